What follows belongs to an exercise in optimizing a design on an open flow for small area, a short achievable clock period and few clock cycles per item; a production flow would make more cautious choices. At most, simulation tests tie the RTL to the original design; equivalence was not proved. Runs are listed by start time; runs that overlapped did not see each other's results, and the first one shown may already differ from the original design. Some runs may be left out. An edit can pass the tests and still lose a function that they never use. The RTL of run 3 was laid out without a check of its function. Power is estimated from default activity; no workload was simulated.

$ cat flow/run.sh
#!/bin/bash
# synth_recipe.tcl (not shown) runs the flow's synth.tcl, then flattens the netlist and writes it again
# the make line also repeats each setting of config.mk as NAME=value (left out here)
make -C /OpenROAD-flow-scripts/flow DESIGN_CONFIG=/design/flow/config.mk WORK_HOME=/design/flow/orfs CLKGATE_MAP_FILE= SYNTH_SCRIPT=/design/flow/synth_recipe.tcl finish
$ cat flow/config.mk
export PLATFORM = sky130hd
export DESIGN_NAME = bpe
export DESIGN_NICKNAME = bpe
export VERILOG_FILES = /design/flow/design.v
export SDC_FILE = /design/flow/constraint.sdc
export NUM_CORES = 4
export LEC_CHECK = 0
export CAP_MARGIN = 20
export CORE_MARGIN = 2
export CORE_UTILIZATION = 40
export SLEW_MARGIN = 20
$ cat flow/constraint.sdc
create_clock -name core_clock -period 10.0 [get_ports {clk}]
set_input_delay 2.0000 -clock core_clock [delete_from_list [all_inputs] [get_ports {clk}]]
set_output_delay 2.0000 -clock core_clock [all_outputs]
set_load 0.01 [all_outputs]
$ cat flow/design.v
module bpe (
    input  wire        clk,
    input  wire        rst,
    input  wire        reg_req,
    input  wire        reg_we,
    input  wire [5:0]  reg_addr,
    input  wire [31:0] reg_wdata,
    output reg  [31:0] reg_rdata,
    output wire        reg_ack,
    output wire        mem_req,
    output wire        mem_we,
    output wire [31:0] mem_addr,
    output wire [7:0]  mem_wdata,
    input  wire [7:0]  mem_rdata,
    input  wire        mem_ack,
    output wire        irq
);
  reg        ie;
  reg        done;
  reg        ovr;
  reg [3:0]  err;
  reg [31:0] cmd;
  reg [31:0] wdata;
  reg [31:0] rdata;
  reg [31:0] result;
  reg [31:0] sbase;
  reg [28:0] slen;
  reg [31:0] spos;
  reg [31:0] dbase;
  reg [28:0] dlen;
  reg [31:0] dpos;
  localparam [31:0] CFG = 32'h0000_2000;
  localparam [2:0] S_IDLE  = 3'd0,
                   S_CHECK = 3'd1,
                   S_SRD   = 3'd2,
                   S_DSEL  = 3'd3,
                   S_DRD   = 3'd4,
                   S_WR    = 3'd5,
                   S_FIN   = 3'd6;
  reg [2:0] state;
  reg [2:0] k;               
  reg [7:0] sb [0:4];        
  reg [7:0] db [0:4];        
  wire busy = (state != S_IDLE);
  wire [3:0] op  = cmd[3:0];
  wire       ord = cmd[4];
  wire       adv = cmd[5];
  wire [5:0] w   = cmd[13:8];
  wire illegal   = (cmd[7:6] != 2'b0) || (cmd[31:14] != 18'b0) || (op > 4'd5);
  wire width_bad = (w > 6'd32);
  wire is_set    = (op == 4'd0);
  wire is_seqset = (op == 4'd1);
  wire is_get    = (op == 4'd2);
  wire is_seqclr = (op == 4'd4);
  wire is_copy   = (op == 4'd5);
  wire uses_src = is_get | is_copy;
  wire uses_dst = ~is_get;
  wire is_seq   = is_seqset | is_seqclr;
  wire [32:0] s_end = {1'b0, spos} + {27'b0, w};
  wire [32:0] d_end = {1'b0, dpos} + {27'b0, w};
  wire src_oob = uses_src && (s_end > {1'b0, slen, 3'b0});
  wire dst_oob = uses_dst && (d_end > {1'b0, dlen, 3'b0});
  wire [2:0] ss = spos[2:0];
  wire [2:0] ds = dpos[2:0];
  wire [5:0] s_last = {3'b0, ss} + w - 6'd1;
  wire [5:0] d_last = {3'b0, ds} + w - 6'd1;
  wire [2:0] sn = s_last[5:3] + 3'd1;     
  wire [2:0] dn = d_last[5:3] + 3'd1;
  wire [5:0] de = {dn, 3'b0} - {3'b0, ds} - w;   
  wire d_rd0    = (ds != 3'd0) || (!is_seq && dn == 3'd1 && de != 6'd0);
  wire d_rdlast = !is_seq && dn != 3'd1 && de != 6'd0;
  wire [31:0] s_addr = sbase + {3'b0, spos[31:3]} + {29'b0, k};
  wire [31:0] d_addr = dbase + {3'b0, dpos[31:3]} + {29'b0, k};
  wire [39:0] mask_w = ~(40'hFF_FFFF_FFFF << w);
  wire [39:0] sx = ord ? {sb[0], sb[1], sb[2], sb[3], sb[4]}
                       : {sb[4], sb[3], sb[2], sb[1], sb[0]};
  wire [5:0]  s_sh = ord ? (6'd40 - {3'b0, ss} - w) : {3'b0, ss};
  wire [39:0] s_val = (sx >> s_sh) & mask_w;
  wire [31:0] vm = is_copy ? s_val[31:0] :
                   (is_set | is_seqset) ? (wdata & mask_w[31:0]) : 32'b0;
  wire [39:0] dx = ord ? {db[0], db[1], db[2], db[3], db[4]}
                       : {db[4], db[3], db[2], db[1], db[0]};
  wire [5:0]  d_sh = ord ? (6'd40 - {3'b0, ds} - w) : {3'b0, ds};
  wire [39:0] fm   = mask_w << d_sh;
  wire [39:0] mask_ds = ~(40'hFF_FFFF_FFFF << ds);
  wire [39:0] keep = ord ? (mask_ds << (6'd40 - {3'b0, ds})) : mask_ds;
  wire [39:0] vsh  = {8'b0, vm} << d_sh;
  wire [39:0] dnew = is_seq ? ((dx & keep) | vsh) : ((dx & ~fm) | vsh);
  reg [7:0] wr_byte;
  always @(*) begin
    case (k)
      3'd0:    wr_byte = ord ? dnew[39:32] : dnew[7:0];
      3'd1:    wr_byte = ord ? dnew[31:24] : dnew[15:8];
      3'd2:    wr_byte = ord ? dnew[23:16] : dnew[23:16];
      3'd3:    wr_byte = ord ? dnew[15:8]  : dnew[31:24];
      default: wr_byte = ord ? dnew[7:0]   : dnew[39:32];
    endcase
  end
  wire mem_rd_src = (state == S_SRD);
  wire mem_rd_dst = (state == S_DRD);
  wire mem_wr     = (state == S_WR);
  assign mem_req   = (mem_rd_src | mem_rd_dst | mem_wr) & ~rst;
  assign mem_we    = mem_wr;
  assign mem_addr  = mem_rd_src ? s_addr : d_addr;
  assign mem_wdata = wr_byte;
  assign reg_ack = reg_req & ~rst;
  assign irq     = ie & done;
  always @(*) begin
    case (reg_addr[5:2])
      4'd0:    reg_rdata = {31'b0, ie};
      4'd1:    reg_rdata = {20'b0, err, 5'b0, ovr, done, busy};
      4'd2:    reg_rdata = cmd;
      4'd3:    reg_rdata = wdata;
      4'd4:    reg_rdata = rdata;
      4'd5:    reg_rdata = result;
      4'd6:    reg_rdata = sbase;
      4'd7:    reg_rdata = {3'b0, slen};
      4'd8:    reg_rdata = spos;
      4'd9:    reg_rdata = dbase;
      4'd10:   reg_rdata = {3'b0, dlen};
      4'd11:   reg_rdata = dpos;
      4'd12:   reg_rdata = CFG;
      default: reg_rdata = 32'b0;
    endcase
  end
  wire host_wr = reg_req & reg_we;
  always @(posedge clk) begin
    if (rst) begin
      ie     <= 1'b0;
      done   <= 1'b0;
      ovr    <= 1'b0;
      err    <= 4'd0;
      cmd    <= 32'b0;
      wdata  <= 32'b0;
      rdata  <= 32'b0;
      result <= 32'b0;
      sbase  <= 32'b0;
      slen   <= 29'b0;
      spos   <= 32'b0;
      dbase  <= 32'b0;
      dlen   <= 29'b0;
      dpos   <= 32'b0;
      state  <= S_IDLE;
      k      <= 3'd0;
    end else begin
      if (host_wr) begin
        case (reg_addr[5:2])
          4'd0: ie <= reg_wdata[0];
          4'd1: begin
            if (reg_wdata[1]) done <= 1'b0;
            if (reg_wdata[2]) ovr  <= 1'b0;
          end
          4'd2: begin
            if (busy) ovr <= 1'b1;
            else begin
              cmd   <= reg_wdata;
              done  <= 1'b0;
              err   <= 4'd0;
              state <= S_CHECK;
            end
          end
          4'd3:  if (busy) ovr <= 1'b1; else wdata <= reg_wdata;
          4'd6:  if (busy) ovr <= 1'b1; else sbase <= reg_wdata;
          4'd7:  if (busy) ovr <= 1'b1; else slen  <= reg_wdata[28:0];
          4'd8:  if (busy) ovr <= 1'b1; else spos  <= reg_wdata;
          4'd9:  if (busy) ovr <= 1'b1; else dbase <= reg_wdata;
          4'd10: if (busy) ovr <= 1'b1; else dlen  <= reg_wdata[28:0];
          4'd11: if (busy) ovr <= 1'b1; else dpos  <= reg_wdata;
          default: ;
        endcase
      end
      case (state)
        S_CHECK: begin
          k <= 3'd0;
          if (illegal) begin
            err   <= 4'd3;
            done  <= 1'b1;
            state <= S_IDLE;
          end else if (width_bad) begin
            err   <= 4'd1;
            done  <= 1'b1;
            state <= S_IDLE;
          end else if (w == 6'd0) begin
            if (is_get) begin
              rdata  <= 32'b0;
              result <= spos;
            end else if (is_copy) begin
              result <= 32'b0;
            end else begin
              result <= dpos;
            end
            done  <= 1'b1;
            state <= S_IDLE;
          end else if (src_oob || dst_oob) begin
            err   <= 4'd2;
            done  <= 1'b1;
            state <= S_IDLE;
          end else if (uses_src) begin
            state <= S_SRD;
          end else begin
            state <= S_DSEL;
          end
        end
        S_SRD: begin
          if (mem_ack) begin
            sb[k] <= mem_rdata;
            if (k == sn - 3'd1) begin
              k     <= 3'd0;
              state <= is_copy ? S_DSEL : S_FIN;
            end else begin
              k <= k + 3'd1;
            end
          end
        end
        S_DSEL: begin
          if (d_rd0) begin
            k     <= 3'd0;
            state <= S_DRD;
          end else if (d_rdlast) begin
            k     <= dn - 3'd1;
            state <= S_DRD;
          end else begin
            k     <= 3'd0;
            state <= S_WR;
          end
        end
        S_DRD: begin
          if (mem_ack) begin
            db[k] <= mem_rdata;
            if (k == 3'd0 && d_rdlast) begin
              k <= dn - 3'd1;
            end else begin
              k     <= 3'd0;
              state <= S_WR;
            end
          end
        end
        S_WR: begin
          if (mem_ack) begin
            if (k == dn - 3'd1) state <= S_FIN;
            else                k     <= k + 3'd1;
          end
        end
        S_FIN: begin
          if (is_get) begin
            rdata  <= s_val[31:0];
            result <= s_end[31:0];
            if (adv) spos <= s_end[31:0];
          end else if (is_copy) begin
            result <= {26'b0, w};
            if (adv) begin
              spos <= s_end[31:0];
              dpos <= d_end[31:0];
            end
          end else begin
            result <= d_end[31:0];
            if (adv) dpos <= d_end[31:0];
          end
          done  <= 1'b1;
          state <= S_IDLE;
        end
        default: ;
      endcase
    end
  end
endmodule
==> metrics.md, run 1 <==
| Metric | Value |
|---|---|
| Outcome | complete, no violations |
| R2r worst-path depth | 22 |
| Compound-gate portion of the synthesized area | 0.291 |
| Hold Startpoint | rdata[21]$_SDFFE_PP0P_ |
| Clock share of power | 0.485 |
| P per Cell Area | 101 mW/mm² |
| Post-CTS sizing | 0 |
| Final wirelength | about 180,000 µm |
| Final worst setup slack | around 380 ps |
| Pre-Repair DR Iteration Count | 7 |
| Endpoints failing hold | 0 |
| Hold slack | ~460 ps |
| Die width | just over 300 µm |
| CP Max Fanout | 9 |
| Largest net degree at the start of global routing | 86 |
| DR WL/cell | between 20 and 30 µm |
| Largest family of logic cells by synthesized area | compound AO/OA/AOI/OAI gates |
| Flop2flop setup slack | roughly 2200 ps |
| Clock Latency Late Sink | about 640 ps |
| Max IR drop VDD | around 0.00011 V |
| Synth unique cells | 96 |
| Vias in the first global route | between 30k and 40k |
| First-iteration detailed-routing DRC count | 5,877 |
| Ys flop type | dfxtp_1 |
| Hold Path Sink | rdata[21]$_SDFFE_PP0P_ |
| Final Setup Violations | 0 |
| CP Capture Type | output port |
| Drc violations | 0 |
| Mapped Cells | 4,817 |
| Slew @ Worst Pin | between 1000 and 1500 ps |
| First-pass GRT wire length | 257,000 µm |
| CP required | roughly 8000 ps |
| Int Pwr | approximately 2.9 mW |
| Post-synthesis simple-gate area fraction | 0.228 |
| Register area share after synthesis | 0.251 |
| Syn avg cell area | 7.40 µm² |
| NumNets Final | about 5k |
| Hold_buf cts | 0 |
| Synth Net Count | approximately 5k |
| Synth top area cells | dfxtp_1, nand2_1, ha_1, edfxtp_1, a21oi_1 |
| Most common cell on crit path | mux2i_1 |
| IO Pins | 127 |
| Antenna violations before repair | 6 |
| Startpoint Class | flop |
| WP buf/inv | 3 |
| Synth Cell Area | about 0.036 mm² |
| Largest area contributor in the netlist | dfxtp_1 |
| Period utilisation layout | 0.962 |
| Worst clock skew | a little under 60 ps |
| Xor/xnor share of the synthesized area | 0.0327 |
| Ant. Diodes | 0 |
| FFs w/ async S/R, synth | 0 |
| Delay-heaviest family, CP | compound AO/OA/AOI/OAI gates |
| RR Startpoint | dpos[1]$_SDFF_PP0_ |
| Root Driver | clkbuf_16 |
| Adder-cell share of the synthesized area | 0.0860 |
| Die area | around 0.09 mm² |
| Final std cells w/o fill | 5,970 |
| Hpwl dp | between 100,000 and 150,000 µm |
| Top cell type's share of synthesized area | 0.184 |
| Core Box Area | slightly below 0.09 mm² |
| NetSw | 1.10 mW |
| Post-synth EDFFs | 80 |
| Critical path type | flop to output port |
| Vias | roughly 41k |
| Final TNS setup | 0 ps |
| Lkg Pwr | ~15 nW |
| Starting Density | 0.403 |
| FP Rows | 109 |
| Tmin final | around 9600 ps |
| Multiplexer share of the synthesized area | 0.0497 |
| Die Ht | 302 µm |
| Reg2Reg Capture Point | state[0]$_SDFF_PP0_ |
| Yosys reg bits | slightly above 400 |
| DR vias/cell | 6.81 |
| Cells along the critical path | inv_1 -> ha_1 -> fa_1 -> mux2i_1 -> nand3_1 -> o22ai_1 -> a211oi_1 -> o32ai_1 -> nor4_1 -> o32ai_1 -> o21ai_0 -> mux2i_1 -> mux2i_1 -> a2111oi_0 -> a31oi_1 -> buf_4 -> clkdlybuf4s50_1 |
| Hold Path Stages | 2 |
| RD Place Congestion | 1.06 |
| Max-Cap Viols | 0 |
| RSZ-0062 raised after global routing | no |
| Share of layout cells above drive strength 1 | 0.0766 |
| Switch share | 0.273 |
| Combinational fraction of design power | 0.093 |
| Hold Crit Class | flop to flop |
| CTS tree | built |
| Reg clk slew, reported paths | about 70 ps |
| Yosys warns | 1 |
| DP Worst Slack | 1310 ps |
| Postcts setup bufs | 0 |
| Slew Viols, Final | 0 |
| Max stage delay on crit path | slightly above 800 ps |
| Inst Count DP | approximately 5.9k |
| Synth-to-Final Area Change | 12.0% |
| H-tree depth | 2 |
| Post-route ant nets | 0 |
| CTS max path bufs | 3 |
| Num CTS Buffers | 48 |
| GR Overflow Total | 0 |
| Worst path arrival time | 7620 ps |
| Clock sink count | between 400 and 500 |
| Max frequency | slightly above 100 MHz |
| Register share of total power | 0.422 |
| GRT Util Overall | 0.377 |
| Rel. slew slack | 0.142 |
| CP max stage cell | o32ai_1 |
| I/O Buffers | 124 |
[worst min-delay path, stage by stage (launching register included)]
cell     delay (ps)
dfxtp_1         310
nand2_1          50
a21oi_1          50
[synthesized netlist by cell type (all sizes together), types with 116 or more instances]
| cell type | count |
|---|---|
| nand3 | 215 |
| ha | 221 |
| a21oi | 436 |
| o21ai | 222 |
| mux2i | 120 |
| nor3 | 122 |
| a22oi | 116 |
| nor2 | 344 |
| nand2 | 758 |
| dfxtp | 327 |
| inv | 156 |
| clkbuf | 318 |
[registers in the layout, indices dropped and copies added, names as in the netlist]
| name | count |
|---|---|
| db | 40 |
| dbase | 32 |
| rdata | 32 |
| dlen | 29 |
| err | 4 |
| slen | 29 |
| dpos | 32 |
| cmd | 32 |
| wdata | 32 |
| sbase | 32 |
| done | 1 |
| spos | 32 |
| state | 3 |
| ie | 1 |
| k | 3 |
| sb | 40 |
| ovr | 1 |
| result | 32 |
[per-stage QoR]
stage	utilization	power (mW)	cell area [µm²]
2_1_floorplan	-	1.92	35600
3_3_place_gp	0.432	2.09	38200
3_5_place_dp	0.432	2.09	38200
4_1_cts	0.452	4.00	39900
5_1_grt	0.452	4.08	39900
6_report	0.452	4.01	39900
[final cells by class]
cell class | instances | area, µm²
multi-input combinational | 3854 | 24700
clock buffer | 63 | 1370
inverter | 160 | 601
timing repair buffer | 294 | 2520
sequential | 407 | 8950
tap | 1165 | 1460
clock inverter | 27 | 343
fill | 9001 | 48500
[how the worst max path moves through the flow]
stage / start / to / slack (ps) / cells after the start
after floorplan: cmd[9]$_SDFFE_PP0P_ / mem_wdata[5] / 2240 / 20
after global placement: spos[2]$_SDFF_PP0_ / mem_wdata[3] / 1380 / 16
after detailed placement: spos[2]$_SDFF_PP0_ / mem_wdata[3] / 1310 / 16
after CTS: spos[2]$_SDFF_PP0_ / mem_wdata[3] / 610 / 16
after global routing: spos[2]$_SDFF_PP0_ / mem_wdata[7] / 100 / 17
final: spos[2]$_SDFF_PP0_ / mem_wdata[7] / 380 / 17
[power by group through the flow]
| stage | Clock, mW | Sequential (mW) | Combinational [mW] |
|---|---|---|---|
| detailed placement | 0 | 1.73 | 0.357 |
| global placement | 0 | 1.73 | 0.357 |
| global route | 2.00 | 1.69 | 0.389 |
| CTS | 1.95 | 1.69 | 0.359 |
| floorplan | 0 | 1.72 | 0.199 |
| finish | 1.95 | 1.69 | 0.375 |
[per-layer routing]
metal | share of wire | track usage
met5 | 0.00024 | 0
met4 | 0.047 | 0.149
met3 | 0.12 | 0.0913
met2 | 0.41 | 0.551
met1 | 0.42 | 0.531
[cells in the final DEF, fill, tap and decap left out, drive strengths merged, types with 72 or more instances in the layout]
cell / Yosys / layout
dfxtp: 327 / 327
nand2: 758 / 758
xnor2: 78 / 78
inv: 156 / 160
mux2i: 120 / 120
o21ai: 222 / 222
nand3: 215 / 215
a22oi: 116 / 116
nand4: 72 / 72
a221oi: 101 / 101
buf: 78 / 171
clkdlybuf4s50: 0 / 123
a211oi: 86 / 86
edfxtp: 80 / 80
ha: 221 / 221
a21oi: 436 / 436
nor3: 122 / 122
nor2: 344 / 344
[cell families (layout without fill, tap and decap cells)]
kind of cell / after synthesis / count (layout)
AOI/OAI and AO/OA: 1538 / 1538
xor gates and xnor gates: 133 / 133
adders and majority gates: 236 / 236
buffers and inverters: 556 / 544
DFF: 407 / 407
muxes: 159 / 159
and+or+nand+nor: 1788 / 1788
Testbench counts, summed over its fixed seeds: cycles 46,100, commands 2,400.
==> run 2, diff against run 1 <==
==> flow/design.v (replaced) <==
module bpe (
    input  wire        clk,
    input  wire        rst,
    input  wire        reg_req,
    input  wire        reg_we,
    input  wire [5:0]  reg_addr,
    input  wire [31:0] reg_wdata,
    output reg  [31:0] reg_rdata,
    output wire        reg_ack,
    output wire        mem_req,
    output wire        mem_we,
    output wire [31:0] mem_addr,
    output wire [7:0]  mem_wdata,
    input  wire [7:0]  mem_rdata,
    input  wire        mem_ack,
    output wire        irq
);
  reg        ie;
  reg        done;
  reg        ovr;
  reg [1:0]  err;            
  reg [31:0] cmd;
  reg [31:0] wdata;
  reg [31:0] rdata;
  reg [31:0] result;
  reg [31:0] sbase;
  reg [28:0] slen;
  reg [31:0] spos;
  reg [31:0] dbase;
  reg [28:0] dlen;
  reg [31:0] dpos;
  localparam [31:0] CFG = 32'h0000_2000;
  localparam [1:0] S_IDLE = 2'd0,    
                   S_FIN  = 2'd1,    
                   S_SRC  = 2'd2,    
                   S_DST  = 2'd3;    
  reg [1:0] state;
  reg [1:0] code;            
  reg [2:0] c;               
  reg       rdone;           
  reg [7:0] old;             
  reg [31:0] val;            
  wire busy = (state != S_IDLE);
  wire in_src = (state == S_SRC);
  wire in_dst = (state == S_DST);
  wire [3:0] ra      = reg_addr[5:2];
  wire       host_wr = reg_req & reg_we;
  wire       accept  = host_wr & (ra == 4'd2) & ~busy;
  wire [3:0] op  = cmd[3:0];
  wire       ord = cmd[4];
  wire       adv = cmd[5];
  wire [5:0] w   = cmd[13:8];
  wire is_set  = (op == 4'd0);
  wire is_sset = (op == 4'd1);
  wire is_get  = (op == 4'd2);
  wire is_seq  = (op == 4'd1) | (op == 4'd4);
  wire is_copy = (op == 4'd5);
  wire [5:0]  w_eff = busy ? w : reg_wdata[13:8];
  wire [32:0] s_end = {1'b0, spos} + {27'b0, w_eff};
  wire [32:0] d_end = {1'b0, dpos} + {27'b0, w_eff};
  wire        s_oob = s_end > {1'b0, slen, 3'b0};
  wire        d_oob = d_end > {1'b0, dlen, 3'b0};
  wire [3:0] a_op      = reg_wdata[3:0];
  wire       a_illegal = (reg_wdata[7:6] != 2'b0) || (reg_wdata[31:14] != 18'b0) || (a_op > 4'd5);
  wire       a_wbad    = (reg_wdata[13:8] > 6'd32);
  wire       a_w0      = (reg_wdata[13:8] == 6'd0);
  wire       a_src     = (a_op == 4'd2) | (a_op == 4'd5);
  wire       a_dst     = (a_op != 4'd2);
  wire       a_oob     = (a_src & s_oob) | (a_dst & d_oob);
  wire [1:0] a_code    = a_illegal ? 2'd3 : a_wbad ? 2'd1 : a_w0 ? 2'd0 : a_oob ? 2'd2 : 2'd0;
  wire       a_go      = ~a_illegal & ~a_wbad & ~a_w0 & ~a_oob;
  wire [2:0] lo3 = in_src ? spos[2:0] : dpos[2:0];
  wire [5:0] lw  = {3'b0, lo3} + w;               
  wire [5:0] lwm = lw - 6'd1;
  wire [2:0] nm1 = lwm[5:3];                       
  wire [2:0] de  = 3'd0 - lw[2:0];                 
  wire [2:0] sh  = ord ? de : lo3;
  wire [5:0] T   = w + {3'b0, sh};                 
  wire [2:0] k   = ord ? (nm1 - c) : c;            
  wire       last = (c == nm1);
  wire [31:0] base   = in_src ? sbase : dbase;
  wire [28:0] pos_hi = in_src ? spos[31:3] : dpos[31:3];
  assign mem_addr = base + {3'b0, pos_hi} + {29'b0, k};
  wire [7:0] lowm;
  genvar gi;
  generate
    for (gi = 0; gi < 8; gi = gi + 1) begin : g_lowm
      assign lowm[gi] = ({1'b0, gi[2:0]} + {1'b0, sh}) < 4'd8;
    end
  endgenerate
  wire [15:0] rr  = {mem_rdata, mem_rdata} >> sh;
  wire [7:0]  rot = rr[7:0];                       
  wire [31:0] val_next;
  wire [31:0] tm;                                  
  generate
    for (gi = 0; gi < 32; gi = gi + 1) begin : g_val
      wire hit = ((c == gi / 8) & lowm[gi % 8]) | ((c == gi / 8 + 1) & ~lowm[gi % 8]);
      assign val_next[gi] = hit ? rot[gi % 8] : val[gi];
      assign tm[gi] = (gi < w);
    end
  endgenerate
  wire [31:0] vsrc = is_copy ? val : (is_set | is_sset) ? wdata : 32'b0;
  reg  [7:0]  lane_c, lane_p;
  always @(*) begin
    case (c[1:0])
      2'd0: begin lane_c = vsrc[7:0];   lane_p = vsrc[31:24]; end
      2'd1: begin lane_c = vsrc[15:8];  lane_p = vsrc[7:0];   end
      2'd2: begin lane_c = vsrc[23:16]; lane_p = vsrc[15:8];  end
      default: begin lane_c = vsrc[31:24]; lane_p = vsrc[23:16]; end
    endcase
  end
  wire [7:0]  pre = (lowm & lane_c) | (~lowm & lane_p);
  wire [15:0] ol  = {pre, pre} << sh;
  wire [7:0]  out = ol[15:8];                      
  wire [7:0] fm, keep;
  generate
    for (gi = 0; gi < 8; gi = gi + 1) begin : g_merge
      wire ge0   = (c != 3'd0) | (gi[2:0] >= sh);           
      wire ltw   = {c, gi[2:0]} < T;                        
      assign fm[gi]   = ge0 & ltw;
      assign keep[gi] = is_seq ? (ord ? ~ltw : ~ge0) : ~(ge0 & ltw);
    end
  endgenerate
  wire [7:0] dnew      = (fm & out) | (~fm & keep & old);
  wire       need_read = (|keep) & ~rdone;
  assign mem_req   = (in_src | in_dst) & ~rst;
  assign mem_we    = in_dst & ~need_read;
  assign mem_wdata = dnew;
  wire src_ack = in_src & mem_ack;
  wire dst_ack = in_dst & mem_ack;
  wire finish  = (state == S_FIN) | (src_ack & last & is_get) | (dst_ack & ~need_read & last);
  assign reg_ack = reg_req & ~rst;
  assign irq     = ie & done;
  always @(*) begin
    case (ra)
      4'd0:    reg_rdata = {31'b0, ie};
      4'd1:    reg_rdata = {22'b0, err, 5'b0, ovr, done, busy};
      4'd2:    reg_rdata = cmd;
      4'd3:    reg_rdata = wdata;
      4'd4:    reg_rdata = rdata;
      4'd5:    reg_rdata = result;
      4'd6:    reg_rdata = sbase;
      4'd7:    reg_rdata = {3'b0, slen};
      4'd8:    reg_rdata = spos;
      4'd9:    reg_rdata = dbase;
      4'd10:   reg_rdata = {3'b0, dlen};
      4'd11:   reg_rdata = dpos;
      4'd12:   reg_rdata = CFG;
      default: reg_rdata = 32'b0;
    endcase
  end
  always @(posedge clk) begin
    if (rst) begin
      ie     <= 1'b0;
      done   <= 1'b0;
      ovr    <= 1'b0;
      err    <= 2'd0;
      cmd    <= 32'b0;
      wdata  <= 32'b0;
      rdata  <= 32'b0;
      result <= 32'b0;
      sbase  <= 32'b0;
      slen   <= 29'b0;
      spos   <= 32'b0;
      dbase  <= 32'b0;
      dlen   <= 29'b0;
      dpos   <= 32'b0;
      state  <= S_IDLE;
      code   <= 2'd0;
      c      <= 3'd0;
      rdone  <= 1'b0;
    end else begin
      if (host_wr) begin
        case (ra)
          4'd0: ie <= reg_wdata[0];
          4'd1: begin
            if (reg_wdata[1]) done <= 1'b0;
            if (reg_wdata[2]) ovr  <= 1'b0;
          end
          4'd2: begin
            if (busy) ovr <= 1'b1;
            else begin
              cmd   <= reg_wdata;
              done  <= 1'b0;
              err   <= 2'd0;
              code  <= a_code;
              c     <= 3'd0;
              rdone <= 1'b0;
              state <= a_go ? (a_src ? S_SRC : S_DST) : S_FIN;
            end
          end
          4'd3:  if (busy) ovr <= 1'b1; else wdata <= reg_wdata;
          4'd6:  if (busy) ovr <= 1'b1; else sbase <= reg_wdata;
          4'd7:  if (busy) ovr <= 1'b1; else slen  <= reg_wdata[28:0];
          4'd8:  if (busy) ovr <= 1'b1; else spos  <= reg_wdata;
          4'd9:  if (busy) ovr <= 1'b1; else dbase <= reg_wdata;
          4'd10: if (busy) ovr <= 1'b1; else dlen  <= reg_wdata[28:0];
          4'd11: if (busy) ovr <= 1'b1; else dpos  <= reg_wdata;
          default: ;
        endcase
      end
      if (src_ack) begin
        val <= val_next;
        if (last) begin
          c     <= 3'd0;
          rdone <= 1'b0;
          if (!is_get) state <= S_DST;
        end else begin
          c <= c + 3'd1;
        end
      end
      if (dst_ack) begin
        if (need_read) begin
          old   <= mem_rdata;
          rdone <= 1'b1;
        end else begin
          c     <= c + 3'd1;
          rdone <= 1'b0;
        end
      end
      if (finish) begin
        state <= S_IDLE;
        done  <= 1'b1;
        err   <= code;
        if (code == 2'd0) begin
          if (is_get) begin
            rdata  <= val_next & tm;
            result <= s_end[31:0];
            if (adv) spos <= s_end[31:0];
          end else if (is_copy) begin
            result <= {26'b0, w};
            if (adv) begin
              spos <= s_end[31:0];
              dpos <= d_end[31:0];
            end
          end else begin
            result <= d_end[31:0];
            if (adv) dpos <= d_end[31:0];
          end
        end
      end
    end
  end
endmodule
==> metrics.md, run 2 <==
| Metric | Value |
|---|---|
| Hpwl dp | around 77,000 µm |
| Die area | ~0.066 mm² |
| Fill cells | between 6k and 7k |
| Synth Cell Area | 0.0254 mm² |
| Num CTS Buffers | 45 |
| RD Place Congestion | 0.980 |
| Clock share of power | 0.486 |
| Startpoint Class | flop |
| Storage element area | roughly 0.0077 mm² |
| Endpoints failing hold | 0 |
| Int Pwr | about 2.5 mW |
| Clock sink count | 367 |
| CP max stage cell | fa_1 |
| Most common cell in the netlist | nand2_1 |
| Yosys warns | 1 |
| Vias | 26.8k |
| FP Rows | between 90 and 100 |
| Vias in the first global route | between 20k and 25k |
| Pre-Repair DR Iteration Count | 8 |
| Max-Cap Viols | 0 |
| Die Ht | between 200 and 300 µm |
| H-tree depth | 2 |
| CP required | about 8000 ps |
| RSZ-0062 raised after global routing | no |
| Xor/xnor share of the synthesized area | 0.0350 |
| Lkg Pwr | between 10 and 15 nW |
| Compound-gate portion of the synthesized area | 0.247 |
| Slew @ Worst Pin | 1170 ps |
| Syn avg cell area | 7.50 µm² |
| Mapped Cells | roughly 3.4k |
| Drc violations | 0 |
| Max frequency | roughly 110 MHz |
| Tmin final | 9440 ps |
| NetSw | about 0.9 mW |
| Hold Crit Class | flop to flop |
| Clock Latency Late Sink | 610 ps |
| Antenna violations before repair | 3 |
| Root Driver | clkbuf_16 |
| Reg clk slew, reported paths | ~60 ps |
| Hold Path Stages | 2 |
| NumNets Final | between 3k and 4k |
| Synth top area cells | dfxtp_1, nand2_1, ha_1, a21oi_1, edfxtp_1 |
| GR Overflow Total | 0 |
| Reg2Reg Capture Point | spos[9]$_SDFF_PP0_ |
| Post-synthesis simple-gate area fraction | 0.242 |
| Worst path arrival time | 7440 ps |
| Flop2flop setup slack | between 1500 and 2000 ps |
| Final worst setup slack | about 560 ps |
| Register share of total power | 0.437 |
| Final wirelength | 111,000 µm |
| Ys flop type | dfxtp_1 |
| Combinational fraction of design power | 0.077 |
| Starting Density | 0.404 |
| I/O Buffers | roughly 120 |
| GRT Util Overall | 0.326 |
| Multiplexer share of the synthesized area | 0.0352 |
| Switch share | 0.262 |
| Largest family of logic cells by synthesized area | compound AO/OA/AOI/OAI gates |
| IO Pins | 127 |
| Hold Startpoint | cmd[16]$_SDFFE_PP0P_ |
| P per Cell Area | approximately 120 mW/mm² |
| Die width | approximately 260 µm |
| Share of layout cells above drive strength 1 | 0.0711 |
| Slew Viols, Final | 0 |
| Largest area contributor in the netlist | dfxtp_1 |
| Hold slack | 458 ps |
| CP Capture Type | output port |
| Max stage delay on crit path | a little under 600 ps |
| Rel. slew slack | 0.215 |
| Adder-cell share of the synthesized area | 0.0774 |
| FFs w/ async S/R, synth | 0 |
| Critical path type | flop to output port |
| RR Startpoint | state[0]$_SDFF_PP0_ |
| First-pass GRT wire length | ~160,000 µm |
| CP Max Fanout | 7 |
| Synth-to-Final Area Change | 13.6% |
| Top cell type's share of synthesized area | 0.257 |
| Final Setup Violations | 0 |
| Period utilisation layout | 0.944 |
| Post-route ant nets | 0 |
| Register area share after synthesis | 0.305 |
| Most frequent cells in the layout | nand2_1, dfxtp_1, a21oi_1, nor2_1, ha_1 |
| Largest net degree at the start of global routing | roughly 110 |
| DR vias/cell | 6.32 |
| CTS max path bufs | 3 |
| R2r worst-path depth | 23 |
| Yosys reg bits | around 370 |
| Top post-synthesis cells by count | nand2_1, dfxtp_1, a21oi_1 |
| Synth Net Count | 3,595 |
| First-iteration detailed-routing DRC count | between 3k and 4k |
| Hold Path Sink | cmd[16]$_SDFFE_PP0P_ |
| Multi-input gate area | 0.0164 mm² |
| Core Box Area | 0.0630 mm² |
| CTS tree | built |
| DR WL/cell | between 20 and 30 µm |
| Commonest non-fill, non-tap cell in the layout | nand2_1 |
| Outcome | complete, no violations |
| Final TNS setup | 0 ps |
| Hold_buf cts | 0 |
| Synth unique cells | just over 90 |
| Post-synth EDFFs | 40 |
| Max IR drop VDD | 0.0000953 V |
| Critical path origin | state[0]$_SDFF_PP0_ |
| DP Worst Slack | between 600 and 700 ps |
| Worst clock skew | approximately 31 ps |
## run 2: worst max-delay path by stage
stage	end	slack, ps	cells past startpoint
floorplan	mem_addr[22]	1850	26
global placement	mem_addr[22]	650	26
detailed placement	mem_addr[22]	660	26
CTS	mem_addr[22]	7	26
global route	mem_addr[31]	60	28
finish	mem_addr[30]	560	28
## run 2: cells by family (layout without fill, tap and decap cells)
group           after synthesis  count (layout)
buf+inv                     387             386
flops                       367             367
fa+ha+maj                   152             152
simple gates               1381            1381
mux                          83              83
compound gates              922             922
xor+xnor                    100             100
other cells                   0               4
## run 2: worst max-delay path, delay by kind of cell (launching register included)
family	cells	cell delay, ps
buffers and inverters	6	1080
adder cells (fa/ha/maj)	6	2240
AND/OR/NAND/NOR	5	660
AO/OA/AOI/OAI	7	1640
XOR/XNOR	4	840
flip-flops	1	380
## run 2: per-layer routing
metal  track usage  wire length [µm]  vias up
met1         0.450             46000    12900
met4         0.129              4420        2
li1              -                 -    12100
met2         0.490             48000     1574
met3        0.0758             12400      246
met5             0                 7        -
## run 2: stage by stage
stage	utilization	power, mW	std cells	area, µm²
3_3_place_gp	0.434	1.79	4156	27400
3_5_place_dp	0.434	1.79	4156	27400
4_1_cts	0.458	3.45	4235	28800
5_1_grt	0.459	3.53	4237	28900
2_1_floorplan	-	1.68	3392	25400
6_report	0.459	3.45	4241	28900
## run 2: what timing repair did
item | CTS | global route
setup buffers | 0 | 1
endpoints found under the setup margin | 1 | 4
pin swaps | 0 | 1
resized for setup | 1 | 8
## run 2: area by class of cell
type	count	area share
Antenna cell	4	0.000347
Clock inverter	18	0.00658
Clock buffer	61	0.0442
Multi-Input combinational cell	2638	0.567
Sequential cell	367	0.268
Timing Repair Buffer	199	0.0632
Tap cell	846	0.0366
Inverter	108	0.0140
## run 2: power groups by stage
stage	Sequential [mW]	Combinational [mW]	Clock [mW]
6_report	1.51	0.267	1.68
3_3_place_gp	1.54	0.256	0
2_1_floorplan	1.53	0.143	0
4_1_cts	1.51	0.257	1.68
3_5_place_dp	1.54	0.256	0
5_1_grt	1.51	0.279	1.74
Testbench counts for the RTL of run 2, summed over its fixed seeds: cycles 39,462, commands 2,400.
==> run 3, diff against run 2 <==
==> flow/design.v (replaced) <==
module bpe_add #(parameter N = 32) (
    input  wire [N-1:0] a,
    input  wire [N-1:0] b,
    input  wire         ci,
    output wire [N-1:0] s,
    output wire         co
);
  localparam L = $clog2(N + 1);
  wire [N:0] g0 = {a & b, ci};
  wire [N:0] p0 = {a ^ b, 1'b0};
  wire [N:0] g [0:L];
  wire [N:0] p [0:L];
  assign g[0] = g0;
  assign p[0] = p0;
  genvar l, i;
  generate
    for (l = 0; l < L; l = l + 1) begin : g_lvl
      for (i = 0; i <= N; i = i + 1) begin : g_bit
        if ((i >> l) & 1) begin : g_node
          localparam integer J = ((i >> l) << l) - 1;
          assign g[l+1][i] = g[l][i] | (p[l][i] & g[l][J]);
          assign p[l+1][i] = p[l][i] & p[l][J];
        end else begin : g_pass
          assign g[l+1][i] = g[l][i];
          assign p[l+1][i] = p[l][i];
        end
      end
    end
  endgenerate
  assign s  = p0[N:1] ^ g[L][N-1:0];
  assign co = g[L][N];
endmodule
module bpe (
    input  wire        clk,
    input  wire        rst,
    input  wire        reg_req,
    input  wire        reg_we,
    input  wire [5:0]  reg_addr,
    input  wire [31:0] reg_wdata,
    output reg  [31:0] reg_rdata,
    output wire        reg_ack,
    output wire        mem_req,
    output wire        mem_we,
    output wire [31:0] mem_addr,
    output wire [7:0]  mem_wdata,
    input  wire [7:0]  mem_rdata,
    input  wire        mem_ack,
    output wire        irq
);
  reg        ie;
  reg        done;
  reg        ovr;
  reg [1:0]  err;            
  reg [31:0] cmd;
  reg [31:0] wdata;
  reg [31:0] rdata;
  reg [31:0] result;
  reg [31:0] sbase;
  reg [28:0] slen;
  reg [31:0] spos;
  reg [31:0] dbase;
  reg [28:0] dlen;
  reg [31:0] dpos;
  localparam [31:0] CFG = 32'h0000_2000;
  localparam [1:0] S_IDLE = 2'd0,    
                   S_FIN  = 2'd1,    
                   S_SRC  = 2'd2,    
                   S_DST  = 2'd3;    
  reg [1:0] state;
  reg [1:0] code;            
  reg [2:0] k;               
  reg [31:0] addr;           
  reg [4:0] coh;             
  reg       rdone;           
  reg [7:0] old;             
  reg [31:0] val;            
  reg [2:0] sh;              
  reg [2:0] nm1;             
  reg [2:0] tq;              
  reg       rd_first;        
  reg       rd_last;         
  wire busy   = (state != S_IDLE);
  wire in_src = (state == S_SRC);
  wire in_dst = (state == S_DST);
  wire [3:0] ra      = reg_addr[5:2];
  wire       host_wr = reg_req & reg_we;
  wire       accept  = host_wr & (ra == 4'd2) & ~busy;
  wire [3:0] op  = cmd[3:0];
  wire       ord = cmd[4];
  wire       adv = cmd[5];
  wire [5:0] w   = cmd[13:8];
  wire is_set  = (op == 4'd0);
  wire is_sset = (op == 4'd1);
  wire is_get  = (op == 4'd2);
  wire is_seq  = (op == 4'd1) | (op == 4'd4);
  wire is_copy = (op == 4'd5);
  wire [5:0]  w_eff = busy ? w : reg_wdata[13:8];
  wire [31:0] s_end, d_end;
  wire        s_end_c, d_end_c;
  bpe_add #(32) u_send (.a(spos), .b({26'b0, w_eff}), .ci(1'b0), .s(s_end), .co(s_end_c));
  bpe_add #(32) u_dend (.a(dpos), .b({26'b0, w_eff}), .ci(1'b0), .s(d_end), .co(d_end_c));
  wire        s_ge, d_ge;
  bpe_add #(33) u_sdif (.a({1'b0, slen, 3'b0}), .b(~{s_end_c, s_end}), .ci(1'b1), .s(), .co(s_ge));
  bpe_add #(33) u_ddif (.a({1'b0, dlen, 3'b0}), .b(~{d_end_c, d_end}), .ci(1'b1), .s(), .co(d_ge));
  wire        s_oob = ~s_ge;
  wire        d_oob = ~d_ge;
  wire [3:0] a_op      = reg_wdata[3:0];
  wire       a_illegal = (reg_wdata[7:6] != 2'b0) || (reg_wdata[31:14] != 18'b0) || (a_op > 4'd5);
  wire       a_wbad    = (reg_wdata[13:8] > 6'd32);
  wire       a_w0      = (reg_wdata[13:8] == 6'd0);
  wire       a_src     = (a_op == 4'd2) | (a_op == 4'd5);
  wire       a_dst     = (a_op != 4'd2);
  wire       a_oob     = (a_src & s_oob) | (a_dst & d_oob);
  wire [1:0] a_code    = a_illegal ? 2'd3 : a_wbad ? 2'd1 : a_w0 ? 2'd0 : a_oob ? 2'd2 : 2'd0;
  wire       a_go      = ~a_illegal & ~a_wbad & ~a_w0 & ~a_oob;
  wire [5:0] p_w   = busy ? w : reg_wdata[13:8];
  wire       p_ord = busy ? ord : reg_wdata[4];
  wire [3:0] p_op  = busy ? op : a_op;
  wire       p_seq = (p_op == 4'd1) | (p_op == 4'd4);
  wire       p_s   = ~busy & a_src;                 
  wire [2:0] p_lo  = p_s ? spos[2:0] : dpos[2:0];
  wire [5:0] p_lw  = {3'b0, p_lo} + p_w;            
  wire [5:0] p_lwm = p_lw - 6'd1;
  wire [2:0] p_nm1 = p_lwm[5:3];
  wire [2:0] p_de  = 3'd0 - p_lw[2:0];              
  wire [2:0] p_sh  = p_ord ? p_de : p_lo;
  wire [2:0] p_tq  = p_ord ? ~p_lo : p_lwm[2:0];
  wire       p_rd0 = (p_lo != 3'd0) | (~p_seq & (p_nm1 == 3'd0) & (p_lw != 6'd8));
  wire       p_rdl = ~p_seq & (p_nm1 != 3'd0) & (p_lw[2:0] != 3'd0);
  wire [4:0] p_coh = p_ord ? (5'd1 << p_nm1) : 5'd1;
  wire        a_inc  = busy & ~(in_src & klast);     
  wire [31:0] a_base = p_s ? sbase : dbase;
  wire [28:0] a_pos  = p_s ? spos[31:3] : dpos[31:3];
  wire [31:0] a_sum;
  bpe_add #(32) u_addr (.a(a_inc ? addr : a_base), .b(a_inc ? 32'b0 : {3'b0, a_pos}),
                        .ci(a_inc), .s(a_sum), .co());
  assign mem_addr = addr;
  wire kfirst = (k == 3'd0);
  wire klast  = (k == nm1);
  wire cfirst = coh[0];
  wire clast  = ord ? kfirst : klast;
  wire [7:0] gem, ltm, lowm;
  genvar gi;
  generate
    for (gi = 0; gi < 8; gi = gi + 1) begin : g_thr
      assign gem[gi]  = (gi[2:0] >= sh);
      assign ltm[gi]  = (gi[2:0] <= tq);
      assign lowm[gi] = (gi[2:0] <= ~sh);
    end
  endgenerate
  wire [15:0] rr  = {mem_rdata, mem_rdata} >> sh;
  wire [7:0]  rot = rr[7:0];                       
  wire [31:0] val_next;
  wire [31:0] tm;                                  
  generate
    for (gi = 0; gi < 32; gi = gi + 1) begin : g_val
      wire hit = (coh[gi / 8] & lowm[gi % 8]) | (coh[gi / 8 + 1] & ~lowm[gi % 8]);
      assign val_next[gi] = hit ? rot[gi % 8] : val[gi];
      assign tm[gi] = (gi < w);
    end
  endgenerate
  wire [31:0] vsrc = ({32{is_copy}} & val) | ({32{is_set | is_sset}} & wdata);
  wire [7:0]  lane_c = ({8{coh[0]}} & vsrc[7:0])   | ({8{coh[1]}} & vsrc[15:8]) |
                       ({8{coh[2]}} & vsrc[23:16]) | ({8{coh[3]}} & vsrc[31:24]);
  wire [7:0]  lane_p = ({8{coh[1]}} & vsrc[7:0])   | ({8{coh[2]}} & vsrc[15:8]) |
                       ({8{coh[3]}} & vsrc[23:16]) | ({8{coh[4]}} & vsrc[31:24]);
  wire [7:0]  pre = (lowm & lane_c) | (~lowm & lane_p);
  wire [15:0] ol  = {pre, pre} << sh;
  wire [7:0]  out = ol[15:8];                      
  wire [7:0] ge0 = {8{~cfirst}} | gem;             
  wire [7:0] ltw = {8{~clast}}  | ltm;             
  wire [7:0] fm  = ge0 & ltw;
  wire [7:0] keep = is_seq ? (ord ? ~ltw : ~ge0) : ~fm;
  wire [7:0] dnew = (fm & out) | (keep & old);
  wire       need_read = ~rdone & ((kfirst & rd_first) | (klast & rd_last));
  assign mem_req   = (in_src | in_dst) & ~rst;
  assign mem_we    = in_dst & ~need_read;
  assign mem_wdata = dnew;
  wire src_ack = in_src & mem_ack;
  wire dst_ack = in_dst & mem_ack;
  wire finish  = (state == S_FIN) | (src_ack & klast & is_get) | (dst_ack & ~need_read & klast);
  wire to_dst  = src_ack & klast & ~is_get;        
  wire step    = (src_ack & ~klast) | (dst_ack & ~need_read & ~klast);
  wire load_p  = accept | to_dst;
  assign reg_ack = reg_req & ~rst;
  assign irq     = ie & done;
  always @(*) begin
    case (ra)
      4'd0:    reg_rdata = {31'b0, ie};
      4'd1:    reg_rdata = {22'b0, err, 5'b0, ovr, done, busy};
      4'd2:    reg_rdata = cmd;
      4'd3:    reg_rdata = wdata;
      4'd4:    reg_rdata = rdata;
      4'd5:    reg_rdata = result;
      4'd6:    reg_rdata = sbase;
      4'd7:    reg_rdata = {3'b0, slen};
      4'd8:    reg_rdata = spos;
      4'd9:    reg_rdata = dbase;
      4'd10:   reg_rdata = {3'b0, dlen};
      4'd11:   reg_rdata = dpos;
      4'd12:   reg_rdata = CFG;
      default: reg_rdata = 32'b0;
    endcase
  end
  wire [31:0] wd_m = reg_wdata & {32{~rst}};
  wire        idle_wr = host_wr & ~busy;
  wire        fin_ok  = finish & (code == 2'd0) & ~rst;
  wire        eng     = busy & ~rst;            
  always @(posedge clk) begin
    if (rst | (host_wr & (ra == 4'd0)))  ie    <= wd_m[0];
    if (rst | (accept))                  cmd   <= wd_m;
    if (rst | (idle_wr & (ra == 4'd3)))  wdata <= wd_m;
    if (rst | (idle_wr & (ra == 4'd6)))  sbase <= wd_m;
    if (rst | (idle_wr & (ra == 4'd7)))  slen  <= wd_m[28:0];
    if (rst | (idle_wr & (ra == 4'd9)))  dbase <= wd_m;
    if (rst | (idle_wr & (ra == 4'd10))) dlen  <= wd_m[28:0];
    if (rst | (idle_wr & (ra == 4'd8)) | (fin_ok & adv & (is_get | is_copy)))
      spos <= eng ? s_end : wd_m;
    if (rst | (idle_wr & (ra == 4'd11)) | (fin_ok & adv & ~is_get))
      dpos <= eng ? d_end : wd_m;
    if (rst | (fin_ok & is_get))
      rdata <= val_next & tm & {32{~rst}};
    if (rst | fin_ok)
      result <= ({32{~rst & is_get}} & s_end) |
                ({32{~rst & is_copy}} & {26'b0, w}) |
                ({32{~rst & ~is_get & ~is_copy}} & d_end);
    if (src_ack) val <= val_next;
    if (dst_ack & need_read) old <= mem_rdata;
    if (load_p | step) addr <= a_sum;
    if (load_p) begin
      sh       <= p_sh;
      nm1      <= p_nm1;
      tq       <= p_tq;
      rd_first <= p_rd0;
      rd_last  <= p_rdl;
    end
  end
  always @(posedge clk) begin
    if (rst) begin
      done   <= 1'b0;
      ovr    <= 1'b0;
      err    <= 2'd0;
      state  <= S_IDLE;
      code   <= 2'd0;
      k      <= 3'd0;
      coh    <= 5'd0;
      rdone  <= 1'b0;
    end else begin
      if (host_wr) begin
        case (ra)
          4'd1: begin
            if (reg_wdata[1]) done <= 1'b0;
            if (reg_wdata[2]) ovr  <= 1'b0;
          end
          4'd2: begin
            if (busy) ovr <= 1'b1;
            else begin
              done  <= 1'b0;
              err   <= 2'd0;
              code  <= a_code;
              state <= a_go ? (a_src ? S_SRC : S_DST) : S_FIN;
            end
          end
          4'd3, 4'd6, 4'd7, 4'd8, 4'd9, 4'd10, 4'd11:
            if (busy) ovr <= 1'b1;
          default: ;
        endcase
      end
      if (load_p) begin
        k     <= 3'd0;
        coh   <= p_coh;
        rdone <= 1'b0;
      end
      if (to_dst) state <= S_DST;
      if (dst_ack & need_read) rdone <= 1'b1;
      if (step) begin
        k     <= k + 3'd1;
        coh   <= ord ? {1'b0, coh[4:1]} : {coh[3:0], 1'b0};
        rdone <= 1'b0;
      end
      if (finish) begin
        state <= S_IDLE;
        done  <= 1'b1;
        err   <= code;
      end
    end
  end
endmodule
--- a/flow/config.mk
+++ b/flow/config.mk
@@ -8,4 +8,5 @@
 export CAP_MARGIN = 20
 export CORE_MARGIN = 2
 export CORE_UTILIZATION = 40
+export SETUP_SLACK_MARGIN = 4.5
 export SLEW_MARGIN = 20
==> metrics.md, run 3 <==
| Metric | Value |
|---|---|
| Mapped Cells | ~2.2k |
| Post-route ant nets | 0 |
| Most common cell in the netlist | edfxtp_1 |
| Final wirelength | slightly above 100,000 µm |
| Dpl cell area | roughly 0.026 mm² |
| FP Rows | 90 |
| Starting Density | 0.403 |
| Hpwl dp | roughly 65,000 µm |
| Hold Crit Class | flop to flop |
| CP Capture Type | output port |
| Slew @ Worst Pin | around 1200 ps |
| Hold slack | about 510 ps |
| Root Driver | clkbuf_16 |
| Worst path arrival time | about 3500 ps |
| NumNets Final | 2,638 |
| Ys flop type | edfxtp_1 |
| Switch share | 0.294 |
| Hold_buf cts | 0 |
| Tmin final | between 5000 and 6000 ps |
| Slew Viols, Final | 0 |
| Num CTS Buffers | 48 |
| Syn avg cell area | roughly 11 µm² |
| First-pass GRT wire length | 143,000 µm |
| IO Pins | between 100 and 150 |
| Core Box Area | around 0.060 mm² |
| Reg clk slew, reported paths | around 60 ps |
| Final worst setup slack | 4480 ps |
| Commonest non-fill, non-tap cell in the layout | edfxtp_1 |
| Top post-synthesis cells by count | edfxtp_1, nand2_1, a21oi_1 |
| RSZ-0062 raised after global routing | yes |
| Antenna violations before repair | 4 |
| CTS tree | built |
| Pre-Repair DR Iteration Count | 5 |
| Fin area | between 0.03 and 0.04 mm² |
| Int Pwr | 3.28 mW |
| GRT Util Overall | 0.313 |
| Combinational fraction of design power | 0.180 |
| RR Startpoint | state[0]$_SDFFE_PP0P_ |
| CP Max Fanout | 7 |
| Synth top area cells | edfxtp_1, ha_1, nand2_1, a22oi_1, a21oi_1 |
| Die width | about 250 µm |
| Most frequent cells in the layout | edfxtp_1, nand2_1, a21oi_1, buf_4, a22oi_1 |
| Yosys warns | 3 |
| Largest net degree at the start of global routing | 54 |
| Die Ht | around 250 µm |
| Synth Cell Area | between 0.02 and 0.025 mm² |
| CTS max path bufs | 3 |
| Clock sink count | a little over 400 |
| Synth unique cells | 95 |
| Register share of total power | 0.456 |
| DR vias/cell | ~6.6 |
| DP Worst Slack | roughly 2300 ps |
| CP required | ~8000 ps |
| Largest area contributor in the netlist | edfxtp_1 |
| Yosys reg bits | just over 400 |
| Endpoints failing hold | 0 |
| Period utilisation layout | 0.552 |
| Outcome | complete, no violations |
| Lkg Pwr | 11.5 nW |
| DR WL/cell | between 30 and 40 µm |
| Synth Net Count | between 2k and 2.5k |
| Register area share after synthesis | 0.507 |
| GR Overflow Total | 0 |
| Startpoint Class | input port |
| Die area | around 0.063 mm² |
| NetSw | 1.37 mW |
| Max IR drop VDD | around 0.00012 V |
| Max-Cap Viols | 0 |
| Max frequency | 181 MHz |
| Critical path type | input port to output port |
| Final Setup Violations | 0 |
| FFs w/ async S/R, synth | 0 |
| H-tree depth | 2 |
| Drc violations | 0 |
| Post-synth EDFFs | just under 400 |
| Vias in the first global route | ~20k |
| I/O Buffers | between 100 and 150 |
| P per Cell Area | roughly 150 mW/mm² |
| Clock share of power | 0.364 |
| Rel. slew slack | 0.166 |
| Critical path origin | reg_addr[2] |
| Synth-to-Final Area Change | 26.3% |
| Worst clock skew | 36.2 ps |
| Final TNS setup | 0 ps |
| RD Place Congestion | 0.946 |
| Hold Startpoint | code[0]$_SDFFE_PP0P_ |
| Top cell type's share of synthesized area | 0.493 |
| First-iteration detailed-routing DRC count | 3,120 |
| Share of layout cells above drive strength 1 | 0.229 |
| Clock Latency Late Sink | a little over 600 ps |
| Vias | between 20k and 25k |
run 3: cell types whose count changed after synthesis, moves of 31 or more:
cell / delta
nand2b_1: -31
nor3_1: -73
a311oi_1: -41
o22ai_1: +31
dfxtp_1: -310
clkbuf_1: -141
nand2_1: -548
nor2_1: -41
ha_1: -32
edfxtp_1: +358
a21oi_1: -151
inv_1: -43
run 3: stage by stage:
step | power [mW] | utilization | cells
final | 4.64 | 0.509 | 3285
after global placement | 2.83 | 0.440 | 3049
after detailed placement | 2.84 | 0.440 | 3049
after global routing | 4.76 | 0.509 | 3280
after floorplan | 2.54 | - | 2226
after CTS | 4.58 | 0.497 | 3237
run 3: final timing paths:
check,to,slack [ps],depth (start not counted)
min,code[0]$_SDFFE_PP0P_,510,2
max reg2reg,state[0]$_SDFFE_PP0P_,4550,22
min reg2reg,code[0]$_SDFFE_PP0P_,510,2
max,reg_rdata[1],4480,10
run 3: worst max-delay path, cell delays in order:
cell,delay (ps)
buf_12,90
nand2b_4,160
nor3_4,60
buf_12,130
buf_8,130
buf_16,160
buf_12,140
a222oi_1,300
nand3_1,170
buf_2,180
run 3: metal layers:
layer	GRT usage	vias up	share of wire	routed length (µm)
met1	0.418	10600	0.38	38900
met5	0	-	0	0
met3	0.0681	335	0.12	12300
met4	0.156	0	0.061	6250
met2	0.481	1586	0.44	45000
li1	-	9085	-	-
run 3: kinds of logic after synthesis:
logic type,count (synthesis),synth area share
xor+xnor,93,0.0342
mux,99,0.0462
flops,415,0.507
compound gates,646,0.184
buf+inv,195,0.0316
simple gates,658,0.132
fa+ha+maj,120,0.0647
run 3: timing repair:
action	CTS	global route
resized for setup	390	103
setup buffers	95	38
pin swaps	84	79
gates cloned	12	5
endpoints found under the setup margin	81	55
run 3: power by group through the flow:
stage                     Sequential (mW)  Clock (mW)  Combinational [mW]
final                                2.12        1.69               0.837
after global routing                 2.12        1.75               0.889
after CTS                            2.11        1.69               0.788
after detailed placement             2.14           0               0.704
after global placement               2.14           0               0.692
after floorplan                      2.10           0               0.441
run 3: cell type report:
class	instances	area (µm²)
diodes	5	12.5
clock buffers	56	1250
clock inverters	25	180
fillers	5313	29500
inverters	64	251
multi-input cells	1619	12500
flip-flops and latches	415	12300
well taps	782	978
repair buffers	319	3200
==> run 4, diff against run 3 <==
--- a/flow/design.v
+++ b/flow/design.v
@@ -5,7 +5,7 @@
     output wire [N-1:0] s,
     output wire         co
 );
-  localparam L = $clog2(N + 1);
+  localparam L = 6;           
   wire [N:0] g0 = {a & b, ci};
   wire [N:0] p0 = {a ^ b, 1'b0};
   wire [N:0] g [0:L];
--- a/flow/config.mk
+++ b/flow/config.mk
@@ -8,5 +8,5 @@
 export CAP_MARGIN = 20
 export CORE_MARGIN = 2
 export CORE_UTILIZATION = 40
-export SETUP_SLACK_MARGIN = 4.5
+export SETUP_SLACK_MARGIN = 3.5
 export SLEW_MARGIN = 20
==> metrics.md, run 4 <==
| Metric | Value |
|---|---|
| Vias | a little over 20k |
| Drc violations | 0 |
| Reg2Reg Capture Point | state[0]$_SDFFE_PP0P_ |
| DR WL/cell | 30.0 µm |
| Top cell type's share of synthesized area | 0.493 |
| Synth top area cells | edfxtp_1, ha_1, nand2_1, a22oi_1, a21oi_1 |
| Syn avg cell area | about 11 µm² |
| First-iteration detailed-routing DRC count | between 2k and 3k |
| Largest net degree at the start of global routing | between 70 and 80 |
| Worst path arrival time | about 4400 ps |
| FP Rows | 90 |
| Max-Cap Viols | 0 |
| Die area | roughly 0.063 mm² |
| Share of layout cells above drive strength 1 | 0.107 |
| Hold Path Sink | code[0]$_SDFFE_PP0P_ |
| Flop2flop setup slack | slightly above 4000 ps |
| H-tree depth | 2 |
| CTS max path bufs | 3 |
| Synth unique cells | 95 |
| DR vias/cell | about 6.5 |
| Yosys warns | 3 |
| DP Worst Slack | ~2100 ps |
| Synth Cell Area | between 0.02 and 0.025 mm² |
| FFs w/ async S/R, synth | 0 |
| Final wirelength | between 90,000 and 100,000 µm |
| Die width | ~250 µm |
| Outcome | complete, no violations |
| Core Box Area | approximately 0.060 mm² |
| Hold Startpoint | code[0]$_SDFFE_PP0P_ |
| Ys flop type | edfxtp_1 |
| Hpwl dp | around 65,000 µm |
| Most common cell in the netlist | edfxtp_1 |
| Max stage delay on crit path | between 900 and 1000 ps |
| Hold Path Stages | 2 |
| Max IR drop VDD | about 0.00012 V |
| Lkg Pwr | 10.4 nW |
| Period utilisation layout | 0.641 |
| Critical path type | flop to output port |
| Reg clk slew, reported paths | about 50 ps |
| CP required | around 8000 ps |
| Pre-Repair DR Iteration Count | 7 |
| IO Pins | ~130 |
| Slew Viols, Final | 0 |
| Register area share after synthesis | 0.507 |
| NumNets Final | between 2k and 3k |
| Root Driver | clkbuf_16 |
| Post-synth EDFFs | a little under 400 |
| Die Ht | 250 µm |
| GRT Util Overall | 0.295 |
| Endpoints failing hold | 0 |
| Largest area contributor in the netlist | edfxtp_1 |
| Tmin final | 6410 ps |
| Top post-synthesis cells by count | edfxtp_1, nand2_1, a21oi_1 |
| CP max stage cell | dfxtp_1 |
| Commonest non-fill, non-tap cell in the layout | edfxtp_1 |
| RD Place Congestion | about 1 |
| Most common cell on crit path | mux2i_1 |
| RSZ-0062 raised after global routing | yes |
| Critical path origin | coh[3]$_SDFFE_PP0P_ |
| Final worst setup slack | between 3000 and 4000 ps |
| Startpoint Class | flop |
| Finished Core Util | 0.470 |
| Yosys reg bits | 415 |
| Cells along the critical path | inv_1 -> nor2_1 -> a32oi_1 -> a21oi_1 -> o31ai_1 -> mux2i_1 -> mux2i_1 -> mux2_2 -> o221ai_1 -> clkdlybuf4s50_1 |
| Post-route ant nets | 0 |
| Clock Latency Late Sink | between 600 and 700 ps |
| Vias in the first global route | 19.8k |
| P per Cell Area | approximately 160 mW/mm² |
| Synth-to-Final Area Change | 16.5% |
| CTS tree | built |
| Worst clock skew | 39.3 ps |
| CP Capture Type | output port |
| Tot Pwr | about 4.5 mW |
| Num CTS Buffers | between 40 and 50 |
| I/O Buffers | 124 |
| Synth Net Count | between 2k and 2.5k |
| Rel. slew slack | 0.255 |
| Mapped Cells | 2,226 |
| Antenna violations before repair | 2 |
| Final Setup Violations | 0 |
| GR Overflow Total | 0 |
| Max frequency | about 160 MHz |
| Final TNS setup | 0 ps |
| R2r worst-path depth | 21 |
| Hold Crit Class | flop to flop |
| CP Max Fanout | 19 |
| First-pass GRT wire length | 136,000 µm |
| RR Startpoint | state[0]$_SDFFE_PP0P_ |
| Hold slack | between 400 and 500 ps |
| Most frequent cells in the layout | edfxtp_1, nand2_1, a21oi_1, a22oi_1, clkdlybuf4s50_1 |
| Starting Density | 0.403 |
| Slew @ Worst Pin | ~1100 ps |
| Clock sink count | between 400 and 500 |
-- run 4: stage by stage --
stage,cell area [µm²],cells
after floorplan,24200,2226
after global placement,26400,3047
after detailed placement,26400,3048
after CTS,28200,3144
after global routing,28200,3147
final,28200,3148
-- run 4: how the worst max path moves through the flow --
| stage | to | slack, ps |
|---|---|---|
| floorplan | dpos[0]$_DFFE_PP_ | 2850 |
| global placement | state[0]$_SDFFE_PP0P_ | 2190 |
| detailed placement | state[0]$_SDFFE_PP0P_ | 2140 |
| CTS | reg_rdata[13] | 3480 |
| global route | state[0]$_SDFFE_PP0P_ | 3480 |
| finish | mem_wdata[0] | 3590 |
-- run 4: repair_timing --
item	in CTS	in global routing
setup buffers	13	3
pin swaps	5	2
hold buffers	0	0
setup endpoints to repair	59	29
resized for setup	47	17
-- run 4: per-layer routing --
| metal | vias up | wire (µm) | global-route usage |
|---|---|---|---|
| li1 | 8784 | - | - |
| met1 | 10100 | 37500 | 0.404 |
| met2 | 1452 | 42500 | 0.460 |
| met3 | 248 | 10300 | 0.0571 |
| met4 | 0 | 4140 | 0.118 |
| met5 | - | 0 | 0 |
-- run 4: worst max-delay path: cells and delay by family, from the launching register on --
kind,cells,cell delay [ps]
buffers and inverters,2,1050
DFF,1,910
AOI/OAI and AO/OA,4,830
muxes,3,730
and+or+nand+nor,1,300
-- run 4: power breakdown --
| part | total (mW) | switching, mW | internal, mW | leakage [nW] |
|---|---|---|---|---|
| Clock | 1.70 | 0.741 | 0.957 | 0.699 |
| Combinational | 0.728 | 0.454 | 0.274 | 5.58 |
| Sequential | 2.11 | 0.0895 | 2.02 | 4.10 |
| Total | 4.54 | 1.28 | 3.25 | 10.4 |
-- run 4: layout make-up --
| cell class | instances | area (µm²) |
|---|---|---|
| fillers | 5493 | 31900 |
| flip-flops and latches | 415 | 12300 |
| multi-input cells | 1616 | 11400 |
| repair buffers | 187 | 1840 |
| clock buffers | 61 | 1250 |
| well taps | 782 | 978 |
| inverters | 64 | 240 |
| clock inverters | 22 | 209 |
| diodes | 1 | 2.50 |
-- run 4: cell families (layout without fill, tap and decap cells) --
logic type               Yosys count  in the layout  synth area share
AND/OR/NAND/NOR                  658            658             0.132
AO/OA/AOI/OAI                    646            646             0.184
flip-flops                       415            415             0.507
buffers and inverters            195            334            0.0316
adder cells (fa/ha/maj)          120            120            0.0647
multiplexers                      99             99            0.0462
XOR/XNOR                          93             93            0.0342
other                              0              1                 0
Testbench counts for the RTL of run 4, summed over its fixed seeds: cycles 39,462, commands 2,400.
==> run 5, diff against run 4 <==
--- a/flow/design.v
+++ b/flow/design.v
@@ -37,7 +37,7 @@
     input  wire        reg_we,
     input  wire [5:0]  reg_addr,
     input  wire [31:0] reg_wdata,
-    output reg  [31:0] reg_rdata,
+    output wire [31:0] reg_rdata,
     output wire        reg_ack,
     output wire        mem_req,
     output wire        mem_we,
@@ -182,26 +182,56 @@
   wire to_dst  = src_ack & klast & ~is_get;        
   wire step    = (src_ack & ~klast) | (dst_ack & ~need_read & ~klast);
   wire load_p  = accept | to_dst;
-  assign reg_ack = reg_req & ~rst;
-  assign irq     = ie & done;
+  reg  [3:0]  pr;
+  reg         stale;
+  reg  [31:0] rdq;
+  reg  [31:0] rmux;
+  wire        rd_req = reg_req & ~reg_we;
+  wire        rd_hit = (ra == pr) & ~stale;
+  assign reg_ack   = reg_req & ~rst & (reg_we | rd_hit);
+  assign reg_rdata = rdq;
+  assign irq       = ie & done;
+  reg [3:0] pr_succ;
   always @(*) begin
-    case (ra)
-      4'd0:    reg_rdata = {31'b0, ie};
-      4'd1:    reg_rdata = {22'b0, err, 5'b0, ovr, done, busy};
-      4'd2:    reg_rdata = cmd;
-      4'd3:    reg_rdata = wdata;
-      4'd4:    reg_rdata = rdata;
-      4'd5:    reg_rdata = result;
-      4'd6:    reg_rdata = sbase;
-      4'd7:    reg_rdata = {3'b0, slen};
-      4'd8:    reg_rdata = spos;
-      4'd9:    reg_rdata = dbase;
-      4'd10:   reg_rdata = {3'b0, dlen};
-      4'd11:   reg_rdata = dpos;
-      4'd12:   reg_rdata = CFG;
-      default: reg_rdata = 32'b0;
+    case (pr)
+      4'd1:    pr_succ = is_get ? 4'd4 : 4'd5;    
+      4'd4:    pr_succ = 4'd5;                    
+      4'd5:    pr_succ = 4'd8;                    
+      4'd8:    pr_succ = 4'd11;                   
+      default: pr_succ = 4'd1;
     endcase
   end
+  wire [3:0] pr_next = (rd_req & ~rd_hit) ? ra :
+                       finish             ? 4'd1 :
+                       (rd_req & rd_hit)  ? pr_succ : pr;
+  always @(*) begin
+    case (pr_next)
+      4'd0:    rmux = {31'b0, ie};
+      4'd1:    rmux = {22'b0, err, 5'b0, ovr, done, busy};
+      4'd2:    rmux = cmd;
+      4'd3:    rmux = wdata;
+      4'd4:    rmux = rdata;
+      4'd5:    rmux = result;
+      4'd6:    rmux = sbase;
+      4'd7:    rmux = {3'b0, slen};
+      4'd8:    rmux = spos;
+      4'd9:    rmux = dbase;
+      4'd10:   rmux = {3'b0, dlen};
+      4'd11:   rmux = dpos;
+      4'd12:   rmux = CFG;
+      default: rmux = 32'b0;
+    endcase
+  end
+  always @(posedge clk) begin
+    rdq <= rmux;
+    if (rst) begin
+      pr    <= 4'd1;
+      stale <= 1'b1;
+    end else begin
+      pr    <= pr_next;
+      stale <= host_wr | finish;
+    end
+  end
   wire [31:0] wd_m = reg_wdata & {32{~rst}};
   wire        idle_wr = host_wr & ~busy;
   wire        fin_ok  = finish & (code == 2'd0) & ~rst;
--- a/flow/config.mk
+++ b/flow/config.mk
@@ -8,5 +8,5 @@
 export CAP_MARGIN = 20
 export CORE_MARGIN = 2
 export CORE_UTILIZATION = 40
-export SETUP_SLACK_MARGIN = 3.5
+export SETUP_SLACK_MARGIN = 5
 export SLEW_MARGIN = 20
==> metrics.md, run 5 <==
| Metric | Value |
|---|---|
| Outcome | complete, no violations |
| Period utilisation layout | 0.551 |
| Synth top area cells | edfxtp_1, ha_1, dfxtp_1, a21oi_1, mux2i_1 |
| Synth unique cells | 87 |
| Post-route ant nets | 0 |
| Reg clk slew, reported paths | ~60 ps |
| Yosys warns | 3 |
| CP Capture Type | flop |
| GRT Util Overall | 0.319 |
| Hold_buf cts | 0 |
| Syn avg cell area | roughly 11 µm² |
| Endpoints failing hold | 0 |
| RD Place Congestion | between 0.9 and 1 |
| Ys flop type | edfxtp_1 |
| Vias | roughly 23k |
| Antenna violations before repair | 7 |
| Clock Latency Late Sink | around 640 ps |
| Root Driver | clkbuf_16 |
| CP required | around 11,000 ps |
| IO Pins | around 130 |
| NumNets Final | between 2k and 3k |
| Max IR drop VDD | 0.000123 V |
| P per Cell Area | 162 mW/mm² |
| Share of layout cells above drive strength 1 | 0.245 |
| Num CTS Buffers | 52 |
| Die width | between 200 and 300 µm |
| CTS tree | built |
| Vias in the first global route | 22.5k |
| Multi-input gate area | between 0.01 and 0.015 mm² |
| Hold Startpoint | code[0]$_SDFFE_PP0P_ |
| Rel. slew slack | 0.242 |
| Synth Cell Area | between 0.02 and 0.03 mm² |
| Drc violations | 0 |
| First-pass GRT wire length | 156,000 µm |
| Final Setup Violations | 0 |
| RSZ-0062 raised after global routing | yes |
| Commonest non-fill, non-tap cell in the layout | edfxtp_1 |
| DR vias/cell | roughly 6.5 |
| Synth Net Count | 2,587 |
| First-iteration detailed-routing DRC count | 3,253 |
| Top cell type's share of synthesized area | 0.458 |
| Clock sink count | 452 |
| RR Startpoint | state[0]$_SDFFE_PP0P_ |
| DR WL/cell | 30.7 µm |
| Mapped Cells | between 2k and 2.5k |
| Final std cells w/o fill | roughly 3.6k |
| Slew @ Worst Pin | 1140 ps |
| Die Ht | between 200 and 300 µm |
| Most frequent cells in the layout | edfxtp_1, nand2_1, buf_4, a21oi_1, clkdlybuf4s50_1 |
| Max-Cap Viols | 0 |
| Yosys reg bits | around 450 |
| Fill cells | around 5.5k |
| Largest net degree at the start of global routing | 76 |
| Slew Viols, Final | 0 |
| Top post-synthesis cells by count | edfxtp_1, nand2_1, a21oi_1 |
| FP Rows | 93 |
| GR Overflow Total | 0 |
| Critical path type | input port to flop |
| Inst Count DP | 3,302 |
| Post-synth EDFFs | around 400 |
| Max frequency | approximately 180 MHz |
| Die area | 0.0673 mm² |
| H-tree depth | 2 |
| Most common cell in the netlist | edfxtp_1 |
| Worst path arrival time | between 6000 and 7000 ps |
| Critical path origin | reg_wdata[10] |
| Pre-Repair DR Iteration Count | 8 |
| Largest area contributor in the netlist | edfxtp_1 |
| Tmin final | 5510 ps |
| Hold Crit Class | flop to flop |
| CTS max path bufs | 3 |
| I/O Buffers | 124 |
| FFs w/ async S/R, synth | 0 |
| Storage element area | approximately 0.013 mm² |
| Register area share after synthesis | 0.499 |
| Lkg Pwr | 12.4 nW |
| Tot Pwr | about 5.4 mW |
| Final TNS setup | 0 ps |
| Hold slack | roughly 490 ps |
| Starting Density | 0.405 |
| Core Box Area | 0.0645 mm² |
| Synth-to-Final Area Change | 29.0% |
| Hpwl dp | between 70,000 and 80,000 µm |
| Final wirelength | 110,000 µm |
| Startpoint Class | input port |
| Worst clock skew | 26.1 ps |
| CP Max Fanout | 7 |
-- run 5: worst paths after layout --
path | cells past startpoint | slack (ps) | endpoint
worst max-delay path | 21 | 4490 | state[0]$_SDFFE_PP0P_
worst min-delay path | 2 | 490 | err[0]$_SDFFE_PP0P_
worst max register to register | 21 | 4570 | state[0]$_SDFFE_PP0P_
worst min register to register | 2 | 490 | err[0]$_SDFFE_PP0P_
-- run 5: routing by layer --
layer,GRT usage,vias to the layer above,part of all wire
met3,0.0749,359,0.12
met1,0.413,11500,0.38
met4,0.167,8,0.062
met2,0.496,1603,0.44
li1,-,9805,-
met5,0,-,0.00055
-- run 5: cell families after synthesis --
group / Yosys count / share of synthesized area
AND/OR/NAND/NOR: 725 / 0.141
XOR/XNOR: 97 / 0.0325
AO/OA/AOI/OAI: 677 / 0.177
adder cells (fa/ha/maj): 120 / 0.0601
buffers and inverters: 207 / 0.0333
flip-flops: 452 / 0.499
multiplexers: 138 / 0.0571
-- run 5: final cells by class --
type	count	area share
clock inverters	31	0.0114
clock buffers	67	0.0440
inverters	58	0.00647
flip-flops and latches	452	0.387
multi-input cells	1761	0.420
well taps	855	0.0318
repair buffers	352	0.0987
diodes	2	0.000149
-- run 5: stage by stage --
| stage | setup WS [ps] | utilization | cell area [µm²] |
|---|---|---|---|
| 4_1_cts | 4610 | 0.507 | 32700 |
| 6_report | 4490 | 0.522 | 33700 |
| 3_3_place_gp | 2210 | 0.443 | 28500 |
| 5_1_grt | 4430 | 0.522 | 33700 |
| 3_5_place_dp | 2210 | 0.443 | 28500 |
| 2_1_floorplan | 4700 | - | 26400 |
-- run 5: power breakdown --
group          internal [mW]  switching, mW  leakage [nW]
clock                   1.24          0.872         0.914
sequential              2.19          0.106          4.37
combinational          0.416          0.618          7.09
-- run 5: critical path: stages --
cell and delay [ps]:
clkbuf_4 160, nand2_2 90, nand2_4 90, ha_4 290
a21oi_2 70, o21bai_1 180, a21oi_2 90, buf_6 140
o21bai_4 130, buf_12 160, nand4_1 160, xor2_2 250
ha_1 340, and3_4 210, o2111ai_2 100, a211o_1 330
a31oi_4 210, o21ai_2 100, a221o_1 430, nor3b_4 350
a31oi_1 130
-- run 5: timing repair --
action                                  in CTS  in global routing
gates cloned                                 7                  1
endpoints found under the setup margin     188                 53
resized for setup                          358                129
setup buffers                              125                 43
pin swaps                                  104                 84
Testbench counts for the RTL of run 5, summed over its fixed seeds: cycles 39,462, commands 2,400.
==> run 6, diff against run 5 <==
--- a/flow/config.mk
+++ b/flow/config.mk
@@ -8,5 +8,5 @@
 export CAP_MARGIN = 20
 export CORE_MARGIN = 2
 export CORE_UTILIZATION = 40
-export SETUP_SLACK_MARGIN = 5
+export SETUP_SLACK_MARGIN = 4.6
 export SLEW_MARGIN = 20
==> metrics.md, run 6 <==
| Metric | Value |
|---|---|
| Outcome | complete, no violations |
| M3 GR Usage | 0.0640 |
| DR WL/cell | about 30 µm |
| Share of layout cells above drive strength 1 | 0.215 |
| Hold_buf cts | 0 |
| DR vias/cell | around 6.5 |
| CP Capture Point | state[0]$_SDFFE_PP0P_ |
| Max frequency | about 180 MHz |
| Startpoint Class | input port |
| CP required | around 10,000 ps |
| Critical path type | input port to flop |
| FFs w/ async S/R, synth | 0 |
| Hold Crit Class | flop to flop |
| Hold slack | 475 ps |
| Drc violations | 0 |
| Yosys warns | 3 |
| Syn avg cell area | roughly 11 µm² |
| RD Place Congestion | a little under 1 |
| Vias | between 20k and 25k |
| Post-route ant nets | 0 |
| Yosys reg bits | about 450 |
| Synth-to-Final Area Change | 25.7% |
| I/O Buffers | approximately 120 |
| Slew @ Worst Pin | between 1000 and 1500 ps |
| Worst clock skew | just under 40 ps |
| Reg2Reg Capture Point | state[0]$_SDFFE_PP0P_ |
| Synth unique cells | 87 |
| GR Overflow Total | 0 |
| Num CTS Buffers | 54 |
| Lkg Pwr | 12.2 nW |
| Synth Net Count | 2,587 |
| Top post-synthesis cells by count | edfxtp_1, nand2_1, a21oi_1 |
| Max-Cap Viols | 0 |
| Met2 Usage GRT | 0.479 |
| GRT Max-Usage Layer | met2 |
| CTS tree | built |
| Commonest non-fill, non-tap cell in the layout | edfxtp_1 |
| Clock sink count | roughly 450 |
| WP buf/inv | 4 |
| Critical Path Stages | 22 |
| NumNets Final | 2,831 |
| Final wirelength | roughly 110,000 µm |
| Synth top area cells | edfxtp_1, ha_1, dfxtp_1, a21oi_1, mux2i_1 |
| Cells along the critical path | buf_12 -> nand2_4 -> nand2_8 -> ha_4 -> a21o_1 -> a21oi_2 -> o21bai_1 -> a21oi_2 -> buf_6 -> o21bai_4 -> buf_4 -> nand3_1 -> xor2_1 -> ha_1 -> nand3_2 -> a211o_1 -> a31oi_4 -> o21ai_2 -> a221o_1 -> nor3b_4 -> buf_6 -> a31oi_4 |
| Most frequent cells in the layout | edfxtp_1, nand2_1, buf_4, a21oi_1, clkdlybuf4s50_1 |
| Clock Latency Late Sink | between 600 and 700 ps |
| Fin area | about 0.033 mm² |
| CTS max path bufs | 3 |
| Vias in the first global route | approximately 22k |
| Rel. slew slack | 0.182 |
| Worst path arrival time | between 5000 and 6000 ps |
| Pre-Repair DR Iteration Count | 6 |
| Final TNS setup | 0 ps |
| IO Pins | 127 |
| Die Ht | roughly 260 µm |
| Mapped Cells | between 2k and 2.5k |
| Die width | between 200 and 300 µm |
| GRT Util Overall | 0.308 |
| Endpoints failing hold | 0 |
| Top cell type's share of synthesized area | 0.458 |
| Inst Count DP | roughly 3.3k |
| Reg clk slew, reported paths | ~60 ps |
| Period utilisation layout | 0.550 |
| Largest net degree at the start of global routing | between 60 and 70 |
| First-iteration detailed-routing DRC count | ~3.3k |
| Hpwl dp | a little over 70,000 µm |
| CP Max Fanout | 6 |
| Delay-heaviest family, CP | compound AO/OA/AOI/OAI gates |
| CP max stage cell | xor2_1 |
| Most common cell in the netlist | edfxtp_1 |
| Tmin final | 5500 ps |
| Register area share after synthesis | 0.499 |
| Ys flop type | edfxtp_1 |
| Met1 GRT Util | 0.412 |
| Root Driver | clkbuf_16 |
| Critical path origin | reg_wdata[9] |
| FP Rows | 93 |
| Synth Cell Area | 0.0261 mm² |
| Max stage delay on crit path | 430 ps |
| Final Setup Violations | 0 |
| H-tree depth | 2 |
| Flop2flop setup slack | roughly 4600 ps |
| Core Box Area | 0.0645 mm² |
| Max IR drop VDD | approximately 0.00014 V |
| RR Startpoint | state[1]$_SDFFE_PP0P_ |
| RSZ-0062 raised after global routing | yes |
| Die area | between 0.06 and 0.07 mm² |
| Dpl cell area | roughly 0.028 mm² |
| Final std cells w/o fill | 3,562 |
| Antenna violations before repair | 3 |
| CP Capture Type | flop |
| R2r worst-path depth | 23 |
| P per Cell Area | between 150 and 200 mW/mm² |
| Post-synth EDFFs | 398 |
| First-pass GRT wire length | between 150,000 and 200,000 µm |
| Largest area contributor in the netlist | edfxtp_1 |
| Starting Density | 0.405 |
| Slew Viols, Final | 0 |
## run 6: final cells by class
| class | count | area (µm²) |
|---|---|---|
| Timing Repair Buffer | 336 | 3040 |
| Clock buffer | 66 | 1450 |
| Fill cell | 5726 | 31700 |
| Multi-Input combinational cell | 1758 | 13600 |
| Tap cell | 855 | 1070 |
| Clock inverter | 36 | 432 |
| Sequential cell | 452 | 13000 |
| Inverter | 58 | 221 |
| Antenna cell | 1 | 2.50 |
## run 6: how the worst min path moves through the flow
stage	start	to	slack [ps]	cells past startpoint
after detailed placement	result[24]$_DFFE_PP_	rdq[24]$_DFF_P_	460	2
after global placement	code[0]$_SDFFE_PP0P_	err[0]$_SDFFE_PP0P_	480	2
after global routing	result[24]$_DFFE_PP_	rdq[24]$_DFF_P_	500	2
after floorplan	result[17]$_DFFE_PP_	rdq[17]$_DFF_P_	420	2
after CTS	result[24]$_DFFE_PP_	rdq[24]$_DFF_P_	480	2
final	result[24]$_DFFE_PP_	rdq[24]$_DFF_P_	480	2
## run 6: cell families after synthesis
family / share of synthesized area
flops: 0.499
simple gates: 0.141
xor+xnor: 0.0325
compound gates: 0.177
buf+inv: 0.0333
mux: 0.0571
fa+ha+maj: 0.0601
## run 6: power by group
part	switching (mW)	internal [mW]	leakage [nW]
sequential	0.103	2.20	4.37
clock	0.859	1.24	0.921
combinational	0.587	0.377	6.89
## run 6: worst register-to-register path, delay by kind of cell (launching register included)
family                     cells  cell delay [ps]
AOI/OAI and AO/OA             10             1910
and+or+nand+nor                6             1360
adders and majority gates      3              690
DFF                            1              670
buffers and inverters          3              450
xor gates and xnor gates       1              160
## run 6: what timing repair did
action	CTS	global route
setup buffers	111	33
pin swaps	65	66
gates cloned	3	1
endpoints found under the setup margin	66	72
gates resized for setup	217	129
## run 6: per-stage QoR
step                utilization  power (mW)  worst slack (ps)
global route              0.509        5.51              4430
CTS                       0.498        5.30              4510
finish                    0.509        5.36              4500
floorplan                     -        2.77              4170
detailed placement        0.441        3.13              1840
global placement          0.441        3.12              1840
## run 6: layer usage
layer	vias to the layer above	wire length, µm
met4	4	6150
met5	-	22
met2	1611	47400
met3	336	12500
li1	9771	-
met1	11500	40700
==> run 7, diff against run 6 <==
--- a/flow/design.v
+++ b/flow/design.v
@@ -99,11 +99,15 @@
   wire        s_end_c, d_end_c;
   bpe_add #(32) u_send (.a(spos), .b({26'b0, w_eff}), .ci(1'b0), .s(s_end), .co(s_end_c));
   bpe_add #(32) u_dend (.a(dpos), .b({26'b0, w_eff}), .ci(1'b0), .s(d_end), .co(d_end_c));
-  wire        s_ge, d_ge;
-  bpe_add #(33) u_sdif (.a({1'b0, slen, 3'b0}), .b(~{s_end_c, s_end}), .ci(1'b1), .s(), .co(s_ge));
-  bpe_add #(33) u_ddif (.a({1'b0, dlen, 3'b0}), .b(~{d_end_c, d_end}), .ci(1'b1), .s(), .co(d_ge));
-  wire        s_oob = ~s_ge;
-  wire        d_oob = ~d_ge;
+  wire [32:0] s_q, d_q;
+  bpe_add #(33) u_sq (.a({1'b0, slen, 3'b0}), .b(~{1'b0, spos}), .ci(1'b1), .s(s_q), .co());
+  bpe_add #(33) u_dq (.a({1'b0, dlen, 3'b0}), .b(~{1'b0, dpos}), .ci(1'b1), .s(d_q), .co());
+  wire        s_qneg   = s_q[32];
+  wire        d_qneg   = d_q[32];
+  wire        s_qsmall = (s_q[32:6] == 27'b0);
+  wire        d_qsmall = (d_q[32:6] == 27'b0);
+  wire        s_oob = s_qneg | (s_qsmall & (s_q[5:0] < reg_wdata[13:8]));
+  wire        d_oob = d_qneg | (d_qsmall & (d_q[5:0] < reg_wdata[13:8]));
   wire [3:0] a_op      = reg_wdata[3:0];
   wire       a_illegal = (reg_wdata[7:6] != 2'b0) || (reg_wdata[31:14] != 18'b0) || (a_op > 4'd5);
   wire       a_wbad    = (reg_wdata[13:8] > 6'd32);
==> flow/flow/run.sh (new file) <==
#!/bin/bash
# The standard layout, with plain buffers (not delay cells) on the ports.
set -euo pipefail
bash standard.sh BUFFER_PORTS_ARGS="-buffer_cell sky130_fd_sc_hd__buf_2" finish > flow_make.log 2>&1
==> flow/standard.sh (new file) <==
#!/bin/bash
# synth_recipe.tcl (not shown) runs the flow's synth.tcl, then flattens the netlist and writes it again
# the make line also repeats each setting of config.mk as NAME=value (left out here)
make -C /OpenROAD-flow-scripts/flow DESIGN_CONFIG=/design/flow/config.mk WORK_HOME=/design/flow/orfs CLKGATE_MAP_FILE= SYNTH_SCRIPT=/design/flow/synth_recipe.tcl "${@:-finish}"
--- a/flow/config.mk
+++ b/flow/config.mk
@@ -8,5 +8,5 @@
 export CAP_MARGIN = 20
 export CORE_MARGIN = 2
 export CORE_UTILIZATION = 40
-export SETUP_SLACK_MARGIN = 4.6
+export SETUP_SLACK_MARGIN = 5
 export SLEW_MARGIN = 20
removed: flow/run.sh
==> metrics.md, run 7 <==
| Metric | Value |
|---|---|
| Fin area | roughly 0.033 mm² |
| Max stage delay on crit path | about 400 ps |
| Clock share of power | 0.370 |
| Switch share | 0.299 |
| DR vias/cell | 6.47 |
| Slew Viols, Final | 0 |
| Die area | ~0.07 mm² |
| Worst clock skew | 19.6 ps |
| Endpoints failing hold | 0 |
| CTS max path bufs | 3 |
| Cells along the critical path | buf_12 -> or3b_4 -> a21oi_4 -> and2_4 -> buf_12 -> buf_12 -> mux2i_1 -> o21ai_1 -> ha_1 -> buf_4 -> a21oi_4 -> o21ai_4 -> nor4_2 -> buf_4 -> a211oi_4 -> a21oi_2 -> a22o_1 -> a22oi_2 -> buf_12 -> a31o_2 -> a21boi_1 -> a221oi_1 |
| Most common cell on crit path | buf_12 |
| H-tree depth | 2 |
| Yosys reg bits | ~450 |
| Startpoint Class | input port |
| FP Rows | 95 |
| Top post-synthesis cells by count | edfxtp_1, nand2_1, a21oi_1 |
| GRT Util Overall | 0.316 |
| Max IR drop VDD | 0.000114 V |
| Root Driver | clkbuf_16 |
| Core Box Area | about 0.067 mm² |
| Yosys warns | 3 |
| Antenna violations before repair | 3 |
| Hpwl dp | a little under 80,000 µm |
| Die Ht | 264 µm |
| RSZ-0062 raised after global routing | yes |
| Fill cells | 6,015 |
| Rel. slew slack | 0.202 |
| Worst path arrival time | slightly below 6000 ps |
| GR Overflow Total | 0 |
| CP required | between 10,000 and 15,000 ps |
| WP buf/inv | 6 |
| Starting Density | 0.404 |
| Period utilisation layout | 0.558 |
| Dpl cell area | about 0.029 mm² |
| Most common cell in the netlist | edfxtp_1 |
| DR WL/cell | about 30 µm |
| Synth Net Count | about 2.8k |
| Synth top area cells | edfxtp_1, ha_1, dfxtp_1, a21oi_1, mux2i_1 |
| Top cell type's share of synthesized area | 0.441 |
| Largest area contributor in the netlist | edfxtp_1 |
| First-iteration detailed-routing DRC count | 3,387 |
| Commonest non-fill, non-tap cell in the layout | edfxtp_1 |
| Clock sink count | roughly 450 |
| Vias in the first global route | between 20k and 25k |
| CP Max Fanout | 6 |
| Num CTS Buffers | 51 |
| P per Cell Area | roughly 160 mW/mm² |
| Finished Core Util | 0.497 |
| First-pass GRT wire length | roughly 160,000 µm |
| Inst Count DP | around 3.5k |
| NetSw | roughly 1.6 mW |
| Largest net degree at the start of global routing | 74 |
| Register share of total power | 0.432 |
| Slew @ Worst Pin | between 1000 and 1500 ps |
| Clock Latency Late Sink | between 600 and 700 ps |
| Lkg Pwr | around 13 nW |
| Synth unique cells | 84 |
| Reg clk slew, reported paths | approximately 60 ps |
| Vias | around 24k |
| Drc violations | 0 |
| Mapped Cells | about 2.6k |
| Critical path type | input port to flop |
| Delay-heaviest family, CP | compound AO/OA/AOI/OAI gates |
| Tmin final | approximately 5600 ps |
| RD Place Congestion | approximately 0.96 |
| Synth Cell Area | about 0.027 mm² |
| Tot Pwr | ~5.3 mW |
| CTS tree | built |
| Ys flop type | edfxtp_1 |
| CP max stage cell | or3b_4 |
| Final wirelength | between 100,000 and 150,000 µm |
| I/O Buffers | approximately 120 |
| Max frequency | 179 MHz |
| Final std cells w/o fill | about 3.7k |
| Hold Crit Class | flop to flop |
| Syn avg cell area | between 10 and 15 µm² |
| Int Pwr | roughly 3.7 mW |
| Die width | 264 µm |
| Share of layout cells above drive strength 1 | 0.242 |
| Post-route ant nets | 0 |
| CP Capture Type | flop |
| Ant. Diodes | 0 |
| Outcome | complete, no violations |
| FFs w/ async S/R, synth | 0 |
| Combinational fraction of design power | 0.198 |
| Final Setup Violations | 0 |
| Max-Cap Viols | 0 |
| Pre-Repair DR Iteration Count | 7 |
| NumNets Final | between 3k and 4k |
| Post-synth EDFFs | between 300 and 400 |
| Final TNS setup | 0 ps |
| Register area share after synthesis | 0.481 |
| Synth-to-Final Area Change | 23.1% |
| Most frequent cells in the layout | edfxtp_1, nand2_1, buf_4, a21oi_1, inv_1 |
| IO Pins | about 130 |
run 7: changes by cell type after synthesis, sizes merged, moves of 17 or more:
cell    change
xnor2      +25
a21o       +17
a22o       +21
nand2      -30
a221oi     +21
a22oi      +45
o22ai      +22
inv        +81
run 7: final timing paths:
| path | from | end | cells after the start | slack [ps] |
|---|---|---|---|---|
| setup / recovery | reg_wdata[0] | addr[31]$_DFFE_PP_ | 22 | 4420 |
| hold / removal | err[0]$_SDFFE_PP0P_ | err[0]$_SDFFE_PP0P_ | 2 | 500 |
| setup reg to reg | spos[3]$_DFFE_PP_ | state[1]$_SDFFE_PP0P_ | 20 | 4460 |
| hold reg to reg | err[0]$_SDFFE_PP0P_ | err[0]$_SDFFE_PP0P_ | 2 | 500 |
run 7: worst reg2reg max path, stage by stage, from the launching register on:
cell and delay [ps]:
edfxtp_1 420, inv_2 80, ha_1 280, or4b_4 500, a221oi_4 360, a311o_2 270
a41o_1 230, a41o_1 220, o41ai_2 90, o21ba_2 220, fa_1 540, nand2_1 80
nor3_2 100, o2111ai_1 130, nor4_1 230, o2111ai_1 190, a2111oi_2 290, nand4_1 280
a2111oi_4 420, a41oi_4 230, a32o_1 310
run 7: power by group through the flow:
stage / sequential, mW / clock, mW / combinational (mW)
2_1_floorplan: 2.27 / 0 / 0.547
4_1_cts: 2.28 / 1.96 / 0.964
6_report: 2.28 / 1.96 / 1.05
3_3_place_gp: 2.32 / 0 / 0.829
3_5_place_dp: 2.32 / 0 / 0.842
5_1_grt: 2.29 / 2.03 / 1.11
run 7: layout make-up:
class,count,area (µm²),area share
multi-input combinational,1841,14500,0.434
sequential,452,13000,0.391
timing repair buffer,329,2540,0.0761
clock buffer,59,1310,0.0392
tap,873,1090,0.0328
inverter,138,533,0.0160
clock inverter,33,367,0.0110
run 7: repair_timing:
action / 4_1_cts / 5_1_grt
pin swaps: 102 / 66
hold buffers: 0 / 0
setup buffers: 125 / 35
setup endpoints to repair: 119 / 63
gates cloned: 7 / 0
resized for setup: 238 / 83
run 7: kinds of logic after synthesis:
kind of cell / after synthesis / share of synthesized area
compound gates: 751 / 0.189
simple gates: 703 / 0.132
flops: 452 / 0.481
buf+inv: 274 / 0.0393
fa+ha+maj: 138 / 0.0685
mux: 134 / 0.0534
xor+xnor: 114 / 0.0369
run 7: stage by stage:
stage | hold slack [ps] | worst slack [ps]
6_report | 505 | 4420
3_3_place_gp | 479 | 2030
3_5_place_dp | 485 | 1930
4_1_cts | 502 | 4350
5_1_grt | 516 | 4330
2_1_floorplan | 444 | 4320
run 7: routing by layer:
layer | vias to the layer above | GRT usage | wire length, µm
met5 | - | 0 | 13
met4 | 2 | 0.146 | 6310
met3 | 317 | 0.0666 | 12300
met2 | 1563 | 0.491 | 49900
met1 | 11900 | 0.422 | 44200
li1 | 10300 | - | -
Testbench counts for the RTL of run 7, summed over its fixed seeds: cycles 39,462, commands 2,400.
==> run 8, diff against run 7 <==
==> flow/design.v: back to that of run 4 <==
==> flow/run.sh (new file) <==
#!/bin/bash
# synth_recipe.tcl (not shown) runs the flow's synth.tcl, then flattens the netlist and writes it again
# the make line also repeats each setting of config.mk as NAME=value (left out here)
make -C /OpenROAD-flow-scripts/flow DESIGN_CONFIG=/design/flow/config.mk WORK_HOME=/design/flow/orfs CLKGATE_MAP_FILE= SYNTH_SCRIPT=/design/flow/synth_recipe.tcl finish
--- a/flow/config.mk
+++ b/flow/config.mk
@@ -8,5 +8,5 @@
 export CAP_MARGIN = 20
 export CORE_MARGIN = 2
 export CORE_UTILIZATION = 40
-export SETUP_SLACK_MARGIN = 5
+export SETUP_SLACK_MARGIN = 4.5
 export SLEW_MARGIN = 20
removed: flow/flow/run.sh
removed: flow/standard.sh
==> metrics.md, run 8 <==
| Metric | Value |
|---|---|
| Outcome | complete, no violations |
| Max IR drop VDD | about 0.00012 V |
| Synth-to-Final Area Change | 26.3% |
| CP Capture Type | output port |
| CTS tree | built |
| Post-route ant nets | 0 |
| H-tree depth | 2 |
| Synth unique cells | 95 |
| Hold Path Stages | 2 |
| RSZ-0062 raised after global routing | yes |
| Synth Net Count | between 2k and 2.5k |
| IO Pins | around 130 |
| Die Ht | between 200 and 300 µm |
| Switch share | 0.294 |
| Period utilisation layout | 0.552 |
| Commonest non-fill, non-tap cell in the layout | edfxtp_1 |
| Clock Latency Late Sink | between 600 and 700 ps |
| Clock sink count | 415 |
| Largest net degree at the start of global routing | 54 |
| Syn avg cell area | 10.9 µm² |
| Vias in the first global route | 20.4k |
| RD Place Congestion | roughly 0.95 |
| Num CTS Buffers | 48 |
| Flop2flop setup slack | approximately 4600 ps |
| DR WL/cell | between 30 and 40 µm |
| Hpwl dp | roughly 65,000 µm |
| DR vias/cell | between 6 and 7 |
| Dpl cell area | 0.0265 mm² |
| Final wirelength | between 100,000 and 150,000 µm |
| Worst clock skew | 36.2 ps |
| Top cell type's share of synthesized area | 0.493 |
| Clock share of power | 0.364 |
| Yosys reg bits | between 400 and 500 |
| FP Rows | 90 |
| Yosys warns | 3 |
| Worst path arrival time | about 3500 ps |
| Largest area contributor in the netlist | edfxtp_1 |
| Core Box Area | 0.0601 mm² |
| CP Max Fanout | 7 |
| Vias | about 22k |
| Synth Cell Area | between 0.02 and 0.025 mm² |
| Hold Crit Class | flop to flop |
| Drc violations | 0 |
| FFs w/ async S/R, synth | 0 |
| Max frequency | ~180 MHz |
| Int Pwr | ~3.3 mW |
| Starting Density | 0.403 |
| Ys flop type | edfxtp_1 |
| Fill cells | 5,313 |
| Lkg Pwr | 11.5 nW |
| GRT Util Overall | 0.313 |
| R2r worst-path depth | 22 |
| Synth top area cells | edfxtp_1, ha_1, nand2_1, a22oi_1, a21oi_1 |
| Rel. slew slack | 0.166 |
| Die width | 250 µm |
| Register share of total power | 0.456 |
| Endpoints failing hold | 0 |
| I/O Buffers | about 120 |
| P per Cell Area | between 150 and 200 mW/mm² |
| Slew Viols, Final | 0 |
| Pre-Repair DR Iteration Count | 5 |
| First-pass GRT wire length | around 140,000 µm |
| NumNets Final | about 2.6k |
| Die area | roughly 0.063 mm² |
| CTS max path bufs | 3 |
| Fin area | 0.0306 mm² |
| Top post-synthesis cells by count | edfxtp_1, nand2_1, a21oi_1 |
| Tmin final | around 5500 ps |
| GR Overflow Total | 0 |
| Register area share after synthesis | 0.507 |
| Post-synth EDFFs | between 300 and 400 |
| Final TNS setup | 0 ps |
| Reg clk slew, reported paths | 60 ps |
| Mapped Cells | between 2k and 2.5k |
| Antenna violations before repair | 4 |
| Combinational fraction of design power | 0.180 |
| Final Setup Violations | 0 |
| Critical path type | input port to output port |
| Startpoint Class | input port |
| Most common cell in the netlist | edfxtp_1 |
| First-iteration detailed-routing DRC count | roughly 3.1k |
| Most frequent cells in the layout | edfxtp_1, nand2_1, a21oi_1, buf_4, a22oi_1 |
| CP required | approximately 8000 ps |
| Max-Cap Viols | 0 |
| Slew @ Worst Pin | ~1200 ps |
| NetSw | roughly 1.4 mW |
| Root Driver | clkbuf_16 |
| Share of layout cells above drive strength 1 | 0.229 |
## run 8: cell types whose count changed after synthesis, moves of 20 or more
cell     change
o21ai_0     -22
inv_1       -76
dfxtp_1     -37
xnor2_1     -32
nand2_1     +38
and2_1      -20
mux2i_1     -36
a21oi_1     -27
o22ai_1     -20
nor3_1      -26
## run 8: final cells by class
cell class / count / area, µm² / share of cell area
Antenna cell: 5 / 12.5 / 0.000408
Timing Repair Buffer: 319 / 3200 / 0.105
Sequential cell: 415 / 12300 / 0.402
Tap cell: 782 / 978 / 0.0319
Clock inverter: 25 / 180 / 0.00588
Multi-Input combinational cell: 1619 / 12500 / 0.406
Inverter: 64 / 251 / 0.00821
Clock buffer: 56 / 1250 / 0.0409
## run 8: worst paths after layout
path | start | end
max | reg_addr[2] | reg_rdata[1]
min | code[0]$_SDFFE_PP0P_ | code[0]$_SDFFE_PP0P_
max reg2reg | state[0]$_SDFFE_PP0P_ | state[0]$_SDFFE_PP0P_
min reg2reg | code[0]$_SDFFE_PP0P_ | code[0]$_SDFFE_PP0P_
## run 8: cells by family (layout without fill, tap and decap cells)
logic type      Yosys count  count (layout)  synth area share
fa+ha+maj               120             120            0.0647
other cells               0               5                 0
simple gates            658             661             0.132
buf+inv                 195             464            0.0316
compound gates          646             646             0.184
flops                   415             415             0.507
xor+xnor                 93              93            0.0342
mux                      99              99            0.0462
## run 8: layer usage
metal / track usage / routed length, µm / vias to the layer above
li1: - / - / 9085
met1: 0.418 / 38900 / 10600
met2: 0.481 / 45000 / 1586
met3: 0.0681 / 12300 / 335
met4: 0.156 / 6250 / 0
met5: 0 / 0 / -
## run 8: stage by stage
step,instances,power [mW],hold WS [ps],util,worst slack [ps]
after floorplan,2226,2.54,456,-,4500
after global placement,3049,2.83,481,0.440,2320
after detailed placement,3049,2.84,493,0.440,2320
after CTS,3237,4.58,503,0.497,4360
after global routing,3280,4.76,525,0.509,4410
final,3285,4.64,507,0.509,4480
## run 8: power groups by stage
stage	registers (mW)	logic (mW)	clock network, mW
2_1_floorplan	2.10	0.441	0
3_3_place_gp	2.14	0.692	0
3_5_place_dp	2.14	0.704	0
4_1_cts	2.11	0.788	1.69
5_1_grt	2.12	0.889	1.75
6_report	2.12	0.837	1.69
## run 8: repair_timing
item | 4_1_cts | 5_1_grt
cloned | 12 | 5
hold buffers | 0 | 0
gates resized for setup | 390 | 103
endpoints found under the setup margin | 81 | 55
pin swaps | 84 | 79
setup buffers | 95 | 38
## run 8: critical path, stage by stage
cell and delay (ps):
buf_12 90, nand2b_4 160, nor3_4 60, buf_12 130, buf_8 130, buf_16 160
buf_12 140, a222oi_1 300, nand3_1 170, buf_2 180
Testbench counts for the RTL of run 8, summed over its fixed seeds: cycles 39,462, commands 2,400.
==> run 9, diff against run 8 <==
==> flow/design.v: back to that of run 7 <==
==> flow/flow/run.sh (new file) <==
#!/bin/bash
# The standard layout, with plain buffers (not delay cells) on the ports.
set -euo pipefail
bash standard.sh BUFFER_PORTS_ARGS="-buffer_cell sky130_fd_sc_hd__buf_2" finish > flow_make.log 2>&1
==> flow/standard.sh (new file) <==
#!/bin/bash
# synth_recipe.tcl (not shown) runs the flow's synth.tcl, then flattens the netlist and writes it again
# the make line also repeats each setting of config.mk as NAME=value (left out here)
make -C /OpenROAD-flow-scripts/flow DESIGN_CONFIG=/design/flow/config.mk WORK_HOME=/design/flow/orfs CLKGATE_MAP_FILE= SYNTH_SCRIPT=/design/flow/synth_recipe.tcl "${@:-finish}"
==> flow/config.mk (replaced) <==
export PLATFORM = sky130hd
export DESIGN_NAME = bpe
export DESIGN_NICKNAME = bpe
export VERILOG_FILES = /design/flow/design.v
export SDC_FILE = /design/flow/constraint.sdc
export NUM_CORES = 4
export LEC_CHECK = 0
export CAP_MARGIN = 5
export CORE_MARGIN = 2
export CORE_UTILIZATION = 50
export CTS_CLUSTER_DIAMETER = 100
export CTS_CLUSTER_SIZE = 30
export SETUP_SLACK_MARGIN = 5
export SLEW_MARGIN = 5
removed: flow/run.sh
==> metrics.md, run 9 <==
| Metric | Value |
|---|---|
| Most common cell in the netlist | edfxtp_1 |
| Outcome | complete, no violations |
| Final Setup Violations | 0 |
| Worst path arrival time | around 6000 ps |
| Top cell type's share of synthesized area | 0.441 |
| First-iteration detailed-routing DRC count | 3,479 |
| P per Cell Area | 139 mW/mm² |
| Storage element area | roughly 0.013 mm² |
| Fill cells | 4,479 |
| Multi-input gate area | about 0.014 mm² |
| Max frequency | 182 MHz |
| Largest net degree at the start of global routing | 66 |
| DR WL/cell | between 30 and 40 µm |
| Slew Viols, Final | 0 |
| Slew @ Worst Pin | roughly 1200 ps |
| CP Capture Type | flop |
| Inst Count DP | 3,292 |
| Starting Density | 0.504 |
| RSZ-0062 raised after global routing | yes |
| H-tree depth | 1 |
| Register area share after synthesis | 0.481 |
| Post-route ant nets | 0 |
| Adder-cell share of the synthesized area | 0.0685 |
| Clock sink count | around 450 |
| Vias | 23.9k |
| Final wirelength | 110,000 µm |
| GRT Util Overall | 0.380 |
| Commonest non-fill, non-tap cell in the layout | edfxtp_1 |
| First-pass GRT wire length | around 150,000 µm |
| Hpwl dp | about 75,000 µm |
| Synth Net Count | about 2.8k |
| FFs w/ async S/R, synth | 0 |
| Pre-Repair DR Iteration Count | 6 |
| Antenna violations before repair | 5 |
| CP required | approximately 10,000 ps |
| Largest family of logic cells by synthesized area | compound AO/OA/AOI/OAI gates |
| Synth top area cells | edfxtp_1, ha_1, dfxtp_1, a21oi_1, mux2i_1 |
| Syn avg cell area | approximately 11 µm² |
| Post-synthesis simple-gate area fraction | 0.132 |
| Tmin final | between 5000 and 6000 ps |
| Xor/xnor share of the synthesized area | 0.0369 |
| Period utilisation layout | 0.548 |
| Critical path type | input port to flop |
| Die width | approximately 240 µm |
| Num CTS Buffers | 21 |
| IO Pins | about 130 |
| I/O Buffers | around 120 |
| Most frequent cells in the layout | edfxtp_1, nand2_1, a21oi_1, buf_4, inv_1 |
| Reg clk slew, reported paths | 110 ps |
| Mapped Cells | about 2.6k |
| Yosys reg bits | 452 |
| Max-Cap Viols | 0 |
| Synth Cell Area | between 0.02 and 0.03 mm² |
| Die area | approximately 0.056 mm² |
| NumNets Final | approximately 3k |
| Lkg Pwr | approximately 12 nW |
| Share of layout cells above drive strength 1 | 0.221 |
| Synth unique cells | 84 |
| Multiplexer share of the synthesized area | 0.0534 |
| Synth-to-Final Area Change | 17.7% |
| Startpoint Class | input port |
| Final TNS setup | 0 ps |
| Drc violations | 0 |
| Vias in the first global route | around 22k |
| Post-synth EDFFs | roughly 400 |
| Largest area contributor in the netlist | edfxtp_1 |
| CP Max Fanout | 7 |
| Worst clock skew | approximately 35 ps |
| Hold slack | slightly below 500 ps |
| Rel. slew slack | 0.152 |
| Root Driver | clkbuf_16 |
| Top post-synthesis cells by count | edfxtp_1, nand2_1, a21oi_1 |
| Compound-gate portion of the synthesized area | 0.189 |
| CTS tree | built |
| Die Ht | between 200 and 250 µm |
| FP Rows | 85 |
| RD Place Congestion | slightly below 1 |
| DR vias/cell | approximately 7 |
| Yosys warns | 3 |
| Endpoints failing hold | 0 |
| Clock Latency Late Sink | approximately 600 ps |
| GR Overflow Total | 0 |
| CTS max path bufs | 3 |
| Hold Crit Class | flop to flop |
| Hold_buf cts | 0 |
| Max IR drop VDD | around 0.00017 V |
| Ys flop type | edfxtp_1 |
| Final std cells w/o fill | around 3.5k |
| Core Box Area | roughly 0.054 mm² |
## run 9: layer usage
| layer | routed length [µm] | vias to the layer above | track usage |
|---|---|---|---|
| li1 | - | 10200 | - |
| met1 | 43600 | 11900 | 0.532 |
| met2 | 48400 | 1622 | 0.577 |
| met3 | 13100 | 277 | 0.0815 |
| met4 | 5280 | 7 | 0.153 |
| met5 | 92 | - | 0 |
## run 9: through the flow
step	area, µm²	setup slack, ps	total power [mW]	util
finish	31900	4520	4.44	0.593
global route	31900	4420	4.57	0.593
CTS	31000	4550	4.33	0.577
detailed placement	28600	2020	3.15	0.532
global placement	28600	1980	3.13	0.532
floorplan	27300	4320	2.82	-
## run 9: final timing paths
path	slack [ps]	cells after the start	to	start
min reg2reg	490	2	err[0]$_SDFFE_PP0P_	code[0]$_SDFFE_PP0P_
max	4520	21	addr[31]$_DFFE_PP_	reg_wdata[2]
max reg2reg	4540	20	state[1]$_SDFFE_PP0P_	spos[3]$_DFFE_PP_
min	490	2	err[0]$_SDFFE_PP0P_	code[0]$_SDFFE_PP0P_
## run 9: logic make-up (layout without fill, tap and decap cells)
| family | Yosys count | after routing |
|---|---|---|
| buf+inv | 274 | 483 |
| xor+xnor | 114 | 114 |
| simple gates | 703 | 705 |
| other cells | 0 | 2 |
| flops | 452 | 452 |
| mux | 134 | 134 |
| compound gates | 751 | 751 |
| fa+ha+maj | 138 | 138 |
## run 9: worst max-delay path, cell delays in order
cell	delay, ps
buf_12	100
or3b_4	400
a21oi_4	270
and2_4	240
buf_12	180
mux2i_2	240
o21ai_1	90
ha_1	390
buf_6	120
nand2_1	50
nor2_2	140
o21ai_4	150
a211oi_4	300
a21oi_2	50
buf_6	140
a22o_4	240
a22oi_2	140
buf_6	150
nand3_1	80
xor2_1	160
a221oi_1	250
## run 9: timing repair
action                                  CTS  global route
endpoints found under the setup margin  111            59
pin swaps                                89            56
gates cloned                              7             2
setup buffers                            89            47
gates resized for setup                 212            92
## run 9: power breakdown
group          total, mW  internal (mW)  switching (mW)  leakage [nW]
clock network       1.11          0.455           0.657         0.336
registers           2.28           2.18           0.102          4.43
logic               1.05          0.412           0.634          7.43
total               4.44           3.04            1.39          12.2
## run 9: final cells by class
class / instances / area share
multi-input combinational: 1842 / 0.450
sequential: 452 / 0.409
timing repair buffer: 309 / 0.0751
tap: 696 / 0.0273
clock buffer: 26 / 0.0178
inverter: 138 / 0.0163
clock inverter: 10 / 0.00416
antenna: 2 / 0.000157
Testbench counts for the RTL of run 9, summed over its fixed seeds: cycles 39,462, commands 2,400.
==> run 10, diff against run 9 <==
==> flow/design.v: back to that of run 4 <==
--- a/flow/config.mk
+++ b/flow/config.mk
@@ -8,7 +8,7 @@
 export CAP_MARGIN = 5
 export CORE_MARGIN = 2
 export CORE_UTILIZATION = 50
-export CTS_CLUSTER_DIAMETER = 100
-export CTS_CLUSTER_SIZE = 30
-export SETUP_SLACK_MARGIN = 5
+export CTS_CLUSTER_DIAMETER = 80
+export CTS_CLUSTER_SIZE = 20
+export SETUP_SLACK_MARGIN = 4.7
 export SLEW_MARGIN = 5
==> metrics.md, run 10 <==
| Metric | Value |
|---|---|
| FFs w/ async S/R, synth | 0 |
| Largest net degree at the start of global routing | slightly below 60 |
| Clock sink count | a little over 400 |
| P per Cell Area | around 140 mW/mm² |
| Ys flop type | edfxtp_1 |
| NumNets Final | 2,670 |
| Die area | 0.0503 mm² |
| RD Place Congestion | a little over 0.9 |
| Commonest non-fill, non-tap cell in the layout | edfxtp_1 |
| DR vias/cell | between 7 and 8 |
| CTS tree | built |
| Final std cells w/o fill | around 3.1k |
| Die width | between 200 and 250 µm |
| RR Startpoint | state[0]$_SDFFE_PP0P_ |
| Root Driver | clkbuf_16 |
| Pre-Repair DR Iteration Count | 6 |
| Reg clk slew, reported paths | ~90 ps |
| Hpwl dp | ~64,000 µm |
| Outcome | complete, no violations |
| RSZ-0062 raised after global routing | yes |
| H-tree depth | 1 |
| Synth-to-Final Area Change | 26.4% |
| Lkg Pwr | about 12 nW |
| Inst Count DP | between 2k and 3k |
| Post-synth EDFFs | a little under 400 |
| Largest area contributor in the netlist | edfxtp_1 |
| Rel. slew slack | 0.217 |
| Vias | about 22k |
| Critical path origin | reg_wdata[9] |
| Reg2Reg Capture Point | code[1]$_SDFFE_PP0P_ |
| Worst path arrival time | about 6200 ps |
| Register area share after synthesis | 0.507 |
| Most common cell in the netlist | edfxtp_1 |
| Slew Viols, Final | 0 |
| Final wirelength | roughly 110,000 µm |
| CP Capture Type | flop |
| Hold Crit Class | flop to flop |
| Syn avg cell area | roughly 11 µm² |
| CP required | around 11,000 ps |
| Max frequency | ~180 MHz |
| CP Max Fanout | 5 |
| Num CTS Buffers | 27 |
| Worst clock skew | approximately 23 ps |
| Yosys reg bits | between 400 and 500 |
| Drc violations | 0 |
| GR Overflow Total | 0 |
| Final Setup Violations | 0 |
| Endpoints failing hold | 0 |
| CP Capture Point | code[1]$_SDFFE_PP0P_ |
| Most frequent cells in the layout | edfxtp_1, nand2_1, buf_4, a21oi_1, buf_2 |
| Final TNS setup | 0 ps |
| Vias in the first global route | 20.3k |
| DR WL/cell | between 30 and 40 µm |
| FP Rows | 80 |
| Clock Latency Late Sink | between 600 and 700 ps |
| Period utilisation layout | 0.568 |
| I/O Buffers | ~120 |
| Synth Net Count | 2,397 |
| GRT Util Overall | 0.386 |
| Flop2flop setup slack | around 4500 ps |
| IO Pins | roughly 130 |
| R2r worst-path depth | 25 |
| Finished Core Util | 0.641 |
| Tmin final | between 5000 and 6000 ps |
| Top post-synthesis cells by count | edfxtp_1, nand2_1, a21oi_1 |
| First-iteration detailed-routing DRC count | approximately 3.6k |
| CTS max path bufs | 3 |
| Startpoint Class | input port |
| Critical path type | input port to flop |
| Die Ht | about 220 µm |
| Max IR drop VDD | 0.000130 V |
| Post-route ant nets | 0 |
| Synth Cell Area | between 0.02 and 0.025 mm² |
| Yosys warns | 3 |
| Max-Cap Viols | 0 |
| Slew @ Worst Pin | roughly 1200 ps |
| Synth top area cells | edfxtp_1, ha_1, nand2_1, a22oi_1, a21oi_1 |
| First-pass GRT wire length | 141,000 µm |
| Starting Density | 0.507 |
| Top cell type's share of synthesized area | 0.493 |
| Synth unique cells | 95 |
| Core Box Area | between 0.04 and 0.05 mm² |
| Mapped Cells | ~2.2k |
| Share of layout cells above drive strength 1 | 0.286 |
| Antenna violations before repair | 4 |
[run 10: changes by cell type after synthesis, moves of 22 or more]
cell,previous run,this run
a21oi_1,182,155
dfxtp_1,54,17
inv_1,137,61
mux2i_1,87,51
nand2_1,214,252
nor3_1,52,26
o21ai_0,91,69
xnor2_1,85,53
[run 10: where the power goes]
part / internal (mW) / switching, mW / total, mW
clock: 0.517 / 0.653 / 1.17
combinational: 0.361 / 0.526 / 0.887
sequential: 2.02 / 0.0982 / 2.12
[run 10: worst min path at each step]
stage,to,cells after the start,slack [ps],start
floorplan,done$_SDFFE_PP0P_,2,460,done$_SDFFE_PP0P_
global placement,code[0]$_SDFFE_PP0P_,2,480,code[0]$_SDFFE_PP0P_
detailed placement,code[0]$_SDFFE_PP0P_,2,510,code[0]$_SDFFE_PP0P_
CTS,code[0]$_SDFFE_PP0P_,2,520,code[0]$_SDFFE_PP0P_
global route,code[0]$_SDFFE_PP0P_,2,540,code[0]$_SDFFE_PP0P_
finish,k[2]$_SDFFE_PP0P_,2,530,k[2]$_SDFFE_PP0P_
[run 10: per-stage QoR]
| step | hold WS, ps | power (mW) | setup slack (ps) | instance area [µm²] |
|---|---|---|---|---|
| after floorplan | 456 | 2.55 | 4550 | 24500 |
| after global placement | 483 | 2.80 | 2490 | 25700 |
| after detailed placement | 508 | 2.81 | 2410 | 25700 |
| after CTS | 521 | 4.04 | 4510 | 28400 |
| after global routing | 538 | 4.26 | 4300 | 30600 |
| final | 529 | 4.17 | 4320 | 30600 |
[run 10: kinds of logic (layout without fill, tap and decap cells)]
group / count (synthesis) / after routing / share of synthesized area
other: 0 / 1 / 0
xor gates and xnor gates: 93 / 93 / 0.0342
muxes: 99 / 99 / 0.0462
DFF: 415 / 415 / 0.507
adders and majority gates: 120 / 120 / 0.0647
and+or+nand+nor: 658 / 663 / 0.132
AOI/OAI and AO/OA: 646 / 646 / 0.184
buffers and inverters: 195 / 479 / 0.0316
[run 10: final cells by class]
type | count | area [µm²]
clock buffer | 35 | 716
clock inverter | 10 | 83.8
inverter | 64 | 264
timing repair buffer | 370 | 3630
tap | 615 | 769
antenna | 1 | 2.50
multi-input combinational | 1621 | 12900
fill | 3736 | 17200
sequential | 415 | 12300
[run 10: routing by layer]
metal | vias to the layer above | track usage | routed length (µm)
met3 | 370 | 0.0813 | 14600
met2 | 1707 | 0.580 | 45100
li1 | 9143 | - | -
met1 | 10800 | 0.536 | 39500
met4 | 6 | 0.183 | 6870
met5 | - | 0 | 34
[run 10: repair_timing]
item / 4_1_cts / 5_1_grt
endpoints found under the setup margin: 72 / 54
cloned: 12 / 17
setup buffers: 74 / 104
gates resized for setup: 206 / 190
pin swaps: 71 / 115
hold buffers: 0 / 0
[run 10: critical path: stages]
cell and delay [ps]:
buf_12 110, nand2_4 50, nand2_4 70, ha_4 270
a21o_1 140, a21oi_4 70, o21bai_1 180, a21oi_2 80
buf_6 130, o21bai_4 300, and2_4 330, and3_1 200
xnor2_1 120, ha_1 320, nand3_1 100, nor2_2 180
o2111ai_2 200, a31oi_4 270, o2111ai_4 230, a311oi_4 330
buf_6 180, o211ai_1 100, and2_1 180
Testbench counts for the RTL of run 10, summed over its fixed seeds: cycles 39,462, commands 2,400.
==> run 11, diff against run 10 <==
--- a/flow/config.mk
+++ b/flow/config.mk
@@ -10,5 +10,5 @@
 export CORE_UTILIZATION = 50
 export CTS_CLUSTER_DIAMETER = 80
 export CTS_CLUSTER_SIZE = 20
-export SETUP_SLACK_MARGIN = 4.7
+export SETUP_SLACK_MARGIN = 4.5
 export SLEW_MARGIN = 5
==> metrics.md, run 11 <==
| Metric | Value |
|---|---|
| M3 GR Usage | 0.0773 |
| Clock Latency Late Sink | roughly 620 ps |
| Most common cell in the netlist | edfxtp_1 |
| Synth-to-Final Area Change | 17.5% |
| Post-synth EDFFs | between 300 and 400 |
| Num CTS Buffers | 28 |
| Antenna violations before repair | 0 |
| DR WL/cell | ~32 µm |
| Core Box Area | approximately 0.048 mm² |
| Synth unique cells | 95 |
| Vias in the first global route | around 20k |
| Slew Viols, Final | 0 |
| DR vias/cell | between 7 and 8 |
| Reg2Reg Capture Point | state[0]$_SDFFE_PP0P_ |
| Worst path arrival time | between 6000 and 7000 ps |
| Largest net degree at the start of global routing | 50 |
| Combinational fraction of design power | 0.186 |
| Hpwl dp | between 60,000 and 70,000 µm |
| Tmin final | ~5700 ps |
| GR Overflow Total | 0 |
| FP Rows | 80 |
| Critical path type | input port to flop |
| Fill cells | 4,059 |
| Hold Path Stages | 2 |
| Register share of total power | 0.506 |
| Top cell type's share of synthesized area | 0.493 |
| Outcome | complete, no violations |
| Yosys warns | 3 |
| Largest area contributor in the netlist | edfxtp_1 |
| FFs w/ async S/R, synth | 0 |
| Multiplexer share of the synthesized area | 0.0462 |
| DP Worst Slack | 2690 ps |
| Final TNS setup | 0 ps |
| First-iteration detailed-routing DRC count | between 3k and 4k |
| CTS tree | built |
| Slew @ Worst Pin | about 1200 ps |
| Die width | approximately 220 µm |
| RD Place Congestion | 0.949 |
| Register area share after synthesis | 0.507 |
| Clock share of power | 0.308 |
| Hold Crit Class | flop to flop |
| Lkg Pwr | approximately 11 nW |
| H-tree depth | 1 |
| CTS max path bufs | 3 |
| NetSw | 1.23 mW |
| Met1 GRT Util | 0.521 |
| Rel. slew slack | 0.203 |
| Share of layout cells above drive strength 1 | 0.212 |
| Clock sink count | 415 |
| Final Setup Violations | 0 |
| Worst clock skew | roughly 25 ps |
| Hold slack | between 500 and 600 ps |
| Synth Net Count | approximately 2.4k |
| Yosys reg bits | 415 |
| Vias | 21.1k |
| Root Driver | clkbuf_16 |
| R2r worst-path depth | 22 |
| CP Max Fanout | 8 |
| Post-route ant nets | 0 |
| Int Pwr | ~2.9 mW |
| Max-Cap Viols | 0 |
| Drc violations | 0 |
| Compound-gate portion of the synthesized area | 0.184 |
| Synth top area cells | edfxtp_1, ha_1, nand2_1, a22oi_1, a21oi_1 |
| Switch share | 0.296 |
| RR Startpoint | state[1]$_SDFFE_PP0P_ |
| Period utilisation layout | 0.565 |
| Xor/xnor share of the synthesized area | 0.0342 |
| Flop2flop setup slack | ~4500 ps |
| Commonest non-fill, non-tap cell in the layout | edfxtp_1 |
| CP required | about 11,000 ps |
| Max frequency | roughly 180 MHz |
| Hold Startpoint | code[0]$_SDFFE_PP0P_ |
| Die Ht | ~220 µm |
| Adder-cell share of the synthesized area | 0.0647 |
| Reg clk slew, reported paths | roughly 90 ps |
| Finished Core Util | 0.595 |
| Max IR drop VDD | approximately 0.00012 V |
| Final wirelength | around 100,000 µm |
| Ys flop type | edfxtp_1 |
| Hold Path Sink | code[0]$_SDFFE_PP0P_ |
| Pre-Repair DR Iteration Count | 6 |
| Mapped Cells | approximately 2.2k |
| Top post-synthesis cells by count | edfxtp_1, nand2_1, a21oi_1 |
| Endpoints failing hold | 0 |
| Final worst setup slack | between 4000 and 5000 ps |
| Post-synthesis simple-gate area fraction | 0.132 |
| First-pass GRT wire length | around 140,000 µm |
| Die area | approximately 0.050 mm² |
| GRT Util Overall | 0.375 |
| Syn avg cell area | approximately 11 µm² |
| Starting Density | 0.507 |
| NumNets Final | 2,550 |
| RSZ-0062 raised after global routing | yes |
| Met2 Usage GRT | 0.577 |
| GRT Max-Usage Layer | met2 |
| Largest family of logic cells by synthesized area | compound AO/OA/AOI/OAI gates |
| Synth Cell Area | 0.0242 mm² |
| Startpoint Class | input port |
| IO Pins | 127 |
| Most frequent cells in the layout | edfxtp_1, nand2_1, a21oi_1, a22oi_1, buf_2 |
| I/O Buffers | 124 |
| CP Capture Type | flop |
| P per Cell Area | approximately 150 mW/mm² |
| Hold_buf cts | 0 |
-- run 11: logic make-up (layout without fill, tap and decap cells) --
logic type                 count (synthesis)  after routing
buffers and inverters                    195            362
DFF                                      415            415
muxes                                     99             99
other                                      0              1
adders and majority gates                120            120
xor gates and xnor gates                  93             93
and+or+nand+nor                          658            661
AOI/OAI and AO/OA                        646            646
-- run 11: power by group through the flow --
stage | logic [mW] | clock network, mW | registers [mW]
floorplan | 0.441 | 0 | 2.10
global placement | 0.658 | 0 | 2.14
detailed placement | 0.667 | 0 | 2.14
CTS | 0.723 | 1.29 | 2.10
global route | 0.828 | 1.34 | 2.12
finish | 0.777 | 1.29 | 2.11
-- run 11: metrics by stage --
step,instance area [µm²],instances,power (mW)
after global routing,28500,3011,4.28
after CTS,27700,2973,4.11
after global placement,25700,2881,2.80
final,28500,3012,4.18
after detailed placement,25700,2881,2.81
after floorplan,24400,2226,2.54
-- run 11: routing by layer --
| layer | vias to the layer above | part of all wire |
|---|---|---|
| met3 | 267 | 0.12 |
| met2 | 1558 | 0.44 |
| met4 | 0 | 0.048 |
| li1 | 8884 | - |
| met5 | - | 0 |
| met1 | 10400 | 0.39 |
-- run 11: what timing repair did --
action	in CTS	in global routing
gates cloned	5	5
resized for setup	132	75
setup buffers	40	33
setup endpoints to repair	69	39
pin swaps	33	53
-- run 11: critical path, stage by stage --
cell	delay (ps)
buf_2	190
mux2i_4	250
inv_2	120
ha_1	340
a21oi_2	110
o21bai_4	310
and2_4	330
nand3_4	90
xor2_2	160
ha_1	320
a21o_1	190
a21o_1	150
a21o_1	150
a21o_1	170
a221o_1	410
a21oi_2	220
a311oi_4	110
buf_6	160
and4_1	190
a211oi_2	180
-- run 11: final cells by class --
cell class	instances	area, µm²	share of cell area
multi-input combinational	1619	12100	0.426
timing repair buffer	251	2100	0.0738
tap	615	769	0.0270
clock buffer	35	758	0.0266
inverter	64	250	0.00879
clock inverter	12	184	0.00646
sequential	415	12300	0.432
antenna	1	2.50	0.0000879
-- run 11: how the worst max path moves through the flow --
| stage | start | endpoint | slack, ps | cells after the start |
|---|---|---|---|---|
| 5_1_grt | reg_wdata[11] | state[0]$_SDFFE_PP0P_ | 4270 | 24 |
| 2_1_floorplan | reg_addr[5] | reg_rdata[8] | 4500 | 8 |
| 3_3_place_gp | reg_wdata[0] | addr[31]$_DFFE_PP_ | 2730 | 17 |
| 6_report | reg_wdata[12] | state[0]$_SDFFE_PP0P_ | 4350 | 20 |
| 4_1_cts | reg_wdata[3] | addr[31]$_DFFE_PP_ | 4440 | 17 |
| 3_5_place_dp | reg_wdata[0] | addr[31]$_DFFE_PP_ | 2690 | 17 |
==> run 12, diff against run 11 <==
--- a/flow/config.mk
+++ b/flow/config.mk
@@ -10,5 +10,5 @@
 export CORE_UTILIZATION = 50
 export CTS_CLUSTER_DIAMETER = 80
 export CTS_CLUSTER_SIZE = 20
-export SETUP_SLACK_MARGIN = 4.5
+export SETUP_SLACK_MARGIN = 4.2
 export SLEW_MARGIN = 5
==> metrics.md, run 12 <==
| Metric | Value |
|---|---|
| Lkg Pwr | between 10 and 15 nW |
| Critical path origin | reg_addr[2] |
| Most common cell on crit path | buf_2 |
| Die width | 224 µm |
| Post-synth EDFFs | 398 |
| Critical path type | input port to output port |
| Tmin final | 5790 ps |
| Post-route ant nets | 0 |
| RD Place Congestion | between 0.9 and 1 |
| Reg2Reg Capture Point | state[1]$_SDFFE_PP0P_ |
| Final std cells w/o fill | around 3.0k |
| Vias in the first global route | a little under 20k |
| Most frequent cells in the layout | edfxtp_1, nand2_1, a21oi_1, buf_2, a22oi_1 |
| Hold Crit Class | flop to flop |
| Flop2flop setup slack | ~4400 ps |
| Period utilisation layout | 0.579 |
| Finished Core Util | 0.567 |
| Final TNS setup | 0 ps |
| CTS max path bufs | 3 |
| Commonest non-fill, non-tap cell in the layout | edfxtp_1 |
| Max frequency | 173 MHz |
| Vias | ~20k |
| Synth Cell Area | 0.0242 mm² |
| P per Cell Area | 151 mW/mm² |
| Mapped Cells | between 2k and 2.5k |
| DR WL/cell | 31.5 µm |
| Share of layout cells above drive strength 1 | 0.168 |
| Hold Path Stages | 2 |
| Most common cell in the netlist | edfxtp_1 |
| Slew Viols, Final | 0 |
| Fin area | about 0.027 mm² |
| Core Box Area | roughly 0.048 mm² |
| IO Pins | approximately 130 |
| Dpl cell area | 0.0256 mm² |
| RR Startpoint | state[1]$_SDFFE_PP0P_ |
| Syn avg cell area | 10.9 µm² |
| Top post-synthesis cells by count | edfxtp_1, nand2_1, a21oi_1 |
| Critical Path Stages | 8 |
| First-pass GRT wire length | between 100,000 and 150,000 µm |
| Slew @ Worst Pin | about 1000 ps |
| Reg clk slew, reported paths | 80 ps |
| NumNets Final | ~2.5k |
| Delay-heaviest family, CP | simple AND/OR/NAND/NOR gates |
| Final Setup Violations | 0 |
| Ys flop type | edfxtp_1 |
| Cells along the critical path | buf_2 -> nand2b_1 -> nor3_2 -> buf_6 -> a22oi_1 -> and4_1 -> nand2_1 -> buf_2 |
| Synth-to-Final Area Change | 11.8% |
| Register area share after synthesis | 0.507 |
| RSZ-0062 raised after global routing | yes |
| CP max stage cell | buf_6 |
| Synth unique cells | 95 |
| DR vias/cell | ~6.9 |
| GRT Util Overall | 0.365 |
| Inst Count DP | 2,883 |
| Hpwl dp | between 60,000 and 70,000 µm |
| Drc violations | 0 |
| Rel. slew slack | 0.326 |
| Starting Density | 0.507 |
| Die Ht | 224 µm |
| Max-Cap Viols | 0 |
| Startpoint Class | input port |
| Final wirelength | around 93,000 µm |
| Largest net degree at the start of global routing | 57 |
| Synth Net Count | ~2.4k |
| CP required | ~8000 ps |
| Yosys reg bits | 415 |
| CP Capture Type | output port |
| Max stage delay on crit path | roughly 430 ps |
| Storage element area | about 0.012 mm² |
| FP Rows | 80 |
| H-tree depth | 1 |
| First-iteration detailed-routing DRC count | around 2.8k |
| Worst clock skew | between 20 and 25 ps |
| I/O Buffers | 124 |
| Antenna violations before repair | 3 |
| Multi-input gate area | about 0.012 mm² |
| CTS tree | built |
| CP Capture Point | reg_rdata[2] |
| FFs w/ async S/R, synth | 0 |
| GR Overflow Total | 0 |
| Synth top area cells | edfxtp_1, ha_1, nand2_1, a22oi_1, a21oi_1 |
| CP Max Fanout | 34 |
| Num CTS Buffers | 28 |
| WP buf/inv | 3 |
| Yosys warns | 3 |
| Outcome | complete, no violations |
| Pre-Repair DR Iteration Count | 6 |
| Top cell type's share of synthesized area | 0.493 |
| R2r worst-path depth | 23 |
| Clock Latency Late Sink | 610 ps |
| Endpoints failing hold | 0 |
| Clock sink count | 415 |
| Die area | ~0.050 mm² |
| Hold slack | 522 ps |
| Fill cells | ~4.1k |
| Largest area contributor in the netlist | edfxtp_1 |
| Worst path arrival time | approximately 3800 ps |
| Max IR drop VDD | about 0.00011 V |
| Root Driver | clkbuf_16 |
==> run 12: cell counts after synthesis <==
No cell type changed its count.
==> run 12: report_power, final <==
part	switching (mW)	internal, mW
Sequential	0.0881	2.02
Clock	0.651	0.622
Combinational	0.460	0.258
==> run 12: area by class of cell <==
class	instances	area share
sequential	415	0.454
clock buffer	38	0.0307
tap	615	0.0284
inverter	64	0.00900
timing repair buffer	197	0.0474
clock inverter	12	0.00415
multi-input combinational	1617	0.427
antenna	1	0.0000923
==> run 12: worst reg2reg max path: stages (launching register included) <==
cell and delay [ps]:
dfxtp_1 530, or2_4 740, mux2i_4 420, inv_1 100
ha_1 280, inv_1 40, o21bai_1 170, a21oi_2 110
o21bai_1 130, buf_4 190, and2_4 290, nand3_1 160
xor2_2 180, ha_1 310, a21o_1 180, a21o_1 170
a21o_1 170, a21o_1 170, a221o_1 350, a21oi_2 180
a311oi_2 100, buf_4 180, o2111ai_1 210, a21oi_1 90
==> run 12: repair_timing <==
item / 4_1_cts / 5_1_grt
setup buffers: 14 / 10
gates cloned: 1 / 0
hold endpoints to repair: 0 / 0
hold buffers: 0 / 0
pin swaps: 7 / 10
resized for setup: 39 / 41
endpoints found under the setup margin: 59 / 37
==> run 12: cells by family after synthesis <==
logic type / Yosys count / synth area share
flops: 415 / 0.507
fa+ha+maj: 120 / 0.0647
buf+inv: 195 / 0.0316
xor+xnor: 93 / 0.0342
compound gates: 646 / 0.184
simple gates: 658 / 0.132
mux: 99 / 0.0462
==> run 12: per-layer routing <==
metal | up-vias | routed length, µm | GRT usage
met5 | - | 13 | 0
met4 | 2 | 4660 | 0.151
met3 | 273 | 10500 | 0.0728
met2 | 1359 | 40700 | 0.560
met1 | 10000 | 37500 | 0.510
li1 | 8758 | - | -
==> run 12: stage by stage <==
| step | power (mW) | setup slack [ps] |
|---|---|---|
| floorplan | 2.53 | 3700 |
| global placement | 2.80 | 2920 |
| detailed placement | 2.81 | 2800 |
| CTS | 4.07 | 4200 |
| global route | 4.21 | 4140 |
| finish | 4.10 | 4210 |
==> run 12: worst min-delay path by stage <==
stage,startpoint,end,slack [ps]
after floorplan,done$_SDFFE_PP0P_,done$_SDFFE_PP0P_,460
after global placement,code[0]$_SDFFE_PP0P_,code[0]$_SDFFE_PP0P_,480
after CTS,code[0]$_SDFFE_PP0P_,code[0]$_SDFFE_PP0P_,510
final,code[0]$_SDFFE_PP0P_,code[0]$_SDFFE_PP0P_,520
after global routing,code[0]$_SDFFE_PP0P_,code[0]$_SDFFE_PP0P_,550
after detailed placement,code[0]$_SDFFE_PP0P_,code[0]$_SDFFE_PP0P_,490
==> run 13, diff against run 12 <==
--- a/flow/config.mk
+++ b/flow/config.mk
@@ -7,8 +7,8 @@
 export LEC_CHECK = 0
 export CAP_MARGIN = 5
 export CORE_MARGIN = 2
-export CORE_UTILIZATION = 50
+export CORE_UTILIZATION = 62
 export CTS_CLUSTER_DIAMETER = 80
 export CTS_CLUSTER_SIZE = 20
-export SETUP_SLACK_MARGIN = 4.2
+export SETUP_SLACK_MARGIN = 4.5
 export SLEW_MARGIN = 5
==> metrics.md, run 13 <==
| Metric | Value |
|---|---|
| Syn avg cell area | roughly 11 µm² |
| Multi-input gate area | 0.0123 mm² |
| Synth Cell Area | ~0.024 mm² |
| Largest area contributor in the netlist | edfxtp_1 |
| Slew @ Worst Pin | 1170 ps |
| Worst path arrival time | 6160 ps |
| Root Driver | clkbuf_16 |
| Die width | 202 µm |
| Drc violations | 0 |
| Max-Cap Viols | 0 |
| Top post-synthesis cells by count | edfxtp_1, nand2_1, a21oi_1 |
| Hold Startpoint | code[0]$_SDFFE_PP0P_ |
| Num CTS Buffers | 27 |
| Hold Path Stages | 2 |
| R2r worst-path depth | 22 |
| GRT Util Overall | 0.438 |
| NumNets Final | ~2.6k |
| Vias in the first global route | 20.2k |
| IO Pins | around 130 |
| DR WL/cell | 32.6 µm |
| Reg2Reg Capture Point | state[0]$_SDFFE_PP0P_ |
| Max stage delay on crit path | 420 ps |
| P per Cell Area | between 100 and 150 mW/mm² |
| Tmin final | about 5700 ps |
| Commonest non-fill, non-tap cell in the layout | edfxtp_1 |
| Pre-Repair DR Iteration Count | 6 |
| Endpoints failing hold | 0 |
| Critical Path Stages | 22 |
| Hold Crit Class | flop to flop |
| Top cell type's share of synthesized area | 0.493 |
| Mapped Cells | 2,226 |
| Antenna violations before repair | 4 |
| Share of layout cells above drive strength 1 | 0.233 |
| Post-route ant nets | 0 |
| Tot Pwr | just over 4 mW |
| Hold slack | approximately 520 ps |
| Largest net degree at the start of global routing | 57 |
| RR Startpoint | state[1]$_SDFFE_PP0P_ |
| Startpoint Class | input port |
| Inst Count DP | 2,783 |
| Final TNS setup | 0 ps |
| Fin area | 0.0287 mm² |
| Reg clk slew, reported paths | 90 ps |
| CP max stage cell | o41ai_4 |
| CP required | 10,480 ps |
| Storage element area | approximately 0.012 mm² |
| Vias | ~22k |
| Starting Density | 0.627 |
| Dpl cell area | 0.0255 mm² |
| RD Place Congestion | 0.986 |
| Period utilisation layout | 0.568 |
| Yosys warns | 3 |
| Yosys reg bits | 415 |
| Synth-to-Final Area Change | 18.5% |
| Synth unique cells | 95 |
| Outcome | complete, no violations |
| Core Box Area | between 0.03 and 0.04 mm² |
| Register area share after synthesis | 0.507 |
| Delay-heaviest family, CP | compound AO/OA/AOI/OAI gates |
| Final Setup Violations | 0 |
| Rel. slew slack | 0.221 |
| WP buf/inv | 3 |
| Final worst setup slack | 4320 ps |
| Clock sink count | about 420 |
| Hpwl dp | roughly 60,000 µm |
| GR Overflow Total | 0 |
| DP Worst Slack | approximately 2800 ps |
| CP Max Fanout | 5 |
| CTS tree | built |
| Clock Latency Late Sink | approximately 590 ps |
| Die Ht | between 200 and 250 µm |
| Worst clock skew | approximately 19 ps |
| Post-synth EDFFs | just under 400 |
| First-iteration detailed-routing DRC count | around 3.5k |
| Most common cell in the netlist | edfxtp_1 |
| First-pass GRT wire length | about 130,000 µm |
| RSZ-0062 raised after global routing | yes |
| Most frequent cells in the layout | edfxtp_1, nand2_1, a21oi_1, buf_4, buf_2 |
| Ys flop type | edfxtp_1 |
| I/O Buffers | about 120 |
| Most common cell on crit path | buf_4 |
| Synth top area cells | edfxtp_1, ha_1, nand2_1, a22oi_1, a21oi_1 |
| FFs w/ async S/R, synth | 0 |
| Die area | around 0.041 mm² |
| Final std cells w/o fill | a little under 3k |
| H-tree depth | 1 |
| Hold Path Sink | code[0]$_SDFFE_PP0P_ |
| Slew Viols, Final | 0 |
| Max IR drop VDD | 0.000182 V |
| Critical path type | input port to flop |
| Max frequency | 176 MHz |
| CP Capture Type | flop |
| DR vias/cell | 7.39 |
| Final wirelength | about 96,000 µm |
| Fill cells | 2,685 |
| Finished Core Util | 0.744 |
| Cells along the critical path | buf_4 -> nand2_1 -> nand2_2 -> buf_4 -> ha_1 -> a21o_1 -> a21oi_2 -> o21bai_1 -> a21oi_2 -> o21bai_4 -> buf_4 -> xnor2_4 -> ha_1 -> nand2_1 -> nor4_1 -> a221oi_2 -> o21ai_2 -> a211oi_2 -> o41ai_4 -> a211o_1 -> and4_4 -> a211oi_2 |
| Flop2flop setup slack | 4400 ps |
| FP Rows | 72 |
| Lkg Pwr | roughly 11 nW |
| Synth Net Count | between 2k and 2.5k |
| CTS max path bufs | 3 |
-- run 13: cell count changes in the layout (fill, tap and decap cells not counted), moves of 6 or more --
cell	previous run	this run
buf_4	59	125
a21oi_2	6	14
buf_6	6	12
a221oi_2	7	17
a221oi_1	29	15
buf_2	123	114
buf_12	5	23
a21oi_1	151	142
clkbuf_1	5	12
-- run 13: power breakdown --
part	internal, mW	total, mW	switching [mW]
clock network	0.522	1.14	0.623
registers	2.02	2.11	0.0935
logic	0.315	0.817	0.502
-- run 13: worst max-delay path by stage --
stage | start | endpoint
4_1_cts | reg_wdata[1] | addr[31]$_DFFE_PP_
3_5_place_dp | reg_wdata[1] | addr[31]$_DFFE_PP_
5_1_grt | reg_wdata[10] | state[0]$_SDFFE_PP0P_
6_report | reg_wdata[8] | state[0]$_SDFFE_PP0P_
2_1_floorplan | reg_addr[5] | reg_rdata[8]
3_3_place_gp | reg_wdata[1] | addr[31]$_DFFE_PP_
-- run 13: worst min-delay path, stage by stage, from the launching register on --
cell and delay (ps):
dfxtp_1 320, inv_1 70, a221oi_1 80
-- run 13: cell type report --
| cell class | count | share of cell area |
|---|---|---|
| Tap cell | 518 | 0.0226 |
| Inverter | 64 | 0.00871 |
| Sequential cell | 415 | 0.428 |
| Antenna cell | 3 | 0.000261 |
| Clock inverter | 9 | 0.00292 |
| Clock buffer | 40 | 0.0256 |
| Multi-Input combinational cell | 1618 | 0.429 |
| Timing Repair Buffer | 286 | 0.0829 |
-- run 13: what timing repair did --
action                                  4_1_cts  5_1_grt
endpoints found under the setup margin       73       45
pin swaps                                    44       58
setup buffers                                46       61
hold buffers                                  0        0
gates resized for setup                     145      106
cloned                                        2        9
-- run 13: cell families after synthesis --
| kind of cell | after synthesis | synth area share |
|---|---|---|
| XOR/XNOR | 93 | 0.0342 |
| multiplexers | 99 | 0.0462 |
| flip-flops | 415 | 0.507 |
| AO/OA/AOI/OAI | 646 | 0.184 |
| adder cells (fa/ha/maj) | 120 | 0.0647 |
| buffers and inverters | 195 | 0.0316 |
| AND/OR/NAND/NOR | 658 | 0.132 |
-- run 13: routing by layer --
layer  up-vias  wire (µm)  global-route usage  share of wire
li1       8951          -                   -              -
met1     10400      33500               0.610           0.35
met2      2041      41100               0.657           0.43
met3       428      15100              0.0952           0.16
met4         2       6580               0.212          0.068
met5         -         13                   0        0.00014
==> run 14, diff against run 13 <==
--- a/flow/config.mk
+++ b/flow/config.mk
@@ -7,8 +7,8 @@
 export LEC_CHECK = 0
 export CAP_MARGIN = 5
 export CORE_MARGIN = 2
-export CORE_UTILIZATION = 62
+export CORE_UTILIZATION = 50
 export CTS_CLUSTER_DIAMETER = 80
 export CTS_CLUSTER_SIZE = 20
-export SETUP_SLACK_MARGIN = 4.5
+export SETUP_SLACK_MARGIN = 4.0
 export SLEW_MARGIN = 5
==> metrics.md, run 14 <==
| Metric | Value |
|---|---|
| Lkg Pwr | just over 10 nW |
| P per Cell Area | around 150 mW/mm² |
| Antenna violations before repair | 5 |
| Fill cells | 4,173 |
| GRT Util Overall | 0.363 |
| Synth Cell Area | ~0.024 mm² |
| Cells along the critical path | buf_2 -> nand2b_1 -> nor3_2 -> buf_4 -> a22oi_1 -> and4_1 -> nand2_1 -> buf_2 |
| Critical path type | input port to output port |
| Final Setup Violations | 0 |
| Share of layout cells above drive strength 1 | 0.156 |
| Endpoints failing hold | 0 |
| Rel. slew slack | 0.304 |
| FFs w/ async S/R, synth | 0 |
| RSZ-0062 raised after global routing | no |
| CTS max path bufs | 3 |
| DR WL/cell | roughly 31 µm |
| Largest area contributor in the netlist | edfxtp_1 |
| Hpwl dp | between 60,000 and 70,000 µm |
| Vias in the first global route | 19.5k |
| Final wirelength | a little over 90,000 µm |
| Switch share | 0.297 |
| Die area | between 0.05 and 0.06 mm² |
| Mapped Cells | approximately 2.2k |
| Startpoint Class | input port |
| Worst clock skew | around 24 ps |
| Hold Startpoint | code[0]$_SDFFE_PP0P_ |
| Clock share of power | 0.311 |
| NumNets Final | around 2.5k |
| H-tree depth | 1 |
| DR vias/cell | between 6 and 7 |
| NetSw | between 1 and 1.5 mW |
| Hold Crit Class | flop to flop |
| Clock Latency Late Sink | approximately 600 ps |
| Top cell type's share of synthesized area | 0.493 |
| CTS tree | built |
| R2r worst-path depth | 21 |
| Drc violations | 0 |
| CP required | 8000 ps |
| Slew @ Worst Pin | approximately 1000 ps |
| Most common cell in the netlist | edfxtp_1 |
| Synth unique cells | 95 |
| Multi-input gate area | between 0.01 and 0.015 mm² |
| Max-Cap Viols | 0 |
| Largest net degree at the start of global routing | 61 |
| Post-route ant nets | 0 |
| Max stage delay on crit path | approximately 570 ps |
| Slew Viols, Final | 0 |
| Tmin final | approximately 6000 ps |
| Critical Path Stages | 8 |
| Synth Net Count | around 2.4k |
| Commonest non-fill, non-tap cell in the layout | edfxtp_1 |
| Yosys warns | 3 |
| Starting Density | 0.507 |
| Die Ht | around 220 µm |
| Critical path origin | reg_addr[2] |
| Period utilisation layout | 0.603 |
| Top post-synthesis cells by count | edfxtp_1, nand2_1, a21oi_1 |
| Reg clk slew, reported paths | around 80 ps |
| Yosys reg bits | 415 |
| I/O Buffers | between 100 and 150 |
| CP Capture Type | output port |
| Delay-heaviest family, CP | buffers and inverters |
| Int Pwr | around 2.9 mW |
| Die width | 224 µm |
| Clock sink count | between 400 and 500 |
| Register share of total power | 0.519 |
| Post-synth EDFFs | around 400 |
| CP Max Fanout | 34 |
| First-pass GRT wire length | roughly 130,000 µm |
| Register area share after synthesis | 0.507 |
| Core Box Area | about 0.048 mm² |
| Most common cell on crit path | buf_2 |
| IO Pins | roughly 130 |
| GR Overflow Total | 0 |
| Reg2Reg Capture Point | state[0]$_SDFFE_PP0P_ |
| Outcome | complete, no violations |
| FP Rows | 80 |
| Combinational fraction of design power | 0.170 |
| RR Startpoint | state[1]$_SDFFE_PP0P_ |
| Synth top area cells | edfxtp_1, ha_1, nand2_1, a22oi_1, a21oi_1 |
| Finished Core Util | 0.561 |
| Final worst setup slack | slightly below 4000 ps |
| Pre-Repair DR Iteration Count | 5 |
| Synth-to-Final Area Change | 10.6% |
| Final TNS setup | 0 ps |
| Flop2flop setup slack | between 4000 and 5000 ps |
| Worst path arrival time | 4030 ps |
| DP Worst Slack | 2710 ps |
| Most frequent cells in the layout | edfxtp_1, nand2_1, a21oi_1, buf_2, a22oi_1 |
| CP Capture Point | reg_rdata[2] |
| Root Driver | clkbuf_16 |
| Max frequency | around 170 MHz |
| Vias | between 20k and 25k |
| CP max stage cell | buf_4 |
| First-iteration detailed-routing DRC count | 3,173 |
| Num CTS Buffers | 29 |
| Syn avg cell area | between 10 and 15 µm² |
| WP buf/inv | 3 |
| Ys flop type | edfxtp_1 |
| RD Place Congestion | 0.950 |
| Storage element area | 0.0123 mm² |
| Max IR drop VDD | 0.000148 V |
[run 14: timing repair]
| action | 4_1_cts | 5_1_grt |
|---|---|---|
| gates resized for setup | 17 | 23 |
| hold buffers | 0 | 0 |
| pin swaps | 3 | 6 |
| setup buffers | 2 | 10 |
| gates cloned | 1 | 0 |
| endpoints found under the hold margin | 0 | 0 |
| endpoints found under the setup margin | 22 | 20 |
[run 14: routing by layer]
| layer | vias up | track usage | wire, µm |
|---|---|---|---|
| li1 | 8728 | - | - |
| met1 | 10000 | 0.509 | 37200 |
| met2 | 1289 | 0.560 | 40600 |
| met3 | 232 | 0.0758 | 10600 |
| met4 | 4 | 0.134 | 3930 |
| met5 | - | 0 | 12 |
[run 14: cells by family after synthesis]
family,Yosys count,share of synthesized area
AO/OA/AOI/OAI,646,0.184
XOR/XNOR,93,0.0342
adder cells (fa/ha/maj),120,0.0647
buffers and inverters,195,0.0316
flip-flops,415,0.507
multiplexers,99,0.0462
AND/OR/NAND/NOR,658,0.132
[run 14: power groups by stage]
stage | Clock [mW] | Combinational [mW] | Sequential [mW]
2_1_floorplan | 0 | 0.436 | 2.10
3_3_place_gp | 0 | 0.652 | 2.14
3_5_place_dp | 0 | 0.660 | 2.14
4_1_cts | 1.27 | 0.672 | 2.10
5_1_grt | 1.33 | 0.747 | 2.11
6_report | 1.26 | 0.692 | 2.11
[run 14: worst min path at each step]
stage / end / slack (ps) / cells after the start
floorplan: done$_SDFFE_PP0P_ / 460 / 2
global placement: code[0]$_SDFFE_PP0P_ / 480 / 2
detailed placement: code[0]$_SDFFE_PP0P_ / 490 / 2
CTS: code[0]$_SDFFE_PP0P_ / 500 / 2
global route: rdone$_SDFFE_PP0P_ / 530 / 2
finish: code[0]$_SDFFE_PP0P_ / 500 / 2
[run 14: area by class of cell]
type	count	area share
Antenna cell	2	0.000187
Clock buffer	37	0.0289
Clock inverter	13	0.00569
Inverter	64	0.00895
Multi-Input combinational cell	1617	0.427
Sequential cell	415	0.458
Tap cell	615	0.0287
Timing Repair Buffer	186	0.0422
[run 14: worst min-delay path, stage by stage, from the launching register on]
cell and delay (ps):
dfxtp_1 320, inv_1 60, a221oi_1 70
[run 14: metrics by stage]
| stage | std cells | instance area [µm²] | hold slack, ps | power [mW] |
|---|---|---|---|---|
| after global placement | 2884 | 25600 | 484 | 2.79 |
| after global routing | 2947 | 26800 | 532 | 4.19 |
| after CTS | 2937 | 26600 | 500 | 4.04 |
| final | 2949 | 26800 | 501 | 4.06 |
| after detailed placement | 2884 | 25600 | 487 | 2.80 |
| after floorplan | 2226 | 24200 | 456 | 2.53 |
==> run 15, diff against run 14 <==
==> flow/config.mk (replaced) <==
export PLATFORM = sky130hd
export DESIGN_NAME = bpe
export DESIGN_NICKNAME = bpe
export VERILOG_FILES = /design/flow/design.v
export SDC_FILE = /design/flow/constraint.sdc
export NUM_CORES = 4
export LEC_CHECK = 0
export CAP_MARGIN = 0
export CORE_MARGIN = 2
export CORE_UTILIZATION = 50
export CTS_CLUSTER_DIAMETER = 80
export CTS_CLUSTER_SIZE = 20
export SETUP_SLACK_MARGIN = 4.2
export SLEW_MARGIN = 0
==> metrics.md, run 15 <==
| Metric | Value |
|---|---|
| Worst path arrival time | 3790 ps |
| Final TNS setup | 0 ps |
| Critical path origin | reg_addr[2] |
| Most common cell in the netlist | edfxtp_1 |
| Commonest non-fill, non-tap cell in the layout | edfxtp_1 |
| Most frequent cells in the layout | edfxtp_1, nand2_1, a21oi_1, buf_2, a22oi_1 |
| Synth top area cells | edfxtp_1, ha_1, nand2_1, a22oi_1, a21oi_1 |
| Antenna violations before repair | 3 |
| Hold_buf cts | 0 |
| Largest net degree at the start of global routing | 57 |
| P per Cell Area | between 150 and 200 mW/mm² |
| Storage element area | 0.0123 mm² |
| NumNets Final | 2,494 |
| Final Setup Violations | 0 |
| Final std cells w/o fill | roughly 3k |
| Slew @ Worst Pin | roughly 1000 ps |
| IO Pins | between 100 and 150 |
| Yosys warns | 3 |
| CTS max path bufs | 3 |
| Synth Net Count | between 2k and 2.5k |
| Multi-input gate area | between 0.01 and 0.015 mm² |
| CP required | approximately 8000 ps |
| Post-route ant nets | 0 |
| Num CTS Buffers | 28 |
| I/O Buffers | 124 |
| Tmin final | 5790 ps |
| Slew Viols, Final | 0 |
| Starting Density | 0.507 |
| Synth Cell Area | around 0.024 mm² |
| Worst clock skew | approximately 22 ps |
| Die area | around 0.050 mm² |
| DR WL/cell | 31.5 µm |
| Mapped Cells | approximately 2.2k |
| Clock sink count | 415 |
| Largest area contributor in the netlist | edfxtp_1 |
| Startpoint Class | input port |
| Post-synth EDFFs | 398 |
| Reg clk slew, reported paths | approximately 80 ps |
| Synth unique cells | 95 |
| CTS tree | built |
| Finished Core Util | 0.567 |
| RSZ-0062 raised after global routing | yes |
| Fin area | approximately 0.027 mm² |
| Die width | approximately 220 µm |
| Synth-to-Final Area Change | 11.8% |
| First-iteration detailed-routing DRC count | 2,780 |
| Max IR drop VDD | 0.000112 V |
| Inst Count DP | 2,883 |
| Period utilisation layout | 0.579 |
| R2r worst-path depth | 23 |
| Register area share after synthesis | 0.507 |
| CP Capture Point | reg_rdata[2] |
| Pre-Repair DR Iteration Count | 6 |
| Dpl cell area | approximately 0.026 mm² |
| M3 GR Usage | 0.0728 |
| Hold Crit Class | flop to flop |
| RR Startpoint | state[1]$_SDFFE_PP0P_ |
| Hold Path Stages | 2 |
| Met2 Usage GRT | 0.560 |
| Syn avg cell area | ~11 µm² |
| CP Capture Type | output port |
| GRT Max-Usage Layer | met2 |
| GR Overflow Total | 0 |
| FP Rows | 80 |
| Reg2Reg Capture Point | state[1]$_SDFFE_PP0P_ |
| Die Ht | 224 µm |
| Ys flop type | edfxtp_1 |
| Max frequency | approximately 170 MHz |
| Flop2flop setup slack | ~4400 ps |
| Hpwl dp | roughly 65,000 µm |
| Share of layout cells above drive strength 1 | 0.168 |
| Vias | ~20k |
| RD Place Congestion | about 1 |
| DR vias/cell | about 7 |
| Top cell type's share of synthesized area | 0.493 |
| CP Max Fanout | 34 |
| Fill cells | 4,117 |
| Vias in the first global route | roughly 20k |
| Drc violations | 0 |
| Max-Cap Viols | 0 |
| GRT Util Overall | 0.365 |
| Outcome | complete, no violations |
| FFs w/ async S/R, synth | 0 |
| Lkg Pwr | slightly above 10 nW |
| Core Box Area | approximately 0.048 mm² |
| Met1 GRT Util | 0.510 |
| Top post-synthesis cells by count | edfxtp_1, nand2_1, a21oi_1 |
| Clock Latency Late Sink | ~610 ps |
| Endpoints failing hold | 0 |
| H-tree depth | 1 |
| Final wirelength | slightly above 90,000 µm |
| Critical path type | input port to output port |
| First-pass GRT wire length | between 100,000 and 150,000 µm |
| Rel. slew slack | 0.326 |
| Root Driver | clkbuf_16 |
| Yosys reg bits | between 400 and 500 |
## run 15: changes by cell type in the layout (fill, tap and decap cells not counted), moves of 3 or more
cell / delta
dfxtp_1: -3
nor3_2: -5
dfxtp_2: +3
xnor2_1: -3
a221oi_1: -4
xnor2_2: +3
buf_6: +5
buf_12: +3
a221oi_2: +4
clkbuf_16: +3
nor3_1: +3
## run 15: worst min-delay path by stage
stage | from | to
final | code[0]$_SDFFE_PP0P_ | code[0]$_SDFFE_PP0P_
after global routing | code[0]$_SDFFE_PP0P_ | code[0]$_SDFFE_PP0P_
after CTS | code[0]$_SDFFE_PP0P_ | code[0]$_SDFFE_PP0P_
after detailed placement | code[0]$_SDFFE_PP0P_ | code[0]$_SDFFE_PP0P_
after global placement | code[0]$_SDFFE_PP0P_ | code[0]$_SDFFE_PP0P_
after floorplan | done$_SDFFE_PP0P_ | done$_SDFFE_PP0P_
## run 15: kinds of logic after synthesis
kind of cell | synth area share
buffers and inverters | 0.0316
XOR/XNOR | 0.0342
AO/OA/AOI/OAI | 0.184
flip-flops | 0.507
multiplexers | 0.0462
AND/OR/NAND/NOR | 0.132
adder cells (fa/ha/maj) | 0.0647
## run 15: area by class of cell
class / instances / area share
tap: 615 / 0.0284
timing repair buffer: 197 / 0.0474
antenna: 1 / 0.0000923
sequential: 415 / 0.454
clock buffer: 38 / 0.0307
multi-input combinational: 1617 / 0.427
clock inverter: 12 / 0.00415
inverter: 64 / 0.00900
## run 15: per-stage QoR
| step | worst slack (ps) | hold slack, ps | total power, mW |
|---|---|---|---|
| floorplan | 3700 | 456 | 2.53 |
| global placement | 2920 | 483 | 2.80 |
| detailed placement | 2800 | 494 | 2.81 |
| CTS | 4200 | 506 | 4.07 |
| global route | 4140 | 551 | 4.21 |
| finish | 4210 | 522 | 4.10 |
## run 15: per-layer routing
metal / vias to the layer above / wire length, µm
met2: 1359 / 40700
met3: 273 / 10500
met5: - / 13
li1: 8758 / -
met4: 2 / 4660
met1: 10000 / 37500
## run 15: power breakdown
group | internal [mW] | switching, mW
registers | 2.02 | 0.0881
clock network | 0.622 | 0.651
logic | 0.258 | 0.460
total | 2.90 | 1.20
## run 15: critical path: stages
cell and delay [ps]:
buf_2 150, nand2b_1 220, nor3_2 150, buf_6 430, a22oi_1 260, and4_1 280
nand2_1 120, buf_2 150
## run 15: what timing repair did
| action | CTS | global route |
|---|---|---|
| gates cloned | 1 | 0 |
| setup buffers | 14 | 10 |
| setup endpoints to repair | 59 | 37 |
| pin swaps | 7 | 10 |
| resized for setup | 39 | 41 |
==> run 16, diff against run 15 <==
==> flow/config.mk (replaced) <==
export PLATFORM = sky130hd
export DESIGN_NAME = bpe
export DESIGN_NICKNAME = bpe
export VERILOG_FILES = /design/flow/design.v
export SDC_FILE = /design/flow/constraint.sdc
export NUM_CORES = 4
export LEC_CHECK = 0
export CAP_MARGIN = 5
export CORE_MARGIN = 2
export CORE_UTILIZATION = 45
export CTS_CLUSTER_DIAMETER = 80
export CTS_CLUSTER_SIZE = 20
export SETUP_SLACK_MARGIN = 4.3
export SLEW_MARGIN = 5
==> metrics.md, run 16 <==
| Metric | Value |
|---|---|
| Post-route ant nets | 0 |
| Final TNS setup | 0 ps |
| Share of layout cells above drive strength 1 | 0.189 |
| Hold Path Stages | 2 |
| Vias in the first global route | roughly 20k |
| Pre-Repair DR Iteration Count | 8 |
| CP Max Fanout | 6 |
| CTS tree | built |
| Xor/xnor share of the synthesized area | 0.0342 |
| Dpl cell area | approximately 0.026 mm² |
| Largest family of logic cells by synthesized area | compound AO/OA/AOI/OAI gates |
| Hold Crit Class | flop to flop |
| Reg2Reg Capture Point | state[0]$_SDFFE_PP0P_ |
| DR vias/cell | between 6 and 7 |
| Final Setup Violations | 0 |
| Die width | between 200 and 250 µm |
| Multiplexer share of the synthesized area | 0.0462 |
| H-tree depth | 1 |
| Most frequent cells in the layout | edfxtp_1, nand2_1, a21oi_1, buf_2, a22oi_1 |
| Final worst setup slack | between 4000 and 5000 ps |
| Fin area | approximately 0.028 mm² |
| GR Overflow Total | 0 |
| Max IR drop VDD | about 0.00012 V |
| FFs w/ async S/R, synth | 0 |
| P per Cell Area | 151 mW/mm² |
| Mapped Cells | 2,226 |
| Adder-cell share of the synthesized area | 0.0647 |
| Hold Startpoint | done$_SDFFE_PP0P_ |
| Compound-gate portion of the synthesized area | 0.184 |
| Antenna violations before repair | 4 |
| Lkg Pwr | ~10 nW |
| Period utilisation layout | 0.573 |
| NumNets Final | ~2.5k |
| R2r worst-path depth | 25 |
| Post-synth EDFFs | 398 |
| Max-Cap Viols | 0 |
| Die Ht | 236 µm |
| Commonest non-fill, non-tap cell in the layout | edfxtp_1 |
| GRT Util Overall | 0.331 |
| DR WL/cell | slightly above 30 µm |
| Worst clock skew | 23.9 ps |
| Yosys reg bits | 415 |
| Clock sink count | approximately 420 |
| Hold Path Sink | done$_SDFFE_PP0P_ |
| Synth Cell Area | 0.0242 mm² |
| I/O Buffers | around 120 |
| Syn avg cell area | 10.9 µm² |
| Reg clk slew, reported paths | approximately 90 ps |
| Slew Viols, Final | 0 |
| Hold_buf cts | 0 |
| Slew @ Worst Pin | 1060 ps |
| Synth Net Count | ~2.4k |
| Startpoint Class | input port |
| Most common cell in the netlist | edfxtp_1 |
| Register area share after synthesis | 0.507 |
| Core Box Area | roughly 0.053 mm² |
| Max frequency | about 170 MHz |
| Critical path type | input port to flop |
| Largest area contributor in the netlist | edfxtp_1 |
| Finished Core Util | 0.520 |
| Ys flop type | edfxtp_1 |
| Starting Density | 0.453 |
| DP Worst Slack | 2740 ps |
| Post-synthesis simple-gate area fraction | 0.132 |
| IO Pins | ~130 |
| Synth-to-Final Area Change | 14.7% |
| Rel. slew slack | 0.273 |
| Clock Latency Late Sink | approximately 620 ps |
| Num CTS Buffers | 30 |
| CP required | approximately 11,000 ps |
| Endpoints failing hold | 0 |
| Root Driver | clkbuf_16 |
| Flop2flop setup slack | roughly 4300 ps |
| CP Capture Type | flop |
| Vias | a little over 20k |
| CTS max path bufs | 3 |
| Hpwl dp | approximately 64,000 µm |
| Die area | 0.0558 mm² |
| RD Place Congestion | 0.942 |
| Yosys warns | 3 |
| Synth top area cells | edfxtp_1, ha_1, nand2_1, a22oi_1, a21oi_1 |
| First-iteration detailed-routing DRC count | approximately 2.8k |
| First-pass GRT wire length | ~140,000 µm |
| RR Startpoint | state[0]$_SDFFE_PP0P_ |
| Tmin final | between 5000 and 6000 ps |
| Top cell type's share of synthesized area | 0.493 |
| Top post-synthesis cells by count | edfxtp_1, nand2_1, a21oi_1 |
| Drc violations | 0 |
| Worst path arrival time | ~6200 ps |
| Largest net degree at the start of global routing | 52 |
| Synth unique cells | 95 |
| RSZ-0062 raised after global routing | yes |
| FP Rows | 85 |
| Final wirelength | between 90,000 and 100,000 µm |
| Outcome | complete, no violations |
| Tot Pwr | around 4.2 mW |
-- run 16: cell counts after synthesis --
Identical to the previous run, type by type.
-- run 16: area by class of cell --
class	instances	area (µm²)
Fill cell	4764	25700
Sequential cell	415	12300
Multi-Input combinational cell	1620	11800
Timing Repair Buffer	219	1580
Tap cell	696	871
Clock buffer	33	762
Clock inverter	16	250
Inverter	64	248
Antenna cell	1	2.50
-- run 16: worst max path at each step --
stage                 start               endpoint  slack, ps  cells after the start
5_1_grt        reg_wdata[9]  state[0]$_SDFFE_PP0P_       4200                     24
6_report       reg_wdata[9]  state[0]$_SDFFE_PP0P_       4270                     23
2_1_floorplan  reg_wdata[3]     addr[27]$_DFFE_PP_       4300                     16
3_5_place_dp   reg_wdata[3]     addr[31]$_DFFE_PP_       2740                     16
3_3_place_gp   reg_wdata[3]     addr[31]$_DFFE_PP_       2790                     16
4_1_cts        reg_wdata[9]  state[0]$_SDFFE_PP0P_       4240                     21
-- run 16: metal layers --
metal / global-route usage / wire length [µm] / share of wire / vias up
li1: - / - / - / 8819
met1: 0.458 / 36800 / 0.39 / 10200
met2: 0.517 / 43000 / 0.45 / 1369
met3: 0.0602 / 11100 / 0.12 / 235
met4: 0.130 / 4210 / 0.044 / 0
met5: 0 / 0 / 0 / -
-- run 16: per-stage QoR --
step                hold slack, ps  instances
floorplan                      456       2226
global placement               476       2965
detailed placement             481       2965
CTS                            493       3038
global route                   521       3064
finish                         495       3064
-- run 16: power by group --
part / leakage [nW] / switching [mW] / internal (mW)
clock: 0.487 / 0.692 / 0.650
combinational: 5.91 / 0.475 / 0.275
sequential: 4.10 / 0.0891 / 2.02
-- run 16: worst max-delay path, stage by stage --
cell and delay (ps):
buf_4 150, nand2_4 60, nand2_4 80, ha_4 240, a21o_1 190, a21oi_2 200, o21bai_1 120, a21oi_2 200
o21bai_1 110, buf_4 190, and2_4 210, and3_1 210, xnor2_2 170, ha_1 320, nand3_1 90, nor2_2 190
o2111ai_2 190, a31oi_4 340, o2111ai_4 180, a311oi_2 300, buf_4 180, and4_1 220, a211oi_2 60
-- run 16: cell families (layout without fill, tap and decap cells) --
kind of cell / after synthesis / after routing
flops: 415 / 415
other cells: 0 / 1
buf+inv: 195 / 332
compound gates: 646 / 646
mux: 99 / 99
xor+xnor: 93 / 93
simple gates: 658 / 662
fa+ha+maj: 120 / 120
-- run 16: repair_timing --
item,4_1_cts,5_1_grt
endpoints found under the setup margin,71,40
cloned,5,3
gates resized for setup,67,71
pin swaps,12,25
setup buffers,19,22
==> run 17, diff against run 16 <==
--- a/flow/config.mk
+++ b/flow/config.mk
@@ -7,8 +7,9 @@
 export LEC_CHECK = 0
 export CAP_MARGIN = 5
 export CORE_MARGIN = 2
-export CORE_UTILIZATION = 45
+export CORE_UTILIZATION = 50
 export CTS_CLUSTER_DIAMETER = 80
 export CTS_CLUSTER_SIZE = 20
-export SETUP_SLACK_MARGIN = 4.3
+export PLACE_DENSITY = 0.7
+export SETUP_SLACK_MARGIN = 4.2
 export SLEW_MARGIN = 5
==> metrics.md, run 17 <==
| Metric | Value |
|---|---|
| Pre-Repair DR Iteration Count | 6 |
| Syn avg cell area | ~11 µm² |
| GR Overflow Total | 0 |
| Die area | approximately 0.050 mm² |
| Slew Viols, Final | 0 |
| Max IR drop VDD | between 0.0001 and 0.00015 V |
| Max-Cap Viols | 0 |
| Most common cell in the netlist | edfxtp_1 |
| Share of layout cells above drive strength 1 | 0.170 |
| Synth unique cells | 95 |
| Ys flop type | edfxtp_1 |
| FFs w/ async S/R, synth | 0 |
| Hold_buf cts | 0 |
| Num CTS Buffers | 28 |
| Finished Core Util | 0.568 |
| DR vias/cell | approximately 7.0 |
| R2r worst-path depth | 20 |
| CTS max path bufs | 3 |
| Rel. slew slack | 0.262 |
| NumNets Final | between 2k and 2.5k |
| Commonest non-fill, non-tap cell in the layout | edfxtp_1 |
| IO Pins | about 130 |
| Endpoints failing hold | 0 |
| Synth Cell Area | about 0.024 mm² |
| Max frequency | approximately 170 MHz |
| Yosys warns | 3 |
| Hold Path Sink | done$_SDFFE_PP0P_ |
| Hpwl dp | between 60,000 and 70,000 µm |
| I/O Buffers | between 100 and 150 |
| Ant. Diodes | 0 |
| Synth top area cells | edfxtp_1, ha_1, nand2_1, a22oi_1, a21oi_1 |
| GRT Util Overall | 0.350 |
| First-iteration detailed-routing DRC count | 3,135 |
| Synth Net Count | about 2.4k |
| Yosys reg bits | about 420 |
| Lkg Pwr | 10.2 nW |
| Core Box Area | between 0.04 and 0.05 mm² |
| Critical path type | input port to flop |
| Largest net degree at the start of global routing | between 70 and 80 |
| Register share of total power | 0.514 |
| Slew @ Worst Pin | ~1100 ps |
| CP Max Fanout | 6 |
| Switch share | 0.295 |
| Combinational fraction of design power | 0.175 |
| Hold Crit Class | flop to flop |
| Antenna violations before repair | 1 |
| Starting Density | 0.507 |
| NetSw | about 1.2 mW |
| Hold Path Stages | 2 |
| Top cell type's share of synthesized area | 0.493 |
| Largest area contributor in the netlist | edfxtp_1 |
| RD Place Congestion | ~1.0 |
| Root Driver | clkbuf_16 |
| Final Setup Violations | 0 |
| Clock Latency Late Sink | around 610 ps |
| Top post-synthesis cells by count | edfxtp_1, nand2_1, a21oi_1 |
| Flop2flop setup slack | 4240 ps |
| Die Ht | 224 µm |
| RSZ-0062 raised after global routing | yes |
| DR WL/cell | just over 30 µm |
| Reg clk slew, reported paths | 90 ps |
| Reg2Reg Capture Point | state[0]$_SDFFE_PP0P_ |
| Dpl cell area | between 0.02 and 0.03 mm² |
| CP Capture Type | flop |
| Period utilisation layout | 0.577 |
| Most frequent cells in the layout | edfxtp_1, nand2_1, a21oi_1, buf_2, a22oi_1 |
| Final TNS setup | 0 ps |
| Clock sink count | approximately 420 |
| RR Startpoint | state[0]$_SDFFE_PP0P_ |
| Hold Startpoint | done$_SDFFE_PP0P_ |
| Outcome | complete, no violations |
| Tmin final | between 5000 and 6000 ps |
| H-tree depth | 1 |
| CTS tree | built |
| Clock share of power | 0.310 |
| FP Rows | 80 |
| Startpoint Class | input port |
| Drc violations | 0 |
| Post-synth EDFFs | 398 |
| P per Cell Area | 151 mW/mm² |
| Die width | 224 µm |
| Worst path arrival time | 6280 ps |
| Int Pwr | about 2.9 mW |
| Vias in the first global route | 19.8k |
| CP required | 10,510 ps |
| Mapped Cells | between 2k and 2.5k |
| Synth-to-Final Area Change | 12.0% |
| Fin area | 0.0272 mm² |
| Register area share after synthesis | 0.507 |
| Final wirelength | 89,800 µm |
| Post-route ant nets | 0 |
| First-pass GRT wire length | about 130,000 µm |
| Worst clock skew | between 20 and 25 ps |
| Vias | between 20k and 25k |
[run 17: changes by cell type in the layout (fill, tap and decap cells not counted), moves of 5 or more]
cell and delta:
buf_4 -10, clkbuf_1 +9, nand2_1 +6, buf_12 -5, buf_2 +5, dfxtp_1 +5
dfxtp_2 -5
[run 17: per-layer routing]
layer,GRT usage,vias up,share of wire
li1,-,8761,-
met1,0.488,10100,0.38
met2,0.537,1654,0.44
met3,0.0652,283,0.13
met4,0.154,0,0.048
met5,0,-,0
[run 17: kinds of logic (layout without fill, tap and decap cells)]
family,Yosys count,count (layout),share of synthesized area
xor gates and xnor gates,93,93,0.0342
and+or+nand+nor,658,660,0.132
DFF,415,415,0.507
buffers and inverters,195,316,0.0316
AOI/OAI and AO/OA,646,647,0.184
adders and majority gates,120,120,0.0647
muxes,99,99,0.0462
[run 17: timing repair]
action,in CTS,in global routing
setup endpoints to repair,45,32
resized for setup,40,45
setup buffers,8,24
pin swaps,5,16
gates cloned,2,1
[run 17: area by class of cell]
cell class / instances / area [µm²]
multi-input combinational: 1619 / 11700
timing repair buffer: 200 / 1260
inverter: 64 / 244
tap: 615 / 769
clock buffer: 41 / 771
sequential: 415 / 12300
clock inverter: 11 / 160
fill: 4095 / 20700
[run 17: metrics by stage]
| stage | hold slack [ps] | instances | setup slack [ps] | power, mW |
|---|---|---|---|---|
| 2_1_floorplan | 456 | 2226 | 3700 | 2.53 |
| 3_3_place_gp | 473 | 2878 | 2720 | 2.78 |
| 3_5_place_dp | 481 | 2878 | 2740 | 2.79 |
| 4_1_cts | 493 | 2940 | 4150 | 4.04 |
| 5_1_grt | 516 | 2965 | 4150 | 4.20 |
| 6_report | 495 | 2965 | 4230 | 4.10 |
[run 17: worst max-delay path: stages]
cell      delay (ps)
buf_2            150
nand2_2           90
nand2_4           90
ha_1             310
a21o_1           190
a21oi_2          270
o21bai_1         120
a21oi_2          210
o21bai_4         150
and2_1           320
ha_1             250
xnor2_1          350
ha_1             330
a21oi_1          120
o21ai_1          130
a211oi_2         340
o41ai_2          160
a211o_1          340
and4_1           180
a211oi_1         170
[run 17: power groups by stage]
stage	Sequential, mW	Clock, mW	Combinational [mW]
3_3_place_gp	2.14	0	0.643
6_report	2.11	1.27	0.718
3_5_place_dp	2.14	0	0.656
5_1_grt	2.11	1.32	0.770
4_1_cts	2.10	1.26	0.676
2_1_floorplan	2.10	0	0.436
[run 17: worst max path at each step]
stage                   from               endpoint  cells past startpoint
2_1_floorplan        mem_ack      dpos[0]$_DFFE_PP_                      6
3_3_place_gp    reg_wdata[9]  state[0]$_SDFFE_PP0P_                     22
3_5_place_dp    reg_wdata[9]  state[0]$_SDFFE_PP0P_                     22
4_1_cts        reg_wdata[13]  state[0]$_SDFFE_PP0P_                     19
5_1_grt         reg_wdata[9]   code[1]$_SDFFE_PP0P_                     23
6_report        reg_wdata[9]  state[0]$_SDFFE_PP0P_                     20
==> run 18, diff against run 17 <==
--- a/flow/config.mk
+++ b/flow/config.mk
@@ -10,6 +10,5 @@
 export CORE_UTILIZATION = 50
 export CTS_CLUSTER_DIAMETER = 80
 export CTS_CLUSTER_SIZE = 20
-export PLACE_DENSITY = 0.7
-export SETUP_SLACK_MARGIN = 4.2
+export SETUP_SLACK_MARGIN = 4.3
 export SLEW_MARGIN = 5
==> metrics.md, run 18 <==
| Metric | Value |
|---|---|
| CP max stage cell | a221o_1 |
| Mapped Cells | roughly 2.2k |
| Die Ht | 224 µm |
| Endpoints failing hold | 0 |
| Startpoint Class | input port |
| Final wirelength | around 93,000 µm |
| Int Pwr | around 2.9 mW |
| Post-synth EDFFs | 398 |
| Multi-input gate area | between 0.01 and 0.015 mm² |
| DR WL/cell | roughly 31 µm |
| Tmin final | 5740 ps |
| Synth Net Count | ~2.4k |
| Critical path type | input port to flop |
| Fill cells | ~4.1k |
| FFs w/ async S/R, synth | 0 |
| GR Overflow Total | 0 |
| Antenna violations before repair | 0 |
| Delay-heaviest family, CP | compound AO/OA/AOI/OAI gates |
| Pre-Repair DR Iteration Count | 5 |
| Inst Count DP | between 2k and 3k |
| Yosys reg bits | just over 400 |
| RSZ-0062 raised after global routing | yes |
| Combinational fraction of design power | 0.176 |
| First-iteration detailed-routing DRC count | approximately 2.8k |
| Rel. slew slack | 0.363 |
| WP buf/inv | 5 |
| Post-route ant nets | 0 |
| Starting Density | 0.507 |
| Core Box Area | approximately 0.048 mm² |
| Worst clock skew | ~22 ps |
| GRT Util Overall | 0.364 |
| FP Rows | 80 |
| Cells along the critical path | buf_2 -> mux2i_4 -> inv_1 -> ha_1 -> inv_1 -> o21bai_1 -> a21oi_2 -> buf_6 -> o21bai_4 -> and2_4 -> nand3_2 -> xor2_2 -> ha_1 -> a21o_1 -> a21o_1 -> a21o_1 -> a21o_1 -> a221o_1 -> a21oi_2 -> a311oi_2 -> buf_4 -> and4_1 -> a211oi_1 |
| Max IR drop VDD | 0.000131 V |
| Clock share of power | 0.311 |
| Storage element area | 0.0123 mm² |
| Reg clk slew, reported paths | 80 ps |
| Most frequent cells in the layout | edfxtp_1, nand2_1, a21oi_1, buf_2, a22oi_1 |
| Hold slack | between 500 and 600 ps |
| Register share of total power | 0.513 |
| CP required | about 11,000 ps |
| Synth-to-Final Area Change | 13.1% |
| Ant. Diodes | 0 |
| Root Driver | clkbuf_16 |
| Slew @ Worst Pin | around 950 ps |
| Max stage delay on crit path | 350 ps |
| Outcome | complete, no violations |
| NumNets Final | roughly 2.5k |
| Yosys warns | 3 |
| Max-Cap Viols | 0 |
| Switch share | 0.296 |
| I/O Buffers | 124 |
| Slew Viols, Final | 0 |
| Synth top area cells | edfxtp_1, ha_1, nand2_1, a22oi_1, a21oi_1 |
| IO Pins | about 130 |
| Lkg Pwr | 10.4 nW |
| Syn avg cell area | around 11 µm² |
| H-tree depth | 1 |
| Largest net degree at the start of global routing | 53 |
| Final Setup Violations | 0 |
| Die width | roughly 220 µm |
| Final worst setup slack | around 4300 ps |
| First-pass GRT wire length | 134,000 µm |
| CTS tree | built |
| Vias in the first global route | 19.6k |
| DR vias/cell | roughly 6.9 |
| Most common cell on crit path | a21o_1 |
| Ys flop type | edfxtp_1 |
| Die area | roughly 0.050 mm² |
| Top post-synthesis cells by count | edfxtp_1, nand2_1, a21oi_1 |
| Commonest non-fill, non-tap cell in the layout | edfxtp_1 |
| Final std cells w/o fill | between 2k and 3k |
| Worst path arrival time | 6270 ps |
| Register area share after synthesis | 0.507 |
| Hold_buf cts | 0 |
| RD Place Congestion | between 0.9 and 1 |
| CTS max path bufs | 3 |
| Hold Crit Class | flop to flop |
| Hpwl dp | 63,400 µm |
| Clock Latency Late Sink | between 600 and 700 ps |
| Synth Cell Area | 0.0242 mm² |
| Num CTS Buffers | 28 |
| Top cell type's share of synthesized area | 0.493 |
| Max frequency | 174 MHz |
| DP Worst Slack | 2630 ps |
| Period utilisation layout | 0.574 |
| CP Capture Type | flop |
| Clock sink count | approximately 420 |
| Largest area contributor in the netlist | edfxtp_1 |
| P per Cell Area | 150 mW/mm² |
| NetSw | between 1 and 1.5 mW |
| Drc violations | 0 |
| Vias | between 20k and 25k |
| Final TNS setup | 0 ps |
| Most common cell in the netlist | edfxtp_1 |
| CP Max Fanout | 5 |
| Synth unique cells | 95 |
| Share of layout cells above drive strength 1 | 0.185 |
-- run 18: cell counts after synthesis --
No cell type changed its count.
-- run 18: area by class of cell --
type | count | share of cell area
multi-input cells | 1621 | 0.428
well taps | 615 | 0.0281
clock buffers | 38 | 0.0285
clock inverters | 10 | 0.00543
repair buffers | 215 | 0.0526
inverters | 64 | 0.00903
flip-flops and latches | 415 | 0.448
-- run 18: cells by family (layout without fill, tap and decap cells) --
logic type / Yosys count / after routing / share of synthesized area
AND/OR/NAND/NOR: 658 / 663 / 0.132
flip-flops: 415 / 415 / 0.507
adder cells (fa/ha/maj): 120 / 120 / 0.0647
AO/OA/AOI/OAI: 646 / 646 / 0.184
multiplexers: 99 / 99 / 0.0462
buffers and inverters: 195 / 327 / 0.0316
XOR/XNOR: 93 / 93 / 0.0342
-- run 18: metal layers --
layer | track usage | vias up | part of all wire
met5 | 0 | - | 0
met4 | 0.128 | 0 | 0.040
met3 | 0.0661 | 222 | 0.12
met2 | 0.562 | 1436 | 0.44
met1 | 0.516 | 10200 | 0.40
li1 | - | 8805 | -
-- run 18: worst reg2reg max path, cell delays in order, from the launching register on --
cell	delay [ps]
dfxtp_1	680
or2_4	580
mux2i_4	410
inv_1	110
ha_1	290
inv_1	40
o21bai_1	160
a21oi_2	70
buf_6	130
o21bai_4	310
and2_4	300
nand3_2	110
xor2_2	170
ha_1	300
a21o_1	180
a21o_1	170
a21o_1	180
a21o_1	170
a221o_1	350
a21oi_2	170
a311oi_2	100
buf_4	190
and4_1	190
a211oi_1	170
-- run 18: final timing paths --
path / depth (start not counted) / endpoint / start / slack, ps
min reg2reg: 2 / code[0]$_SDFFE_PP0P_ / code[0]$_SDFFE_PP0P_ / 510
max: 23 / state[0]$_SDFFE_PP0P_ / reg_wdata[11] / 4260
min: 2 / code[0]$_SDFFE_PP0P_ / code[0]$_SDFFE_PP0P_ / 510
max reg2reg: 23 / state[0]$_SDFFE_PP0P_ / state[1]$_SDFFE_PP0P_ / 4380
-- run 18: stage by stage --
step           utilization  cell area [µm²]  power, mW
2_1_floorplan            -            24300       2.53
3_3_place_gp         0.534            25600       2.79
3_5_place_dp         0.534            25600       2.80
4_1_cts              0.561            26900       4.07
5_1_grt              0.573            27400       4.23
6_report             0.573            27400       4.12
-- run 18: what timing repair did --
item,4_1_cts,5_1_grt
cloned,3,3
pin swaps,8,20
setup buffers,15,29
resized for setup,52,68
endpoints found under the setup margin,50,40
-- run 18: power by group through the flow --
stage | registers (mW) | clock network, mW | logic (mW)
after floorplan | 2.10 | 0 | 0.437
after global placement | 2.14 | 0 | 0.646
after detailed placement | 2.14 | 0 | 0.655
after CTS | 2.11 | 1.29 | 0.682
after global routing | 2.12 | 1.34 | 0.778
final | 2.11 | 1.28 | 0.725
==> run 19, diff against run 18 <==
--- a/flow/design.v
+++ b/flow/design.v
@@ -94,16 +94,24 @@
   wire is_get  = (op == 4'd2);
   wire is_seq  = (op == 4'd1) | (op == 4'd4);
   wire is_copy = (op == 4'd5);
-  wire [5:0]  w_eff = busy ? w : reg_wdata[13:8];
   wire [31:0] s_end, d_end;
-  wire        s_end_c, d_end_c;
-  bpe_add #(32) u_send (.a(spos), .b({26'b0, w_eff}), .ci(1'b0), .s(s_end), .co(s_end_c));
-  bpe_add #(32) u_dend (.a(dpos), .b({26'b0, w_eff}), .ci(1'b0), .s(d_end), .co(d_end_c));
-  wire        s_ge, d_ge;
-  bpe_add #(33) u_sdif (.a({1'b0, slen, 3'b0}), .b(~{s_end_c, s_end}), .ci(1'b1), .s(), .co(s_ge));
-  bpe_add #(33) u_ddif (.a({1'b0, dlen, 3'b0}), .b(~{d_end_c, d_end}), .ci(1'b1), .s(), .co(d_ge));
-  wire        s_oob = ~s_ge;
-  wire        d_oob = ~d_ge;
+  bpe_add #(32) u_send (.a(spos), .b({26'b0, w}), .ci(1'b0), .s(s_end), .co());
+  bpe_add #(32) u_dend (.a(dpos), .b({26'b0, w}), .ci(1'b0), .s(d_end), .co());
+  wire [5:0]  a_w = reg_wdata[13:8];
+  wire [34:0] sx  = {2'b0, slen, 3'b0};
+  wire [34:0] sy  = ~{3'b0, spos};
+  wire [34:0] dx  = {2'b0, dlen, 3'b0};
+  wire [34:0] dy  = ~{3'b0, dpos};
+  wire [34:0] z   = ~{29'b0, a_w};
+  wire [34:0] s_s = sx ^ sy ^ z;
+  wire [34:0] s_c = (sx & sy) | (sx & z) | (sy & z);
+  wire [34:0] d_s = dx ^ dy ^ z;
+  wire [34:0] d_c = (dx & dy) | (dx & z) | (dy & z);
+  wire [34:0] s_t, d_t;
+  bpe_add #(35) u_sb (.a(s_s), .b({s_c[33:0], 1'b1}), .ci(1'b1), .s(s_t), .co());
+  bpe_add #(35) u_db (.a(d_s), .b({d_c[33:0], 1'b1}), .ci(1'b1), .s(d_t), .co());
+  wire        s_oob = s_t[34];
+  wire        d_oob = d_t[34];
   wire [3:0] a_op      = reg_wdata[3:0];
   wire       a_illegal = (reg_wdata[7:6] != 2'b0) || (reg_wdata[31:14] != 18'b0) || (a_op > 4'd5);
   wire       a_wbad    = (reg_wdata[13:8] > 6'd32);
--- a/flow/config.mk
+++ b/flow/config.mk
@@ -10,5 +10,5 @@
 export CORE_UTILIZATION = 50
 export CTS_CLUSTER_DIAMETER = 80
 export CTS_CLUSTER_SIZE = 20
-export SETUP_SLACK_MARGIN = 4.3
+export SETUP_SLACK_MARGIN = 4.2
 export SLEW_MARGIN = 5
==> metrics.md, run 19 <==
| Metric | Value |
|---|---|
| Outcome | complete, no violations |
| Hpwl dp | roughly 66,000 µm |
| Die Ht | ~230 µm |
| Synth-to-Final Area Change | 10.4% |
| CP required | 8000 ps |
| P per Cell Area | around 150 mW/mm² |
| Share of layout cells above drive strength 1 | 0.138 |
| Max stage delay on crit path | a little under 300 ps |
| Hold slack | 494 ps |
| Critical path type | input port to output port |
| H-tree depth | 1 |
| Startpoint Class | input port |
| Rel. slew slack | 0.0973 |
| Most common cell on crit path | buf_6 |
| Vias in the first global route | approximately 20k |
| Storage element area | between 0.01 and 0.015 mm² |
| First-pass GRT wire length | around 130,000 µm |
| Final Setup Violations | 0 |
| Synth Cell Area | between 0.02 and 0.03 mm² |
| Post-route ant nets | 0 |
| DR vias/cell | between 6 and 7 |
| Fill cells | ~4.4k |
| Top cell type's share of synthesized area | 0.470 |
| Final TNS setup | 0 ps |
| I/O Buffers | between 100 and 150 |
| Final worst setup slack | about 4300 ps |
| Root Driver | clkbuf_16 |
| Ys flop type | edfxtp_1 |
| Clock sink count | 415 |
| DP Worst Slack | 3080 ps |
| Mapped Cells | 2,402 |
| Syn avg cell area | 10.6 µm² |
| Num CTS Buffers | 28 |
| Largest net degree at the start of global routing | 71 |
| Synth top area cells | edfxtp_1, ha_1, nand2_1, inv_1, a21oi_1 |
| WP buf/inv | 3 |
| Max IR drop VDD | roughly 0.00013 V |
| CTS max path bufs | 3 |
| RSZ-0062 raised after global routing | yes |
| Fin area | roughly 0.028 mm² |
| CP Capture Type | output port |
| Period utilisation layout | 0.575 |
| Dpl cell area | roughly 0.027 mm² |
| Die area | 0.0527 mm² |
| Post-synth EDFFs | about 400 |
| Hold Crit Class | flop to flop |
| CTS tree | built |
| Largest area contributor in the netlist | edfxtp_1 |
| Yosys reg bits | 415 |
| Vias | 20.8k |
| Pre-Repair DR Iteration Count | 6 |
| Multi-input gate area | 0.0121 mm² |
| Slew Viols, Final | 0 |
| Final std cells w/o fill | approximately 3.2k |
| Max-Cap Viols | 0 |
| Register area share after synthesis | 0.483 |
| Most frequent cells in the layout | edfxtp_1, nand2_1, inv_1, ha_1, a21oi_1 |
| DR WL/cell | approximately 30 µm |
| Endpoints failing hold | 0 |
| NumNets Final | roughly 2.7k |
| Slew @ Worst Pin | approximately 1300 ps |
| IO Pins | approximately 130 |
| Cells along the critical path | buf_6 -> nand2b_4 -> nor2_2 -> buf_6 -> a22o_1 -> a221oi_1 -> nand4_1 -> buf_2 |
| GRT Util Overall | 0.349 |
| Die width | around 230 µm |
| FP Rows | 82 |
| FFs w/ async S/R, synth | 0 |
| Commonest non-fill, non-tap cell in the layout | edfxtp_1 |
| Worst clock skew | 31.7 ps |
| Clock Latency Late Sink | between 600 and 700 ps |
| CP Max Fanout | 30 |
| Final wirelength | between 90,000 and 100,000 µm |
| Starting Density | 0.507 |
| Lkg Pwr | ~11 nW |
| Yosys warns | 3 |
| Delay-heaviest family, CP | buffers and inverters |
| Worst path arrival time | ~3800 ps |
| GR Overflow Total | 0 |
| Drc violations | 0 |
| Inst Count DP | between 3k and 4k |
| Synth Net Count | 2,639 |
| Core Box Area | ~0.05 mm² |
| Antenna violations before repair | 6 |
| CP max stage cell | nand4_1 |
| First-iteration detailed-routing DRC count | between 2k and 3k |
| Reg clk slew, reported paths | 80 ps |
| Top post-synthesis cells by count | edfxtp_1, nand2_1, inv_1 |
| Tmin final | around 5700 ps |
| RD Place Congestion | approximately 0.94 |
| Max frequency | roughly 170 MHz |
| Synth unique cells | slightly below 80 |
| Most common cell in the netlist | edfxtp_1 |
-- run 19: changes by cell type after synthesis, sizes merged, moves of 26 or more --
cell,before,now
a31oi,35,4
nor2,118,92
nand3,58,28
inv,63,219
ha,111,171
o21ai,76,125
-- run 19: layer usage --
metal,wire (µm),track usage
met5,54,0
met4,4640,0.150
met3,12400,0.110
met2,39400,0.502
met1,37600,0.483
-- run 19: report_power, final --
part           internal [mW]  switching (mW)
registers               2.04           0.109
clock network          0.552           0.660
logic                  0.304           0.520
-- run 19: path summary, 6_finish.rpt --
kind                        startpoint                    to  slack [ps]  cells after the start
setup reg to reg      cmd[9]$_DFFE_PP_  result[28]$_DFFE_PP_        5080                     12
hold reg to reg   code[1]$_SDFFE_PP0P_   err[1]$_SDFFE_PP0P_         490                      2
hold / removal    code[1]$_SDFFE_PP0P_   err[1]$_SDFFE_PP0P_         490                      2
setup / recovery           reg_addr[5]          reg_rdata[5]        4250                      8
-- run 19: final cells by class --
cell class,count,share of cell area
Sequential cell,415,0.438
Timing Repair Buffer,182,0.0416
Tap cell,672,0.0299
Antenna cell,2,0.000178
Clock buffer,31,0.0253
Multi-Input combinational cell,1643,0.430
Inverter,219,0.0293
Clock inverter,18,0.00561
-- run 19: cell families after synthesis --
logic type                 synth area share
and+or+nand+nor                       0.118
buffers and inverters                0.0509
muxes                                0.0547
DFF                                   0.483
AOI/OAI and AO/OA                     0.164
xor gates and xnor gates             0.0336
adders and majority gates            0.0959
-- run 19: worst register-to-register path, stage by stage (launching register included) --
cell and delay (ps):
edfxtp_1 770, ha_1 470, a21o_1 120, a21oi_1 160, o21bai_1 170, a21o_1 160, a21oi_1 180, nand4b_2 540
nor4_1 1040, and4_1 550, nand3_1 150, xor2_1 220, o22ai_1 110
-- run 19: through the flow --
step                      power (mW)   util
after detailed placement        2.97  0.535
after CTS                       4.15  0.556
after global routing            4.32  0.560
final                           4.18  0.560
after floorplan                 2.65      -
after global placement          2.95  0.535
-- run 19: timing repair --
| item | CTS | global route |
|---|---|---|
| gates resized for setup | 28 | 35 |
| setup buffers | 8 | 8 |
| setup endpoints to repair | 49 | 24 |
| hold buffers | 0 | 0 |
| pin swaps | 5 | 4 |
Testbench counts for the RTL of run 19, summed over its fixed seeds: cycles 39,462, commands 2,400.
==> run 20, diff against run 19 <==
--- a/flow/design.v
+++ b/flow/design.v
@@ -94,24 +94,16 @@
   wire is_get  = (op == 4'd2);
   wire is_seq  = (op == 4'd1) | (op == 4'd4);
   wire is_copy = (op == 4'd5);
+  wire [5:0]  w_eff = busy ? w : reg_wdata[13:8];
   wire [31:0] s_end, d_end;
-  bpe_add #(32) u_send (.a(spos), .b({26'b0, w}), .ci(1'b0), .s(s_end), .co());
-  bpe_add #(32) u_dend (.a(dpos), .b({26'b0, w}), .ci(1'b0), .s(d_end), .co());
-  wire [5:0]  a_w = reg_wdata[13:8];
-  wire [34:0] sx  = {2'b0, slen, 3'b0};
-  wire [34:0] sy  = ~{3'b0, spos};
-  wire [34:0] dx  = {2'b0, dlen, 3'b0};
-  wire [34:0] dy  = ~{3'b0, dpos};
-  wire [34:0] z   = ~{29'b0, a_w};
-  wire [34:0] s_s = sx ^ sy ^ z;
-  wire [34:0] s_c = (sx & sy) | (sx & z) | (sy & z);
-  wire [34:0] d_s = dx ^ dy ^ z;
-  wire [34:0] d_c = (dx & dy) | (dx & z) | (dy & z);
-  wire [34:0] s_t, d_t;
-  bpe_add #(35) u_sb (.a(s_s), .b({s_c[33:0], 1'b1}), .ci(1'b1), .s(s_t), .co());
-  bpe_add #(35) u_db (.a(d_s), .b({d_c[33:0], 1'b1}), .ci(1'b1), .s(d_t), .co());
-  wire        s_oob = s_t[34];
-  wire        d_oob = d_t[34];
+  wire        s_end_c, d_end_c;
+  bpe_add #(32) u_send (.a(spos), .b({26'b0, w_eff}), .ci(1'b0), .s(s_end), .co(s_end_c));
+  bpe_add #(32) u_dend (.a(dpos), .b({26'b0, w_eff}), .ci(1'b0), .s(d_end), .co(d_end_c));
+  wire        s_ge, d_ge;
+  bpe_add #(33) u_sdif (.a({1'b0, slen, 3'b0}), .b(~{s_end_c, s_end}), .ci(1'b1), .s(), .co(s_ge));
+  bpe_add #(33) u_ddif (.a({1'b0, dlen, 3'b0}), .b(~{d_end_c, d_end}), .ci(1'b1), .s(), .co(d_ge));
+  wire        s_oob = ~s_ge;
+  wire        d_oob = ~d_ge;
   wire [3:0] a_op      = reg_wdata[3:0];
   wire       a_illegal = (reg_wdata[7:6] != 2'b0) || (reg_wdata[31:14] != 18'b0) || (a_op > 4'd5);
   wire       a_wbad    = (reg_wdata[13:8] > 6'd32);
--- a/flow/config.mk
+++ b/flow/config.mk
@@ -8,7 +8,7 @@
 export CAP_MARGIN = 5
 export CORE_MARGIN = 2
 export CORE_UTILIZATION = 50
-export CTS_CLUSTER_DIAMETER = 80
-export CTS_CLUSTER_SIZE = 20
+export CTS_CLUSTER_DIAMETER = 90
+export CTS_CLUSTER_SIZE = 25
 export SETUP_SLACK_MARGIN = 4.2
 export SLEW_MARGIN = 5
==> metrics.md, run 20 <==
| Metric | Value |
|---|---|
| Outcome | complete, no violations |
| Antenna violations before repair | 3 |
| Max IR drop VDD | 0.000123 V |
| NetSw | 1.19 mW |
| DR vias/cell | slightly below 7 |
| Top cell type's share of synthesized area | 0.493 |
| Xor/xnor share of the synthesized area | 0.0342 |
| Compound-gate portion of the synthesized area | 0.184 |
| Clock sink count | 415 |
| Lkg Pwr | 10.2 nW |
| Synth unique cells | between 90 and 100 |
| Critical path type | input port to flop |
| Endpoints failing hold | 0 |
| DR WL/cell | roughly 32 µm |
| Switch share | 0.302 |
| First-iteration detailed-routing DRC count | between 2k and 3k |
| Final Setup Violations | 0 |
| NumNets Final | 2,490 |
| CTS tree | built |
| H-tree depth | 1 |
| Drc violations | 0 |
| Reg clk slew, reported paths | roughly 80 ps |
| Most frequent cells in the layout | edfxtp_1, nand2_1, a21oi_1, buf_2, a22oi_1 |
| Storage element area | 0.0123 mm² |
| Tot Pwr | between 3 and 4 mW |
| Clock share of power | 0.282 |
| Synth-to-Final Area Change | 11.0% |
| P per Cell Area | between 100 and 150 mW/mm² |
| Max-Cap Viols | 0 |
| Tmin final | a little under 6000 ps |
| Syn avg cell area | around 11 µm² |
| Synth top area cells | edfxtp_1, ha_1, nand2_1, a22oi_1, a21oi_1 |
| CP Capture Type | flop |
| Share of layout cells above drive strength 1 | 0.163 |
| Yosys warns | 3 |
| RD Place Congestion | 0.973 |
| Int Pwr | approximately 2.8 mW |
| Hold Crit Class | flop to flop |
| Most common cell in the netlist | edfxtp_1 |
| Startpoint Class | input port |
| RSZ-0062 raised after global routing | yes |
| Core Box Area | between 0.04 and 0.05 mm² |
| Final TNS setup | 0 ps |
| Hold_buf cts | 0 |
| Ant. Diodes | 0 |
| Post-route ant nets | 0 |
| CP required | around 11,000 ps |
| Fill cells | 4,134 |
| Rel. slew slack | 0.340 |
| Pre-Repair DR Iteration Count | 6 |
| Synth Net Count | between 2k and 2.5k |
| Vias in the first global route | 19.8k |
| Register share of total power | 0.535 |
| FFs w/ async S/R, synth | 0 |
| Mapped Cells | 2,226 |
| CTS max path bufs | 3 |
| Vias | between 20k and 25k |
| GR Overflow Total | 0 |
| Top post-synthesis cells by count | edfxtp_1, nand2_1, a21oi_1 |
| Final wirelength | 93,600 µm |
| Period utilisation layout | 0.580 |
| Root Driver | clkbuf_16 |
| GRT Util Overall | 0.366 |
| Commonest non-fill, non-tap cell in the layout | edfxtp_1 |
| CP Max Fanout | 5 |
| Num CTS Buffers | 23 |
| Multiplexer share of the synthesized area | 0.0462 |
| Largest net degree at the start of global routing | 57 |
| Clock Latency Late Sink | 590 ps |
| Synth Cell Area | 0.0242 mm² |
| Ys flop type | edfxtp_1 |
| Worst path arrival time | 6300 ps |
| Worst clock skew | between 20 and 25 ps |
| Yosys reg bits | a little over 400 |
| Largest family of logic cells by synthesized area | compound AO/OA/AOI/OAI gates |
| Final std cells w/o fill | ~2.9k |
| Post-synthesis simple-gate area fraction | 0.132 |
| Post-synth EDFFs | slightly below 400 |
| Slew Viols, Final | 0 |
| Multi-input gate area | 0.0116 mm² |
| FP Rows | 80 |
| IO Pins | ~130 |
| First-pass GRT wire length | around 130,000 µm |
| I/O Buffers | roughly 120 |
| Register area share after synthesis | 0.507 |
| Die Ht | between 200 and 250 µm |
| Adder-cell share of the synthesized area | 0.0647 |
| Die area | approximately 0.05 mm² |
| Hpwl dp | 65,000 µm |
| Inst Count DP | ~2.9k |
| Largest area contributor in the netlist | edfxtp_1 |
| Slew @ Worst Pin | approximately 1000 ps |
| Die width | between 200 and 250 µm |
| Starting Density | 0.507 |
| Combinational fraction of design power | 0.183 |
| Max frequency | 172 MHz |
[run 20: final timing paths]
kind                         startpoint               endpoint  slack, ps  cells after the start
setup / recovery           reg_wdata[9]  state[0]$_SDFFE_PP0P_       4200                     20
hold / removal     code[0]$_SDFFE_PP0P_   code[0]$_SDFFE_PP0P_        520                      2
setup reg to reg  state[1]$_SDFFE_PP0P_  state[0]$_SDFFE_PP0P_       4350                     20
hold reg to reg    code[0]$_SDFFE_PP0P_   code[0]$_SDFFE_PP0P_        520                      2
[run 20: logic make-up after synthesis]
kind of cell / after synthesis
and+or+nand+nor: 658
xor gates and xnor gates: 93
muxes: 99
buffers and inverters: 195
DFF: 415
AOI/OAI and AO/OA: 646
adders and majority gates: 120
[run 20: cell type report]
type / count / area share
inverters: 64 / 0.00907
well taps: 615 / 0.0286
multi-input cells: 1618 / 0.430
flip-flops and latches: 415 / 0.457
repair buffers: 197 / 0.0477
clock inverters: 10 / 0.00498
clock buffers: 29 / 0.0222
[run 20: layer usage]
metal / global-route usage / routed length [µm] / vias up
li1: - / - / 8750
met1: 0.508 / 37500 / 10100
met5: 0 / 22 / -
met2: 0.567 / 41400 / 1385
met4: 0.141 / 4210 / 4
met3: 0.0745 / 10400 / 267
[run 20: repair_timing]
action / 4_1_cts / 5_1_grt
setup endpoints to repair: 59 / 38
gates resized for setup: 39 / 41
setup buffers: 16 / 8
pin swaps: 7 / 9
gates cloned: 1 / 1
[run 20: critical path, cell delays in order]
cell and delay (ps):
buf_2 140, nand2_1 110, nand2_4 90, ha_1 300, a21o_1 170, a21oi_1 220
o21bai_1 110, a21oi_2 310, o21bai_4 170, and2_1 310, ha_1 250, xnor2_1 320
ha_1 320, a21oi_1 130, o21ai_1 140, a211oi_2 390, o41ai_4 150, a211o_1 330
and4_1 190, a211oi_2 140
[run 20: power by group through the flow]
stage               sequential [mW]  clock (mW)  combinational [mW]
CTS                            2.10        1.11               0.691
finish                         2.11        1.11               0.722
global route                   2.11        1.15               0.772
global placement               2.14           0               0.655
floorplan                      2.10           0               0.436
detailed placement             2.14           0               0.667
[run 20: per-stage QoR]
| stage | utilization | setup slack (ps) | hold WS [ps] | cell area, µm² |
|---|---|---|---|---|
| after floorplan | - | 3700 | 456 | 24300 |
| after global placement | 0.535 | 2920 | 483 | 25600 |
| after detailed placement | 0.535 | 2800 | 494 | 25600 |
| after CTS | 0.557 | 4200 | 506 | 26700 |
| after global routing | 0.562 | 4100 | 552 | 26900 |
| final | 0.562 | 4200 | 518 | 26900 |
Testbench counts for the RTL of run 20, summed over its fixed seeds: cycles 39,462, commands 2,400.
==> run 21, diff against run 20 <==
--- a/flow/config.mk
+++ b/flow/config.mk
@@ -8,7 +8,8 @@
 export CAP_MARGIN = 5
 export CORE_MARGIN = 2
 export CORE_UTILIZATION = 50
-export CTS_CLUSTER_DIAMETER = 90
-export CTS_CLUSTER_SIZE = 25
+export CTS_CLUSTER_DIAMETER = 80
+export CTS_CLUSTER_SIZE = 20
 export SETUP_SLACK_MARGIN = 4.2
 export SLEW_MARGIN = 5
+export TNS_END_PERCENT = 50
==> metrics.md, run 21 <==
| Metric | Value |
|---|---|
| FP Rows | 80 |
| CP required | around 8000 ps |
| Final std cells w/o fill | 2,972 |
| Antenna violations before repair | 3 |
| Inst Count DP | 2,884 |
| DRT met1 WL | approximately 37,000 µm |
| Syn avg cell area | between 10 and 15 µm² |
| Yosys reg bits | about 420 |
| Flop2flop setup slack | between 4000 and 5000 ps |
| Clock Latency Late Sink | 620 ps |
| GR Overflow Total | 0 |
| Yosys warns | 3 |
| Die area | 0.0503 mm² |
| Slew @ Worst Pin | between 1000 and 1500 ps |
| First-pass GRT wire length | 133,000 µm |
| Top cell type's share of synthesized area | 0.493 |
| Synth-to-Final Area Change | 12.5% |
| CP max stage cell | buf_6 |
| Core Box Area | approximately 0.048 mm² |
| Root Driver | clkbuf_16 |
| Synth Cell Area | approximately 0.024 mm² |
| Endpoints failing hold | 0 |
| Commonest non-fill, non-tap cell in the layout | edfxtp_1 |
| Top sig layer | met5 |
| P per Cell Area | 150 mW/mm² |
| Max frequency | ~170 MHz |
| Final worst setup slack | roughly 4100 ps |
| Worst clock skew | ~33 ps |
| Rel. slew slack | 0.300 |
| CP Capture Type | output port |
| GRT Util Overall | 0.364 |
| Metal3 WL | 11,200 µm |
| DR vias/cell | around 6.9 |
| Cells along the critical path | buf_2 -> nand2b_1 -> nor3_2 -> buf_6 -> a22oi_1 -> and4_1 -> nand2_1 -> buf_2 |
| Worst path arrival time | around 3900 ps |
| DR WL/cell | 31.2 µm |
| Ant. Diodes | 0 |
| Share of layout cells above drive strength 1 | 0.175 |
| Die Ht | 224 µm |
| Vias | around 20k |
| CTS tree | built |
| IO Pins | between 100 and 150 |
| Startpoint Class | input port |
| Largest area contributor in the netlist | edfxtp_1 |
| Ys flop type | edfxtp_1 |
| Top post-synthesis cells by count | edfxtp_1, nand2_1, a21oi_1 |
| Met2 routed WL | 41,100 µm |
| Reg clk slew, reported paths | 80 ps |
| Post-synth EDFFs | 398 |
| Largest net degree at the start of global routing | a little over 60 |
| FFs w/ async S/R, synth | 0 |
| Most frequent cells in the layout | edfxtp_1, nand2_1, a21oi_1, buf_2, a22oi_1 |
| RD Place Congestion | around 0.95 |
| Final Setup Violations | 0 |
| Tot Pwr | ~4.1 mW |
| Clock sink count | between 400 and 500 |
| Drc violations | 0 |
| Mapped Cells | between 2k and 2.5k |
| I/O Buffers | 124 |
| Die width | 224 µm |
| Max IR drop VDD | about 0.00015 V |
| Starting Density | 0.507 |
| Vias in the first global route | between 15k and 20k |
| Tmin final | 5880 ps |
| Final TNS setup | 0 ps |
| RSZ-0062 raised after global routing | yes |
| Synth unique cells | 95 |
| Hpwl dp | approximately 64,000 µm |
| Register area share after synthesis | 0.507 |
| Most common cell on crit path | buf_2 |
| Synth top area cells | edfxtp_1, ha_1, nand2_1, a22oi_1, a21oi_1 |
| Outcome | complete, no violations |
| Post-route ant nets | 0 |
| First-iteration detailed-routing DRC count | 3,232 |
| Critical path type | input port to output port |
| Period utilisation layout | 0.588 |
| H-tree depth | 1 |
| Lkg Pwr | 10.3 nW |
| Most common cell in the netlist | edfxtp_1 |
| NumNets Final | 2,509 |
| Slew Viols, Final | 0 |
| Max-Cap Viols | 0 |
| Synth Net Count | around 2.4k |
| CP Max Fanout | 34 |
| Final wirelength | approximately 93,000 µm |
| Num CTS Buffers | 29 |
| Max stage delay on crit path | approximately 440 ps |
| DP Worst Slack | about 2700 ps |
| Hold Crit Class | flop to flop |
| CTS max path bufs | 3 |
| Pre-Repair DR Iteration Count | 6 |
-- run 21: cell type report --
class,instances,area [µm²]
fillers,4131,20600
flip-flops and latches,415,12300
multi-input cells,1617,11700
repair buffers,211,1390
clock buffers,37,776
well taps,615,769
inverters,64,244
clock inverters,13,153
-- run 21: per-stage QoR --
step | instance area (µm²) | hold WS [ps] | utilization
floorplan | 24200 | 456 | -
global placement | 25600 | 484 | 0.535
detailed placement | 25600 | 487 | 0.535
CTS | 26700 | 500 | 0.559
global route | 27300 | 532 | 0.570
finish | 27300 | 506 | 0.570
-- run 21: report_power, final --
part / switching (mW) / internal [mW]
clock network: 0.676 / 0.592
logic: 0.458 / 0.261
registers: 0.0878 / 2.02
-- run 21: path summary, 6_finish.rpt --
kind         cells past startpoint             startpoint                   end
max                              8            reg_addr[2]          reg_rdata[2]
min                              2   code[0]$_SDFFE_PP0P_  code[0]$_SDFFE_PP0P_
max reg2reg                     24  state[1]$_SDFFE_PP0P_  code[1]$_SDFFE_PP0P_
min reg2reg                      2   code[0]$_SDFFE_PP0P_  code[0]$_SDFFE_PP0P_
-- run 21: per-layer routing --
layer,global-route usage,vias to the layer above
met5,0,-
met3,0.0713,226
met2,0.561,1411
met4,0.139,4
met1,0.510,10100
li1,-,8791
-- run 21: what timing repair did --
| action | CTS | global route |
|---|---|---|
| setup buffers | 7 | 29 |
| gates cloned | 1 | 1 |
| hold endpoints to repair | 0 | 0 |
| hold buffers | 0 | 0 |
| setup endpoints to repair | 41 | 46 |
| pin swaps | 5 | 21 |
| gates resized for setup | 34 | 56 |
-- run 21: kinds of logic (layout without fill, tap and decap cells) --
kind of cell / Yosys count / count (layout) / share of synthesized area
flip-flops: 415 / 415 / 0.507
adder cells (fa/ha/maj): 120 / 120 / 0.0647
AND/OR/NAND/NOR: 658 / 659 / 0.132
AO/OA/AOI/OAI: 646 / 646 / 0.184
multiplexers: 99 / 99 / 0.0462
buffers and inverters: 195 / 325 / 0.0316
XOR/XNOR: 93 / 93 / 0.0342
-- run 21: critical path, delay by kind of cell --
kind	cells	cell delay [ps]
buffers and inverters	3	730
AOI/OAI and AO/OA	1	310
and+or+nand+nor	4	790
==> run 22, diff against run 21 <==
--- a/flow/config.mk
+++ b/flow/config.mk
@@ -10,6 +10,6 @@
 export CORE_UTILIZATION = 50
 export CTS_CLUSTER_DIAMETER = 80
 export CTS_CLUSTER_SIZE = 20
+export GPL_TIMING_DRIVEN = 0
 export SETUP_SLACK_MARGIN = 4.2
 export SLEW_MARGIN = 5
-export TNS_END_PERCENT = 50
==> metrics.md, run 22 <==
| Metric | Value |
|---|---|
| NumNets Final | 2,608 |
| P per Cell Area | between 100 and 150 mW/mm² |
| Hold_buf cts | 0 |
| DRT met1 WL | around 41,000 µm |
| Starting Density | 0.507 |
| CP Max Fanout | 10 |
| Clock Latency Late Sink | approximately 650 ps |
| Yosys reg bits | 415 |
| Post-synth EDFFs | just under 400 |
| Adder-cell share of the synthesized area | 0.0647 |
| IO Pins | roughly 130 |
| Die area | around 0.05 mm² |
| Synth Cell Area | ~0.024 mm² |
| Ys flop type | edfxtp_1 |
| Synth Net Count | around 2.4k |
| Largest area contributor in the netlist | edfxtp_1 |
| Max stage delay on crit path | approximately 330 ps |
| Most frequent cells in the layout | edfxtp_1, nand2_1, a21oi_1, buf_2, a22oi_1 |
| H-tree depth | 1 |
| FP Rows | 80 |
| Worst clock skew | approximately 40 ps |
| Drc violations | 0 |
| First-iteration detailed-routing DRC count | 3,856 |
| CP Capture Type | output port |
| Hold slack | 504 ps |
| Critical path origin | reg_addr[2] |
| Cells along the critical path | buf_2 -> nand2b_2 -> nor3_4 -> clkbuf_4 -> buf_6 -> a22oi_1 -> nand4_1 -> buf_2 |
| Hold Crit Class | flop to flop |
| Reg clk slew, reported paths | approximately 80 ps |
| Syn avg cell area | 10.9 µm² |
| Top sig layer | met5 |
| Share of layout cells above drive strength 1 | 0.200 |
| Largest net degree at the start of global routing | 33 |
| Antenna violations before repair | 4 |
| Synth unique cells | 95 |
| DR vias/cell | 7.16 |
| Vias in the first global route | approximately 20k |
| Hold Startpoint | code[0]$_SDFFE_PP0P_ |
| Tmin final | between 5000 and 6000 ps |
| First-pass GRT wire length | 152,000 µm |
| Most common cell in the netlist | edfxtp_1 |
| Top post-synthesis cells by count | edfxtp_1, nand2_1, a21oi_1 |
| CP required | approximately 8000 ps |
| Worst path arrival time | approximately 3900 ps |
| Final TNS setup | 0 ps |
| RR Startpoint | state[0]$_SDFFE_PP0P_ |
| Yosys warns | 3 |
| Hpwl dp | 80,800 µm |
| DR WL/cell | 35.7 µm |
| FFs w/ async S/R, synth | 0 |
| Rel. slew slack | 0.0885 |
| Lkg Pwr | roughly 11 nW |
| Endpoints failing hold | 0 |
| GRT Util Overall | 0.430 |
| Multiplexer share of the synthesized area | 0.0462 |
| Critical path type | input port to output port |
| CP max stage cell | clkbuf_4 |
| Largest family of logic cells by synthesized area | compound AO/OA/AOI/OAI gates |
| Num CTS Buffers | 29 |
| Slew Viols, Final | 0 |
| GR Overflow Total | 0 |
| WP buf/inv | 4 |
| Commonest non-fill, non-tap cell in the layout | edfxtp_1 |
| Synth top area cells | edfxtp_1, ha_1, nand2_1, a22oi_1, a21oi_1 |
| Post-synthesis simple-gate area fraction | 0.132 |
| Xor/xnor share of the synthesized area | 0.0342 |
| CTS max path bufs | 3 |
| Final Setup Violations | 0 |
| Compound-gate portion of the synthesized area | 0.184 |
| Max-Cap Viols | 0 |
| RD Place Congestion | between 1 and 1.5 |
| Post-route ant nets | 0 |
| Register area share after synthesis | 0.507 |
| Root Driver | clkbuf_16 |
| Period utilisation layout | 0.588 |
| RSZ-0062 raised after global routing | yes |
| Max IR drop VDD | 0.000132 V |
| Delay-heaviest family, CP | buffers and inverters |
| Clock sink count | 415 |
| Outcome | complete, no violations |
| Vias | ~22k |
| Synth-to-Final Area Change | 17.1% |
| Mapped Cells | 2,226 |
| Max frequency | 170 MHz |
| Startpoint Class | input port |
| Met2 routed WL | between 40,000 and 50,000 µm |
| Metal3 WL | 15,600 µm |
| Top cell type's share of synthesized area | 0.493 |
| Slew @ Worst Pin | about 1400 ps |
| Die width | approximately 220 µm |
| Die Ht | 224 µm |
| CTS tree | built |
| Most common cell on crit path | buf_2 |
| Final wirelength | roughly 110,000 µm |
| Core Box Area | 0.0478 mm² |
| Pre-Repair DR Iteration Count | 6 |
| I/O Buffers | 122 |
## run 22: area by class of cell
cell class | instances | area (µm²)
fill | 4037 | 19500
sequential | 415 | 12300
multi-input combinational | 1616 | 12100
timing repair buffer | 180 | 1270
buffer | 131 | 806
clock buffer | 40 | 777
tap | 615 | 769
inverter | 64 | 243
clock inverter | 14 | 164
antenna | 1 | 2.50
## run 22: final timing paths
| check | endpoint | slack, ps | cells after the start |
|---|---|---|---|
| hold reg to reg | code[0]$_SDFFE_PP0P_ | 500 | 2 |
| setup / recovery | reg_rdata[13] | 4120 | 8 |
| hold / removal | code[0]$_SDFFE_PP0P_ | 500 | 2 |
| setup reg to reg | state[0]$_SDFFE_PP0P_ | 4260 | 25 |
## run 22: cells by family (layout without fill, tap and decap cells)
logic type,Yosys count,after routing
AND/OR/NAND/NOR,658,658
AO/OA/AOI/OAI,646,646
flip-flops,415,415
buffers and inverters,195,429
adder cells (fa/ha/maj),120,120
multiplexers,99,99
XOR/XNOR,93,93
other,0,1
## run 22: where the power goes
| group | leakage [nW] | switching [mW] | internal [mW] | total [mW] |
|---|---|---|---|---|
| logic | 6.19 | 0.528 | 0.295 | 0.824 |
| registers | 4.10 | 0.0878 | 2.02 | 2.11 |
| clock network | 0.460 | 0.702 | 0.594 | 1.30 |
| total | 10.8 | 1.32 | 2.91 | 4.23 |
## run 22: timing repair
action | in CTS | in global routing
setup buffers | 24 | 22
endpoints found under the setup margin | 80 | 43
pin swaps | 21 | 41
gates resized for setup | 201 | 108
## run 22: metrics by stage
step	total power [mW]	setup WS, ps	util	cells	cell area [µm²]
after CTS	4.13	4190	0.581	3053	27800
final	4.23	4120	0.593	3076	28400
after floorplan	2.53	3700	-	2226	24300
after global placement	2.82	39.4	0.536	2963	25600
after detailed placement	2.84	1520	0.542	2975	25900
after global routing	4.31	4180	0.593	3075	28400
## run 22: worst min-delay path, delay by kind of cell, from the launching register on
| kind | cells | cell delay, ps |
|---|---|---|
| DFF | 1 | 320 |
| buffers and inverters | 1 | 70 |
| AOI/OAI and AO/OA | 1 | 70 |
## run 22: per-layer routing
metal / up-vias / global-route usage
met2: 1897 / 0.623
li1: 9005 / -
met5: - / 0
met3: 411 / 0.105
met1: 10700 / 0.603
met4: 8 / 0.216

[afterwards: timing with drivers on the ports]
How much do the figures lean on ideal ports? The routed layouts below were timed once more, with nothing changed but the port constraints.
Step 1: set_driving_cell puts a clkbuf_16 on clk and a buf_2 on each other input, an assumption about the parent block.
Step 2 also shifts input and output timing later by t, the mid clock arrival at the registers, as if the neighbouring blocks saw the same clock.
a / b / c = ideal ports / drivers / drivers and shift; a / b = the first two.
run | shift t [ns] | slack for setup (ns) | worst setup path at the end
run 1 | 0.690 | 0.382 / 0.304 / 0.993 | register to output
run 2 | 0.653 | 0.562 / 0.502 / 1.155 | register to output
run 3 | 0.669 | 4.475 / 4.414 / 3.827 | input to register
run 4 | 0.653 | 3.587 / 3.528 / 2.965 | input to register
run 5 | 0.684 | 4.488 / 4.511 / 3.826 | input to register
run 6 | 0.692 | 4.499 / 4.515 / 3.823 | input to register
run 7 | 0.671 | 4.422 / 4.433 / 3.762 | input to register
run 8 | 0.669 | 4.475 / 4.414 / 3.827 | input to register
run 9 | 0.647 | 4.518 / 4.529 / 3.881 | input to register
run 10 | 0.670 | 4.321 / 4.343 / 3.673 | input to register
run 11 | 0.669 | 4.347 / 4.363 / 3.694 | input to register
run 12 | 0.657 | 4.212 / 4.159 / 3.642 | input to register
run 13 | 0.643 | 4.324 / 4.353 / 3.713 | input to register
run 14 | 0.660 | 3.973 / 3.927 / 3.444 | input to register
run 15 | 0.657 | 4.212 / 4.159 / 3.642 | input to register
run 16 | 0.673 | 4.268 / 4.289 / 3.634 | input to register
run 17 | 0.655 | 4.233 / 4.210 / 3.614 | input to register
run 18 | 0.674 | 4.265 / 4.270 / 3.635 | input to register
run 19 | 0.672 | 4.250 / 4.214 / 3.656 | input to register
run 20 | 0.639 | 4.201 / 4.184 / 3.594 | input to register
run 21 | 0.663 | 4.122 / 4.078 / 3.650 | input to register
run 22 | 0.686 | 4.125 / 4.096 / 3.509 | input to register
After both steps every run listed still meets setup and hold. The setup slack of run 6, which loses most, moves by +0.016 ns with the drivers and by -0.676 ns with both steps.
